Source: an optimization exercise on an open RTL-to-GDS flow (aim: small area, a short achievable clock period and few clock cycles). Production flows keep margins and buffers that such runs may drop. At most, simulation tests tie the RTL to the original design; equivalence was not proved. Runs are listed by start time; runs that overlapped did not see each other's results, and the first one shown may already differ from the original design. Some runs may be left out. An edit can pass the tests and still lose a function that they never use. For runs 3 and 4, only the layout was checked, not whether the RTL still works. No activity file was given, so power comes from the tool's default toggle rates.

File: flow/run.sh
#!/bin/bash
# synth_recipe.tcl (not shown) runs the flow's synth.tcl, then flattens the netlist and writes it again
# the make line also repeats each setting of config.mk as NAME=value (left out here)
make -C /OpenROAD-flow-scripts/flow DESIGN_CONFIG=/design/flow/config.mk WORK_HOME=/design/flow/orfs CLKGATE_MAP_FILE= SYNTH_SCRIPT=/design/flow/synth_recipe.tcl finish
File: flow/config.mk
export PLATFORM = sky130hd
export DESIGN_NAME = bat_ss
export DESIGN_NICKNAME = bat_ss
export VERILOG_FILES = /design/flow/design.v
export SDC_FILE = /design/flow/constraint.sdc
export NUM_CORES = 4
export LEC_CHECK = 0
export CAP_MARGIN = 20
export CORE_MARGIN = 2
export CORE_UTILIZATION = 40
export PLACE_DENSITY = 0.6
export SLEW_MARGIN = 20
File: flow/constraint.sdc
create_clock -name core_clock -period 10.0 [get_ports {clk}]
set_input_delay 2.0000 -clock core_clock [delete_from_list [all_inputs] [get_ports {clk}]]
set_output_delay 2.0000 -clock core_clock [all_outputs]
set_load 0.01 [all_outputs]
File: flow/design.v
module bat_ss (
    input  wire        clk,
    input  wire        rst,
    input  wire        start,
    input  wire [3:0]  cfg_bits_in_m1,
    input  wire [3:0]  cfg_bits_out_m1,
    input  wire [7:0]  cfg_samples_m1,
    input  wire [7:0]  cfg_before,
    input  wire [7:0]  cfg_after,
    input  wire [3:0]  cfg_in_align_repeat,
    input  wire [3:0]  cfg_in_align_bits_m1,
    input  wire [3:0]  cfg_out_align_repeat,
    input  wire [3:0]  cfg_out_align_bits_m1,
    input  wire [15:0] cfg_repeat,
    input  wire        in_valid,
    input  wire        in_eod,
    input  wire [7:0]  in_data,
    output wire        in_ready,
    output wire        out_valid,
    output wire [7:0]  out_data,
    input  wire        out_ready,
    output wire        busy,
    output reg         ended_eod
);
    localparam [3:0] S_IDLE     = 4'd0,
                     S_SETUP    = 4'd1,
                     S_SKIP     = 4'd2,
                     S_EXTRACT  = 4'd3,
                     S_MUL      = 4'd4,
                     S_DIV      = 4'd5,
                     S_EMIT     = 4'd6,
                     S_DRAIN    = 4'd7,
                     S_INALIGN  = 4'd8,
                     S_OUTALIGN = 4'd9,
                     S_WEND     = 4'd10,
                     S_FLUSH    = 4'd11;
    localparam [1:0] R_SAMPLES  = 2'd0,    
                     R_INALIGN  = 2'd1,    
                     R_OUTALIGN = 2'd2;    
    reg [3:0]  state;
    reg [1:0]  skip_ret;
    reg [4:0]  bits_in;       
    reg [4:0]  bits_out;      
    reg [8:0]  samples;       
    reg [7:0]  bits_before;
    reg [7:0]  bits_after;
    reg [3:0]  in_n;          
    reg [4:0]  in_u;          
    reg [3:0]  out_m;         
    reg [4:0]  out_u;         
    reg [15:0] repeat_cnt;    
    reg [4:0]  in_pad;
    reg [4:0]  out_pad;
    reg [3:0]  in_cd;
    reg [3:0]  out_cd;
    reg [15:0] rep_left;
    reg [8:0]  smp_left;
    reg [8:0]  skip_left;
    reg [4:0]  setup_cnt;
    reg [4:0]  in_rem;
    reg [4:0]  out_rem;
    reg [22:0] acc;
    reg [4:0]  acc_n;
    reg [22:0] em;
    reg [4:0]  em_n;
    reg        drain_wend;    
    reg [15:0] sample;
    reg [16:0] div_rem;
    reg [15:0] div_lo;
    reg [4:0]  div_cnt;
    wire [15:0] maxin  = (17'd1 << bits_in)  - 17'd1;
    wire [15:0] maxout = (17'd1 << bits_out) - 17'd1;
    wire [15:0] half   = {1'b0, maxin[15:1]};
    wire [31:0] numer  = sample * maxout + {16'd0, half};
    wire [12:0] in_window_bits  = {5'd0, bits_before} + bits_in * samples + {5'd0, bits_after};
    wire [12:0] out_window_bits = bits_out * samples;
    wire [16:0] in_cycle_bits   = in_window_bits * in_n;
    wire [16:0] out_cycle_bits  = out_window_bits * out_m;
    wire [5:0]  in_rem_sh  = {in_rem,  in_cycle_bits[setup_cnt]};
    wire [5:0]  out_rem_sh = {out_rem, out_cycle_bits[setup_cnt]};
    wire [4:0]  acc_left  = acc_n - bits_in;
    wire [22:0] acc_shift = acc >> acc_left;
    wire [15:0] in_mask   = maxin;
    wire [16:0] div_try = {div_rem[15:0], div_lo[15]};
    wire need_byte_skip = (state == S_SKIP) && (skip_left != 9'd0) && (acc_n == 5'd0);
    wire need_byte_ext  = (state == S_EXTRACT) && (acc_n < bits_in);
    assign in_ready  = need_byte_skip || need_byte_ext;
    assign busy      = (state != S_IDLE);
    assign out_valid = ((state == S_DRAIN) && (em_n >= 5'd8)) ||
                       ((state == S_FLUSH) && (em_n != 5'd0));
    wire [30:0] em_win = {em, 8'd0} >> em_n;
    assign out_data  = em_win[7:0];
    wire in_take = in_ready && in_valid;
    always @(posedge clk) begin
        if (rst) begin
            state     <= S_IDLE;
            ended_eod <= 1'b0;
            acc_n     <= 5'd0;
            em_n      <= 5'd0;
        end else begin
            case (state)
            S_IDLE: begin
                if (start) begin
                    bits_in    <= {1'b0, cfg_bits_in_m1}  + 5'd1;
                    bits_out   <= {1'b0, cfg_bits_out_m1} + 5'd1;
                    samples    <= {1'b0, cfg_samples_m1}  + 9'd1;
                    bits_before     <= cfg_before;
                    bits_after      <= cfg_after;
                    in_n       <= cfg_in_align_repeat;
                    in_u       <= {1'b0, cfg_in_align_bits_m1}  + 5'd1;
                    out_m      <= cfg_out_align_repeat;
                    out_u      <= {1'b0, cfg_out_align_bits_m1} + 5'd1;
                    repeat_cnt <= cfg_repeat;
                    in_cd      <= cfg_in_align_repeat;
                    out_cd     <= cfg_out_align_repeat;
                    rep_left   <= cfg_repeat;
                    acc_n      <= 5'd0;
                    em_n       <= 5'd0;
                    setup_cnt  <= 5'd16;
                    in_rem     <= 5'd0;
                    out_rem    <= 5'd0;
                    state      <= S_SETUP;
                end
            end
            S_SETUP: begin
                in_rem  <= (in_rem_sh  >= {1'b0, in_u})  ? in_rem_sh[4:0]  - in_u  : in_rem_sh[4:0];
                out_rem <= (out_rem_sh >= {1'b0, out_u}) ? out_rem_sh[4:0] - out_u : out_rem_sh[4:0];
                setup_cnt <= setup_cnt - 5'd1;
                if (setup_cnt == 5'd0) begin
                    skip_left <= {1'b0, bits_before};
                    skip_ret  <= R_SAMPLES;
                    state     <= S_SKIP;
                end
            end
            S_SKIP: begin
                if (skip_left == 9'd0) begin
                    case (skip_ret)
                    R_SAMPLES: begin
                        smp_left <= samples;
                        state    <= S_EXTRACT;
                    end
                    R_INALIGN:  state <= S_INALIGN;
                    default:    state <= S_OUTALIGN;
                    endcase
                end else if (acc_n != 5'd0) begin
                    if ({4'd0, acc_n} >= skip_left) begin
                        acc_n     <= acc_n - skip_left[4:0];
                        skip_left <= 9'd0;
                    end else begin
                        acc_n     <= 5'd0;
                        skip_left <= skip_left - {4'd0, acc_n};
                    end
                end else if (in_take) begin
                    if (in_eod) begin
                        ended_eod <= 1'b1;
                        state     <= S_FLUSH;
                    end else begin
                        acc   <= {15'd0, in_data};
                        acc_n <= 5'd8;
                    end
                end
            end
            S_EXTRACT: begin
                if (acc_n >= bits_in) begin
                    sample <= acc_shift[15:0] & in_mask;
                    acc_n  <= acc_left;
                    state  <= S_MUL;
                end else if (in_take) begin
                    if (in_eod) begin
                        ended_eod <= 1'b1;
                        state     <= S_FLUSH;
                    end else begin
                        acc   <= {acc[14:0], in_data};
                        acc_n <= acc_n + 5'd8;
                    end
                end
            end
            S_MUL: begin
                div_rem <= {1'b0, numer[31:16]};
                div_lo  <= numer[15:0];
                div_cnt <= 5'd15;
                state   <= S_DIV;
            end
            S_DIV: begin
                if (div_try >= {1'b0, maxin}) begin
                    div_rem <= div_try - {1'b0, maxin};
                    div_lo  <= {div_lo[14:0], 1'b1};
                end else begin
                    div_rem <= div_try;
                    div_lo  <= {div_lo[14:0], 1'b0};
                end
                div_cnt <= div_cnt - 5'd1;
                if (div_cnt == 5'd0)
                    state <= S_EMIT;
            end
            S_EMIT: begin
                em         <= (em << bits_out) | {7'd0, div_lo};
                em_n       <= em_n + bits_out;
                smp_left   <= smp_left - 9'd1;
                drain_wend <= 1'b0;
                state      <= S_DRAIN;
            end
            S_DRAIN: begin
                if (em_n >= 5'd8) begin
                    if (out_ready)
                        em_n <= em_n - 5'd8;
                end else if (drain_wend) begin
                    state <= S_WEND;
                end else if (smp_left != 9'd0) begin
                    state <= S_EXTRACT;
                end else begin
                    skip_left <= {1'b0, bits_after};
                    skip_ret  <= R_INALIGN;
                    state     <= S_SKIP;
                end
            end
            S_INALIGN: begin
                if (in_n == 4'd0) begin
                    state <= S_OUTALIGN;
                end else if (in_cd == 4'd1) begin
                    in_cd     <= in_n;
                    skip_left <= {4'd0, in_pad};
                    skip_ret  <= R_OUTALIGN;
                    state     <= S_SKIP;
                end else begin
                    in_cd <= in_cd - 4'd1;
                    state <= S_OUTALIGN;
                end
            end
            S_OUTALIGN: begin
                if (out_m == 4'd0) begin
                    state <= S_WEND;
                end else if (out_cd == 4'd1) begin
                    out_cd     <= out_m;
                    em         <= em << out_pad;
                    em_n       <= em_n + out_pad;
                    drain_wend <= 1'b1;
                    state      <= S_DRAIN;
                end else begin
                    out_cd <= out_cd - 4'd1;
                    state  <= S_WEND;
                end
            end
            S_WEND: begin
                if (repeat_cnt != 16'd0 && rep_left == 16'd1) begin
                    ended_eod <= 1'b0;
                    state     <= S_FLUSH;
                end else begin
                    if (repeat_cnt != 16'd0)
                        rep_left <= rep_left - 16'd1;
                    skip_left <= {1'b0, bits_before};
                    skip_ret  <= R_SAMPLES;
                    state     <= S_SKIP;
                end
            end
            S_FLUSH: begin
                if (em_n == 5'd0)
                    state <= S_IDLE;
                else if (out_ready)
                    em_n <= 5'd0;
            end
            default: state <= S_IDLE;
            endcase
        end
    end
    always @(*) begin
        in_pad  = (in_rem  == 5'd0) ? 5'd0 : in_u  - in_rem;
        out_pad = (out_rem == 5'd0) ? 5'd0 : out_u - out_rem;
    end
endmodule
==> results of run 1 <==
-- Yosys cell counts, types with 7 or more instances --
| library cell | count | share of area |
|---|---|---|
| sky130_fd_sc_hd__mux2i_1 | 155 | 0.047 |
| sky130_fd_sc_hd__or3_1 | 18 | 0.0034 |
| sky130_fd_sc_hd__xnor2_1 | 80 | 0.021 |
| sky130_fd_sc_hd__nor3_1 | 53 | 0.0081 |
| sky130_fd_sc_hd__a22oi_1 | 12 | 0.0027 |
| sky130_fd_sc_hd__nand2b_1 | 39 | 0.0074 |
| sky130_fd_sc_hd__nor2b_1 | 57 | 0.011 |
| sky130_fd_sc_hd__a311oi_1 | 10 | 0.0027 |
| sky130_fd_sc_hd__a31oi_1 | 25 | 0.0047 |
| sky130_fd_sc_hd__a21oi_1 | 200 | 0.030 |
| sky130_fd_sc_hd__a2111oi_0 | 10 | 0.0027 |
| sky130_fd_sc_hd__o21a_1 | 20 | 0.0046 |
| sky130_fd_sc_hd__o211ai_1 | 16 | 0.0036 |
| sky130_fd_sc_hd__and2_1 | 214 | 0.041 |
| sky130_fd_sc_hd__o22ai_1 | 17 | 0.0032 |
| sky130_fd_sc_hd__buf_1 | 20 | 0.0023 |
| sky130_fd_sc_hd__clkbuf_1 | 151 | 0.017 |
| sky130_fd_sc_hd__nand3b_1 | 7 | 0.0016 |
| sky130_fd_sc_hd__ha_1 | 268 | 0.10 |
| sky130_fd_sc_hd__nor4_1 | 24 | 0.0046 |
| sky130_fd_sc_hd__buf_2 | 7 | 0.0011 |
| sky130_fd_sc_hd__inv_1 | 445 | 0.051 |
| sky130_fd_sc_hd__xor2_1 | 49 | 0.013 |
| sky130_fd_sc_hd__or2_2 | 9 | 0.0017 |
| sky130_fd_sc_hd__mux2_2 | 36 | 0.012 |
| sky130_fd_sc_hd__dfxtp_1 | 15 | 0.0091 |
| sky130_fd_sc_hd__a21o_1 | 45 | 0.010 |
| sky130_fd_sc_hd__edfxtp_1 | 228 | 0.21 |
| sky130_fd_sc_hd__o21bai_1 | 11 | 0.0025 |
| sky130_fd_sc_hd__nor2_1 | 243 | 0.028 |
| sky130_fd_sc_hd__a21boi_0 | 9 | 0.0021 |
| sky130_fd_sc_hd__o21ai_1 | 7 | 0.0011 |
| sky130_fd_sc_hd__nor3b_1 | 10 | 0.0023 |
| sky130_fd_sc_hd__o31ai_1 | 14 | 0.0032 |
| sky130_fd_sc_hd__nand4_1 | 7 | 0.0013 |
| sky130_fd_sc_hd__nand3_1 | 91 | 0.014 |
| sky130_fd_sc_hd__mux4_2 | 18 | 0.012 |
| sky130_fd_sc_hd__a211oi_1 | 40 | 0.0091 |
| sky130_fd_sc_hd__nand2_1 | 385 | 0.044 |
| sky130_fd_sc_hd__or4_1 | 7 | 0.0016 |
| sky130_fd_sc_hd__and3_1 | 25 | 0.0047 |
| sky130_fd_sc_hd__fa_1 | 316 | 0.19 |
| sky130_fd_sc_hd__a221oi_1 | 13 | 0.0035 |
| sky130_fd_sc_hd__o21ai_0 | 149 | 0.023 |
-- how the worst max path moves through the flow --
stage	start	endpoint	slack, ps	depth (start not counted)
6_report	samples[0]	out_rem[1]	730	32
5_1_grt	samples[0]	out_rem[1]	20	32
4_1_cts	samples[0]	in_rem[1]	450	33
3_5_place_dp	samples[0]	in_rem[1]	460	33
3_3_place_gp	samples[1]	in_rem[1]	710	33
2_1_floorplan	bits_in[4]	in_rem[1]	940	36
-- per-layer routing --
layer | up-vias | global-route usage | routed length, um
met1 | 12900 | 0.302 | 41300
met4 | 0 | 0.0447 | 1930
met5 | - | 0 | 0
met3 | 110 | 0.0273 | 5630
li1 | 12600 | - | -
met2 | 765 | 0.334 | 40000
-- through the flow --
step	hold slack, ps	util	area [um2]	instances
6_report	521	0.440	36000	4786
5_1_grt	577	0.440	36000	4786
4_1_cts	524	0.440	36000	4780
3_5_place_dp	515	0.428	35000	4726
3_3_place_gp	506	0.428	35000	4726
2_1_floorplan	480	-	32900	3681
-- worst max-delay path, delay by kind of cell, from the launching register on --
| family | cells | cell delay, ps |
|---|---|---|
| buffers and inverters | 3 | 170 |
| multiplexers | 1 | 260 |
| AND/OR/NAND/NOR | 7 | 1060 |
| flip-flops | 1 | 520 |
| adder cells (fa/ha/maj) | 9 | 3940 |
| AO/OA/AOI/OAI | 12 | 3070 |
-- cells by family (layout without fill, tap and decap cells) --
group / count (synthesis) / after routing / share of synthesized area
AND/OR/NAND/NOR: 1208 / 1208 / 0.179
buffers and inverters: 633 / 668 / 0.0731
adder cells (fa/ha/maj): 584 / 584 / 0.294
flip-flops: 243 / 243 / 0.217
XOR/XNOR: 129 / 129 / 0.0343
multiplexers: 210 / 210 / 0.0721
AO/OA/AOI/OAI: 674 / 674 / 0.131
-- registers in the layout, indices dropped and copies added (netlist names), 5 cells and up --
signal       flops
div_cnt          5
div_rem         16
bits_in          5
out_rem          5
acc             23
samples          9
in_u             5
sample          16
bits_out         5
setup_cnt        5
bits_before      8
out_u            5
em_n             5
rep_left        16
acc_n            5
repeat_cnt      16
bits_after       8
smp_left         9
em              23
skip_left        9
in_rem           5
div_lo          16
-- cell type report --
| class | instances | share of cell area |
|---|---|---|
| inverter | 451 | 0.0470 |
| multi-input combinational | 2805 | 0.651 |
| clock inverter | 16 | 0.00434 |
| sequential | 243 | 0.198 |
| clock buffer | 38 | 0.0223 |
| tap | 1070 | 0.0372 |
| timing repair buffer | 163 | 0.0402 |
-- repair_timing --
| action | in CTS | in global routing |
|---|---|---|
| setup buffers | 0 | 6 |
| endpoints found under the setup margin | 0 | 9 |
| gates resized for setup | 0 | 3 |
==> run summary, run 1 <==
RUN STATUS
--------------------------------------------------------------------------------------------------------
Result of the run                                                               timing/DRC/antenna clean

CRITICAL PATH
--------------------------------------------------------------------------------------------------------
Slowest stage delay, CP                                                                           540 ps
Category of the most critical setup path                                                      reg -> reg
Flop-to-flop setup slack                                                                          730 ps
Reg2Reg Launch Point                                                                          samples[0]
Number of cells traversed by the worst register-to-register path                                      32
Top fanout value on the critical path                                                                  9
Data arrival, critical path                                                                      9610 ps
Capturing element type of the critical path                                                    flip-flop
Critical path data required time                                                                10340 ps
Critical Path Most Common Cell                                                              sky130_fd_sc_hd__fa_1
Endpoint of the lowest-slack register-to-register path                                        out_rem[1]
Critical Path Start Type                                                                       flip-flop
Cell with the biggest individual delay on the critical path                                 sky130_fd_sc_hd__fa_1

GLOBAL ROUTE
--------------------------------------------------------------------------------------------------------
Overflow after GRT                                                                                     0
Global router's overall resource usage                                                             0.209
Wire length of the first global-routing pass                                                   143000 um
Initial antenna violation count                                                                        2
Largest net degree at the start of global routing                                                     61
Vias in the first global route                                                                     26100

STA
--------------------------------------------------------------------------------------------------------
Setup repair after global routing missed its margin                                                   no
Hold Vio Cnt, Final                                                                                    0
Setup violators final                                                                                  0
Sum of negative setup slack                                                                         0 ps
Final number of max-transition violations                                                              0
Peak Freq                                                                                      0.108 GHz
Actual transition at the worst max-transition pin                                                1030 ps
Post-route clock skew                                                                            16.3 ps
Final period demand of the worst path                                                            9270 ps
Final setup margin                                                                                731 ps
Ratio of final minimum period to clock period                                                      0.927
Rel. slew slack                                                                                    0.314

MIN PATH
--------------------------------------------------------------------------------------------------------
Hold Path Stages                                                                                       2
Hold Path Sink                                                                                  acc_n[0]
Min-Delay Startpoint                                                                            acc_n[0]
Path category of the worst min-delay check                                                    reg -> reg

DIE
--------------------------------------------------------------------------------------------------------
Number of top-level design ports                                                                      90
Core Rows                                                                                            105
Die ar.                                                                                        84700 um2
Initial core utilization                                                                           0.402
Chip Width                                                                                        291 um
Floorplan core area                                                                            81800 um2
Vertical extent of the die                                                                        291 um

LAYOUT
--------------------------------------------------------------------------------------------------------
Area overhead of the layout relative to synthesis                                                  9.37%
Diode count                                                                                            0
Number of nets in the layout                                                                        4356
Most common cell after layout, fill and taps aside                                          sky130_fd_sc_hd__inv_1
Share of cells above drive strength 1                                                             0.0571
Commonest non-fill, non-tap cells in the layout                                             sky130_fd_sc_hd__inv_1 (445), sky130_fd_sc_hd__nand2_1 (385), sky130_fd_sc_hd__fa_1 (316)
Area of the multi-input gates                                                                  23400 um2
Area taken by flip-flops and latches                                                            7150 um2
Filler Cell Count                                                                                   8011

DRT
--------------------------------------------------------------------------------------------------------
Avg WL per Cell                                                                                  18.6 um
Total wire length                                                                               88900 um
Routed vias                                                                                        26300
DRC violation count after routing                                                                      0
Number of antenna-violating nets in the routed design                                                  0
Initial DRC Count                                                                                   2128
Drt via density                                                                                     5.50
Detailed Routing Iterations Pass 1                                                                     5

LOGIC SYNTHESIS
--------------------------------------------------------------------------------------------------------
Number of synthesized flops with an enable pin                                                       228
Synthesized flop and latch total                                                                     243
Synthesized instance count                                                                          3681
Post-synthesis net count                                                                            4343
Post-Syn Area per Cell                                                                          8.95 um2
Cell area after synthesis                                                                      32900 um2
Yosys cell types                                                                                      92
Proportion of register bits with asynchronous set or reset after synthesis                             0
Primary flip-flop cell chosen by synthesis mapping                                          sky130_fd_sc_hd__edfxtp_1
Sequential fraction of the synthesis area                                                          0.217
Count of yosys warnings during synthesis                                                               1

CTS
--------------------------------------------------------------------------------------------------------
Number of buffers created by CTS                                                                      30
Post-CTS clock slew at the launch and capture registers of the worst setup and hold paths          70 ps
Clock latency at the later pin of the worst-skew pair                                             590 ps
Total clock sinks                                                                                    243
Depth of the CTS H-tree                                                                                1
CTS tree                                                                                            done
Post-cts hold buffer count                                                                             0
CTS root buffer                                                                             sky130_fd_sc_hd__clkbuf_16
Clock Tree Buf Depth                                                                                   3

RUN
--------------------------------------------------------------------------------------------------------
Max cap viols                                                                                          0

PLACE
--------------------------------------------------------------------------------------------------------
Pre-CTS setup slack                                                                               464 ps
Port Buffers                                                                                          89
Placer Congestion                                                                                  0.909
Placed wire-length estimate                                                                     70300 um

Testbench counts, summed over its fixed seeds: cycles 743,035.
Power of run 1 is left out: the tool's default activity adds up to more than one toggle a clock period on the data nets, which glitch-free logic cannot reach.
==> inputs of run 2 (changes only) <==
==> flow/design.v (replaced) <==
module bat_ss (
    input  wire        clk,
    input  wire        rst,
    input  wire        start,
    input  wire [3:0]  cfg_bits_in_m1,
    input  wire [3:0]  cfg_bits_out_m1,
    input  wire [7:0]  cfg_samples_m1,
    input  wire [7:0]  cfg_before,
    input  wire [7:0]  cfg_after,
    input  wire [3:0]  cfg_in_align_repeat,
    input  wire [3:0]  cfg_in_align_bits_m1,
    input  wire [3:0]  cfg_out_align_repeat,
    input  wire [3:0]  cfg_out_align_bits_m1,
    input  wire [15:0] cfg_repeat,
    input  wire        in_valid,
    input  wire        in_eod,
    input  wire [7:0]  in_data,
    output wire        in_ready,
    output wire        out_valid,
    output wire [7:0]  out_data,
    input  wire        out_ready,
    output wire        busy,
    output reg         ended_eod
);
    localparam [1:0] P_IDLE = 2'd0,
                     P_SAMP = 2'd1,    
                     P_WEND = 2'd2,    
                     P_END  = 2'd3;    
    reg [1:0]  phase;
    reg [3:0]  a_m1;
    reg [3:0]  c_m1;
    reg [7:0]  smp_m1;
    reg [7:0]  bits_before;
    reg [7:0]  bits_after;
    reg [3:0]  in_n;
    reg [3:0]  in_u_m1;
    reg [3:0]  out_m;
    reg [3:0]  out_u_m1;
    reg [3:0]  kmod_r;        
    reg [4:0]  ak_r;          
    reg [3:0]  in_cd;
    reg [3:0]  out_cd;
    reg [15:0] rep_left;      
    reg [7:0]  smp_left;      
    reg [8:0]  pskip;         
    reg [22:0] acc;
    reg [4:0]  n;
    reg        s_v, s_smp, s_pad;
    reg [15:0] s_l;           
    reg        q_v, q_smp, q_pad;
    reg [15:0] q_l;           
    reg [23:0] em;
    reg [5:0]  em_n;
    reg [4:0]  e_st;
    reg [3:0]  ri, ro;        
    reg [3:0]  rmi, rmo;      
    wire       e_done = (e_st == 5'd18);
    wire [4:0] a5 = {1'b0, a_m1} + 5'd1;
    wire [4:0] c5 = {1'b0, c_m1} + 5'd1;
    wire [4:0] u5 = {1'b0, in_u_m1} + 5'd1;
    wire [4:0] v5 = {1'b0, out_u_m1} + 5'd1;
    function [15:0] topmask;
        input [3:0] w_m1;
        integer i;
        begin
            for (i = 0; i < 16; i = i + 1)
                topmask[15 - i] = (i <= w_m1);
        end
    endfunction
    wire [15:0] tm_a = topmask(a_m1);
    wire [15:0] tm_c = topmask(c_m1);
    function [3:0] kmod;
        input [3:0] am1;
        input [3:0] cm1;
        begin
            case ({am1, cm1})
            8'h00: kmod = 4'd0;
            8'h01: kmod = 4'd0;
            8'h02: kmod = 4'd0;
            8'h03: kmod = 4'd0;
            8'h04: kmod = 4'd0;
            8'h05: kmod = 4'd0;
            8'h06: kmod = 4'd0;
            8'h07: kmod = 4'd0;
            8'h08: kmod = 4'd0;
            8'h09: kmod = 4'd0;
            8'h0a: kmod = 4'd0;
            8'h0b: kmod = 4'd0;
            8'h0c: kmod = 4'd0;
            8'h0d: kmod = 4'd0;
            8'h0e: kmod = 4'd0;
            8'h0f: kmod = 4'd0;
            8'h10: kmod = 4'd1;
            8'h11: kmod = 4'd0;
            8'h12: kmod = 4'd1;
            8'h13: kmod = 4'd0;
            8'h14: kmod = 4'd1;
            8'h15: kmod = 4'd0;
            8'h16: kmod = 4'd1;
            8'h17: kmod = 4'd0;
            8'h18: kmod = 4'd1;
            8'h19: kmod = 4'd0;
            8'h1a: kmod = 4'd1;
            8'h1b: kmod = 4'd0;
            8'h1c: kmod = 4'd1;
            8'h1d: kmod = 4'd0;
            8'h1e: kmod = 4'd1;
            8'h1f: kmod = 4'd0;
            8'h20: kmod = 4'd1;
            8'h21: kmod = 4'd2;
            8'h22: kmod = 4'd0;
            8'h23: kmod = 4'd1;
            8'h24: kmod = 4'd2;
            8'h25: kmod = 4'd0;
            8'h26: kmod = 4'd1;
            8'h27: kmod = 4'd2;
            8'h28: kmod = 4'd0;
            8'h29: kmod = 4'd1;
            8'h2a: kmod = 4'd2;
            8'h2b: kmod = 4'd0;
            8'h2c: kmod = 4'd1;
            8'h2d: kmod = 4'd2;
            8'h2e: kmod = 4'd0;
            8'h2f: kmod = 4'd1;
            8'h30: kmod = 4'd1;
            8'h31: kmod = 4'd2;
            8'h32: kmod = 4'd3;
            8'h33: kmod = 4'd0;
            8'h34: kmod = 4'd1;
            8'h35: kmod = 4'd2;
            8'h36: kmod = 4'd3;
            8'h37: kmod = 4'd0;
            8'h38: kmod = 4'd1;
            8'h39: kmod = 4'd2;
            8'h3a: kmod = 4'd3;
            8'h3b: kmod = 4'd0;
            8'h3c: kmod = 4'd1;
            8'h3d: kmod = 4'd2;
            8'h3e: kmod = 4'd3;
            8'h3f: kmod = 4'd0;
            8'h40: kmod = 4'd1;
            8'h41: kmod = 4'd2;
            8'h42: kmod = 4'd3;
            8'h43: kmod = 4'd4;
            8'h44: kmod = 4'd0;
            8'h45: kmod = 4'd1;
            8'h46: kmod = 4'd2;
            8'h47: kmod = 4'd3;
            8'h48: kmod = 4'd4;
            8'h49: kmod = 4'd0;
            8'h4a: kmod = 4'd1;
            8'h4b: kmod = 4'd2;
            8'h4c: kmod = 4'd3;
            8'h4d: kmod = 4'd4;
            8'h4e: kmod = 4'd0;
            8'h4f: kmod = 4'd1;
            8'h50: kmod = 4'd1;
            8'h51: kmod = 4'd2;
            8'h52: kmod = 4'd3;
            8'h53: kmod = 4'd4;
            8'h54: kmod = 4'd5;
            8'h55: kmod = 4'd0;
            8'h56: kmod = 4'd1;
            8'h57: kmod = 4'd2;
            8'h58: kmod = 4'd3;
            8'h59: kmod = 4'd4;
            8'h5a: kmod = 4'd5;
            8'h5b: kmod = 4'd0;
            8'h5c: kmod = 4'd1;
            8'h5d: kmod = 4'd2;
            8'h5e: kmod = 4'd3;
            8'h5f: kmod = 4'd4;
            8'h60: kmod = 4'd1;
            8'h61: kmod = 4'd2;
            8'h62: kmod = 4'd3;
            8'h63: kmod = 4'd4;
            8'h64: kmod = 4'd5;
            8'h65: kmod = 4'd6;
            8'h66: kmod = 4'd0;
            8'h67: kmod = 4'd1;
            8'h68: kmod = 4'd2;
            8'h69: kmod = 4'd3;
            8'h6a: kmod = 4'd4;
            8'h6b: kmod = 4'd5;
            8'h6c: kmod = 4'd6;
            8'h6d: kmod = 4'd0;
            8'h6e: kmod = 4'd1;
            8'h6f: kmod = 4'd2;
            8'h70: kmod = 4'd1;
            8'h71: kmod = 4'd2;
            8'h72: kmod = 4'd3;
            8'h73: kmod = 4'd4;
            8'h74: kmod = 4'd5;
            8'h75: kmod = 4'd6;
            8'h76: kmod = 4'd7;
            8'h77: kmod = 4'd0;
            8'h78: kmod = 4'd1;
            8'h79: kmod = 4'd2;
            8'h7a: kmod = 4'd3;
            8'h7b: kmod = 4'd4;
            8'h7c: kmod = 4'd5;
            8'h7d: kmod = 4'd6;
            8'h7e: kmod = 4'd7;
            8'h7f: kmod = 4'd0;
            8'h80: kmod = 4'd1;
            8'h81: kmod = 4'd2;
            8'h82: kmod = 4'd3;
            8'h83: kmod = 4'd4;
            8'h84: kmod = 4'd5;
            8'h85: kmod = 4'd6;
            8'h86: kmod = 4'd7;
            8'h87: kmod = 4'd8;
            8'h88: kmod = 4'd0;
            8'h89: kmod = 4'd1;
            8'h8a: kmod = 4'd2;
            8'h8b: kmod = 4'd3;
            8'h8c: kmod = 4'd4;
            8'h8d: kmod = 4'd5;
            8'h8e: kmod = 4'd6;
            8'h8f: kmod = 4'd7;
            8'h90: kmod = 4'd1;
            8'h91: kmod = 4'd2;
            8'h92: kmod = 4'd3;
            8'h93: kmod = 4'd4;
            8'h94: kmod = 4'd5;
            8'h95: kmod = 4'd6;
            8'h96: kmod = 4'd7;
            8'h97: kmod = 4'd8;
            8'h98: kmod = 4'd9;
            8'h99: kmod = 4'd0;
            8'h9a: kmod = 4'd1;
            8'h9b: kmod = 4'd2;
            8'h9c: kmod = 4'd3;
            8'h9d: kmod = 4'd4;
            8'h9e: kmod = 4'd5;
            8'h9f: kmod = 4'd6;
            8'ha0: kmod = 4'd1;
            8'ha1: kmod = 4'd2;
            8'ha2: kmod = 4'd3;
            8'ha3: kmod = 4'd4;
            8'ha4: kmod = 4'd5;
            8'ha5: kmod = 4'd6;
            8'ha6: kmod = 4'd7;
            8'ha7: kmod = 4'd8;
            8'ha8: kmod = 4'd9;
            8'ha9: kmod = 4'd10;
            8'haa: kmod = 4'd0;
            8'hab: kmod = 4'd1;
            8'hac: kmod = 4'd2;
            8'had: kmod = 4'd3;
            8'hae: kmod = 4'd4;
            8'haf: kmod = 4'd5;
            8'hb0: kmod = 4'd1;
            8'hb1: kmod = 4'd2;
            8'hb2: kmod = 4'd3;
            8'hb3: kmod = 4'd4;
            8'hb4: kmod = 4'd5;
            8'hb5: kmod = 4'd6;
            8'hb6: kmod = 4'd7;
            8'hb7: kmod = 4'd8;
            8'hb8: kmod = 4'd9;
            8'hb9: kmod = 4'd10;
            8'hba: kmod = 4'd11;
            8'hbb: kmod = 4'd0;
            8'hbc: kmod = 4'd1;
            8'hbd: kmod = 4'd2;
            8'hbe: kmod = 4'd3;
            8'hbf: kmod = 4'd4;
            8'hc0: kmod = 4'd1;
            8'hc1: kmod = 4'd2;
            8'hc2: kmod = 4'd3;
            8'hc3: kmod = 4'd4;
            8'hc4: kmod = 4'd5;
            8'hc5: kmod = 4'd6;
            8'hc6: kmod = 4'd7;
            8'hc7: kmod = 4'd8;
            8'hc8: kmod = 4'd9;
            8'hc9: kmod = 4'd10;
            8'hca: kmod = 4'd11;
            8'hcb: kmod = 4'd12;
            8'hcc: kmod = 4'd0;
            8'hcd: kmod = 4'd1;
            8'hce: kmod = 4'd2;
            8'hcf: kmod = 4'd3;
            8'hd0: kmod = 4'd1;
            8'hd1: kmod = 4'd2;
            8'hd2: kmod = 4'd3;
            8'hd3: kmod = 4'd4;
            8'hd4: kmod = 4'd5;
            8'hd5: kmod = 4'd6;
            8'hd6: kmod = 4'd7;
            8'hd7: kmod = 4'd8;
            8'hd8: kmod = 4'd9;
            8'hd9: kmod = 4'd10;
            8'hda: kmod = 4'd11;
            8'hdb: kmod = 4'd12;
            8'hdc: kmod = 4'd13;
            8'hdd: kmod = 4'd0;
            8'hde: kmod = 4'd1;
            8'hdf: kmod = 4'd2;
            8'he0: kmod = 4'd1;
            8'he1: kmod = 4'd2;
            8'he2: kmod = 4'd3;
            8'he3: kmod = 4'd4;
            8'he4: kmod = 4'd5;
            8'he5: kmod = 4'd6;
            8'he6: kmod = 4'd7;
            8'he7: kmod = 4'd8;
            8'he8: kmod = 4'd9;
            8'he9: kmod = 4'd10;
            8'hea: kmod = 4'd11;
            8'heb: kmod = 4'd12;
            8'hec: kmod = 4'd13;
            8'hed: kmod = 4'd14;
            8'hee: kmod = 4'd0;
            8'hef: kmod = 4'd1;
            8'hf0: kmod = 4'd1;
            8'hf1: kmod = 4'd2;
            8'hf2: kmod = 4'd3;
            8'hf3: kmod = 4'd4;
            8'hf4: kmod = 4'd5;
            8'hf5: kmod = 4'd6;
            8'hf6: kmod = 4'd7;
            8'hf7: kmod = 4'd8;
            8'hf8: kmod = 4'd9;
            8'hf9: kmod = 4'd10;
            8'hfa: kmod = 4'd11;
            8'hfb: kmod = 4'd12;
            8'hfc: kmod = 4'd13;
            8'hfd: kmod = 4'd14;
            8'hfe: kmod = 4'd15;
            8'hff: kmod = 4'd0;
            default: kmod = 4'd0;
            endcase
        end
    endfunction
    function [3:0] modstep;
        input [3:0] r;
        input [4:0] d;
        input [4:0] u;
        reg [6:0] t, t1;
        begin
            t  = {2'b0, r, 1'b0} + {2'b0, d};
            t1 = (t >= {1'b0, u, 1'b0}) ? t - {1'b0, u, 1'b0} : t;
            t1 = (t1 >= {2'b0, u}) ? t1 - {2'b0, u} : t1;
            modstep = t1[3:0];
        end
    endfunction
    wire [8:0] s9  = {1'b0, smp_m1} + 9'd1;
    wire [3:0] eb  = (e_st < 5'd5)  ? 5'd4 - e_st :
                     (e_st < 5'd14) ? 5'd13 - e_st : 5'd17 - e_st;
    reg  [4:0] di, dop;
    always @(*) begin
        if (e_st < 5'd5) begin
            di  = {4'd0, a5[eb]};
            dop = {4'd0, c5[eb]};
        end else if (e_st < 5'd14) begin
            di  = (s9[eb] ? {1'b0, rmi} : 5'd0) + {4'd0, eb[3] ? 1'b0 : bits_before[eb[2:0]]}
                                                + {4'd0, eb[3] ? 1'b0 : bits_after[eb[2:0]]};
            dop = s9[eb] ? {1'b0, rmo} : 5'd0;
        end else begin
            di  = in_n[eb[1:0]]  ? {1'b0, rmi} : 5'd0;
            dop = out_m[eb[1:0]] ? {1'b0, rmo} : 5'd0;
        end
    end
    wire [3:0] ri_nx = modstep(ri, di, u5);
    wire [3:0] ro_nx = modstep(ro, dop, v5);
    wire [4:0] in_pad  = (ri == 4'd0) ? 5'd0 : u5 - {1'b0, ri};
    wire [4:0] out_pad = (ro == 4'd0) ? 5'd0 : v5 - {1'b0, ro};
    wire [5:0] room_lim = 6'd23 - {2'd0, c_m1};           
    wire       room     = (em_n <= room_lim);
    wire       q_acc    = q_v && (!q_smp || room);
    wire       en_b     = !q_v || q_acc;
    wire       en_a     = !s_v || en_b;
    wire       fl       = (phase == P_END) && !s_v && !q_v;
    assign out_valid = (em_n >= 6'd8) || (fl && (em_n != 6'd0));
    assign out_data  = em[23:16];
    wire       drain    = out_valid && out_ready;
    wire [39:0] ins_sh  = {q_l, 24'd0} >> em_n;
    wire [23:0] em_ins  = em | ((q_acc && q_smp) ? ins_sh[39:16] : 24'd0);
    wire [5:0]  em_add  = (q_acc && q_smp ? {2'd0, c_m1} + 6'd1 : 6'd0) +
                          (q_acc && q_pad ? {1'b0, out_pad} : 6'd0);
    wire [5:0]  em_sub  = drain ? ((em_n >= 6'd8) ? 6'd8 : em_n) : 6'd0;
    reg  [15:0] e16;
    always @(*) begin
        case (a_m1)
        4'd0: e16 = {s_l[15], s_l[15], s_l[15], s_l[15], s_l[15], s_l[15], s_l[15], s_l[15], s_l[15], s_l[15], s_l[15], s_l[15], s_l[15], s_l[15], s_l[15], s_l[15]};
        4'd1: e16 = {s_l[15], s_l[14], s_l[15], s_l[14], s_l[15], s_l[14], s_l[15], s_l[14], s_l[15], s_l[14], s_l[15], s_l[14], s_l[15], s_l[14], s_l[15], s_l[14]};
        4'd2: e16 = {s_l[15], s_l[14], s_l[13], s_l[15], s_l[14], s_l[13], s_l[15], s_l[14], s_l[13], s_l[15], s_l[14], s_l[13], s_l[15], s_l[14], s_l[13], s_l[15]};
        4'd3: e16 = {s_l[15], s_l[14], s_l[13], s_l[12], s_l[15], s_l[14], s_l[13], s_l[12], s_l[15], s_l[14], s_l[13], s_l[12], s_l[15], s_l[14], s_l[13], s_l[12]};
        4'd4: e16 = {s_l[15], s_l[14], s_l[13], s_l[12], s_l[11], s_l[15], s_l[14], s_l[13], s_l[12], s_l[11], s_l[15], s_l[14], s_l[13], s_l[12], s_l[11], s_l[15]};
        4'd5: e16 = {s_l[15], s_l[14], s_l[13], s_l[12], s_l[11], s_l[10], s_l[15], s_l[14], s_l[13], s_l[12], s_l[11], s_l[10], s_l[15], s_l[14], s_l[13], s_l[12]};
        4'd6: e16 = {s_l[15], s_l[14], s_l[13], s_l[12], s_l[11], s_l[10], s_l[9], s_l[15], s_l[14], s_l[13], s_l[12], s_l[11], s_l[10], s_l[9], s_l[15], s_l[14]};
        4'd7: e16 = {s_l[15], s_l[14], s_l[13], s_l[12], s_l[11], s_l[10], s_l[9], s_l[8], s_l[15], s_l[14], s_l[13], s_l[12], s_l[11], s_l[10], s_l[9], s_l[8]};
        4'd8: e16 = {s_l[15], s_l[14], s_l[13], s_l[12], s_l[11], s_l[10], s_l[9], s_l[8], s_l[7], s_l[15], s_l[14], s_l[13], s_l[12], s_l[11], s_l[10], s_l[9]};
        4'd9: e16 = {s_l[15], s_l[14], s_l[13], s_l[12], s_l[11], s_l[10], s_l[9], s_l[8], s_l[7], s_l[6], s_l[15], s_l[14], s_l[13], s_l[12], s_l[11], s_l[10]};
        4'd10: e16 = {s_l[15], s_l[14], s_l[13], s_l[12], s_l[11], s_l[10], s_l[9], s_l[8], s_l[7], s_l[6], s_l[5], s_l[15], s_l[14], s_l[13], s_l[12], s_l[11]};
        4'd11: e16 = {s_l[15], s_l[14], s_l[13], s_l[12], s_l[11], s_l[10], s_l[9], s_l[8], s_l[7], s_l[6], s_l[5], s_l[4], s_l[15], s_l[14], s_l[13], s_l[12]};
        4'd12: e16 = {s_l[15], s_l[14], s_l[13], s_l[12], s_l[11], s_l[10], s_l[9], s_l[8], s_l[7], s_l[6], s_l[5], s_l[4], s_l[3], s_l[15], s_l[14], s_l[13]};
        4'd13: e16 = {s_l[15], s_l[14], s_l[13], s_l[12], s_l[11], s_l[10], s_l[9], s_l[8], s_l[7], s_l[6], s_l[5], s_l[4], s_l[3], s_l[2], s_l[15], s_l[14]};
        4'd14: e16 = {s_l[15], s_l[14], s_l[13], s_l[12], s_l[11], s_l[10], s_l[9], s_l[8], s_l[7], s_l[6], s_l[5], s_l[4], s_l[3], s_l[2], s_l[1], s_l[15]};
        4'd15: e16 = {s_l[15], s_l[14], s_l[13], s_l[12], s_l[11], s_l[10], s_l[9], s_l[8], s_l[7], s_l[6], s_l[5], s_l[4], s_l[3], s_l[2], s_l[1], s_l[0]};
        endcase
    end
    wire [15:0] r_l   = e16 & tm_c;
    wire [15:0] t_l   = ((s_l << kmod_r) | (s_l >> ak_r)) & tm_a;
    wire [15:0] t_lo  = {1'b0, t_l[14:0]};
    wire [15:0] s_lo  = {1'b0, s_l[14:0]};
    wire        t_ge  = (t_lo >= s_lo);
    wire        s_ge  = (s_lo >= t_lo);
    wire        inc   = !s_l[15] &&  t_l[15] && t_ge;
    wire        dec   =  s_l[15] && !t_l[15] && s_ge;
    wire [15:0] r_inc = ((r_l | ~tm_c) + 16'd1) & tm_c;
    wire [15:0] r_dec = (r_l - 16'd1) & tm_c;
    wire [15:0] q_nx  = inc ? r_inc : dec ? r_dec : r_l;
    wire [9:0] need   = {1'b0, pskip} + {6'd0, a_m1} + 10'd1;
    wire       ok0    = ({5'd0, n} >= need);
    wire       ok1    = ({5'd0, n} + 10'd8 >= need);
    wire       wend_ok0 = ({4'd0, n} >= pskip);
    wire       pad_wait = !e_done && ((in_cd == 4'd1) || (out_cd == 4'd1)) &&
                          ((phase == P_WEND) || (phase == P_SAMP && smp_left == 8'd0));
    wire       run_a    = en_a && !pad_wait;
    wire       want     = (phase == P_SAMP) ? !ok0 :
                          (phase == P_WEND) ? !wend_ok0 : 1'b0;
    assign in_ready  = want && run_a;
    wire       take     = in_ready && in_valid;
    wire       take_d   = take && !in_eod;
    wire [4:0] n_t      = n + (take_d ? 5'd8 : 5'd0);
    wire [22:0] acc_t   = take_d ? {acc[14:0], in_data} : acc;
    wire [4:0]  top     = n + 5'd8 - pskip[4:0];
    wire [46:0] xw      = {acc, in_data, 16'd0} >> top;
    wire [15:0] smp_l   = xw[15:0] & tm_a;
    wire       ext      = run_a && (phase == P_SAMP) && (ok0 || (take_d && ok1));
    wire       last     = (smp_left == 8'd0);
    wire       in_due   = (in_cd == 4'd1);
    wire       out_due  = (out_cd == 4'd1);
    wire [8:0] sk1      = {1'b0, bits_after} + (in_due ? {4'd0, in_pad} : 9'd0);
    wire       sk1_z    = (bits_after == 8'd0) && !(in_due && in_pad != 5'd0);
    wire       wend_ok  = run_a && (phase == P_WEND) && (wend_ok0 || (take_d && ({4'd0, n} + 9'd8 >= pskip)));
    wire       wev      = (ext && last && sk1_z) || wend_ok;
    wire       rep_end  = (rep_left == 16'd1);
    always @(posedge clk) begin
        if (rst) begin
            phase     <= P_IDLE;
            ended_eod <= 1'b0;
            s_v       <= 1'b0;
            q_v       <= 1'b0;
            em_n      <= 6'd0;
            n         <= 5'd0;
        end else begin
            em   <= drain ? {em_ins[15:0], 8'd0} : em_ins;
            em_n <= em_n + em_add - em_sub;
            if (en_b) begin
                q_v   <= s_v;
                q_smp <= s_smp;
                q_pad <= s_pad;
                q_l   <= q_nx;
            end
            if (!e_done) begin
                e_st <= e_st + 5'd1;
                if (e_st == 5'd4 || e_st == 5'd13) begin
                    rmi <= ri_nx;
                    rmo <= ro_nx;
                    ri  <= 4'd0;
                    ro  <= 4'd0;
                end else begin
                    ri  <= ri_nx;
                    ro  <= ro_nx;
                end
            end
            if (en_a) begin
                s_v   <= 1'b0;
                s_smp <= 1'b0;
                s_pad <= 1'b0;
            end
            if (ext)
                s_l <= smp_l;
            case (phase)
            P_IDLE: begin
                if (start) begin
                    a_m1        <= cfg_bits_in_m1;
                    c_m1        <= cfg_bits_out_m1;
                    smp_m1      <= cfg_samples_m1;
                    bits_before <= cfg_before;
                    bits_after  <= cfg_after;
                    in_n        <= cfg_in_align_repeat;
                    in_u_m1     <= cfg_in_align_bits_m1;
                    out_m       <= cfg_out_align_repeat;
                    out_u_m1    <= cfg_out_align_bits_m1;
                    kmod_r      <= kmod(cfg_bits_in_m1, cfg_bits_out_m1);
                    ak_r        <= {1'b0, cfg_bits_in_m1} + 5'd1 - {1'b0, kmod(cfg_bits_in_m1, cfg_bits_out_m1)};
                    in_cd       <= cfg_in_align_repeat;
                    out_cd      <= cfg_out_align_repeat;
                    rep_left    <= cfg_repeat;
                    smp_left    <= cfg_samples_m1;
                    pskip       <= {1'b0, cfg_before};
                    n           <= 5'd0;
                    em          <= 24'd0;
                    e_st        <= 5'd0;
                    ri          <= 4'd0;
                    ro          <= 4'd0;
                    phase       <= P_SAMP;
                end
            end
            P_SAMP, P_WEND: begin
                if (take && in_eod) begin
                    ended_eod <= 1'b1;
                    phase     <= P_END;
                end else if (ext) begin
                    acc      <= acc_t;
                    n        <= n_t - need[4:0];
                    pskip    <= 9'd0;
                    s_v      <= 1'b1;
                    s_smp    <= 1'b1;
                    smp_left <= smp_left - 8'd1;
                    if (last && !sk1_z) begin
                        pskip <= sk1;
                        phase <= P_WEND;
                    end
                end else if (wend_ok) begin
                    acc <= acc_t;
                    n   <= n_t - pskip[4:0];
                end else if (run_a) begin
                    acc <= acc_t;
                    if ({4'd0, n_t} >= pskip) begin
                        n     <= n_t - pskip[4:0];
                        pskip <= 9'd0;
                    end else begin
                        n     <= 5'd0;
                        pskip <= pskip - {4'd0, n_t};
                    end
                end
                if (wev) begin
                    if (out_due) begin
                        s_pad <= 1'b1;
                        if (!ext)
                            s_v <= (out_pad != 5'd0);
                    end
                    if (in_cd == 4'd1)
                        in_cd <= in_n;
                    else if (in_cd != 4'd0)
                        in_cd <= in_cd - 4'd1;
                    if (out_cd == 4'd1)
                        out_cd <= out_m;
                    else if (out_cd != 4'd0)
                        out_cd <= out_cd - 4'd1;
                    if (rep_end) begin
                        ended_eod <= 1'b0;
                        phase     <= P_END;
                    end else begin
                        if (rep_left != 16'd0)
                            rep_left <= rep_left - 16'd1;
                        smp_left <= smp_m1;
                        pskip    <= {1'b0, bits_before};
                        phase    <= P_SAMP;
                    end
                end
            end
            default: begin   
                if (!s_v && !q_v && (em_n == 6'd0 || (em_n <= 6'd8 && drain)))
                    phase <= P_IDLE;
            end
            endcase
        end
    end
    assign busy = (phase != P_IDLE);
endmodule
==> run 2 against run 1 <==
Worst setup slack better by 440 ps; highest routed layer unchanged; still clean on timing, DRC and antenna; critical path depth did not move; cell count fell by 34%; via count fell by 29%; routed wire length shrank 30%; critical endpoint is now rmi[1]; clock skew rose by 14 ps; fmax rose by 5.0%; non-clock buffer count down 50; critical path type unchanged.
==> run summary, run 2 <==
RUN STATUS
--------------------------------------------------------------------------------------------------------
Result of the run                                                               timing/DRC/antenna clean

LOGIC SYNTHESIS
--------------------------------------------------------------------------------------------------------
Proportion of register bits with asynchronous set or reset after synthesis                             0
Adder and majority cell fraction of the synthesized area                                           0.110
Sequential fraction of the synthesis area                                                          0.301
Synthesized-area fraction occupied by xor and xnor cells                                          0.0397
Primary flip-flop cell chosen by synthesis mapping                                          sky130_fd_sc_hd__edfxtp_1
Most common library cells after synthesis                                                   sky130_fd_sc_hd__nor2_1 (237), sky130_fd_sc_hd__nand2_1 (219), sky130_fd_sc_hd__edfxtp_1 (202)
Synthesized instance count                                                                          2433
Synthesized-area fraction occupied by ao, oa, aoi and oai cells                                    0.225
Post-Syn Area per Cell                                                                          8.71 um2
Yosys cell types                                                                                     108
Proportion of netlist area held by the largest area contributor                                    0.286
Count of yosys warnings during synthesis                                                               1
Combinational family with the most area after synthesis                                     compound AO/OA/AOI/OAI gates
Cell area after synthesis                                                                      21200 um2
Post-synthesis net count                                                                            2679
Area contributors post-synth                                                                sky130_fd_sc_hd__edfxtp_1 (29%), sky130_fd_sc_hd__ha_1 (8.3%), sky130_fd_sc_hd__mux2i_1 (5.1%), sky130_fd_sc_hd__a21oi_1 (4.4%), sky130_fd_sc_hd__nor2_1 (4.2%)
Most repeated cell in the gate-level netlist after synthesis                                sky130_fd_sc_hd__nor2_1
Mux cell area share after synthesis                                                               0.0921
Synthesized flop and latch total                                                                     218
Simple-gate share of the synthesized area                                                          0.177
Cell accounting for the most synthesized area                                               sky130_fd_sc_hd__edfxtp_1
Number of synthesized flops with an enable pin                                                       202

LAYOUT
--------------------------------------------------------------------------------------------------------
Commonest non-fill, non-tap cells in the layout                                             sky130_fd_sc_hd__nor2_1 (236), sky130_fd_sc_hd__nand2_1 (219), sky130_fd_sc_hd__edfxtp_1 (202)
Final standard cell count with taps included and fillers excluded                                   3135
Area overhead of the layout relative to synthesis                                                  10.6%
Max FFs per register                                                                                  24
Share of cells above drive strength 1                                                             0.0736
Number of nets in the layout                                                                        2672
Filler Cell Count                                                                                   5087
Most common cell after layout, fill and taps aside                                          sky130_fd_sc_hd__nor2_1
Utilization after layout                                                                           0.447
Largest registers in the final layout                                                       em x24, acc x23
Most flop-heavy register                                                                              em
Diode count                                                                                            0

STA
--------------------------------------------------------------------------------------------------------
Final period demand of the worst path                                                            8820 ps
Hold Vio Cnt, Final                                                                                    0
Final number of max-transition violations                                                              0
Ratio of final minimum period to clock period                                                      0.882
Actual transition at the worst max-transition pin                                                1030 ps
Setup repair after global routing missed its margin                                                   no
Sum of negative setup slack                                                                         0 ps
Worst Hold Margin                                                                                 443 ps
Post-route clock skew                                                                            29.8 ps
Peak Freq                                                                                      0.113 GHz
Setup violators final                                                                                  0
Rel. slew slack                                                                                    0.311

GLOBAL ROUTE
--------------------------------------------------------------------------------------------------------
Global router's overall resource usage                                                             0.223
Wire length of the first global-routing pass                                                    98400 um
Initial antenna violation count                                                                        0
Vias in the first global route                                                                     18000
Largest net degree at the start of global routing                                                     64
Overflow after GRT                                                                                     0

CTS
--------------------------------------------------------------------------------------------------------
Clock Tree Buf Depth                                                                                   3
Post-CTS clock slew at the launch and capture registers of the worst setup and hold paths          60 ps
CTS root buffer                                                                             sky130_fd_sc_hd__clkbuf_16
Depth of the CTS H-tree                                                                                1
Post-cts hold buffer count                                                                             0
Count of buffers added by post-CTS timing repair for setup                                             0
Resized Gates After CTS                                                                                0
Number of buffers created by CTS                                                                      28
Clock latency at the later pin of the worst-skew pair                                             600 ps
CTS tree                                                                                            done
Total clock sinks                                                                                    218

DRT
--------------------------------------------------------------------------------------------------------
Total wire length                                                                               62300 um
DRC violation count after routing                                                                      0
Avg WL per Cell                                                                                  19.9 um
Initial DRC Count                                                                                   1554
Drt via density                                                                                     5.97
Detailed Routing Iterations Pass 1                                                                     5
Routed vias                                                                                        18700
Number of antenna-violating nets in the routed design                                                  0

MIN PATH
--------------------------------------------------------------------------------------------------------
Path category of the worst min-delay check                                                    reg -> reg

DIE
--------------------------------------------------------------------------------------------------------
Initial core utilization                                                                           0.404
Floorplan core area                                                                            52400 um2
Number of top-level design ports                                                                      90
Die ar.                                                                                        54900 um2
Vertical extent of the die                                                                        234 um
Core Rows                                                                                             84
Chip Width                                                                                        234 um

CRITICAL PATH
--------------------------------------------------------------------------------------------------------
Critical path data required time                                                                10350 ps
Data arrival, critical path                                                                      9170 ps
Cell with the biggest individual delay on the critical path                                 sky130_fd_sc_hd__edfxtp_1
Category of the most critical setup path                                                      reg -> reg
Cell family with most CP delay                                                              compound AO/OA/AOI/OAI gates
Slowest stage delay, CP                                                                           690 ps
Capturing element type of the critical path                                                    flip-flop
Count of buffer and inverter cells on the critical path                                                2
Critical Path Start Type                                                                       flip-flop
Top fanout value on the critical path                                                                 20

PLACE
--------------------------------------------------------------------------------------------------------
Port Buffers                                                                                          89
Placer Congestion                                                                                  0.938
Placed wire-length estimate                                                                     46600 um
Post-Place Cells                                                                                    3084

PWR
--------------------------------------------------------------------------------------------------------
Power Dens Cells                                                                              296 nW/um2
Worst voltage drop across the vdd grid                                                          0.170 mV
Power consumption                                                                                6.93 mW
Standby leakage power                                                                            9.12 nW

RUN
--------------------------------------------------------------------------------------------------------
Max cap viols                                                                                          0

## run 2: metal layers
layer,vias to the layer above,routed length [um],track usage
met4,0,1650,0.0682
met2,686,28300,0.358
met5,-,0,0
li1,8972,-,-
met1,8948,28100,0.311
met3,100,4260,0.0309
## run 2: final cells by class
cell class / count / area [um2] / area share
Clock buffer: 32 / 716 / 0.0305
Clock inverter: 19 / 231 / 0.00987
Inverter: 134 / 503 / 0.0215
Multi-Input combinational cell: 1931 / 13700 / 0.583
Sequential cell: 218 / 6390 / 0.272
Tap cell: 688 / 861 / 0.0367
Timing Repair Buffer: 113 / 1070 / 0.0457
## run 2: stage by stage
| step | instance area (um2) | worst slack (ps) |
|---|---|---|
| floorplan | 21200 | 2230 |
| global placement | 22500 | 1620 |
| detailed placement | 22500 | 1300 |
| CTS | 23400 | 1260 |
| global route | 23400 | 559 |
| finish | 23400 | 1180 |
## run 2: logic make-up (layout without fill, tap and decap cells)
kind of cell               Yosys count  in the layout
adders and majority gates          169            169
DFF                                218            218
muxes                              168            168
other                                1              1
buffers and inverters              284            298
xor gates and xnor gates            96             96
AOI/OAI and AO/OA                  713            713
and+or+nand+nor                    784            784
## run 2: power by group
group,switching [mW],internal [mW],leakage [nW]
clock network,0.432,0.620,0.458
logic,2.47,1.82,6.61
registers,0.239,1.35,2.05
total,3.14,3.79,9.12
## run 2: final timing paths
kind	startpoint	end	slack, ps	cells past startpoint
setup / recovery	e_st[2]	rmi[1]	1180	32
hold reg to reg	s_smp	q_smp	440	0
hold / removal	s_smp	q_smp	440	0
setup reg to reg	e_st[2]	rmi[1]	1180	32
## run 2: worst register-to-register path, delay by kind of cell (launching register included)
family / cells / cell delay, ps
compound gates: 16 / 4020
fa+ha+maj: 6 / 2090
flops: 1 / 690
mux: 2 / 670
simple gates: 5 / 600
buf+inv: 2 / 330
xor+xnor: 1 / 190
Testbench counts for the RTL of run 2, summed over its fixed seeds: cycles 50,234.
==> inputs of run 3 (changes only) <==
--- a/flow/design.v
+++ b/flow/design.v
@@ -42,6 +42,7 @@
     reg [3:0]  out_cd;
     reg [15:0] rep_left;      
+    reg        wev_d;         
     reg [7:0]  smp_left;      
-    reg [8:0]  pskip;         
+    reg [8:0]  need;          
     reg [22:0] acc;
     reg [4:0]  n;
@@ -52,8 +53,4 @@
     reg [23:0] em;
     reg [5:0]  em_n;
-    reg [4:0]  e_st;
-    reg [3:0]  ri, ro;        
-    reg [3:0]  rmi, rmo;      
-    wire       e_done = (e_st == 5'd18);
     wire [4:0] a5 = {1'b0, a_m1} + 5'd1;
     wire [4:0] c5 = {1'b0, c_m1} + 5'd1;
@@ -335,35 +332,52 @@
         end
     endfunction
-    function [3:0] modstep;
-        input [3:0] r;
-        input [4:0] d;
+    localparam [1:0] E_AMOD = 2'd0, E_XSUM = 2'd1, E_NMUL = 2'd2, E_DONE = 2'd3;
+    reg [1:0]  e_ph;
+    reg [3:0]  e_j;           
+    reg [1:0]  e_k;           
+    reg [3:0]  ri, ro;        
+    reg [3:0]  yi, yo;        
+    wire       e_done = (e_ph == E_DONE);
+    function [3:0] modadd;
+        input [4:0] t;        
         input [4:0] u;
-        reg [6:0] t, t1;
         begin
-            t  = {2'b0, r, 1'b0} + {2'b0, d};
-            t1 = (t >= {1'b0, u, 1'b0}) ? t - {1'b0, u, 1'b0} : t;
-            t1 = (t1 >= {2'b0, u}) ? t1 - {2'b0, u} : t1;
-            modstep = t1[3:0];
+            modadd = (t >= u) ? t - u : t;
         end
     endfunction
-    wire [8:0] s9  = {1'b0, smp_m1} + 9'd1;
-    wire [3:0] eb  = (e_st < 5'd5)  ? 5'd4 - e_st :
-                     (e_st < 5'd14) ? 5'd13 - e_st : 5'd17 - e_st;
-    reg  [4:0] di, dop;
+    wire       e_dbl   = (e_ph != E_XSUM || e_k == 2'd0) && !(e_ph == E_NMUL && e_k == 2'd1);
+    wire       e_xtail = (e_ph == E_XSUM) && (e_j == 4'd15);    
+    reg        bi_i, bi_o;    
+    reg        ya_i, ya_o;    
     always @(*) begin
-        if (e_st < 5'd5) begin
-            di  = {4'd0, a5[eb]};
-            dop = {4'd0, c5[eb]};
-        end else if (e_st < 5'd14) begin
-            di  = (s9[eb] ? {1'b0, rmi} : 5'd0) + {4'd0, eb[3] ? 1'b0 : bits_before[eb[2:0]]}
-                                                + {4'd0, eb[3] ? 1'b0 : bits_after[eb[2:0]]};
-            dop = s9[eb] ? {1'b0, rmo} : 5'd0;
-        end else begin
-            di  = in_n[eb[1:0]]  ? {1'b0, rmi} : 5'd0;
-            dop = out_m[eb[1:0]] ? {1'b0, rmo} : 5'd0;
+        bi_i = 1'b0; bi_o = 1'b0; ya_i = 1'b0; ya_o = 1'b0;
+        case (e_ph)
+        E_AMOD: begin
+            bi_i = a5[e_j[2:0]];
+            bi_o = c5[e_j[2:0]];
+        end
+        E_XSUM: begin
+            if (e_xtail) begin
+                ya_i = 1'b1;
+                ya_o = 1'b1;
+            end else if (e_k == 2'd0) begin
+                bi_i = bits_before[e_j[2:0]];
+            end else if (e_k == 2'd1) begin
+                bi_i = bits_after[e_j[2:0]];
+            end else begin
+                ya_i = smp_m1[e_j[2:0]];
+                ya_o = smp_m1[e_j[2:0]];
+            end
+        end
+        default: begin
+            ya_i = (e_k == 2'd1) && in_n[e_j[1:0]];
+            ya_o = (e_k == 2'd1) && out_m[e_j[1:0]];
         end
+        endcase
     end
-    wire [3:0] ri_nx = modstep(ri, di, u5);
-    wire [3:0] ro_nx = modstep(ro, dop, v5);
+    wire [4:0] ti = (e_dbl && !e_xtail ? {ri, 1'b0} : {1'b0, ri}) + (ya_i ? {1'b0, yi} : {4'd0, bi_i});
+    wire [4:0] to = (e_dbl && !e_xtail ? {ro, 1'b0} : {1'b0, ro}) + (ya_o ? {1'b0, yo} : {4'd0, bi_o});
+    wire [3:0] ri_nx = modadd(ti, u5);
+    wire [3:0] ro_nx = modadd(to, v5);
     wire [4:0] in_pad  = (ri == 4'd0) ? 5'd0 : u5 - {1'b0, ri};
     wire [4:0] out_pad = (ro == 4'd0) ? 5'd0 : v5 - {1'b0, ro};
@@ -374,12 +388,13 @@
     wire       en_a     = !s_v || en_b;
     wire       fl       = (phase == P_END) && !s_v && !q_v;
-    assign out_valid = (em_n >= 6'd8) || (fl && (em_n != 6'd0));
+    wire       em_ge8   = (em_n >= 6'd8);
+    assign out_valid = em_ge8 || (fl && (em_n != 6'd0));
     assign out_data  = em[23:16];
     wire       drain    = out_valid && out_ready;
     wire [39:0] ins_sh  = {q_l, 24'd0} >> em_n;
     wire [23:0] em_ins  = em | ((q_acc && q_smp) ? ins_sh[39:16] : 24'd0);
-    wire [5:0]  em_add  = (q_acc && q_smp ? {2'd0, c_m1} + 6'd1 : 6'd0) +
-                          (q_acc && q_pad ? {1'b0, out_pad} : 6'd0);
-    wire [5:0]  em_sub  = drain ? ((em_n >= 6'd8) ? 6'd8 : em_n) : 6'd0;
+    wire [5:0]  em_nadd = em_n + (q_acc && q_smp ? {2'd0, c_m1} + 6'd1 : 6'd0) +
+                                 (q_acc && q_pad ? {1'b0, out_pad} : 6'd0);
+    wire [5:0]  em_nsub = em_ge8 ? em_nadd - 6'd8 : 6'd0;
     reg  [15:0] e16;
     always @(*) begin
@@ -414,30 +429,35 @@
     wire [15:0] r_dec = (r_l - 16'd1) & tm_c;
     wire [15:0] q_nx  = inc ? r_inc : dec ? r_dec : r_l;
-    wire [9:0] need   = {1'b0, pskip} + {6'd0, a_m1} + 10'd1;
-    wire       ok0    = ({5'd0, n} >= need);
-    wire       ok1    = ({5'd0, n} + 10'd8 >= need);
-    wire       wend_ok0 = ({4'd0, n} >= pskip);
-    wire       pad_wait = !e_done && ((in_cd == 4'd1) || (out_cd == 4'd1)) &&
-                          ((phase == P_WEND) || (phase == P_SAMP && smp_left == 8'd0));
-    wire       run_a    = en_a && !pad_wait;
-    wire       want     = (phase == P_SAMP) ? !ok0 :
-                          (phase == P_WEND) ? !wend_ok0 : 1'b0;
-    assign in_ready  = want && run_a;
+    wire       samp     = (phase == P_SAMP);
+    wire       wend     = (phase == P_WEND);
+    wire       ok0      = ({4'd0, n} >= need);
+    wire       ok1      = ({4'd0, n} + 9'd8 >= need);
+    wire       last     = (smp_left == 8'd0);
+    wire       in_due   = (in_cd == 4'd1);
+    wire       out_due  = (out_cd == 4'd1);
+    wire       pad_wait = !e_done && (in_due || out_due) && (wend || (samp && last));
+    wire       run_a    = en_a && !pad_wait && (samp || wend);
+    assign in_ready  = run_a && !ok0;
     wire       take     = in_ready && in_valid;
     wire       take_d   = take && !in_eod;
-    wire [4:0] n_t      = n + (take_d ? 5'd8 : 5'd0);
-    wire [22:0] acc_t   = take_d ? {acc[14:0], in_data} : acc;
+    wire       go       = run_a && (ok0 || (take_d && ok1));
+    wire [8:0] pskip    = need - (samp ? {4'd0, a5} : 9'd0);
     wire [4:0]  top     = n + 5'd8 - pskip[4:0];
     wire [46:0] xw      = {acc, in_data, 16'd0} >> top;
     wire [15:0] smp_l   = xw[15:0] & tm_a;
-    wire       ext      = run_a && (phase == P_SAMP) && (ok0 || (take_d && ok1));
-    wire       last     = (smp_left == 8'd0);
-    wire       in_due   = (in_cd == 4'd1);
-    wire       out_due  = (out_cd == 4'd1);
+    wire       ext      = go && samp;
     wire [8:0] sk1      = {1'b0, bits_after} + (in_due ? {4'd0, in_pad} : 9'd0);
-    wire       sk1_z    = (bits_after == 8'd0) && !(in_due && in_pad != 5'd0);
-    wire       wend_ok  = run_a && (phase == P_WEND) && (wend_ok0 || (take_d && ({4'd0, n} + 9'd8 >= pskip)));
-    wire       wev      = (ext && last && sk1_z) || wend_ok;
-    wire       rep_end  = (rep_left == 16'd1);
+    wire       sk1_z    = (bits_after == 8'd0) && !(in_due && ri != 4'd0);
+    wire       wev      = (ext && last && sk1_z) || (go && wend);
+    wire       rep_end  = wev_d ? (rep_left == 16'd2) : (rep_left == 16'd1);
+    wire [4:0] n_t0     = n;
+    wire [4:0] n_t1     = n + 5'd8;
+    wire       cov0     = ({4'd0, n_t0} >= pskip);
+    wire       cov1     = ({4'd0, n_t1} >= pskip);
+    wire [4:0] n_dr0    = cov0 ? n_t0 - pskip[4:0] : 5'd0;
+    wire [4:0] n_dr1    = cov1 ? n_t1 - pskip[4:0] : 5'd0;
+    wire [8:0] nd_dr0   = cov0 ? {4'd0, a5} : need - {4'd0, n_t0};
+    wire [8:0] nd_dr1   = cov1 ? {4'd0, a5} : need - {4'd0, n_t1};
+    wire [4:0] n_go     = (take_d ? n_t1 : n_t0) - need[4:0];
     always @(posedge clk) begin
         if (rst) begin
@@ -450,5 +470,5 @@
         end else begin
             em   <= drain ? {em_ins[15:0], 8'd0} : em_ins;
-            em_n <= em_n + em_add - em_sub;
+            em_n <= drain ? em_nsub : em_nadd;
             if (en_b) begin
                 q_v   <= s_v;
@@ -458,22 +478,57 @@
             end
             if (!e_done) begin
-                e_st <= e_st + 5'd1;
-                if (e_st == 5'd4 || e_st == 5'd13) begin
-                    rmi <= ri_nx;
-                    rmo <= ro_nx;
-                    ri  <= 4'd0;
-                    ro  <= 4'd0;
-                end else begin
-                    ri  <= ri_nx;
-                    ro  <= ro_nx;
+                ri <= ri_nx;
+                ro <= ro_nx;
+                case (e_ph)
+                E_AMOD: begin
+                    e_j <= e_j - 4'd1;
+                    if (e_j == 4'd0) begin
+                        yi   <= ri_nx;
+                        yo   <= ro_nx;
+                        ri   <= 4'd0;
+                        ro   <= 4'd0;
+                        e_j  <= 4'd7;
+                        e_k  <= 2'd0;
+                        e_ph <= E_XSUM;
+                    end
+                end
+                E_XSUM: begin
+                    e_k <= (e_k == 2'd2) ? 2'd0 : e_k + 2'd1;
+                    if (e_k == 2'd2)
+                        e_j <= e_j - 4'd1;           
+                    if (e_xtail) begin
+                        yi   <= ri_nx;
+                        yo   <= ro_nx;
+                        ri   <= 4'd0;
+                        ro   <= 4'd0;
+                        e_j  <= 4'd3;
+                        e_k  <= 2'd0;
+                        e_ph <= E_NMUL;
+                    end
                 end
+                default: begin
+                    e_k <= e_k + 2'd1;
+                    if (e_k == 2'd1) begin
+                        e_k <= 2'd0;
+                        e_j <= e_j - 4'd1;
+                        if (e_j == 4'd0)
+                            e_ph <= E_DONE;
+                    end
+                end
+                endcase
             end
+            if (take_d)
+                acc <= {acc[14:0], in_data};
             if (en_a) begin
                 s_v   <= 1'b0;
                 s_smp <= 1'b0;
                 s_pad <= 1'b0;
+                s_l   <= smp_l;
+            end
+            if (wev_d) begin
+                wev_d <= 1'b0;
+                if (rep_left != 16'd0)
+                    rep_left <= rep_left - 16'd1;
             end
-            if (ext)
-                s_l <= smp_l;
             case (phase)
             P_IDLE: begin
@@ -493,9 +548,11 @@
                     out_cd      <= cfg_out_align_repeat;
                     rep_left    <= cfg_repeat;
+                    wev_d       <= 1'b0;
                     smp_left    <= cfg_samples_m1;
-                    pskip       <= {1'b0, cfg_before};
+                    need        <= {1'b0, cfg_before} + {5'd0, cfg_bits_in_m1} + 9'd1;
                     n           <= 5'd0;
                     em          <= 24'd0;
-                    e_st        <= 5'd0;
+                    e_ph        <= E_AMOD;
+                    e_j         <= 4'd4;
                     ri          <= 4'd0;
                     ro          <= 4'd0;
@@ -507,27 +564,19 @@
                     ended_eod <= 1'b1;
                     phase     <= P_END;
-                end else if (ext) begin
-                    acc      <= acc_t;
-                    n        <= n_t - need[4:0];
-                    pskip    <= 9'd0;
-                    s_v      <= 1'b1;
-                    s_smp    <= 1'b1;
-                    smp_left <= smp_left - 8'd1;
-                    if (last && !sk1_z) begin
-                        pskip <= sk1;
-                        phase <= P_WEND;
+                end else if (go) begin
+                    n <= n_go;
+                    if (samp) begin
+                        need     <= {4'd0, a5};
+                        s_v      <= 1'b1;
+                        s_smp    <= 1'b1;
+                        smp_left <= smp_left - 8'd1;
+                        if (last && !sk1_z) begin
+                            need  <= sk1;
+                            phase <= P_WEND;
+                        end
                     end
-                end else if (wend_ok) begin
-                    acc <= acc_t;
-                    n   <= n_t - pskip[4:0];
                 end else if (run_a) begin
-                    acc <= acc_t;
-                    if ({4'd0, n_t} >= pskip) begin
-                        n     <= n_t - pskip[4:0];
-                        pskip <= 9'd0;
-                    end else begin
-                        n     <= 5'd0;
-                        pskip <= pskip - {4'd0, n_t};
-                    end
+                    n    <= take_d ? n_dr1 : n_dr0;
+                    need <= take_d ? nd_dr1 : nd_dr0;
                 end
                 if (wev) begin
@@ -535,11 +584,11 @@
                         s_pad <= 1'b1;
                         if (!ext)
-                            s_v <= (out_pad != 5'd0);
+                            s_v <= (ro != 4'd0);
                     end
-                    if (in_cd == 4'd1)
+                    if (in_due)
                         in_cd <= in_n;
                     else if (in_cd != 4'd0)
                         in_cd <= in_cd - 4'd1;
-                    if (out_cd == 4'd1)
+                    if (out_due)
                         out_cd <= out_m;
                     else if (out_cd != 4'd0)
@@ -549,8 +598,7 @@
                         phase     <= P_END;
                     end else begin
-                        if (rep_left != 16'd0)
-                            rep_left <= rep_left - 16'd1;
+                        wev_d    <= 1'b1;
                         smp_left <= smp_m1;
-                        pskip    <= {1'b0, bits_before};
+                        need     <= {1'b0, bits_before} + {4'd0, a5};
                         phase    <= P_SAMP;
                     end
==> run 3 against run 2 <==
Cell count is 1.0% lower; die area decreased by 1.8%; clock-buffer cell count is 8 higher; largest cell class unchanged; largest power group unchanged; highest routed layer unchanged.
==> run summary, run 3 <==
GLOBAL ROUTE
--------------------------------------------------------------------------------------------------------
Wire length of the first global-routing pass                                                   101000 um
Largest net degree at the start of global routing                                                     58
Overflow after GRT                                                                                     0
Vias in the first global route                                                                     18100
Initial antenna violation count                                                                        0
Global router's overall resource usage                                                             0.234

MIN PATH
--------------------------------------------------------------------------------------------------------
Path category of the worst min-delay check                                                    reg -> reg
Min-Delay Startpoint                                                                              acc[8]
Hold Path Sink                                                                                   acc[16]
Hold Path Stages                                                                                       0

RUN STATUS
--------------------------------------------------------------------------------------------------------
Result of the run                                                               timing/DRC/antenna clean

PWR
--------------------------------------------------------------------------------------------------------
Standby leakage power                                                                            8.92 nW
Worst voltage drop across the vdd grid                                                          0.210 mV
Power Dens Cells                                                                              322 nW/um2

DIE
--------------------------------------------------------------------------------------------------------
Initial core utilization                                                                           0.405
Die ar.                                                                                        53800 um2
Chip Width                                                                                        232 um
Core Rows                                                                                             83
Floorplan core area                                                                            51400 um2
Vertical extent of the die                                                                        232 um
Number of top-level design ports                                                                      90

CTS
--------------------------------------------------------------------------------------------------------
Post-CTS clock slew at the launch and capture registers of the worst setup and hold paths          60 ps
Count of buffers added by post-CTS timing repair for setup                                             0
CTS tree                                                                                            done
Depth of the CTS H-tree                                                                                1
Clock latency at the later pin of the worst-skew pair                                             590 ps
Clock Tree Buf Depth                                                                                   3
Post-cts hold buffer count                                                                             0
Total clock sinks                                                                                    222
Resized Gates After CTS                                                                                0
Number of buffers created by CTS                                                                      28
CTS root buffer                                                                             sky130_fd_sc_hd__clkbuf_16

LOGIC SYNTHESIS
--------------------------------------------------------------------------------------------------------
Sequential fraction of the synthesis area                                                          0.313
Synthesized flop and latch total                                                                     222
Synthesized instance count                                                                          2387
Yosys cell types                                                                                      95
Post-Syn Area per Cell                                                                          8.71 um2
Most repeated cell in the gate-level netlist after synthesis                                sky130_fd_sc_hd__nor2_1
Proportion of register bits with asynchronous set or reset after synthesis                             0
Count of yosys warnings during synthesis                                                               1
Most common library cells after synthesis                                                   sky130_fd_sc_hd__nor2_1 (240), sky130_fd_sc_hd__nand2_1 (227), sky130_fd_sc_hd__edfxtp_1 (206)
Number of synthesized flops with an enable pin                                                       206
Area contributors post-synth                                                                sky130_fd_sc_hd__edfxtp_1 (30%), sky130_fd_sc_hd__ha_1 (7.9%), sky130_fd_sc_hd__mux2i_1 (5.0%), sky130_fd_sc_hd__a21oi_1 (4.5%), sky130_fd_sc_hd__nor2_1 (4.3%)
Cell area after synthesis                                                                      20800 um2
Post-synthesis net count                                                                            2617
Primary flip-flop cell chosen by synthesis mapping                                          sky130_fd_sc_hd__edfxtp_1
Proportion of netlist area held by the largest area contributor                                    0.297
Cell accounting for the most synthesized area                                               sky130_fd_sc_hd__edfxtp_1

CRITICAL PATH
--------------------------------------------------------------------------------------------------------
Flop-to-flop setup slack                                                                         4160 ps
Data arrival, critical path                                                                      3910 ps
Endpoint of the lowest-slack register-to-register path                                             ri[1]
Number of cells traversed by the worst register-to-register path                                      19
Critical path data required time                                                                 8000 ps
Slowest stage delay, CP                                                                          1020 ps
Reg2Reg Launch Point                                                                             a_m1[2]
Capturing element type of the critical path                                                  output port
Cell with the biggest individual delay on the critical path                                 sky130_fd_sc_hd__dfxtp_1
Critical Path Start Type                                                                       flip-flop
Category of the most critical setup path                                                      reg -> out
Worst path cell trace                                                                       inv_1 -> ha_1 -> and3_1 -> a31oi_1 -> a21o_1 -> nor2_1 -> clkdlybuf4s50_1
Top fanout value on the critical path                                                                 24

RUN
--------------------------------------------------------------------------------------------------------
Max cap viols                                                                                          0

DRT
--------------------------------------------------------------------------------------------------------
Detailed Routing Iterations Pass 1                                                                     6
Routed vias                                                                                        18600
Number of antenna-violating nets in the routed design                                                  0
Avg WL per Cell                                                                                  20.6 um
Total wire length                                                                               64000 um
Drt via density                                                                                     5.99
DRC violation count after routing                                                                      0
Initial DRC Count                                                                                   1877

LAYOUT
--------------------------------------------------------------------------------------------------------
Commonest non-fill, non-tap cells in the layout                                             sky130_fd_sc_hd__nor2_1 (238), sky130_fd_sc_hd__nand2_1 (227), sky130_fd_sc_hd__edfxtp_1 (206)
Max FFs per register                                                                                  24
Area overhead of the layout relative to synthesis                                                  11.3%
Largest registers in the final layout                                                       em x24, acc x23
Most common cell after layout, fill and taps aside                                          sky130_fd_sc_hd__nor2_1
Utilization after layout                                                                           0.450
Filler Cell Count                                                                                   5014
Share of cells above drive strength 1                                                             0.0743
Most flop-heavy register                                                                              em
Number of nets in the layout                                                                        2631
Diode count                                                                                            0

STA
--------------------------------------------------------------------------------------------------------
Actual transition at the worst max-transition pin                                                1100 ps
Final period demand of the worst path                                                            5910 ps
Final number of max-transition violations                                                              0
Post-route clock skew                                                                            13.2 ps
Sum of negative setup slack                                                                         0 ps
Ratio of final minimum period to clock period                                                      0.591
Hold Vio Cnt, Final                                                                                    0
Rel. slew slack                                                                                    0.267
Setup violators final                                                                                  0
Setup repair after global routing missed its margin                                                   no
Peak Freq                                                                                      0.169 GHz
Worst Hold Margin                                                                                 488 ps

PLACE
--------------------------------------------------------------------------------------------------------
Placer Congestion                                                                                  0.956
Placed wire-length estimate                                                                     47600 um
Port Buffers                                                                                          89

[run 3: power by group]
group          internal, mW  switching (mW)
logic                  1.89            2.75
registers              1.41           0.382
clock network         0.592           0.426
[run 3: critical path: cells and delay by family, from the launching register on]
kind,cells,cell delay [ps]
buffers and inverters,2,740
AOI/OAI and AO/OA,2,940
adders and majority gates,1,330
and+or+nand+nor,2,300
DFF,1,1020
[run 3: worst max-delay path by stage]
stage	from	endpoint	cells after the start
final	em_n[0]	in_ready	7
after global routing	em_n[0]	in_ready	8
after CTS	em_n[0]	in_ready	7
after detailed placement	cfg_bits_out_m1[2]	ak_r[3]	15
after global placement	cfg_bits_out_m1[2]	ak_r[2]	15
after floorplan	rst	a_m1[0]	3
[run 3: final cells by class]
type / instances / area, um2 / area share
multi-input combinational: 1901 / 13300 / 0.573
inverter: 124 / 465 / 0.0201
tap: 680 / 851 / 0.0367
clock buffer: 40 / 776 / 0.0335
sequential: 222 / 6510 / 0.281
timing repair buffer: 124 / 1150 / 0.0498
clock inverter: 12 / 138 / 0.00594
[run 3: cell families (layout without fill, tap and decap cells)]
group,Yosys count,in the layout,share of synthesized area
muxes,165,165,0.0972
xor gates and xnor gates,94,94,0.0396
and+or+nand+nor,786,786,0.182
AOI/OAI and AO/OA,703,703,0.218
buffers and inverters,264,300,0.0510
adders and majority gates,153,153,0.0991
DFF,222,222,0.313
[run 3: per-stage QoR]
stage / std cells / total power [mW] / cell area, um2 / setup slack, ps
2_1_floorplan: 2387 / 5.08 / 20800 / 4710
3_3_place_gp: 3051 / 6.28 / 22200 / 3930
3_5_place_dp: 3051 / 6.36 / 22200 / 3860
4_1_cts: 3103 / 7.41 / 23100 / 4070
5_1_grt: 3103 / 8.02 / 23200 / 3820
6_report: 3103 / 7.45 / 23200 / 4090
[run 3: layer usage]
layer | routed length, um | vias up | track usage | share of wire
met5 | 0 | - | 0 | 0
met3 | 3820 | 131 | 0.0273 | 0.060
li1 | - | 8861 | - | -
met1 | 29300 | 8910 | 0.328 | 0.46
met4 | 1750 | 0 | 0.0671 | 0.027
met2 | 29100 | 696 | 0.377 | 0.45
==> inputs of run 4 (changes only) <==
--- a/flow/config.mk
+++ b/flow/config.mk
@@ -10,3 +10,4 @@
 export CORE_UTILIZATION = 40
 export PLACE_DENSITY = 0.6
+export SETUP_SLACK_MARGIN = 5
 export SLEW_MARGIN = 20
==> run 4 against run 3 <==
Still clean on timing, DRC and antenna; synthesized area is the same; design area grew 3.6%; global-route usage shrank 0.085 points; non-clock buffer count grew 47; clock-buffer cell count shrank 8; routed wire length grew 1.2%; clock skew grew 24 ps; combinational power grew 3%; worst hold slack lost 8.4 ps; utilization grew 1.6 points; largest cell class unchanged.
==> run summary, run 4 <==
LAYOUT
--------------------------------------------------------------------------------------------------------
Most common cell after layout, fill and taps aside                                          sky130_fd_sc_hd__nor2_1
Most flop-heavy register                                                                              em
Largest registers in the final layout                                                       em x24, acc x23
Share of cells above drive strength 1                                                              0.114
Number of nets in the layout                                                                        2678
Commonest non-fill, non-tap cells in the layout                                             sky130_fd_sc_hd__nor2_1 (235), sky130_fd_sc_hd__nand2_1 (226), sky130_fd_sc_hd__edfxtp_1 (206)
Area overhead of the layout relative to synthesis                                                  15.3%
Utilization after layout                                                                           0.467
Max FFs per register                                                                                  24
Diode count                                                                                            0

GLOBAL ROUTE
--------------------------------------------------------------------------------------------------------
Wire length of the first global-routing pass                                                   100000 um
Initial antenna violation count                                                                        0
Largest net degree at the start of global routing                                                     56
Global router's overall resource usage                                                             0.233
Overflow after GRT                                                                                     0
Vias in the first global route                                                                     17900

CRITICAL PATH
--------------------------------------------------------------------------------------------------------
Category of the most critical setup path                                                      reg -> out
Critical path data required time                                                                 8000 ps
Top fanout value on the critical path                                                                  9
Flop-to-flop setup slack                                                                         5150 ps
Capturing element type of the critical path                                                  output port
Data arrival, critical path                                                                      2890 ps
Critical Path Start Type                                                                       flip-flop

DRT
--------------------------------------------------------------------------------------------------------
Routed vias                                                                                        19000
Avg WL per Cell                                                                                  20.6 um
DRC violation count after routing                                                                      0
Initial DRC Count                                                                                   1888
Detailed Routing Iterations Pass 1                                                                     6
Total wire length                                                                               64800 um
Drt via density                                                                                     6.02
Number of antenna-violating nets in the routed design                                                  0

STA
--------------------------------------------------------------------------------------------------------
Post-route clock skew                                                                            36.8 ps
Ratio of final minimum period to clock period                                                      0.489
Sum of negative setup slack                                                                         0 ps
Actual transition at the worst max-transition pin                                                 990 ps
Rel. slew slack                                                                                    0.340
Setup violators final                                                                                  0
Final number of max-transition violations                                                              0
Final period demand of the worst path                                                            4890 ps
Setup repair after global routing missed its margin                                                  yes
Peak Freq                                                                                      0.204 GHz
Hold Vio Cnt, Final                                                                                    0

PWR
--------------------------------------------------------------------------------------------------------
Standby leakage power                                                                            9.32 nW
Worst voltage drop across the vdd grid                                                          0.275 mV
Power Dens Cells                                                                              321 nW/um2

CTS
--------------------------------------------------------------------------------------------------------
Post-CTS clock slew at the launch and capture registers of the worst setup and hold paths          60 ps
CTS root buffer                                                                             sky130_fd_sc_hd__clkbuf_16
Total clock sinks                                                                                    222
Number of buffers created by CTS                                                                      28
Depth of the CTS H-tree                                                                                1
Clock latency at the later pin of the worst-skew pair                                             600 ps
Post-cts hold buffer count                                                                             0
Clock Tree Buf Depth                                                                                   3
CTS tree                                                                                            done

DIE
--------------------------------------------------------------------------------------------------------
Chip Width                                                                                        232 um
Die ar.                                                                                        53800 um2
Initial core utilization                                                                           0.405
Floorplan core area                                                                            51400 um2
Core Rows                                                                                             83
Number of top-level design ports                                                                      90
Vertical extent of the die                                                                        232 um

LOGIC SYNTHESIS
--------------------------------------------------------------------------------------------------------
Yosys cell types                                                                                      95
Sequential fraction of the synthesis area                                                          0.313
Area contributors post-synth                                                                sky130_fd_sc_hd__edfxtp_1 (30%), sky130_fd_sc_hd__ha_1 (7.9%), sky130_fd_sc_hd__mux2i_1 (5.0%), sky130_fd_sc_hd__a21oi_1 (4.5%), sky130_fd_sc_hd__nor2_1 (4.3%)
Primary flip-flop cell chosen by synthesis mapping                                          sky130_fd_sc_hd__edfxtp_1
Proportion of register bits with asynchronous set or reset after synthesis                             0
Count of yosys warnings during synthesis                                                               1
Most common library cells after synthesis                                                   sky130_fd_sc_hd__nor2_1 (240), sky130_fd_sc_hd__nand2_1 (227), sky130_fd_sc_hd__edfxtp_1 (206)
Number of synthesized flops with an enable pin                                                       206
Synthesized-area fraction occupied by xor and xnor cells                                          0.0396
Simple-gate share of the synthesized area                                                          0.182
Adder and majority cell fraction of the synthesized area                                          0.0991
Post-Syn Area per Cell                                                                          8.71 um2
Cell accounting for the most synthesized area                                               sky130_fd_sc_hd__edfxtp_1
Mux cell area share after synthesis                                                               0.0972
Synthesized-area fraction occupied by ao, oa, aoi and oai cells                                    0.218
Combinational family with the most area after synthesis                                     compound AO/OA/AOI/OAI gates
Synthesized instance count                                                                          2387
Proportion of netlist area held by the largest area contributor                                    0.297
Cell area after synthesis                                                                      20800 um2
Most repeated cell in the gate-level netlist after synthesis                                sky130_fd_sc_hd__nor2_1
Synthesized flop and latch total                                                                     222
Post-synthesis net count                                                                            2617

PLACE
--------------------------------------------------------------------------------------------------------
Placer Congestion                                                                                  0.950
Port Buffers                                                                                          89
Placed wire-length estimate                                                                     46900 um

MIN PATH
--------------------------------------------------------------------------------------------------------
Path category of the worst min-delay check                                                    reg -> reg

RUN STATUS
--------------------------------------------------------------------------------------------------------
Result of the run                                                               timing/DRC/antenna clean

RUN
--------------------------------------------------------------------------------------------------------
Max cap viols                                                                                          0

run 4: changes by cell type in the layout (fill, tap and decap cells not counted), sizes merged:
cell / previous run / this run
dlygate4sd2: 0 / 1
clkdlybuf4s50: 89 / 81
bufinv: 2 / 8
clkinvlp: 1 / 5
clkinv: 14 / 13
clkdlybuf4s18: 0 / 2
inv: 119 / 118
dlymetal6s2s: 0 / 3
clkbuf: 40 / 36
buf: 35 / 80
run 4: stage by stage:
step	cell area [um2]	hold slack (ps)	setup WS [ps]	power, mW	std cells
2_1_floorplan	20800	426	5120	5.07	2387
3_3_place_gp	22200	465	4030	6.27	3047
3_5_place_dp	22200	473	3840	6.32	3047
4_1_cts	23500	480	5000	7.56	3113
5_1_grt	24000	496	4960	8.27	3150
6_report	24000	480	5110	7.70	3150
run 4: critical path, stage by stage (launching register included):
cell and delay, ps:
sky130_fd_sc_hd__edfxtp_1 530, sky130_fd_sc_hd__buf_4 210, sky130_fd_sc_hd__inv_2 110, sky130_fd_sc_hd__ha_1 170
sky130_fd_sc_hd__nor2b_1 50, sky130_fd_sc_hd__o21ai_0 300, sky130_fd_sc_hd__a31oi_4 190, sky130_fd_sc_hd__a21o_4 290
sky130_fd_sc_hd__nor2_1 120, sky130_fd_sc_hd__dlygate4sd2_1 330
run 4: final cells by class:
| type | instances | area (um2) |
|---|---|---|
| flip-flops and latches | 222 | 6520 |
| repair buffers | 171 | 1590 |
| well taps | 680 | 851 |
| multi-input cells | 1901 | 13500 |
| fillers | 4993 | 27400 |
| inverters | 124 | 480 |
| clock buffers | 32 | 716 |
| clock inverters | 20 | 335 |
run 4: timing repair:
item,4_1_cts,5_1_grt
resized for setup,50,49
pin swaps,1,8
gates cloned,0,1
hold endpoints to repair,0,0
setup buffers,14,36
setup endpoints to repair,41,38
run 4: layer usage:
layer,wire [um],vias up,GRT usage
li1,-,8969,-
met1,29100,9106,0.323
met2,29700,786,0.379
met3,4460,105,0.0303
met4,1490,0,0.0649
met5,0,-,0
run 4: power breakdown:
part | internal (mW) | leakage, nW | total [mW] | switching (mW)
logic | 1.96 | 6.69 | 4.76 | 2.80
clock network | 0.724 | 0.508 | 1.17 | 0.445
registers | 1.41 | 2.12 | 1.76 | 0.354
total | 4.10 | 9.32 | 7.70 | 3.60
run 4: kinds of logic after synthesis:
group | after synthesis
AOI/OAI and AO/OA | 703
xor gates and xnor gates | 94
adders and majority gates | 153
buffers and inverters | 264
DFF | 222
muxes | 165
and+or+nand+nor | 786
run 4: worst paths after layout:
| path | startpoint | depth (start not counted) | endpoint |
|---|---|---|---|
| worst max-delay path | c_m1[0] | 9 | in_ready |
| worst min-delay path | acc[8] | 0 | acc[16] |
| worst max register to register | s_l[12] | 16 | q_l[5] |
| worst min register to register | acc[8] | 0 | acc[16] |
==> inputs of run 5 (changes only) <==
--- a/flow/design.v
+++ b/flow/design.v
@@ -51,5 +51,5 @@
     reg        q_v, q_smp, q_pad;
     reg [15:0] q_l;           
-    reg [23:0] em;
+    reg [31:0] em;
     reg [5:0]  em_n;
     wire [4:0] a5 = {1'b0, a_m1} + 5'd1;
@@ -382,5 +382,5 @@
     wire [4:0] in_pad  = (ri == 4'd0) ? 5'd0 : u5 - {1'b0, ri};
     wire [4:0] out_pad = (ro == 4'd0) ? 5'd0 : v5 - {1'b0, ro};
-    wire [5:0] room_lim = 6'd23 - {2'd0, c_m1};           
+    wire [5:0] room_lim = 6'd31 - {2'd0, c_m1};           
     wire       room     = (em_n <= room_lim);
     wire       q_acc    = q_v && (!q_smp || room);
@@ -390,8 +390,8 @@
     wire       em_ge8   = (em_n >= 6'd8);
     assign out_valid = em_ge8 || (fl && (em_n != 6'd0));
-    assign out_data  = em[23:16];
+    assign out_data  = em[31:24];
     wire       drain    = out_valid && out_ready;
-    wire [39:0] ins_sh  = {q_l, 24'd0} >> em_n;
-    wire [23:0] em_ins  = em | ((q_acc && q_smp) ? ins_sh[39:16] : 24'd0);
+    wire [47:0] ins_sh  = {q_l, 32'd0} >> em_n;
+    wire [31:0] em_ins  = em | ((q_acc && q_smp) ? ins_sh[47:16] : 32'd0);
     wire [5:0]  em_nadd = em_n + (q_acc && q_smp ? {2'd0, c_m1} + 6'd1 : 6'd0) +
                                  (q_acc && q_pad ? {1'b0, out_pad} : 6'd0);
@@ -469,5 +469,5 @@
             n         <= 5'd0;
         end else begin
-            em   <= drain ? {em_ins[15:0], 8'd0} : em_ins;
+            em   <= drain ? {em_ins[23:0], 8'd0} : em_ins;
             em_n <= drain ? em_nsub : em_nadd;
             if (en_b) begin
@@ -552,5 +552,5 @@
                     need        <= {1'b0, cfg_before} + {5'd0, cfg_bits_in_m1} + 9'd1;
                     n           <= 5'd0;
-                    em          <= 24'd0;
+                    em          <= 32'd0;
                     e_ph        <= E_AMOD;
                     e_j         <= 4'd4;
==> run 5 against run 4 <==
Clock-buffer cell count unchanged; sequential share of layout area increased by 0.53 points; via count increased by 0.21%; design area increased by 1.7%; routed wire length decreased by 0.66%; power increased by 1.1%; die area increased by 3.2%; fmax decreased by 0.31%; clock power decreased by 7%; cell count about the same; synthesized area increased by 3.2%; non-clock buffer count decreased by 4; highest routed layer unchanged.
==> run summary, run 5 <==
CTS
--------------------------------------------------------------------------------------------------------
CTS root buffer                                                                             sky130_fd_sc_hd__clkbuf_16
Depth of the CTS H-tree                                                                                1
Number of buffers created by CTS                                                                      28
Post-cts hold buffer count                                                                             0
Total clock sinks                                                                                    230
Clock Tree Buf Depth                                                                                   3
Post-CTS clock slew at the launch and capture registers of the worst setup and hold paths          60 ps
CTS tree                                                                                            done
Clock latency at the later pin of the worst-skew pair                                             600 ps

CRITICAL PATH
--------------------------------------------------------------------------------------------------------
Data arrival, critical path                                                                      2910 ps
Slowest stage delay, CP                                                                           570 ps
Worst path cell trace                                                                       ha_1 -> nor2b_1 -> o21a_1 -> o21ai_4 -> nand3_1 -> buf_4 -> nor2_1 -> dlygate4sd2_1
Critical path data required time                                                                 8000 ps
Top fanout value on the critical path                                                                 12
Count of buffer and inverter cells on the critical path                                                2
Capturing element type of the critical path                                                  output port
Number of cells traversed by the worst register-to-register path                                      18
Cell with the biggest individual delay on the critical path                                 sky130_fd_sc_hd__edfxtp_1
Flop-to-flop setup slack                                                                         5160 ps
Critical Path Start Type                                                                       flip-flop
Cell family with most CP delay                                                                flip-flops
Endpoint of the lowest-slack register-to-register path                                           need[0]
Reg2Reg Launch Point                                                                            phase[1]
Category of the most critical setup path                                                      reg -> out

STA
--------------------------------------------------------------------------------------------------------
Rel. slew slack                                                                                    0.351
Sum of negative setup slack                                                                         0 ps
Ratio of final minimum period to clock period                                                      0.491
Hold Vio Cnt, Final                                                                                    0
Final period demand of the worst path                                                            4910 ps
Setup repair after global routing missed its margin                                                  yes
Post-route clock skew                                                                            34.4 ps
Actual transition at the worst max-transition pin                                                 974 ps
Setup violators final                                                                                  0
Final number of max-transition violations                                                              0
Final setup margin                                                                               5090 ps
Peak Freq                                                                                      0.204 GHz

LOGIC SYNTHESIS
--------------------------------------------------------------------------------------------------------
Post-Syn Area per Cell                                                                          8.94 um2
Count of yosys warnings during synthesis                                                               1
Primary flip-flop cell chosen by synthesis mapping                                          sky130_fd_sc_hd__edfxtp_1
Most common library cells after synthesis                                                   sky130_fd_sc_hd__nand2_1 (252), sky130_fd_sc_hd__edfxtp_1 (214), sky130_fd_sc_hd__nor2_1 (209)
Yosys cell types                                                                                     101
Proportion of netlist area held by the largest area contributor                                    0.299
Synthesized instance count                                                                          2403
Most repeated cell in the gate-level netlist after synthesis                                sky130_fd_sc_hd__nand2_1
Proportion of register bits with asynchronous set or reset after synthesis                             0
Synthesized flop and latch total                                                                     230
Post-synthesis net count                                                                            2632
Cell area after synthesis                                                                      21500 um2
Area contributors post-synth                                                                sky130_fd_sc_hd__edfxtp_1 (30%), sky130_fd_sc_hd__ha_1 (7.6%), sky130_fd_sc_hd__mux2i_1 (4.8%), sky130_fd_sc_hd__mux4_2 (4.4%), sky130_fd_sc_hd__nand2_1 (4.4%)
Number of synthesized flops with an enable pin                                                       214
Sequential fraction of the synthesis area                                                          0.314
Cell accounting for the most synthesized area                                               sky130_fd_sc_hd__edfxtp_1

DRT
--------------------------------------------------------------------------------------------------------
Total wire length                                                                               64300 um
Detailed Routing Iterations Pass 1                                                                     7
Routed vias                                                                                        19000
Drt via density                                                                                     6.03
Initial DRC Count                                                                                   1815
Avg WL per Cell                                                                                  20.4 um
DRC violation count after routing                                                                      0
Number of antenna-violating nets in the routed design                                                  0

PWR
--------------------------------------------------------------------------------------------------------
Logic gate share of total power                                                                    0.627
Power Dens Cells                                                                              319 nW/um2
Internal power summed over all cells                                                             4.12 mW
Part of the power in registers                                                                     0.233
Share of total power in the clock network                                                          0.140
Power consumption                                                                                7.78 mW
Switching power as a share of total power                                                          0.470
Standby leakage power                                                                            9.47 nW
Switching power summed over all nets                                                             3.66 mW
Worst voltage drop across the vdd grid                                                          0.330 mV

LAYOUT
--------------------------------------------------------------------------------------------------------
Commonest non-fill, non-tap cells in the layout                                             sky130_fd_sc_hd__nand2_1 (252), sky130_fd_sc_hd__edfxtp_1 (214), sky130_fd_sc_hd__nor2_1 (204)
Most flop-heavy register                                                                              em
Share of cells above drive strength 1                                                              0.114
Most common cell after layout, fill and taps aside                                          sky130_fd_sc_hd__nand2_1
Area overhead of the layout relative to synthesis                                                  13.5%
Number of nets in the layout                                                                        2673
Area of the multi-input gates                                                                  13800 um2
Max FFs per register                                                                                  32
Largest registers in the final layout                                                       em x32, acc x23
Area taken by flip-flops and latches                                                            6760 um2
Filler Cell Count                                                                                   5078
Diode count                                                                                            0
Utilization after layout                                                                           0.461

DIE
--------------------------------------------------------------------------------------------------------
Chip Width                                                                                        236 um
Floorplan core area                                                                            52900 um2
Initial core utilization                                                                           0.406
Core Rows                                                                                             84
Die ar.                                                                                        55600 um2
Vertical extent of the die                                                                        236 um
Number of top-level design ports                                                                      90

GLOBAL ROUTE
--------------------------------------------------------------------------------------------------------
Wire length of the first global-routing pass                                                   101000 um
Largest net degree at the start of global routing                                                     70
Vias in the first global route                                                                     18200
Global router's overall resource usage                                                             0.224
Overflow after GRT                                                                                     0
Initial antenna violation count                                                                        0

MIN PATH
--------------------------------------------------------------------------------------------------------
Path category of the worst min-delay check                                                    reg -> reg
Min-Delay Startpoint                                                                               s_pad
Hold Path Stages                                                                                       0
Hold Path Sink                                                                                     q_pad

PLACE
--------------------------------------------------------------------------------------------------------
Placer Congestion                                                                                  0.926
Port Buffers                                                                                          89
Placed wire-length estimate                                                                     46800 um
Pre-CTS setup slack                                                                              3920 ps

RUN
--------------------------------------------------------------------------------------------------------
Max cap viols                                                                                          0

RUN STATUS
--------------------------------------------------------------------------------------------------------
Result of the run                                                               timing/DRC/antenna clean

## run 5: changes by cell type after synthesis, sizes merged, moves of 8 or more
cell    delta
clkbuf    +11
mux4      +16
inv        +9
a21oi     -26
nor2      -32
nand2     +23
edfxtp     +8
nand3      +8
nand2b     -8
## run 5: worst max-delay path by stage
stage	from	end	slack (ps)	cells after the start
after CTS	a_m1[3]	need[0]	4950	15
after global placement	cfg_bits_out_m1[1]	ak_r[2]	4070	16
after detailed placement	cfg_bits_out_m1[1]	ak_r[3]	3920	16
after global routing	phase[1]	need[0]	4920	18
after floorplan	cfg_bits_out_m1[1]	ak_r[4]	5070	16
final	c_m1[1]	in_ready	5090	8
## run 5: logic make-up after synthesis
| kind of cell | share of synthesized area |
|---|---|
| fa+ha+maj | 0.0954 |
| mux | 0.108 |
| flops | 0.314 |
| xor+xnor | 0.0400 |
| simple gates | 0.170 |
| compound gates | 0.217 |
| buf+inv | 0.0546 |
## run 5: through the flow
stage               instances  hold WS [ps]  instance area (um2)
global route             3153           478                24400
global placement         3053           438                22800
finish                   3153           468                24400
floorplan                2403           426                21500
detailed placement       3054           436                22800
CTS                      3122           466                24000
## run 5: routing by layer
| layer | wire length [um] | global-route usage |
|---|---|---|
| met5 | 0 | 0 |
| met4 | 1560 | 0.0606 |
| met3 | 4320 | 0.0306 |
| met2 | 29700 | 0.366 |
| met1 | 28800 | 0.310 |
## run 5: layout make-up
class,instances,area share
Clock buffer,32,0.0293
Clock inverter,19,0.0104
Inverter,130,0.0202
Multi-Input combinational cell,1887,0.564
Sequential cell,230,0.277
Tap cell,688,0.0353
Timing Repair Buffer,167,0.0633
## run 5: what timing repair did
| action | 4_1_cts | 5_1_grt |
|---|---|---|
| pin swaps | 1 | 6 |
| endpoints found under the setup margin | 37 | 39 |
| setup buffers | 17 | 30 |
| resized for setup | 23 | 46 |
## run 5: power groups by stage
| stage | sequential [mW] | clock [mW] | combinational [mW] |
|---|---|---|---|
| finish | 1.81 | 1.09 | 4.88 |
| global route | 1.84 | 1.15 | 5.35 |
| CTS | 1.85 | 1.11 | 4.68 |
| detailed placement | 1.89 | 0 | 4.60 |
| global placement | 1.88 | 0 | 4.52 |
| floorplan | 1.63 | 0 | 3.62 |
Testbench counts for the RTL of run 5, summed over its fixed seeds: cycles 47,351.
==> inputs of run 6 (changes only) <==
--- a/flow/config.mk
+++ b/flow/config.mk
@@ -8,6 +8,6 @@
 export CAP_MARGIN = 20
 export CORE_MARGIN = 2
-export CORE_UTILIZATION = 40
-export PLACE_DENSITY = 0.6
+export CORE_UTILIZATION = 65
+export PLACE_DENSITY = 0.8
 export SETUP_SLACK_MARGIN = 5
 export SLEW_MARGIN = 20
==> run 6 against run 5 <==
Sequential power about the same; via count is 4.0% higher; synthesized cell count unchanged; sequential cell count did not move; still clean on timing, DRC and antenna; register-to-register slack lost 30 ps; clock power barely moved; sequential share of layout area up 0.40 points; fmax grew 0.79%; first-iteration DRC count up 28%; power is 0.71% lower; die area decreased by 38%.
==> run summary, run 6 <==
DRT
--------------------------------------------------------------------------------------------------------
Initial DRC Count                                                                                   2323
Total wire length                                                                               61400 um
Drt via density                                                                                     6.82
Number of antenna-violating nets in the routed design                                                  0
Routed vias                                                                                        19800
Avg WL per Cell                                                                                  21.2 um
Detailed Routing Iterations Pass 1                                                                     6
DRC violation count after routing                                                                      0

CRITICAL PATH
--------------------------------------------------------------------------------------------------------
Data arrival, critical path                                                                      5160 ps
Number of cells traversed by the worst register-to-register path                                      19
Flop-to-flop setup slack                                                                         5130 ps
Category of the most critical setup path                                                      reg -> reg
Capturing element type of the critical path                                                    flip-flop
Top fanout value on the critical path                                                                 14
Critical Path Start Type                                                                       flip-flop
Reg2Reg Launch Point                                                                              e_j[0]
Endpoint of the lowest-slack register-to-register path                                             ri[3]
Critical path data required time                                                                10300 ps

PWR
--------------------------------------------------------------------------------------------------------
Power Dens Cells                                                                              321 nW/um2
Standby leakage power                                                                            9.46 nW
Power consumption                                                                                7.73 mW
Worst voltage drop across the vdd grid                                                          0.247 mV

PLACE
--------------------------------------------------------------------------------------------------------
Placer Congestion                                                                                   1.04
Post-Place Cells                                                                                    2802
Placed wire-length estimate                                                                     43700 um
Port Buffers                                                                                          89

LAYOUT
--------------------------------------------------------------------------------------------------------
Area of the multi-input gates                                                                  13800 um2
Number of nets in the layout                                                                        2666
Filler Cell Count                                                                                   2392
Largest registers in the final layout                                                       em x32, acc x23
Area taken by flip-flops and latches                                                            6760 um2
Diode count                                                                                            0
Final standard cell count with taps included and fillers excluded                                   2900
Most common cell after layout, fill and taps aside                                          sky130_fd_sc_hd__nand2_1
Max FFs per register                                                                                  32
Most flop-heavy register                                                                              em
Area overhead of the layout relative to synthesis                                                  11.9%
Share of cells above drive strength 1                                                              0.114
Commonest non-fill, non-tap cells in the layout                                             sky130_fd_sc_hd__nand2_1 (251), sky130_fd_sc_hd__edfxtp_1 (214), sky130_fd_sc_hd__nor2_1 (204)

LOGIC SYNTHESIS
--------------------------------------------------------------------------------------------------------
Synthesized instance count                                                                          2403
Proportion of netlist area held by the largest area contributor                                    0.299
Yosys cell types                                                                                     101
Synthesized flop and latch total                                                                     230
Cell area after synthesis                                                                      21500 um2
Post-synthesis net count                                                                            2632
Post-Syn Area per Cell                                                                          8.94 um2
Proportion of register bits with asynchronous set or reset after synthesis                             0
Area contributors post-synth                                                                sky130_fd_sc_hd__edfxtp_1 (30%), sky130_fd_sc_hd__ha_1 (7.6%), sky130_fd_sc_hd__mux2i_1 (4.8%), sky130_fd_sc_hd__mux4_2 (4.4%), sky130_fd_sc_hd__nand2_1 (4.4%)
Primary flip-flop cell chosen by synthesis mapping                                          sky130_fd_sc_hd__edfxtp_1
Most repeated cell in the gate-level netlist after synthesis                                sky130_fd_sc_hd__nand2_1
Sequential fraction of the synthesis area                                                          0.314
Number of synthesized flops with an enable pin                                                       214
Cell accounting for the most synthesized area                                               sky130_fd_sc_hd__edfxtp_1
Count of yosys warnings during synthesis                                                               1
Most common library cells after synthesis                                                   sky130_fd_sc_hd__nand2_1 (252), sky130_fd_sc_hd__edfxtp_1 (214), sky130_fd_sc_hd__nor2_1 (209)

MIN PATH
--------------------------------------------------------------------------------------------------------
Hold Path Sink                                                                                     q_smp
Min-Delay Startpoint                                                                               s_smp
Hold Path Stages                                                                                       0
Path category of the worst min-delay check                                                    reg -> reg

DIE
--------------------------------------------------------------------------------------------------------
Initial core utilization                                                                           0.660
Chip Width                                                                                        186 um
Number of top-level design ports                                                                      90
Vertical extent of the die                                                                        186 um
Die ar.                                                                                        34500 um2
Floorplan core area                                                                            32500 um2
Core Rows                                                                                             66

STA
--------------------------------------------------------------------------------------------------------
Final number of max-transition violations                                                              0
Ratio of final minimum period to clock period                                                      0.487
Worst Hold Margin                                                                                 447 ps
Final period demand of the worst path                                                            4870 ps
Hold Vio Cnt, Final                                                                                    0
Peak Freq                                                                                      0.205 GHz
Setup repair after global routing missed its margin                                                  yes
Post-route clock skew                                                                            31.2 ps
Rel. slew slack                                                                                    0.302
Actual transition at the worst max-transition pin                                                1040 ps
Sum of negative setup slack                                                                         0 ps
Setup violators final                                                                                  0

CTS
--------------------------------------------------------------------------------------------------------
Total clock sinks                                                                                    230
Post-cts hold buffer count                                                                             0
Clock Tree Buf Depth                                                                                   3
Number of buffers created by CTS                                                                      27
Post-CTS clock slew at the launch and capture registers of the worst setup and hold paths          70 ps
Clock latency at the later pin of the worst-skew pair                                             570 ps
CTS root buffer                                                                             sky130_fd_sc_hd__clkbuf_16
Depth of the CTS H-tree                                                                                1
CTS tree                                                                                            done

RUN STATUS
--------------------------------------------------------------------------------------------------------
Result of the run                                                               timing/DRC/antenna clean

GLOBAL ROUTE
--------------------------------------------------------------------------------------------------------
Global router's overall resource usage                                                             0.345
Wire length of the first global-routing pass                                                    95300 um
Initial antenna violation count                                                                        0
Largest net degree at the start of global routing                                                     68
Overflow after GRT                                                                                     0
Vias in the first global route                                                                     18600

RUN
--------------------------------------------------------------------------------------------------------
Max cap viols                                                                                          0

-- run 6: cell counts after synthesis --
Identical to the previous run, type by type.
-- run 6: how the worst max path moves through the flow --
stage	start	end	cells past startpoint	slack, ps
after floorplan	cfg_bits_out_m1[1]	ak_r[4]	16	5070
after detailed placement	cfg_bits_out_m1[0]	ak_r[3]	16	4000
after global placement	cfg_bits_out_m1[1]	ak_r[2]	16	4040
final	e_j[0]	ri[3]	19	5130
after CTS	need[1]	in_ready	8	4910
after global routing	e_j[0]	ri[1]	19	4940
-- run 6: worst max-delay path: stages, from the launching register on --
cell and delay, ps:
sky130_fd_sc_hd__edfxtp_1 380, sky130_fd_sc_hd__buf_12 170, sky130_fd_sc_hd__mux4_2 520, sky130_fd_sc_hd__mux2i_1 200
sky130_fd_sc_hd__nor2b_1 80, sky130_fd_sc_hd__o21ai_1 220, sky130_fd_sc_hd__o21ai_2 120, sky130_fd_sc_hd__a22oi_1 220
sky130_fd_sc_hd__o31ai_1 120, sky130_fd_sc_hd__ha_2 230, sky130_fd_sc_hd__fa_2 570, sky130_fd_sc_hd__ha_1 270
sky130_fd_sc_hd__a21o_1 180, sky130_fd_sc_hd__a21o_1 200, sky130_fd_sc_hd__a31o_2 210, sky130_fd_sc_hd__a21o_1 190
sky130_fd_sc_hd__a21o_4 230, sky130_fd_sc_hd__mux2_2 280, sky130_fd_sc_hd__a22oi_1 160, sky130_fd_sc_hd__nor2_1 60
-- run 6: area by class of cell --
cell class | instances | share of cell area
Sequential cell | 230 | 0.281
Clock inverter | 15 | 0.0103
Clock buffer | 35 | 0.0298
Inverter | 130 | 0.0205
Multi-Input combinational cell | 1887 | 0.573
Tap cell | 442 | 0.0230
Timing Repair Buffer | 161 | 0.0623
-- run 6: cell families after synthesis --
logic type,synth area share
flip-flops,0.314
AND/OR/NAND/NOR,0.170
multiplexers,0.108
adder cells (fa/ha/maj),0.0954
XOR/XNOR,0.0400
AO/OA/AOI/OAI,0.217
buffers and inverters,0.0546
-- run 6: what timing repair did --
item                       CTS  global route
setup buffers               21            26
pin swaps                    3             8
setup endpoints to repair   51            31
resized for setup           30            43
-- run 6: routing by layer --
layer / vias up / share of wire / GRT usage
li1: 9007 / - / -
met1: 9426 / 0.41 / 0.477
met5: - / 0 / 0
met2: 1146 / 0.46 / 0.553
met4: 0 / 0.034 / 0.112
met3: 195 / 0.10 / 0.0571
-- run 6: metrics by stage --
stage | util | setup slack (ps) | area (um2)
finish | 0.739 | 5130 | 24000
global route | 0.739 | 4940 | 24000
CTS | 0.727 | 4910 | 23700
detailed placement | 0.690 | 4000 | 22400
global placement | 0.690 | 4040 | 22400
floorplan | - | 5070 | 21500
-- run 6: where the power goes --
group	total [mW]	internal (mW)	switching, mW	leakage, nW
clock	1.09	0.664	0.423	0.473
sequential	1.82	1.46	0.361	2.20
combinational	4.82	1.98	2.84	6.79
==> inputs of run 7 (changes only) <==
==> flow/design.v (replaced) <==
module bat_ss (
    input  wire        clk,
    input  wire        rst,
    input  wire        start,
    input  wire [3:0]  cfg_bits_in_m1,
    input  wire [3:0]  cfg_bits_out_m1,
    input  wire [7:0]  cfg_samples_m1,
    input  wire [7:0]  cfg_before,
    input  wire [7:0]  cfg_after,
    input  wire [3:0]  cfg_in_align_repeat,
    input  wire [3:0]  cfg_in_align_bits_m1,
    input  wire [3:0]  cfg_out_align_repeat,
    input  wire [3:0]  cfg_out_align_bits_m1,
    input  wire [15:0] cfg_repeat,
    input  wire        in_valid,
    input  wire        in_eod,
    input  wire [7:0]  in_data,
    output wire        in_ready,
    output wire        out_valid,
    output wire [7:0]  out_data,
    input  wire        out_ready,
    output wire        busy,
    output reg         ended_eod
);
    localparam [1:0] P_IDLE = 2'd0,
                     P_SAMP = 2'd1,    
                     P_WEND = 2'd2,    
                     P_END  = 2'd3;    
    reg [1:0]  phase;
    reg [3:0]  a_m1;
    reg [3:0]  c_m1;
    reg [7:0]  smp_m1;
    reg [7:0]  bits_before;
    reg [7:0]  bits_after;
    reg [3:0]  in_n;
    reg [3:0]  in_u_m1;
    reg [3:0]  out_m;
    reg [3:0]  out_u_m1;
    reg [4:0]  kr;            
    reg [4:0]  ak_r;          
    reg        k_ok;          
    reg [3:0]  in_cd;
    reg [3:0]  out_cd;
    reg [15:0] rep_left;      
    reg        wev_d;         
    reg [7:0]  smp_left;      
    reg [8:0]  need;          
    reg [22:0] acc;
    reg [4:0]  n;
    reg        s_v, s_smp, s_pad;
    reg [15:0] s_l;           
    reg        q_v, q_smp, q_pad;
    reg [15:0] q_l;           
    reg [31:0] em;
    reg [5:0]  em_n;
    wire [4:0] a5 = {1'b0, a_m1} + 5'd1;
    wire [4:0] c5 = {1'b0, c_m1} + 5'd1;
    wire [4:0] u5 = {1'b0, in_u_m1} + 5'd1;
    wire [4:0] v5 = {1'b0, out_u_m1} + 5'd1;
    function [15:0] topmask;
        input [3:0] w_m1;
        integer i;
        begin
            for (i = 0; i < 16; i = i + 1)
                topmask[15 - i] = (i <= w_m1);
        end
    endfunction
    wire [15:0] tm_a = topmask(a_m1);
    wire [15:0] tm_c = topmask(c_m1);
    reg [3:0]  t8;            
    reg [3:0]  pin;           
    reg        pin_v;
    reg        pad_calc;      
    reg [1:0]  red;           
    reg [5:0]  xr;            
    reg [3:0]  yo;            
    reg [3:0]  pout;          
    reg        pout_v;
    reg [3:0] e8;
    always @(*) begin
        case (in_u_m1)
        4'd0, 4'd1, 4'd3, 4'd7: e8 = 4'd0;
        4'd2:  e8 = 4'd2;
        4'd4:  e8 = 4'd3;
        4'd5:  e8 = 4'd2;
        4'd6:  e8 = 4'd1;
        default: e8 = 4'd8;
        endcase
    end
    wire [4:0] t8_s   = {1'b0, t8} + {1'b0, e8};
    wire [3:0] t8_nx  = (t8_s >= u5) ? t8_s - u5 : t8_s[3:0];
    reg  [4:0] cmr;
    wire       cm_rdy = (cmr < v5);
    reg        cm_ok;         
    wire [3:0] cmo    = cmr[3:0];
    wire [4:0] yo_s   = {1'b0, yo} + {1'b0, cmo};
    wire [3:0] yo_a   = (yo_s >= v5) ? yo_s - v5 : yo_s[3:0];
    wire [4:0] in_pad  = {1'b0, pin};
    wire [4:0] out_pad = {1'b0, pout};
    wire [5:0] room_lim = 6'd31 - {2'd0, c_m1};           
    reg        room_r;        
    wire       room     = room_r;
    wire       q_acc    = q_v && (!q_smp || room);
    wire       en_b     = (!q_v || q_acc) && k_ok;
    wire       en_a     = !s_v || en_b;
    wire       fl       = (phase == P_END) && !s_v && !q_v;
    wire       em_ge8   = (em_n >= 6'd8);
    assign out_valid = em_ge8 || (fl && (em_n != 6'd0));
    assign out_data  = em[31:24];
    wire       drain    = out_valid && out_ready;
    wire [47:0] ins_sh  = {q_l, 32'd0} >> em_n;
    wire [31:0] em_ins  = em | ((q_acc && q_smp) ? ins_sh[47:16] : 32'd0);
    wire [5:0]  em_nadd = em_n + (q_acc && q_smp ? {2'd0, c_m1} + 6'd1 : 6'd0) +
                                 (q_acc && q_pad ? {1'b0, out_pad} : 6'd0);
    wire [5:0]  em_nsub = em_ge8 ? em_nadd - 6'd8 : 6'd0;
    wire        room_a  = (em_nadd <= room_lim);
    wire        room_s  = (em_nsub <= room_lim);
    reg  [15:0] e16;
    always @(*) begin
        case (a_m1)
        4'd0: e16 = {s_l[15], s_l[15], s_l[15], s_l[15], s_l[15], s_l[15], s_l[15], s_l[15], s_l[15], s_l[15], s_l[15], s_l[15], s_l[15], s_l[15], s_l[15], s_l[15]};
        4'd1: e16 = {s_l[15], s_l[14], s_l[15], s_l[14], s_l[15], s_l[14], s_l[15], s_l[14], s_l[15], s_l[14], s_l[15], s_l[14], s_l[15], s_l[14], s_l[15], s_l[14]};
        4'd2: e16 = {s_l[15], s_l[14], s_l[13], s_l[15], s_l[14], s_l[13], s_l[15], s_l[14], s_l[13], s_l[15], s_l[14], s_l[13], s_l[15], s_l[14], s_l[13], s_l[15]};
        4'd3: e16 = {s_l[15], s_l[14], s_l[13], s_l[12], s_l[15], s_l[14], s_l[13], s_l[12], s_l[15], s_l[14], s_l[13], s_l[12], s_l[15], s_l[14], s_l[13], s_l[12]};
        4'd4: e16 = {s_l[15], s_l[14], s_l[13], s_l[12], s_l[11], s_l[15], s_l[14], s_l[13], s_l[12], s_l[11], s_l[15], s_l[14], s_l[13], s_l[12], s_l[11], s_l[15]};
        4'd5: e16 = {s_l[15], s_l[14], s_l[13], s_l[12], s_l[11], s_l[10], s_l[15], s_l[14], s_l[13], s_l[12], s_l[11], s_l[10], s_l[15], s_l[14], s_l[13], s_l[12]};
        4'd6: e16 = {s_l[15], s_l[14], s_l[13], s_l[12], s_l[11], s_l[10], s_l[9], s_l[15], s_l[14], s_l[13], s_l[12], s_l[11], s_l[10], s_l[9], s_l[15], s_l[14]};
        4'd7: e16 = {s_l[15], s_l[14], s_l[13], s_l[12], s_l[11], s_l[10], s_l[9], s_l[8], s_l[15], s_l[14], s_l[13], s_l[12], s_l[11], s_l[10], s_l[9], s_l[8]};
        4'd8: e16 = {s_l[15], s_l[14], s_l[13], s_l[12], s_l[11], s_l[10], s_l[9], s_l[8], s_l[7], s_l[15], s_l[14], s_l[13], s_l[12], s_l[11], s_l[10], s_l[9]};
        4'd9: e16 = {s_l[15], s_l[14], s_l[13], s_l[12], s_l[11], s_l[10], s_l[9], s_l[8], s_l[7], s_l[6], s_l[15], s_l[14], s_l[13], s_l[12], s_l[11], s_l[10]};
        4'd10: e16 = {s_l[15], s_l[14], s_l[13], s_l[12], s_l[11], s_l[10], s_l[9], s_l[8], s_l[7], s_l[6], s_l[5], s_l[15], s_l[14], s_l[13], s_l[12], s_l[11]};
        4'd11: e16 = {s_l[15], s_l[14], s_l[13], s_l[12], s_l[11], s_l[10], s_l[9], s_l[8], s_l[7], s_l[6], s_l[5], s_l[4], s_l[15], s_l[14], s_l[13], s_l[12]};
        4'd12: e16 = {s_l[15], s_l[14], s_l[13], s_l[12], s_l[11], s_l[10], s_l[9], s_l[8], s_l[7], s_l[6], s_l[5], s_l[4], s_l[3], s_l[15], s_l[14], s_l[13]};
        4'd13: e16 = {s_l[15], s_l[14], s_l[13], s_l[12], s_l[11], s_l[10], s_l[9], s_l[8], s_l[7], s_l[6], s_l[5], s_l[4], s_l[3], s_l[2], s_l[15], s_l[14]};
        4'd14: e16 = {s_l[15], s_l[14], s_l[13], s_l[12], s_l[11], s_l[10], s_l[9], s_l[8], s_l[7], s_l[6], s_l[5], s_l[4], s_l[3], s_l[2], s_l[1], s_l[15]};
        4'd15: e16 = {s_l[15], s_l[14], s_l[13], s_l[12], s_l[11], s_l[10], s_l[9], s_l[8], s_l[7], s_l[6], s_l[5], s_l[4], s_l[3], s_l[2], s_l[1], s_l[0]};
        endcase
    end
    wire [15:0] r_l   = e16 & tm_c;
    wire [15:0] t_l   = ((s_l << kr[3:0]) | (s_l >> ak_r)) & tm_a;
    wire [15:0] t_lo  = {1'b0, t_l[14:0]};
    wire [15:0] s_lo  = {1'b0, s_l[14:0]};
    wire        t_ge  = (t_lo >= s_lo);
    wire        s_ge  = (s_lo >= t_lo);
    wire        inc   = !s_l[15] &&  t_l[15] && t_ge;
    wire        dec   =  s_l[15] && !t_l[15] && s_ge;
    wire [15:0] r_inc = ((r_l | ~tm_c) + 16'd1) & tm_c;
    wire [15:0] r_dec = (r_l - 16'd1) & tm_c;
    wire [15:0] q_nx  = inc ? r_inc : dec ? r_dec : r_l;
    wire       samp     = (phase == P_SAMP);
    wire       wend     = (phase == P_WEND);
    wire       ok0      = ({4'd0, n} >= need);
    wire       ok1      = ({4'd0, n} + 9'd8 >= need);
    wire       last     = (smp_left == 8'd0);
    wire       in_due   = (in_cd == 4'd1);
    wire       out_due  = (out_cd == 4'd1);
    wire       pad_wait = (red != 2'd0) || (out_m != 4'd0 && !cm_ok);
    wire       run_a    = en_a && !pad_wait && (samp || wend);
    assign in_ready  = run_a && !ok0;
    wire       take     = in_ready && in_valid;
    wire       take_d   = take && !in_eod;
    wire       go       = run_a && (ok0 || (take_d && ok1));
    wire [8:0] pskip    = need - (samp ? {4'd0, a5} : 9'd0);
    wire [4:0]  top     = n + 5'd8 - pskip[4:0];
    wire [46:0] xw      = {acc, in_data, 16'd0} >> top;
    wire [15:0] smp_l   = xw[15:0] & tm_a;
    wire       ext      = go && samp;
    wire [8:0] sk1      = {1'b0, bits_after} + ((in_due && pin_v) ? {4'd0, in_pad} : 9'd0);
    wire       sk1_z    = (bits_after == 8'd0) && !(in_due && (!pin_v || pin != 4'd0));
    wire       wev      = (ext && last && sk1_z) || (go && wend && !pad_calc);
    wire [3:0] yo_nx    = ext ? yo_a : yo;
    wire [3:0] po_now   = (yo_nx == 4'd0) ? 4'd0 : v5[3:0] - yo_nx;
    wire [3:0] po_use   = pout_v ? pout : po_now;
    wire       rep_end  = wev_d ? (rep_left == 16'd2) : (rep_left == 16'd1);
    wire [4:0] n_t0     = n;
    wire [4:0] n_t1     = n + 5'd8;
    wire       cov0     = ({4'd0, n_t0} >= pskip);
    wire       cov1     = ({4'd0, n_t1} >= pskip);
    wire [4:0] n_dr0    = cov0 ? n_t0 - pskip[4:0] : 5'd0;
    wire [4:0] n_dr1    = cov1 ? n_t1 - pskip[4:0] : 5'd0;
    wire [8:0] nd_dr0   = cov0 ? {4'd0, a5} : need - {4'd0, n_t0};
    wire [8:0] nd_dr1   = cov1 ? {4'd0, a5} : need - {4'd0, n_t1};
    wire [4:0] n_go     = (take_d ? n_t1 : n_t0) - need[4:0];
    always @(posedge clk) begin
        if (rst) begin
            phase     <= P_IDLE;
            ended_eod <= 1'b0;
            s_v       <= 1'b0;
            q_v       <= 1'b0;
            em_n      <= 6'd0;
            room_r    <= 1'b1;
            n         <= 5'd0;
        end else begin
            em   <= drain ? {em_ins[23:0], 8'd0} : em_ins;
            em_n   <= drain ? em_nsub : em_nadd;
            room_r <= drain ? room_s : room_a;
            if (en_b) begin
                q_v   <= s_v;
                q_smp <= s_smp;
                q_pad <= s_pad;
                q_l   <= q_nx;
            end
            if (kr >= a5)
                kr <= kr - a5;
            ak_r <= a5 - kr;
            k_ok <= (kr < a5);
            if (take_d)
                t8 <= t8_nx;
            if (!cm_rdy)
                cmr <= cmr - v5;
            cm_ok <= cm_rdy;
            if (ext)
                yo <= yo_a;
            if (red == 2'd1) begin
                xr  <= {1'b0, n} - {2'b0, t8};
                red <= 2'd2;
            end else if (red == 2'd2) begin
                if (xr[5])
                    xr <= xr + {1'b0, u5};
                else if (xr >= {1'b0, u5})
                    xr <= xr - {1'b0, u5};
                else begin
                    pin   <= xr[3:0];
                    pin_v <= 1'b1;
                    need  <= {5'd0, xr[3:0]};
                    red   <= 2'd0;
                end
            end
            if (take_d)
                acc <= {acc[14:0], in_data};
            if (en_a) begin
                s_v   <= 1'b0;
                s_smp <= 1'b0;
                s_pad <= 1'b0;
                s_l   <= smp_l;
            end
            if (wev_d) begin
                wev_d <= 1'b0;
                if (rep_left != 16'd0)
                    rep_left <= rep_left - 16'd1;
            end
            case (phase)
            P_IDLE: begin
                if (start) begin
                    a_m1        <= cfg_bits_in_m1;
                    c_m1        <= cfg_bits_out_m1;
                    smp_m1      <= cfg_samples_m1;
                    bits_before <= cfg_before;
                    bits_after  <= cfg_after;
                    in_n        <= cfg_in_align_repeat;
                    in_u_m1     <= cfg_in_align_bits_m1;
                    out_m       <= cfg_out_align_repeat;
                    out_u_m1    <= cfg_out_align_bits_m1;
                    kr          <= (cfg_bits_in_m1 == 4'd0) ? 5'd0 : {1'b0, cfg_bits_out_m1} + 5'd1;
                    k_ok        <= 1'b0;
                    in_cd       <= cfg_in_align_repeat;
                    out_cd      <= cfg_out_align_repeat;
                    rep_left    <= cfg_repeat;
                    wev_d       <= 1'b0;
                    smp_left    <= cfg_samples_m1;
                    need        <= {1'b0, cfg_before} + {5'd0, cfg_bits_in_m1} + 9'd1;
                    n           <= 5'd0;
                    em          <= 32'd0;
                    t8          <= 4'd0;
                    yo          <= 4'd0;
                    pin         <= 4'd0;
                    pin_v       <= (cfg_in_align_bits_m1 == 4'd0);
                    pout_v      <= 1'b0;
                    cmr         <= (cfg_out_align_bits_m1 == 4'd0) ? 5'd0 : {1'b0, cfg_bits_out_m1} + 5'd1;
                    cm_ok       <= (cfg_out_align_bits_m1 == 4'd0) || (cfg_bits_out_m1 < cfg_out_align_bits_m1);
                    pad_calc    <= 1'b0;
                    red         <= 2'd0;
                    phase       <= P_SAMP;
                end
            end
            P_SAMP, P_WEND: begin
                if (take && in_eod) begin
                    ended_eod <= 1'b1;
                    phase     <= P_END;
                end else if (go) begin
                    n <= n_go;
                    if (wend && pad_calc) begin
                        pad_calc <= 1'b0;
                        need     <= 9'd0;
                        red      <= 2'd1;
                    end
                    if (samp) begin
                        need     <= {4'd0, a5};
                        s_v      <= 1'b1;
                        s_smp    <= 1'b1;
                        smp_left <= smp_left - 8'd1;
                        if (last && !sk1_z) begin
                            need     <= sk1;
                            pad_calc <= in_due && !pin_v;
                            phase    <= P_WEND;
                        end
                    end
                end else if (run_a) begin
                    n    <= take_d ? n_dr1 : n_dr0;
                    need <= take_d ? nd_dr1 : nd_dr0;
                end
                if (wev) begin
                    if (out_due) begin
                        s_pad  <= 1'b1;
                        pout   <= po_use;
                        pout_v <= 1'b1;
                        if (!ext)
                            s_v <= (po_use != 4'd0);
                    end
                    if (in_due)
                        in_cd <= in_n;
                    else if (in_cd != 4'd0)
                        in_cd <= in_cd - 4'd1;
                    if (out_due)
                        out_cd <= out_m;
                    else if (out_cd != 4'd0)
                        out_cd <= out_cd - 4'd1;
                    if (rep_end) begin
                        ended_eod <= 1'b0;
                        phase     <= P_END;
                    end else begin
                        wev_d    <= 1'b1;
                        smp_left <= smp_m1;
                        need     <= {1'b0, bits_before} + {4'd0, a5};
                        phase    <= P_SAMP;
                    end
                end
            end
            default: begin   
                if (!s_v && !q_v && (em_n == 6'd0 || (em_n <= 6'd8 && drain)))
                    phase <= P_IDLE;
            end
            endcase
        end
    end
    assign busy = (phase != P_IDLE);
endmodule
--- a/flow/config.mk
+++ b/flow/config.mk
@@ -8,6 +8,6 @@
 export CAP_MARGIN = 20
 export CORE_MARGIN = 2
-export CORE_UTILIZATION = 65
-export PLACE_DENSITY = 0.8
+export CORE_UTILIZATION = 55
+export PLACE_DENSITY = 0.7
 export SETUP_SLACK_MARGIN = 5
 export SLEW_MARGIN = 20
==> run 7 against run 6 <==
Still clean on timing, DRC and antenna; sequential share of layout area is 1.7 points higher; worst hold slack better by 21 ps; synthesized cell count is 0.29% higher; via count is 3.8% lower; global-route usage is 4.4 points lower; design area is 0.43% lower; routed wire length is 2.4% higher; clock-buffer cell count is 9 higher; power is 6.2% higher; first-iteration DRC count is 12% lower; critical path type is now reg -> out; highest routed layer unchanged.
==> run summary, run 7 <==
GLOBAL ROUTE
--------------------------------------------------------------------------------------------------------
Global router's overall resource usage                                                             0.301
Vias in the first global route                                                                     18400
Overflow after GRT                                                                                     0
Largest net degree at the start of global routing                                                     62
Wire length of the first global-routing pass                                                    99500 um
Initial antenna violation count                                                                        0

PLACE
--------------------------------------------------------------------------------------------------------
Post-Place Cells                                                                                    2900
Pre-CTS setup slack                                                                              4660 ps
DP Area                                                                                        22700 um2
Placer Congestion                                                                                  0.983
Port Buffers                                                                                          89
Placed wire-length estimate                                                                     45700 um

LOGIC SYNTHESIS
--------------------------------------------------------------------------------------------------------
Sequential fraction of the synthesis area                                                          0.330
Post-Syn Area per Cell                                                                          8.96 um2
Most common library cells after synthesis                                                   sky130_fd_sc_hd__nand2_1 (262), sky130_fd_sc_hd__edfxtp_1 (225), sky130_fd_sc_hd__a21oi_1 (201)
Most repeated cell in the gate-level netlist after synthesis                                sky130_fd_sc_hd__nand2_1
Synthesized flop and latch total                                                                     244
Primary flip-flop cell chosen by synthesis mapping                                          sky130_fd_sc_hd__edfxtp_1
Proportion of netlist area held by the largest area contributor                                    0.313
Post-synthesis net count                                                                            2659
Synthesized instance count                                                                          2410
Area contributors post-synth                                                                sky130_fd_sc_hd__edfxtp_1 (31%), sky130_fd_sc_hd__ha_1 (8.6%), sky130_fd_sc_hd__a21oi_1 (4.7%), sky130_fd_sc_hd__nand2_1 (4.6%), sky130_fd_sc_hd__mux2i_1 (3.8%)
Count of yosys warnings during synthesis                                                               1
Cell area after synthesis                                                                      21600 um2
Cell accounting for the most synthesized area                                               sky130_fd_sc_hd__edfxtp_1
Number of synthesized flops with an enable pin                                                       225
Yosys cell types                                                                                     100
Proportion of register bits with asynchronous set or reset after synthesis                             0

PWR
--------------------------------------------------------------------------------------------------------
Worst voltage drop across the vdd grid                                                          0.263 mV
Switching power as a share of total power                                                          0.472
Standby leakage power                                                                            9.30 nW
Power Dens Cells                                                                              343 nW/um2
Part of the power in registers                                                                     0.230
Power consumption                                                                                8.20 mW
Logic gate share of total power                                                                    0.644
Share of total power in the clock network                                                          0.125
Switching power summed over all nets                                                             3.87 mW
Internal power summed over all cells                                                             4.33 mW

DIE
--------------------------------------------------------------------------------------------------------
Floorplan core area                                                                            38700 um2
Die ar.                                                                                        40900 um2
Core Rows                                                                                             72
Vertical extent of the die                                                                        202 um
Number of top-level design ports                                                                      90
Chip Width                                                                                        202 um
Initial core utilization                                                                           0.558

CTS
--------------------------------------------------------------------------------------------------------
Number of buffers created by CTS                                                                      29
Total clock sinks                                                                                    244
CTS tree                                                                                            done
Depth of the CTS H-tree                                                                                1
Clock Tree Buf Depth                                                                                   3
Post-CTS clock slew at the launch and capture registers of the worst setup and hold paths          60 ps
CTS root buffer                                                                             sky130_fd_sc_hd__clkbuf_16
Clock latency at the later pin of the worst-skew pair                                             560 ps
Post-cts hold buffer count                                                                             0

DRT
--------------------------------------------------------------------------------------------------------
Avg WL per Cell                                                                                  21.1 um
Initial DRC Count                                                                                   2036
Detailed Routing Iterations Pass 1                                                                     6
Routed vias                                                                                        19000
Number of antenna-violating nets in the routed design                                                  0
Total wire length                                                                               62900 um
Drt via density                                                                                     6.38
DRC violation count after routing                                                                      0

LAYOUT
--------------------------------------------------------------------------------------------------------
Area overhead of the layout relative to synthesis                                                  10.8%
Number of nets in the layout                                                                        2692
Utilization after layout                                                                           0.618
Most common cell after layout, fill and taps aside                                          sky130_fd_sc_hd__nand2_1
Final standard cell count with taps included and fillers excluded                                   2983
Most flop-heavy register                                                                              em
Filler Cell Count                                                                                   3312
Diode count                                                                                            0
Total non-filler cell area in the finished layout                                              23900 um2
Share of cells above drive strength 1                                                             0.0933
Max FFs per register                                                                                  32
Commonest non-fill, non-tap cells in the layout                                             sky130_fd_sc_hd__nand2_1 (261), sky130_fd_sc_hd__edfxtp_1 (225), sky130_fd_sc_hd__a21oi_1 (201)
Largest registers in the final layout                                                       em x32, acc x23

MIN PATH
--------------------------------------------------------------------------------------------------------
Path category of the worst min-delay check                                                    reg -> reg

STA
--------------------------------------------------------------------------------------------------------
Final period demand of the worst path                                                            4840 ps
Sum of negative setup slack                                                                         0 ps
Final number of max-transition violations                                                              0
Setup violators final                                                                                  0
Peak Freq                                                                                      0.207 GHz
Rel. slew slack                                                                                    0.334
Worst Hold Margin                                                                                 469 ps
Actual transition at the worst max-transition pin                                                 993 ps
Hold Vio Cnt, Final                                                                                    0
Setup repair after global routing missed its margin                                                   no
Final setup margin                                                                               5160 ps
Post-route clock skew                                                                            8.82 ps
Ratio of final minimum period to clock period                                                      0.484

CRITICAL PATH
--------------------------------------------------------------------------------------------------------
Data arrival, critical path                                                                      2840 ps
Category of the most critical setup path                                                      reg -> out
Flop-to-flop setup slack                                                                         5180 ps
Top fanout value on the critical path                                                                 26
Critical Path Start Type                                                                       flip-flop
Capturing element type of the critical path                                                  output port
Critical path data required time                                                                 8000 ps

RUN
--------------------------------------------------------------------------------------------------------
Max cap viols                                                                                          0

RUN STATUS
--------------------------------------------------------------------------------------------------------
Result of the run                                                               timing/DRC/antenna clean

==> run 7: what timing repair did <==
item / in CTS / in global routing
endpoints found under the setup margin: 30 / 36
pin swaps: 0 / 1
resized for setup: 6 / 9
setup buffers: 4 / 26
==> run 7: layer usage <==
metal / routed length, um / up-vias / global-route usage
met1: 27100 / 9016 / 0.428
li1: - / 8948 / -
met3: 5110 / 157 / 0.0371
met4: 1940 / 0 / 0.0873
met5: 0 / - / 0
met2: 28700 / 909 / 0.485
==> run 7: kinds of logic (layout without fill, tap and decap cells) <==
logic type,count (synthesis),in the layout,share of synthesized area
adder cells (fa/ha/maj),171,171,0.107
buffers and inverters,273,328,0.0534
flip-flops,244,244,0.330
AND/OR/NAND/NOR,745,745,0.164
XOR/XNOR,112,112,0.0454
AO/OA/AOI/OAI,714,714,0.210
multiplexers,151,151,0.0902
==> run 7: worst paths after layout <==
kind | start | end | depth (start not counted)
max | em_n[1] | out_valid | 3
min | s_smp | q_smp | 0
max reg2reg | a_m1[3] | s_l[5] | 15
min reg2reg | s_smp | q_smp | 0
==> run 7: final cells by class <==
type                       instances  area, um2  area share
timing repair buffer             140       1320      0.0552
tap                              518        648      0.0271
multi-input combinational       1893      13400       0.560
sequential                       244       7140       0.298
clock buffer                      44        853      0.0356
clock inverter                     9       66.3     0.00277
inverter                         135        510      0.0213
==> run 7: worst max-delay path, cell delays in order, from the launching register on <==
cell                              delay (ps)
sky130_fd_sc_hd__dfxtp_1                 580
sky130_fd_sc_hd__nor3_1                  760
sky130_fd_sc_hd__o21ai_0                 360
sky130_fd_sc_hd__clkdlybuf4s50_1         580
==> run 7: power groups by stage <==
stage	Sequential (mW)	Clock (mW)	Combinational (mW)
final	1.89	1.03	5.29
after global routing	1.92	1.08	5.81
after CTS	1.96	1.04	5.01
after detailed placement	1.99	0	4.94
after global placement	1.99	0	4.82
after floorplan	1.71	0	3.98
Testbench counts for the RTL of run 7, summed over its fixed seeds: cycles 46,835.
==> inputs of run 8 (changes only) <==
--- a/flow/config.mk
+++ b/flow/config.mk
@@ -9,4 +9,6 @@
 export CORE_MARGIN = 2
 export CORE_UTILIZATION = 55
+export CTS_CLUSTER_DIAMETER = 80
+export CTS_CLUSTER_SIZE = 30
 export PLACE_DENSITY = 0.7
 export SETUP_SLACK_MARGIN = 5
==> run 8 against run 7 <==
Still clean on timing, DRC and antenna; die area unchanged; cell count shrank 0.70%; power fell by 2.5%; routed wire length decreased by 0.80%; clock power is 19% lower; global-route usage is 0.24 points lower; clock-buffer cell count shrank 24; non-clock buffer count down 2; largest power group unchanged.
==> run summary, run 8 <==
DIE
--------------------------------------------------------------------------------------------------------
Number of top-level design ports                                                                      90
Vertical extent of the die                                                                        202 um
Initial core utilization                                                                           0.558
Chip Width                                                                                        202 um
Die ar.                                                                                        40900 um2
Floorplan core area                                                                            38700 um2
Core Rows                                                                                             72

LOGIC SYNTHESIS
--------------------------------------------------------------------------------------------------------
Sequential fraction of the synthesis area                                                          0.330
Number of synthesized flops with an enable pin                                                       225
Yosys cell types                                                                                     100
Cell area after synthesis                                                                      21600 um2
Cell accounting for the most synthesized area                                               sky130_fd_sc_hd__edfxtp_1
Count of yosys warnings during synthesis                                                               1
Proportion of register bits with asynchronous set or reset after synthesis                             0
Simple-gate share of the synthesized area                                                          0.164
Post-Syn Area per Cell                                                                          8.96 um2
Adder and majority cell fraction of the synthesized area                                           0.107
Proportion of netlist area held by the largest area contributor                                    0.313
Post-synthesis net count                                                                            2659
Combinational family with the most area after synthesis                                     compound AO/OA/AOI/OAI gates
Most common library cells after synthesis                                                   sky130_fd_sc_hd__nand2_1 (262), sky130_fd_sc_hd__edfxtp_1 (225), sky130_fd_sc_hd__a21oi_1 (201)
Primary flip-flop cell chosen by synthesis mapping                                          sky130_fd_sc_hd__edfxtp_1
Synthesized-area fraction occupied by ao, oa, aoi and oai cells                                    0.210
Mux cell area share after synthesis                                                               0.0902
Synthesized flop and latch total                                                                     244
Synthesized-area fraction occupied by xor and xnor cells                                          0.0454
Most repeated cell in the gate-level netlist after synthesis                                sky130_fd_sc_hd__nand2_1
Area contributors post-synth                                                                sky130_fd_sc_hd__edfxtp_1 (31%), sky130_fd_sc_hd__ha_1 (8.6%), sky130_fd_sc_hd__a21oi_1 (4.7%), sky130_fd_sc_hd__nand2_1 (4.6%), sky130_fd_sc_hd__mux2i_1 (3.8%)
Synthesized instance count                                                                          2410

GLOBAL ROUTE
--------------------------------------------------------------------------------------------------------
Vias in the first global route                                                                     18300
Initial antenna violation count                                                                        0
Overflow after GRT                                                                                     0
Largest net degree at the start of global routing                                                     62
Global router's overall resource usage                                                             0.299
Wire length of the first global-routing pass                                                    99000 um

CTS
--------------------------------------------------------------------------------------------------------
Clock Tree Buf Depth                                                                                   3
CTS root buffer                                                                             sky130_fd_sc_hd__clkbuf_16
Number of buffers created by CTS                                                                      19
Post-CTS clock slew at the launch and capture registers of the worst setup and hold paths         100 ps
Total clock sinks                                                                                    244
Depth of the CTS H-tree                                                                                1
Clock latency at the later pin of the worst-skew pair                                             550 ps
CTS tree                                                                                            done

DRT
--------------------------------------------------------------------------------------------------------
Drt via density                                                                                     6.44
Initial DRC Count                                                                                   1934
Number of antenna-violating nets in the routed design                                                  0
DRC violation count after routing                                                                      0
Detailed Routing Iterations Pass 1                                                                     6
Avg WL per Cell                                                                                  21.1 um
Routed vias                                                                                        19100
Total wire length                                                                               62400 um

PWR
--------------------------------------------------------------------------------------------------------
Internal power summed over all cells                                                             4.13 mW
Worst voltage drop across the vdd grid                                                          0.256 mV
Logic gate share of total power                                                                    0.660
Power consumption                                                                                8.00 mW
Power Dens Cells                                                                              338 nW/um2
Standby leakage power                                                                            9.17 nW
Switching power as a share of total power                                                          0.484
Part of the power in registers                                                                     0.236
Switching power summed over all nets                                                             3.88 mW
Share of total power in the clock network                                                          0.104

CRITICAL PATH
--------------------------------------------------------------------------------------------------------
Flop-to-flop setup slack                                                                         5210 ps
Launching element of the worst setup path                                                          kr[1]
Category of the most critical setup path                                                      reg -> reg
Data arrival, critical path                                                                      5040 ps
Critical Path Start Type                                                                       flip-flop
Number of cells traversed by the worst register-to-register path                                      15
Cell with the biggest individual delay on the critical path                                 sky130_fd_sc_hd__edfxtp_1
Worst path cell trace                                                                       mux2_2 -> o21ai_0 -> nor2_1 -> a21oi_1 -> a21oi_1 -> o22ai_1 -> ha_1 -> a21o_1 -> a21o_1 -> a21o_1 -> nor3_1 -> o21a_1 -> nand4_1 -> o41ai_1 -> mux2_2
Cell family with most CP delay                                                              compound AO/OA/AOI/OAI gates
Critical path data required time                                                                10260 ps
Critical Path Most Common Cell                                                              sky130_fd_sc_hd__a21o_1
Reg2Reg Launch Point                                                                               kr[1]
Capturing element type of the critical path                                                    flip-flop
Slowest stage delay, CP                                                                           760 ps
Top fanout value on the critical path                                                                 12
Count of buffer and inverter cells on the critical path                                                0
Endpoint of the lowest-slack register-to-register path                                            q_l[9]

LAYOUT
--------------------------------------------------------------------------------------------------------
Number of nets in the layout                                                                        2680
Max FFs per register                                                                                  32
Commonest non-fill, non-tap cells in the layout                                             sky130_fd_sc_hd__nand2_1 (261), sky130_fd_sc_hd__edfxtp_1 (225), sky130_fd_sc_hd__a21oi_1 (201)
Most common cell after layout, fill and taps aside                                          sky130_fd_sc_hd__nand2_1
Most flop-heavy register                                                                              em
Area overhead of the layout relative to synthesis                                                  9.73%
Area taken by flip-flops and latches                                                            7140 um2
Area of the multi-input gates                                                                  13400 um2
Diode count                                                                                            0
Filler Cell Count                                                                                   3353
Share of cells above drive strength 1                                                             0.0884
Largest registers in the final layout                                                       em x32, acc x23

STA
--------------------------------------------------------------------------------------------------------
Rel. slew slack                                                                                    0.342
Final number of max-transition violations                                                              0
Final setup margin                                                                               5210 ps
Post-route clock skew                                                                            53.3 ps
Setup repair after global routing missed its margin                                                   no
Worst Hold Margin                                                                                 491 ps
Sum of negative setup slack                                                                         0 ps
Hold Vio Cnt, Final                                                                                    0
Ratio of final minimum period to clock period                                                      0.479
Peak Freq                                                                                      0.209 GHz
Actual transition at the worst max-transition pin                                                 982 ps
Setup violators final                                                                                  0
Final period demand of the worst path                                                            4790 ps

MIN PATH
--------------------------------------------------------------------------------------------------------
Min-Delay Startpoint                                                                                n[0]
Hold Path Stages                                                                                       2
Path category of the worst min-delay check                                                    reg -> reg
Hold Path Sink                                                                                      n[0]

PLACE
--------------------------------------------------------------------------------------------------------
Pre-CTS setup slack                                                                              4660 ps
Placer Congestion                                                                                  0.983
Placed wire-length estimate                                                                     45700 um
Port Buffers                                                                                          89

RUN
--------------------------------------------------------------------------------------------------------
Max cap viols                                                                                          0

RUN STATUS
--------------------------------------------------------------------------------------------------------
Result of the run                                                               timing/DRC/antenna clean

-- run 8: final cells by class --
| class | instances | share of cell area |
|---|---|---|
| multi-input combinational | 1893 | 0.565 |
| clock inverter | 14 | 0.00955 |
| timing repair buffer | 138 | 0.0552 |
| tap | 518 | 0.0273 |
| clock buffer | 20 | 0.0202 |
| sequential | 244 | 0.301 |
| inverter | 135 | 0.0215 |
-- run 8: worst reg2reg max path, stage by stage, from the launching register on --
cell and delay, ps:
sky130_fd_sc_hd__edfxtp_1 760, sky130_fd_sc_hd__mux2_2 420, sky130_fd_sc_hd__o21ai_0 290, sky130_fd_sc_hd__nor2_1 70, sky130_fd_sc_hd__a21oi_1 270, sky130_fd_sc_hd__a21oi_1 120
sky130_fd_sc_hd__o22ai_1 160, sky130_fd_sc_hd__ha_1 270, sky130_fd_sc_hd__a21o_1 160, sky130_fd_sc_hd__a21o_1 170, sky130_fd_sc_hd__a21o_1 180, sky130_fd_sc_hd__nor3_1 240
sky130_fd_sc_hd__o21a_1 240, sky130_fd_sc_hd__nand4_1 380, sky130_fd_sc_hd__o41ai_1 420, sky130_fd_sc_hd__mux2_2 380
-- run 8: power groups by stage --
stage	registers (mW)	logic (mW)	clock network, mW
floorplan	1.71	3.98	0
global route	1.91	5.80	0.885
global placement	1.99	4.82	0
CTS	1.96	5.00	0.845
detailed placement	1.99	4.94	0
finish	1.89	5.28	0.832
-- run 8: logic make-up after synthesis --
| logic type | Yosys count |
|---|---|
| AND/OR/NAND/NOR | 745 |
| AO/OA/AOI/OAI | 714 |
| buffers and inverters | 273 |
| flip-flops | 244 |
| adder cells (fa/ha/maj) | 171 |
| multiplexers | 151 |
| XOR/XNOR | 112 |
-- run 8: repair_timing --
item	CTS	global route
hold buffers	0	0
endpoints found under the hold margin	0	0
endpoints found under the setup margin	29	37
gates cloned	0	0
pin swaps	0	1
gates resized for setup	5	9
setup buffers	4	24
-- run 8: worst max path at each step --
stage	end	slack, ps	depth (start not counted)
after floorplan	flip-flop	5100	4
after CTS	in_ready	5010	7
after global routing	q_l[9]	5020	15
after detailed placement	need[0]	4660	15
after global placement	need[0]	4830	15
final	q_l[9]	5210	15
-- run 8: per-stage QoR --
stage	util	cells	cell area [um2]
finish	0.612	2962	23700
global route	0.612	2962	23700
CTS	0.605	2938	23400
detailed placement	0.586	2900	22700
global placement	0.586	2900	22700
floorplan	-	2410	21600
-- run 8: routing by layer --
metal	routed length [um]	vias up	part of all wire	global-route usage
met5	0	-	0	0
met4	2080	0	0.033	0.0928
met3	4840	152	0.078	0.0339
met2	28500	873	0.46	0.480
met1	27000	9113	0.43	0.425
li1	-	8924	-	-
==> inputs of run 9 (changes only) <==
--- a/flow/config.mk
+++ b/flow/config.mk
@@ -9,6 +9,6 @@
 export CORE_MARGIN = 2
 export CORE_UTILIZATION = 55
-export CTS_CLUSTER_DIAMETER = 80
-export CTS_CLUSTER_SIZE = 30
+export CTS_CLUSTER_DIAMETER = 70
+export CTS_CLUSTER_SIZE = 35
 export PLACE_DENSITY = 0.7
 export SETUP_SLACK_MARGIN = 5
==> run 9 against run 8 <==
Die area is the same; worst setup slack got worse by 66 ps; clock power rose by 11%; register-to-register slack better by 40 ps; global-route usage grew 0.13 points; fmax shrank 1.4%; non-clock buffer count shrank 1; synthesized area did not move; critical endpoint is now need[2]; largest cell class unchanged.
==> run summary, run 9 <==
RUN STATUS
--------------------------------------------------------------------------------------------------------
Result of the run                                                               timing/DRC/antenna clean

LOGIC SYNTHESIS
--------------------------------------------------------------------------------------------------------
Synthesized flop and latch total                                                                     244
Primary flip-flop cell chosen by synthesis mapping                                          sky130_fd_sc_hd__edfxtp_1
Cell accounting for the most synthesized area                                               sky130_fd_sc_hd__edfxtp_1
Sequential fraction of the synthesis area                                                          0.330
Most repeated cell in the gate-level netlist after synthesis                                sky130_fd_sc_hd__nand2_1
Number of synthesized flops with an enable pin                                                       225
Post-synthesis net count                                                                            2659
Proportion of register bits with asynchronous set or reset after synthesis                             0
Synthesized instance count                                                                          2410
Area contributors post-synth                                                                sky130_fd_sc_hd__edfxtp_1 (31%), sky130_fd_sc_hd__ha_1 (8.6%), sky130_fd_sc_hd__a21oi_1 (4.7%), sky130_fd_sc_hd__nand2_1 (4.6%), sky130_fd_sc_hd__mux2i_1 (3.8%)
Yosys cell types                                                                                     100
Post-Syn Area per Cell                                                                          8.96 um2
Proportion of netlist area held by the largest area contributor                                    0.313
Cell area after synthesis                                                                      21600 um2
Most common library cells after synthesis                                                   sky130_fd_sc_hd__nand2_1 (262), sky130_fd_sc_hd__edfxtp_1 (225), sky130_fd_sc_hd__a21oi_1 (201)
Count of yosys warnings during synthesis                                                               1

DRT
--------------------------------------------------------------------------------------------------------
Detailed Routing Iterations Pass 1                                                                     6
Metal2 WL                                                                                       28400 um
DRC violation count after routing                                                                      0
DRT met1 WL                                                                                     26900 um
Drt via density                                                                                     6.40
Number of antenna-violating nets in the routed design                                                  0
Initial DRC Count                                                                                   1848
Routed vias                                                                                        19000
Highest signal layer in the routed design                                                           met4
Met3 layer wire length in the routed design                                                      4900 um
Avg WL per Cell                                                                                  21.1 um
Total wire length                                                                               62500 um

GLOBAL ROUTE
--------------------------------------------------------------------------------------------------------
Global router's overall resource usage                                                             0.300
Largest net degree at the start of global routing                                                     62
Wire length of the first global-routing pass                                                    99300 um
Vias in the first global route                                                                     18400
Initial antenna violation count                                                                        0
Overflow after GRT                                                                                     0

STA
--------------------------------------------------------------------------------------------------------
Peak Freq                                                                                      0.206 GHz
Final number of max-transition violations                                                              0
Actual transition at the worst max-transition pin                                                 968 ps
Sum of negative setup slack                                                                         0 ps
Setup repair after global routing missed its margin                                                  yes
Hold Vio Cnt, Final                                                                                    0
Post-route clock skew                                                                            45.7 ps
Ratio of final minimum period to clock period                                                      0.485
Setup violators final                                                                                  0
Final period demand of the worst path                                                            4850 ps
Rel. slew slack                                                                                    0.348

PLACE
--------------------------------------------------------------------------------------------------------
DP Area                                                                                        22700 um2
Placed wire-length estimate                                                                     45700 um
Placer Congestion                                                                                  0.983
Port Buffers                                                                                          89

LAYOUT
--------------------------------------------------------------------------------------------------------
Area taken by flip-flops and latches                                                            7140 um2
Diode count                                                                                            0
Most flop-heavy register                                                                              em
Total non-filler cell area in the finished layout                                              23800 um2
Commonest non-fill, non-tap cells in the layout                                             sky130_fd_sc_hd__nand2_1 (261), sky130_fd_sc_hd__edfxtp_1 (225), sky130_fd_sc_hd__a21oi_1 (201)
Most common cell after layout, fill and taps aside                                          sky130_fd_sc_hd__nand2_1
Max FFs per register                                                                                  32
Largest registers in the final layout                                                       em x32, acc x23
Area of the multi-input gates                                                                  13400 um2
Area overhead of the layout relative to synthesis                                                  10.1%
Share of cells above drive strength 1                                                             0.0899
Filler Cell Count                                                                                   3358
Number of nets in the layout                                                                        2681

CTS
--------------------------------------------------------------------------------------------------------
Clock latency at the later pin of the worst-skew pair                                             560 ps
Post-CTS clock slew at the launch and capture registers of the worst setup and hold paths         100 ps
Total clock sinks                                                                                    244
Depth of the CTS H-tree                                                                                1
Number of buffers created by CTS                                                                      21
CTS tree                                                                                            done
CTS root buffer                                                                             sky130_fd_sc_hd__clkbuf_16
Clock Tree Buf Depth                                                                                   3

MIN PATH
--------------------------------------------------------------------------------------------------------
Path category of the worst min-delay check                                                    reg -> reg

CRITICAL PATH
--------------------------------------------------------------------------------------------------------
Number of cells traversed by the worst register-to-register path                                      15
Capturing element type of the critical path                                                    flip-flop
Critical Path Start Type                                                                       input pin
Category of the most critical setup path                                                       in -> reg
Flop-to-flop setup slack                                                                         5250 ps
Capturing element of the worst setup path                                                        need[2]
Endpoint of the lowest-slack register-to-register path                                            q_l[9]
Reg2Reg Launch Point                                                                               kr[1]
Data arrival, critical path                                                                      5170 ps
Top fanout value on the critical path                                                                 20
Launching element of the worst setup path                                                       in_valid
Critical path data required time                                                                10310 ps

PWR
--------------------------------------------------------------------------------------------------------
Part of the power in registers                                                                     0.233
Power consumption                                                                                8.08 mW
Worst voltage drop across the vdd grid                                                          0.257 mV
Power Dens Cells                                                                              340 nW/um2
Standby leakage power                                                                            9.21 nW
Switching power summed over all nets                                                             3.91 mW
Share of total power in the clock network                                                          0.114
Logic gate share of total power                                                                    0.652
Internal power summed over all cells                                                             4.18 mW
Switching power as a share of total power                                                          0.483

DIE
--------------------------------------------------------------------------------------------------------
Initial core utilization                                                                           0.558
Die ar.                                                                                        40900 um2
Floorplan core area                                                                            38700 um2
Core Rows                                                                                             72
Number of top-level design ports                                                                      90
Vertical extent of the die                                                                        202 um
Chip Width                                                                                        202 um

RUN
--------------------------------------------------------------------------------------------------------
Max cap viols                                                                                          0

-- run 9: cell counts after synthesis --
No cell type changed its count.
-- run 9: worst max-delay path, cell delays in order --
cell and delay [ps]:
sky130_fd_sc_hd__clkdlybuf4s50_1 500, sky130_fd_sc_hd__nor2b_1 350, sky130_fd_sc_hd__a31oi_1 280, sky130_fd_sc_hd__nor2_2 530, sky130_fd_sc_hd__nand3_2 400, sky130_fd_sc_hd__inv_2 420, sky130_fd_sc_hd__nor3_1 150, sky130_fd_sc_hd__a221o_1 340
sky130_fd_sc_hd__a21oi_1 120, sky130_fd_sc_hd__o21ai_1 60
-- run 9: stage by stage --
| stage | util | setup slack, ps | hold slack [ps] | instances |
|---|---|---|---|---|
| after floorplan | - | 5100 | 426 | 2410 |
| after global placement | 0.586 | 4830 | 435 | 2900 |
| after detailed placement | 0.586 | 4660 | 455 | 2900 |
| after CTS | 0.607 | 5010 | 494 | 2942 |
| after global routing | 0.614 | 4930 | 517 | 2965 |
| final | 0.614 | 5150 | 489 | 2965 |
-- run 9: kinds of logic (layout without fill, tap and decap cells) --
logic type / Yosys count / count (layout) / synth area share
xor gates and xnor gates: 112 / 112 / 0.0454
and+or+nand+nor: 745 / 745 / 0.164
adders and majority gates: 171 / 171 / 0.107
AOI/OAI and AO/OA: 714 / 714 / 0.210
buffers and inverters: 273 / 310 / 0.0534
DFF: 244 / 244 / 0.330
muxes: 151 / 151 / 0.0902
-- run 9: how the worst min path moves through the flow --
stage / start / to / slack (ps) / depth (start not counted)
3_3_place_gp: s_smp / q_smp / 430 / 0
4_1_cts: n[0] / n[0] / 490 / 2
2_1_floorplan: s_pad / q_pad / 430 / 0
6_report: n[0] / n[0] / 490 / 2
3_5_place_dp: s_smp / q_smp / 450 / 0
5_1_grt: s_pad / q_pad / 520 / 0
-- run 9: final cells by class --
cell class | count | area share
Clock buffer | 21 | 0.0221
Timing Repair Buffer | 137 | 0.0544
Clock inverter | 17 | 0.0115
Inverter | 135 | 0.0215
Sequential cell | 244 | 0.300
Multi-Input combinational cell | 1893 | 0.563
Tap cell | 518 | 0.0273
-- run 9: repair_timing --
action                                  in CTS  in global routing
hold buffers                                 0                  0
setup buffers                                4                 23
endpoints found under the setup margin      29                 37
gates cloned                                 0                  0
resized for setup                            6                  7
pin swaps                                    0                  1
-- run 9: power by group through the flow --
stage,clock (mW),sequential [mW],combinational [mW]
2_1_floorplan,0,1.71,3.98
3_3_place_gp,0,1.99,4.82
3_5_place_dp,0,1.99,4.94
4_1_cts,0.939,1.96,5.00
5_1_grt,0.978,1.91,5.80
6_report,0.924,1.89,5.27
-- run 9: routing by layer --
metal	vias to the layer above	GRT usage
li1	8925	-
met1	9000	0.426
met2	894	0.478
met3	166	0.0351
met4	0	0.0980
met5	-	0
==> inputs of run 10 (changes only) <==
--- a/flow/config.mk
+++ b/flow/config.mk
@@ -8,8 +8,8 @@
 export CAP_MARGIN = 20
 export CORE_MARGIN = 2
-export CORE_UTILIZATION = 55
-export CTS_CLUSTER_DIAMETER = 70
-export CTS_CLUSTER_SIZE = 35
-export PLACE_DENSITY = 0.7
+export CORE_UTILIZATION = 65
+export CTS_CLUSTER_DIAMETER = 80
+export CTS_CLUSTER_SIZE = 30
+export PLACE_DENSITY = 0.8
 export SETUP_SLACK_MARGIN = 5
 export SLEW_MARGIN = 20
==> run 10 against run 9 <==
Critical path type is now reg -> reg; utilization rose by 10 points; critical endpoint is now q_l[9]; still clean; fmax down 0.13%; global-route usage is 4.5 points higher; critical path depth grew 5; synthesized cell count did not move.
==> run summary, run 10 <==
CRITICAL PATH
--------------------------------------------------------------------------------------------------------
Worst path cell trace                                                                       mux2i_1 -> mux2i_1 -> a21oi_1 -> a211oi_1 -> a21oi_1 -> or3_1 -> ha_1 -> nor2b_1 -> o31ai_1 -> a211oi_1 -> nor3_1 -> o21a_1 -> nand4_1 -> o41ai_1 -> mux2_2
Capturing element type of the critical path                                                    flip-flop
Cell family with most CP delay                                                              compound AO/OA/AOI/OAI gates
Data arrival, critical path                                                                      5130 ps
Critical Path Start Type                                                                       flip-flop
Flop-to-flop setup slack                                                                         5140 ps
Top fanout value on the critical path                                                                 15
Critical path data required time                                                                10270 ps
Cell with the biggest individual delay on the critical path                                 sky130_fd_sc_hd__edfxtp_1
Slowest stage delay, CP                                                                           860 ps
Reg2Reg Launch Point                                                                             s_l[11]
Number of cells traversed by the worst register-to-register path                                      15
Endpoint of the lowest-slack register-to-register path                                            q_l[9]
Category of the most critical setup path                                                      reg -> reg
Count of buffer and inverter cells on the critical path                                                0

CTS
--------------------------------------------------------------------------------------------------------
Clock Tree Buf Depth                                                                                   3
Post-cts hold buffer count                                                                             0
CTS root buffer                                                                             sky130_fd_sc_hd__clkbuf_16
Total clock sinks                                                                                    244
Clock latency at the later pin of the worst-skew pair                                             520 ps
Depth of the CTS H-tree                                                                                1
Number of buffers created by CTS                                                                      16
Post-CTS clock slew at the launch and capture registers of the worst setup and hold paths         100 ps
CTS tree                                                                                            done

LOGIC SYNTHESIS
--------------------------------------------------------------------------------------------------------
Post-Syn Area per Cell                                                                          8.96 um2
Cell accounting for the most synthesized area                                               sky130_fd_sc_hd__edfxtp_1
Proportion of netlist area held by the largest area contributor                                    0.313
Synthesized instance count                                                                          2410
Most repeated cell in the gate-level netlist after synthesis                                sky130_fd_sc_hd__nand2_1
Yosys cell types                                                                                     100
Post-synthesis net count                                                                            2659
Primary flip-flop cell chosen by synthesis mapping                                          sky130_fd_sc_hd__edfxtp_1
Proportion of register bits with asynchronous set or reset after synthesis                             0
Number of synthesized flops with an enable pin                                                       225
Synthesized flop and latch total                                                                     244
Cell area after synthesis                                                                      21600 um2
Count of yosys warnings during synthesis                                                               1
Most common library cells after synthesis                                                   sky130_fd_sc_hd__nand2_1 (262), sky130_fd_sc_hd__edfxtp_1 (225), sky130_fd_sc_hd__a21oi_1 (201)
Sequential fraction of the synthesis area                                                          0.330
Area contributors post-synth                                                                sky130_fd_sc_hd__edfxtp_1 (31%), sky130_fd_sc_hd__ha_1 (8.6%), sky130_fd_sc_hd__a21oi_1 (4.7%), sky130_fd_sc_hd__nand2_1 (4.6%), sky130_fd_sc_hd__mux2i_1 (3.8%)

LAYOUT
--------------------------------------------------------------------------------------------------------
Area taken by flip-flops and latches                                                            7140 um2
Area of the multi-input gates                                                                  13400 um2
Most common cell after layout, fill and taps aside                                          sky130_fd_sc_hd__nand2_1
Final standard cell count with taps included and fillers excluded                                   2875
Number of nets in the layout                                                                        2671
Share of cells above drive strength 1                                                             0.0826
Total non-filler cell area in the finished layout                                              23400 um2
Area overhead of the layout relative to synthesis                                                  8.43%
Max FFs per register                                                                                  32
Largest registers in the final layout                                                       em x32, acc x23
Most flop-heavy register                                                                              em
Utilization after layout                                                                           0.718
Filler Cell Count                                                                                   2511
Commonest non-fill, non-tap cells in the layout                                             sky130_fd_sc_hd__nand2_1 (261), sky130_fd_sc_hd__edfxtp_1 (225), sky130_fd_sc_hd__a21oi_1 (201)

DIE
--------------------------------------------------------------------------------------------------------
Initial core utilization                                                                           0.662
Floorplan core area                                                                            32600 um2
Chip Width                                                                                        186 um
Die ar.                                                                                        34700 um2
Core Rows                                                                                             66
Vertical extent of the die                                                                        186 um
Number of top-level design ports                                                                      90

DRT
--------------------------------------------------------------------------------------------------------
Detailed Routing Iterations Pass 1                                                                     8
Initial DRC Count                                                                                   2091
Avg WL per Cell                                                                                  21.4 um
DRC violation count after routing                                                                      0
Number of antenna-violating nets in the routed design                                                  0
Total wire length                                                                               61700 um
Drt via density                                                                                     6.73
Routed vias                                                                                        19300

STA
--------------------------------------------------------------------------------------------------------
Setup repair after global routing missed its margin                                                  yes
Sum of negative setup slack                                                                         0 ps
Post-route clock skew                                                                            22.1 ps
Final number of max-transition violations                                                              0
Actual transition at the worst max-transition pin                                                1030 ps
Setup violators final                                                                                  0
Final setup margin                                                                               5140 ps
Peak Freq                                                                                      0.206 GHz
Final period demand of the worst path                                                            4860 ps
Ratio of final minimum period to clock period                                                      0.486
Worst Hold Margin                                                                                 465 ps
Hold Vio Cnt, Final                                                                                    0
Rel. slew slack                                                                                    0.312

PLACE
--------------------------------------------------------------------------------------------------------
Placed wire-length estimate                                                                     45400 um
DP Area                                                                                        22600 um2
Post-Place Cells                                                                                    2826
Pre-CTS setup slack                                                                              4710 ps
Port Buffers                                                                                          89
Placer Congestion                                                                                   1.02

GLOBAL ROUTE
--------------------------------------------------------------------------------------------------------
Initial antenna violation count                                                                        1
Wire length of the first global-routing pass                                                    98200 um
Largest net degree at the start of global routing                                                     62
Overflow after GRT                                                                                     0
Global router's overall resource usage                                                             0.345
Vias in the first global route                                                                     18500

RUN
--------------------------------------------------------------------------------------------------------
Max cap viols                                                                                          0

MIN PATH
--------------------------------------------------------------------------------------------------------
Path category of the worst min-delay check                                                    reg -> reg
Hold Path Stages                                                                                       0
Min-Delay Startpoint                                                                               s_pad
Hold Path Sink                                                                                     q_pad

PWR
--------------------------------------------------------------------------------------------------------
Power consumption                                                                                7.91 mW
Standby leakage power                                                                            9.08 nW
Power Dens Cells                                                                              338 nW/um2
Worst voltage drop across the vdd grid                                                          0.288 mV

RUN STATUS
--------------------------------------------------------------------------------------------------------
Result of the run                                                               timing/DRC/antenna clean

[run 10: cell counts after synthesis]
Identical to the previous run, type by type.
[run 10: worst register-to-register path: cells and delay by family (launching register included)]
family                   cells  cell delay [ps]
AO/OA/AOI/OAI                7             1620
flip-flops                   1              860
adder cells (fa/ha/maj)      1              300
AND/OR/NAND/NOR              4             1010
multiplexers                 3              830
[run 10: layer usage]
layer,GRT usage,part of all wire,up-vias
li1,-,-,8894
met1,0.474,0.41,9248
met2,0.558,0.46,1031
met3,0.0574,0.090,174
met4,0.112,0.036,0
met5,0,0,-
[run 10: final cells by class]
| cell class | count | share of cell area |
|---|---|---|
| clock inverters | 11 | 0.00759 |
| flip-flops and latches | 244 | 0.305 |
| multi-input cells | 1893 | 0.571 |
| inverters | 135 | 0.0218 |
| clock buffers | 17 | 0.0182 |
| well taps | 442 | 0.0236 |
| repair buffers | 132 | 0.0527 |
| diodes | 1 | 0.000107 |
[run 10: worst max path at each step]
stage / start / to / depth (start not counted)
floorplan: start / flip-flop / 4
global placement: in_valid / need[2] / 10
detailed placement: a_m1[0] / s_l[7] / 9
CTS: a_m1[0] / s_l[7] / 9
global route: ak_r[1] / q_l[9] / 16
finish: s_l[11] / q_l[9] / 15
[run 10: kinds of logic (layout without fill, tap and decap cells)]
family                   count (synthesis)  in the layout  share of synthesized area
AND/OR/NAND/NOR                        745            745                      0.164
AO/OA/AOI/OAI                          714            714                      0.210
buffers and inverters                  273            295                     0.0534
flip-flops                             244            244                      0.330
adder cells (fa/ha/maj)                171            171                      0.107
multiplexers                           151            151                     0.0902
XOR/XNOR                               112            112                     0.0454
other                                    0              1                          0
[run 10: timing repair]
action                                  in CTS  in global routing
setup buffers                                1                 19
endpoints found under the setup margin      25                 35
pin swaps                                    0                  1
resized for setup                            4                  8
[run 10: power breakdown]
part	switching (mW)	total, mW	internal [mW]	leakage (nW)
sequential	0.405	1.94	1.53	2.33
clock	0.419	0.765	0.346	0.287
combinational	3.03	5.21	2.18	6.47
total	3.85	7.91	4.06	9.08

[what the ideal ports hide]
How much do the figures lean on ideal ports? The routed layouts below were timed once more, with nothing changed but the port constraints.
Step 1 assumes that a clkbuf_16 drives the clock port and a buf_2 every other input.
Step 2 adds t to the input delays and takes it off the output delays; t is the mean of the earliest and latest rising clock arrival at the registers after step 1. Input paths then give back, and output paths get back, about the clock's delay inside the block.
a / b / c = ideal ports / drivers / drivers and shift; a / b = the first two.
| run | t (ns) | setup WS [ns] | latest minus earliest clock arrival (ns) |
|---|---|---|---|
| run 1 | 0.631 | 0.731 / 0.731 / 0.731 | 0.017 / 0.017 |
| run 2 | 0.640 | 1.176 / 1.176 / 1.176 | 0.031 / 0.032 |
| run 3 | 0.647 | 4.085 / 4.022 / 3.804 | 0.015 / 0.015 |
| run 4 | 0.643 | 5.110 / 5.047 / 4.592 | 0.036 / 0.037 |
| run 5 | 0.640 | 5.094 / 5.041 / 4.692 | 0.035 / 0.036 |
| run 6 | 0.607 | 5.133 / 5.133 / 4.626 | 0.031 / 0.031 |
| run 7 | 0.615 | 5.164 / 5.107 / 4.748 | 0.012 / 0.011 |
| run 8 | 0.581 | 5.213 / 5.198 / 4.777 | 0.055 / 0.054 |
| run 9 | 0.591 | 5.146 / 5.161 / 4.577 | 0.050 / 0.050 |
| run 10 | 0.568 | 5.140 / 5.140 / 4.797 | 0.022 / 0.023 |
After both steps every run listed still meets setup and hold. The setup slack of run 9, which loses most, moves by +0.015 ns with the drivers and by -0.569 ns with both steps.
